Context: an optimization exercise on an open-source flow, tuned for a short achievable clock period and few clock cycles. The choices shown serve that exercise and are no tape-out recipe. Where RTL was checked, it was by simulation tests only, not by an equivalence proof against the original. Order is by start time. A run may have started before the one above it ended, and the first run may already hold edits. The series may have gaps, and a smaller design here may also do less where the tests do not look. The RTL of runs 1 to 4 and 7 to 10 was laid out without a check of its function. Power is estimated from default activity; no workload was simulated.

File: flow/design.v
module bv_decoder (
    input  wire        clk,
    input  wire        rst,
    input  wire [15:0] width,
    input  wire [15:0] height,
    input  wire        in_valid,
    output wire        in_ready,
    input  wire [31:0] in_data,
    output wire        out_valid,
    input  wire        out_ready,
    output wire [1:0]  out_kind,
    output wire [10:0] out_x,
    output wire [10:0] out_y,
    output wire [15:0] out_pat,
    output wire        fault
);
    localparam [1:0] K_PAT   = 2'd0;
    localparam [1:0] K_INDEX = 2'd1;
    localparam [1:0] K_FLIP  = 2'd2;
    localparam [3:0] S_TAG     = 4'd0;
    localparam [3:0] S_PREFIX  = 4'd1;
    localparam [3:0] S_SLOT    = 4'd2;
    localparam [3:0] S_IDX     = 4'd3;
    localparam [3:0] S_INL     = 4'd4;
    localparam [3:0] S_EMIT    = 4'd5;
    localparam [3:0] S_MOVE    = 4'd6;
    localparam [3:0] S_FLIP    = 4'd7;
    localparam [3:0] S_FLIPOUT = 4'd8;
    localparam [3:0] S_FAULT   = 4'd9;
    reg  [3:0]  state;
    reg  [63:0] bbuf;
    reg  [6:0]  bcnt;
    reg  [7:0]  cur_x;       
    reg  [7:0]  cur_y;
    reg  [1:0]  dir;
    reg  [15:0] mask;
    reg  [4:0]  slot;        
    reg  [1:0]  kind_r;
    reg  [15:0] pat_r;
    wire [12:0] bx = {cur_x[7], cur_x, 4'b0000} + {9'd0, slot[1:0], 2'b00};
    wire [12:0] by = {cur_y[7], cur_y, 4'b0000} + {9'd0, slot[3:2], 2'b00};
    wire x_inside = !bx[12] && ({5'd0, bx[11:0]} + 17'd4 <= {1'b0, width});
    wire y_inside = !by[12] && ({5'd0, by[11:0]} + 17'd4 <= {1'b0, height});
    wire tile_inside = x_inside && y_inside;
    reg  [4:0] cons;
    always @(*) begin
        cons = 5'd0;
        case (state)
            S_TAG:    if (bcnt >= 7'd2)  cons = bbuf[0] ? 5'd1 : 5'd2;
            S_PREFIX: if (bcnt >= 7'd18) cons = 5'd18;
            S_SLOT:   if (!slot[4] && mask[slot[3:0]] && bcnt >= 7'd2) cons = 5'd2;
            S_IDX:    if (bcnt >= 7'd8)  cons = 5'd8;
            S_INL:    if (bcnt >= 7'd16) cons = 5'd16;
            S_MOVE:   if (bcnt >= 7'd10) cons = 5'd10;
            S_FLIP:   if (bcnt >= 7'd16) cons = 5'd16;
            default:  cons = 5'd0;
        endcase
    end
    wire [6:0]  cnt_after = bcnt - {2'b00, cons};
    wire [63:0] buf_after = bbuf >> cons;
    assign in_ready = (bcnt <= 7'd32) && (state != S_FAULT);
    wire   in_fire  = in_valid && in_ready;
    assign out_valid = (state == S_EMIT && tile_inside) || (state == S_FLIPOUT);
    wire   out_fire  = out_valid && out_ready;
    assign out_kind = kind_r;
    assign out_pat  = pat_r;
    assign out_x    = (state == S_FLIPOUT) ? 11'd0 : bx[10:0];
    assign out_y    = (state == S_FLIPOUT) ? 11'd0 : by[10:0];
    assign fault    = (state == S_FAULT);
    always @(posedge clk) begin
        if (rst) begin
            bbuf <= 64'd0;
            bcnt <= 7'd0;
        end else if (in_fire) begin
            bbuf <= buf_after | ({32'd0, in_data} << cnt_after);
            bcnt <= cnt_after + 7'd32;
        end else begin
            bbuf <= buf_after;
            bcnt <= cnt_after;
        end
    end
    always @(posedge clk) begin
        if (rst) begin
            state  <= S_TAG;
            cur_x  <= 8'd0;
            cur_y  <= 8'd0;
            dir    <= 2'd0;
            mask   <= 16'd0;
            slot   <= 5'd0;
            kind_r <= K_PAT;
            pat_r  <= 16'd0;
        end else begin
            case (state)
                S_TAG: begin
                    if (bcnt >= 7'd2) begin
                        if (bbuf[0])
                            state <= S_PREFIX;
                        else if (bbuf[1])
                            state <= S_MOVE;
                        else
                            state <= S_FLIP;
                    end
                end
                S_PREFIX: begin
                    if (bcnt >= 7'd18) begin
                        dir   <= bbuf[1:0];
                        mask  <= bbuf[17:2];
                        slot  <= 5'd0;
                        state <= S_SLOT;
                    end
                end
                S_SLOT: begin
                    if (slot[4]) begin
                        case (dir)
                            2'd0: cur_x <= cur_x + 8'd1;
                            2'd1: cur_y <= cur_y + 8'd1;
                            2'd2: cur_x <= cur_x - 8'd1;
                            2'd3: cur_y <= cur_y - 8'd1;
                        endcase
                        state <= S_TAG;
                    end else if (!mask[slot[3:0]]) begin
                        slot <= slot + 5'd1;
                    end else if (bcnt >= 7'd2) begin
                        if (bbuf[0]) begin
                            kind_r <= K_PAT;
                            pat_r  <= bbuf[1] ? 16'hFFFF : 16'h0000;
                            state  <= S_EMIT;
                        end else if (bbuf[1]) begin
                            state <= S_IDX;
                        end else begin
                            state <= S_INL;
                        end
                    end
                end
                S_IDX: begin
                    if (bcnt >= 7'd8) begin
                        kind_r <= K_INDEX;
                        pat_r  <= {8'd0, bbuf[7:0]};
                        state  <= S_EMIT;
                    end
                end
                S_INL: begin
                    if (bcnt >= 7'd16) begin
                        kind_r <= K_PAT;
                        pat_r  <= bbuf[15:0];
                        state  <= S_EMIT;
                    end
                end
                S_EMIT: begin
                    if (!tile_inside) begin
                        state <= S_FAULT;
                    end else if (out_ready) begin
                        slot  <= slot + 5'd1;
                        state <= S_SLOT;
                    end
                end
                S_MOVE: begin
                    if (bcnt >= 7'd10) begin
                        cur_x <= {3'd0, bbuf[4:0]};
                        cur_y <= {3'd0, bbuf[9:5]};
                        state <= S_TAG;
                    end
                end
                S_FLIP: begin
                    if (bcnt >= 7'd16) begin
                        kind_r <= K_FLIP;
                        pat_r  <= bbuf[15:0];
                        state  <= S_FLIPOUT;
                    end
                end
                S_FLIPOUT: begin
                    if (out_ready) begin
                        cur_x <= 8'd0;
                        cur_y <= 8'd0;
                        state <= S_TAG;
                    end
                end
                S_FAULT: state <= S_FAULT;
                default: state <= S_TAG;
            endcase
        end
    end
endmodule
File: flow/run.sh
#!/bin/bash
# synth_recipe.tcl (not shown) runs the flow's synth.tcl, then flattens the netlist and writes it again
# the make line also repeats each setting of config.mk as NAME=value (left out here)
make -C /OpenROAD-flow-scripts/flow DESIGN_CONFIG=/design/flow/config.mk WORK_HOME=/design/flow/orfs CLKGATE_MAP_FILE= SYNTH_SCRIPT=/design/flow/synth_recipe.tcl finish
File: flow/config.mk
export PLATFORM = sky130hd
export DESIGN_NAME = bv_decoder
export DESIGN_NICKNAME = bv_decoder
export VERILOG_FILES = /design/flow/design.v
export SDC_FILE = /design/flow/constraint.sdc
export NUM_CORES = 4
export LEC_CHECK = 0
export CAP_MARGIN = 20
export CORE_MARGIN = 2
export CORE_UTILIZATION = 40
export SLEW_MARGIN = 20
File: flow/constraint.sdc
create_clock -name core_clock -period 8.0 [get_ports {clk}]
set_input_delay 1.6000 -clock core_clock [delete_from_list [all_inputs] [get_ports {clk}]]
set_output_delay 1.6000 -clock core_clock [all_outputs]
set_load 0.01 [all_outputs]
==> results.ini, run 1 <==
[hold_path]
worstHoldStart = kind_r[0]$_SDFFE_PP0P_
hold_path_class = reg -> reg

[cells_and_area]
drive_above_1_share_pct = 7.193
fin_nets = 1670
final_cell_mix = nand2_1 (196), nor2_1 (182), a21oi_1 (137)
final_common_cell = nand2_1
n_antenna_cell = 0
syn_to_final_growth_pct = 16.76

[grt]
gr-total-overflow = 0
use_met3_pct = 4.901
grtUsageMet2_pct = 45.43
grt-busiest-layer = met2
antenna_found_initial = 0
track_usage_pct = 27.44
grt_pass1_vias = 11130
met1_usage_pct = 35.03
grt_pass1_wl_um = 62500
grt_max_degree = 83

[worst_setup_path]
worstPathMaxFanout = 5
startpoint = width[3]
worstSetupStartpointType = primary input
path_cells = clkdlybuf4s50_1 > inv_1 > ha_1 > a21o_1 > a21o_1 > a21oi_1 > o21ai_0 > a221o_1 > a211oi_1 > nand2_1 > o21ai_0 > clkdlybuf4s50_1
crit_arrival_ps = 4860
critPathSlowestCell = clkdlybuf4s50_1
critical_path.endpoint_type = output port
regToRegStartpoint = bcnt[1]$_SDFF_PP0_
required_ps = 6400
cp_top_family = compound AO/OA/AOI/OAI gates
cp_num_buf_inv = 3
slowest_delay_ps = 580
worst-setup-path-type = in -> out

[route]
ant_nets = 0
drc = 0
viasPerCell = 6.036
vias = 11760
dr.pass1.iters = 5
wl_um = 39890
avgRoutedWirePerCell_um = 20.47
drt-initial-drc-count = 1275

[floorplanning]
fp.dieW_um = 171.5
dieArea_um2 = 29420
fp.coreArea_um2 = 27710
ios = 111
die_h_um = 171.5
initial_utilization_pct = 40.52
rows = 61

[synthesis]
avgSynthCellArea_um2 = 7.357
synth-async-reset-ratio_pct = 0
synth_edf_count = 0
yosysSeqAreaShare_pct = 23.54
synth_flop_cell = dfxtp_1
synthTopCellsByArea = dfxtp_1 (24%), mux2i_1 (7.9%), nand2_1 (6.6%)
netlist_area_um2 = 11230
synth_seq_cells = 132
synth_top_area_cell = dfxtp_1
yosysWarnings = 1
synth_top_area_share_pct = 23.54
synth_cell_types = 81
postSynthCellCount = 1526

[sta]
finalClockSkew_ps = 14.20
max-slew-margin-rel_pct = 30.41
setup_violations = 0
hold_viol = 0
period_minus_slack_ps = 6458
period_share_pct = 80.72
max_freq_mhz = 154.8
setup_tns_ps = 0
grt_setup_unrepaired = false
drv_slew = 0
worst_pin_slew_ps = 1033

[placed_design]
dpl.hpwl_um = 29200
globalplace.congestion = 0.9582
io_buffer_count = 106

[clock_network]
cts_tree = done
cts_resized = 0
cts_made_buffers = 17
clock_latency_ps = 440
cts.sinks = 132
postCtsHoldBufs = 0
post_cts_buffers = 0
clk_pin_slew_worst_paths_ps = 60
clockBufferDepth = 2
root_buffer = clkbuf_16
cts_max_level = 4

[run_status]
status = complete, no violations

[flow_run]
maxCapViolations = 0

==> layout make-up <==
type,instances,area (um^2)
clock inverters,8,126.4
well taps,378,473.0
fillers,2876,14600
repair buffers,131,1246
flip-flops and latches,132,2643
multi-input cells,1225,7955
clock buffers,23,467.9
inverters,52,197.7
==> metrics by stage <==
step	cell area [um^2]	hold slack, ps	util (%)	std cells	setup slack (ps)
2_1_floorplan	11240	454.6	-	1529	2877
3_3_place_gp	12500	461.1	45.13	1918	1581
3_5_place_dp	12500	475.4	45.13	1918	1579
4_1_cts	13100	483.2	47.27	1949	1525
5_1_grt	13110	497.0	47.32	1949	1327
6_report	13110	477.9	47.32	1949	1542
==> logic make-up (layout without fill, tap and decap cells) <==
group / count (synthesis) / count (layout) / share of synthesized area, %
AND/OR/NAND/NOR: 571 / 571 / 22.75
AO/OA/AOI/OAI: 454 / 454 / 26.40
buffers and inverters: 172 / 214 / 6.564
flip-flops: 132 / 132 / 23.54
multiplexers: 120 / 120 / 13.15
adder cells (fa/ha/maj): 43 / 43 / 4.993
XOR/XNOR: 33 / 33 / 2.574
other: 1 / 4 / 0.03340
==> synth_stat cells (16+ instances only) <==
library cell  number
nand2_1          196
nor2_1           183
a21oi_1          138
dfxtp_1          132
mux2i_1           89
clkbuf_1          82
o21ai_0           69
inv_1             49
nand3_1           49
ha_1              40
a211oi_1          38
nor3_1            38
a31oi_1           30
a22oi_1           27
xnor2_1           23
mux4_2            21
a221oi_1          19
buf_2             17
nor2b_1           17
and3_1            16
==> state kept, by name, summed over array words and instances, names as in the netlist <==
register,cells
bbuf,64
cur_x,8
cur_y,8
slot,5
pat_r,16
state,4
mask,16
kind_r,2
bcnt,7
dir,2
==> worst reg2reg max path: stages, from the launching register on <==
cell     delay, ps
dfxtp_1        350
or4_1          540
or3_1          570
nand3_2        180
inv_1           50
buf_4          280
ha_2          1080
mux4_2         630
nand2_1         80
o21ai_0        370
o21ai_0        790
o21ai_0        310
a22oi_1        370
a21oi_1        110
==> layer usage <==
layer | vias to the layer above | wire length (um)
met4 | 0 | 1557
met2 | 501 | 18890
met5 | - | 0
li1 | 5640 | -
met3 | 103 | 2639
met1 | 5520 | 16810
==> worst paths after layout <==
kind,end,slack [ps],depth (start not counted)
worst min-delay path,kind_r[0]$_SDFFE_PP0P_,480,2
worst min register to register,kind_r[0]$_SDFFE_PP0P_,480,2
worst max-delay path,out_valid,1540,12
worst max register to register,bbuf[28]$_SDFF_PP0_,2140,13
Power of run 1 is not shown: the default activity estimate is doubtful for this run.
==> run 2: changes to the inputs <==
==> flow/design.v (replaced) <==
module bv_decoder (
    input  wire        clk,
    input  wire        rst,
    input  wire [15:0] width,
    input  wire [15:0] height,
    input  wire        in_valid,
    output wire        in_ready,
    input  wire [31:0] in_data,
    output wire        out_valid,
    input  wire        out_ready,
    output wire [1:0]  out_kind,
    output wire [10:0] out_x,
    output wire [10:0] out_y,
    output wire [15:0] out_pat,
    output wire        fault
);
    localparam [1:0] K_PAT   = 2'd0;
    localparam [1:0] K_INDEX = 2'd1;
    localparam [1:0] K_FLIP  = 2'd2;
    localparam [1:0] T_SLOT  = 2'd0;
    localparam [1:0] T_MOVE  = 2'd1;
    localparam [1:0] T_FLIP  = 2'd2;
    localparam [1:0] T_STEP  = 2'd3;
    localparam integer CAP = 8;      
    function [3:0] low_index;
        input [15:0] m;
        integer i;
        begin
            low_index = 4'd0;
            for (i = 15; i >= 0; i = i - 1)
                if (m[i]) low_index = i[3:0];
        end
    endfunction
    reg  [31:0] iw0, iw1;
    reg         iwp, irp;
    reg  [1:0]  icnt;
    reg         in_ready_r;
    reg  [95:0] bbuf;        
    reg  [6:0]  bcnt;        
    wire        push = in_valid && in_ready_r;
    wire [31:0] word = irp ? iw1 : iw0;
    wire        app  = (icnt != 2'd0) && (bcnt <= 7'd64);
    assign in_ready = in_ready_r;
    wire [1:0] icnt_next = icnt + {1'b0, push} - {1'b0, app};
    always @(posedge clk) begin
        if (in_ready_r) begin
            if (iwp) iw1 <= in_data;
            else     iw0 <= in_data;
        end
        if (rst) begin
            iwp        <= 1'b0;
            irp        <= 1'b0;
            icnt       <= 2'd0;
            in_ready_r <= 1'b1;
        end else begin
            if (push) iwp <= ~iwp;
            if (app)  irp <= ~irp;
            icnt       <= icnt_next;
            in_ready_r <= (icnt_next != 2'd2);
        end
    end
    reg         pst;         
    reg  [15:0] rem;         
    reg  [1:0]  pdir;
    reg         room;        
    wire [95:0] ins = app ? ({64'd0, word} << bcnt) : 96'd0;
    wire [95:0] bb  = bbuf | ins;
    wire [15:0] hmask = bbuf[18:3];
    wire        mnz   = |hmask;
    wire t_st = !pst &  bbuf[0];
    wire t_mv = !pst & !bbuf[0] &  bbuf[1];
    wire t_fl = !pst & !bbuf[0] & !bbuf[1];
    wire t_em = t_st & !mnz;
    wire t_h  = t_st &  mnz;
    wire h_u  = t_h  &  bbuf[19];
    wire h_i  = t_h  & !bbuf[19] &  bbuf[20];
    wire h_n  = t_h  & !bbuf[19] & !bbuf[20];
    wire s_u  = pst  &  bbuf[0];
    wire s_i  = pst  & !bbuf[0] &  bbuf[1];
    wire s_n  = pst  & !bbuf[0] & !bbuf[1];
    wire l2  = s_u;
    wire l10 = s_i;
    wire l12 = t_mv;
    wire l18 = s_n | t_fl;
    wire l19 = t_em;
    wire l21 = h_u;
    wire l29 = h_i;
    wire l37 = h_n;
    wire ok = (l2  & (bcnt >= 7'd2))  | (l10 & (bcnt >= 7'd10)) |
              (l12 & (bcnt >= 7'd12)) | (l18 & (bcnt >= 7'd18)) |
              (l19 & (bcnt >= 7'd19)) | (l21 & (bcnt >= 7'd21)) |
              (l29 & (bcnt >= 7'd29)) | (l37 & (bcnt >= 7'd37));
    wire fire = ok & room;
    wire [95:0] bb_sh = ({96{l2 }} & (bb >> 2))  | ({96{l10}} & (bb >> 10)) |
                        ({96{l12}} & (bb >> 12)) | ({96{l18}} & (bb >> 18)) |
                        ({96{l19}} & (bb >> 19)) | ({96{l21}} & (bb >> 21)) |
                        ({96{l29}} & (bb >> 29)) | ({96{l37}} & (bb >> 37));
    wire [6:0] len = ({7{l2 }} & 7'd2)  | ({7{l10}} & 7'd10) |
                     ({7{l12}} & 7'd12) | ({7{l18}} & 7'd18) |
                     ({7{l19}} & 7'd19) | ({7{l21}} & 7'd21) |
                     ({7{l29}} & 7'd29) | ({7{l37}} & 7'd37);
    wire [6:0] bcnt_in = bcnt + (app ? 7'd32 : 7'd0);
    wire [15:0] rem1  = rem & (rem - 16'd1);
    wire [15:0] hrem1 = hmask & (hmask - 16'd1);
    always @(posedge clk) begin
        if (rst) begin
            bbuf <= 96'd0;
            bcnt <= 7'd0;
            pst  <= 1'b0;
            rem  <= 16'd0;
            pdir <= 2'd0;
        end else begin
            bbuf <= fire ? bb_sh : bb;
            bcnt <= bcnt_in - (fire ? len : 7'd0);
            if (fire) begin
                if (pst) begin
                    rem <= rem1;
                    pst <= |rem1;
                end else if (t_h) begin
                    rem  <= hrem1;
                    pst  <= |hrem1;
                    pdir <= bbuf[2:1];
                end
            end
        end
    end
    reg         tv;
    reg  [1:0]  ttyp;
    reg  [1:0]  tkind;       
    reg         tuni;        
    reg         tpol;        
    reg  [15:0] tfld;        
    reg  [3:0]  tk;          
    reg         tlast;       
    reg  [1:0]  tdir;
    always @(posedge clk) begin
        if (rst) tv <= 1'b0;
        else     tv <= fire;
        ttyp  <= (t_mv) ? T_MOVE : (t_fl) ? T_FLIP : (t_em) ? T_STEP : T_SLOT;
        tkind <= (s_i | h_i) ? K_INDEX : K_PAT;
        tuni  <= s_u | h_u;
        tpol  <= t_h ? bbuf[20] : bbuf[1];
        tfld  <= t_h ? bbuf[36:21] : bbuf[17:2];
        tk    <= pst ? low_index(rem) : low_index(hmask);
        tlast <= pst ? ~(|rem1) : ~(|hrem1);
        tdir  <= pst ? pdir : bbuf[2:1];
    end
    reg  [7:0]  cur_x, cur_y;
    reg         cv;              
    reg         cflip;
    reg  [1:0]  ckind;
    reg  [15:0] cpat;
    reg  [8:0]  ctx, cty;        
    reg         cxn, cyn;        
    wire step = tv && ((ttyp == T_STEP) || (ttyp == T_SLOT && tlast));
    always @(posedge clk) begin
        if (rst) begin
            cur_x <= 8'd0;
            cur_y <= 8'd0;
            cv    <= 1'b0;
        end else begin
            cv <= tv && (ttyp == T_SLOT || ttyp == T_FLIP);
            if (tv && ttyp == T_MOVE) begin
                cur_x <= {3'd0, tfld[4:0]};
                cur_y <= {3'd0, tfld[9:5]};
            end else if (tv && ttyp == T_FLIP) begin
                cur_x <= 8'd0;
                cur_y <= 8'd0;
            end else if (step) begin
                case (tdir)
                    2'd0: cur_x <= cur_x + 8'd1;
                    2'd1: cur_y <= cur_y + 8'd1;
                    2'd2: cur_x <= cur_x - 8'd1;
                    2'd3: cur_y <= cur_y - 8'd1;
                endcase
            end
        end
        cflip <= (ttyp == T_FLIP);
        ckind <= (ttyp == T_FLIP) ? K_FLIP : tkind;
        cpat  <= (ttyp == T_SLOT && tuni) ? {16{tpol}} :
                 (ttyp == T_SLOT && tkind == K_INDEX) ? {8'd0, tfld[7:0]} : tfld;
        ctx   <= (ttyp == T_FLIP) ? 9'd0 : {cur_x[6:0], tk[1:0]};
        cty   <= (ttyp == T_FLIP) ? 9'd0 : {cur_y[6:0], tk[3:2]};
        cxn   <= (ttyp != T_FLIP) && cur_x[7];
        cyn   <= (ttyp != T_FLIP) && cur_y[7];
    end
    reg  [13:0] w4, h4;      
    always @(posedge clk) begin
        w4 <= width[15:2];
        h4 <= height[15:2];
    end
    wire e_in = cflip || (!cxn && !cyn &&
                            ({5'd0, ctx} < w4) && ({5'd0, cty} < h4));
    reg         faulted;
    wire        epush = cv && !faulted && e_in;
    wire        edrop = cv && (faulted || !e_in);
    always @(posedge clk) begin
        if (rst)               faulted <= 1'b0;
        else if (cv && !e_in) faulted <= 1'b1;
    end
    reg  [35:0] fmem [0:CAP-1];
    reg  [2:0]  fwp, frp;
    reg  [3:0]  fcnt;
    reg         ov;
    reg  [1:0]  okind;
    reg  [8:0]  ox, oy;
    reg  [15:0] opat;
    reg         fault_r;
    wire        ofire = ov && out_ready;
    wire        oload = (!ov || out_ready) && (fcnt != 4'd0);
    wire [35:0] fhead = fmem[frp];
    wire [3:0]  fcnt_next = fcnt + {3'd0, epush} - {3'd0, oload};
    wire        ov_next   = oload | (ov & ~out_ready);
    always @(posedge clk) begin
        if (epush) fmem[fwp] <= {ckind, ctx, cty, cpat};
        if (rst) begin
            fwp     <= 3'd0;
            frp     <= 3'd0;
            fcnt    <= 4'd0;
            ov      <= 1'b0;
            fault_r <= 1'b0;
        end else begin
            if (epush) fwp <= fwp + 3'd1;
            if (oload) frp <= frp + 3'd1;
            fcnt    <= fcnt_next;
            ov      <= ov_next;
            fault_r <= (faulted || (cv && !e_in)) && (fcnt_next == 4'd0) && !ov_next;
        end
        if (oload) begin
            okind <= fhead[35:34];
            ox    <= fhead[33:25];
            oy    <= fhead[24:16];
            opat  <= fhead[15:0];
        end
    end
    assign out_valid = ov;
    assign out_kind  = okind;
    assign out_x     = {ox, 2'b00};
    assign out_y     = {oy, 2'b00};
    assign out_pat   = opat;
    assign fault     = fault_r;
    reg  [3:0] occ;
    wire       cret = tv && (ttyp == T_MOVE || ttyp == T_STEP);
    wire [3:0] occ_next = occ + {3'd0, fire} - {3'd0, cret} - {3'd0, edrop} - {3'd0, ofire};
    always @(posedge clk) begin
        if (rst) begin
            occ  <= 4'd0;
            room <= 1'b1;
        end else begin
            occ  <= occ_next;
            room <= (occ_next < CAP);
        end
    end
endmodule
--- a/flow/config.mk
+++ b/flow/config.mk
@@ -6,6 +6,8 @@
 export NUM_CORES = 4
 export LEC_CHECK = 0
+export ABC_CLOCK_PERIOD_IN_PS = 2500
 export CAP_MARGIN = 20
 export CORE_MARGIN = 2
 export CORE_UTILIZATION = 40
+export SETUP_SLACK_MARGIN = 5
 export SLEW_MARGIN = 20
==> run 2 against run 1 <==
  * Sequential share of layout area increased by 13 points
  * Setup slack improved by 2500 ps
  * Global-route usage up 8.8 points
  * Synthesized cell count grew 110%
  * Utilization grew 12 points
  * Clock-buffer cell count up 73
  * Wire length rose to 4.2 times the previous value
  * Cell area grew to 3.9 times the previous value
  * Flip-flop and latch count grew 513
==> results.ini, run 2 <==
[floorplanning]
fp.dieW_um = 297.1  ; was 171.5 um
initial_utilization_pct = 40.35  ; was 40.52%
rows = 107  ; was 61
fp.coreArea_um2 = 85150  ; was 27,710 um^2
dieArea_um2 = 88240  ; was 29,420 um^2
ios = 111  ; unchanged
die_h_um = 297.1  ; was 171.5 um

[synthesis]
avgSynthCellArea_um2 = 10.94  ; was 7.357 um^2
synth_seq_cells = 645  ; was 132
postSynthCellCount = 3139  ; was 1,526
yosys-top-cells-count = edfxtp_1 (388), nor2_1 (294), dfxtp_1 (257), nand2_1 (236), a21oi_1 (194)  ; was nand2_1 (196), nor2_1 (183), a21oi_1 (138), dfxtp_1 (132), mux2i_1 (89)
synth_xor_xnor_area_share_pct = 0.6884  ; was 2.574%
muxShareOfSynthArea_pct = 12.69  ; was 13.15%
synth_top_area_cell = edfxtp_1  ; was dfxtp_1
synth_edf_count = 388  ; was 0
synth_cell_types = 97  ; was 81
synth_top_area_share_pct = 33.92  ; was 23.54%
netlist_area_um2 = 34350  ; was 11,230 um^2
synthAdderAreaFrac_pct = 2.462  ; was 4.993%
yosysWarnings = 1  ; unchanged
synth-compound-area-share_pct = 19.91  ; was 26.40%
synth_flop_cell = edfxtp_1  ; was dfxtp_1
yosysMostFrequentCell = edfxtp_1  ; was nand2_1
synth_comb_area_leader = compound AO/OA/AOI/OAI gates  ; unchanged
synth-async-reset-ratio_pct = 0  ; unchanged
synth_simple_gate_area_share_pct = 11.31  ; was 22.75%
synthTopCellsByArea = edfxtp_1 (34%), dfxtp_1 (15%), mux4_2 (7.8%)  ; was dfxtp_1 (24%), mux2i_1 (7.9%), nand2_1 (6.6%)
yosysSeqAreaShare_pct = 48.89  ; was 23.54%

[worst_setup_path]
required_ps = 8500  ; was 6400 ps
worstSetupStartpointType = flip-flop  ; was primary input
regToRegStartpoint = bbuf[13]$_SDFF_PP0_  ; was bcnt[1]$_SDFF_PP0_
cp_top_family = adder cells  ; was compound AO/OA/AOI/OAI gates
worstPathMaxFanout = 5  ; unchanged
worstRegToRegCells = 15  ; was 13
worst-setup-path-type = reg -> reg  ; was in -> out
worstReg2RegEnd = occ[2]$_SDFF_PP0_  ; was bbuf[28]$_SDFF_PP0_
slowest_delay_ps = 540  ; was 580 ps
crit_arrival_ps = 4420  ; was 4860 ps
path_cells = or4_4 > buf_6 > nor4_4 > buf_6 > a2111oi_2 > o32a_1 > o21ai_4 > inv_4 > fa_2 > inv_2 > fa_1 > inv_2 > ha_4 > fa_2 > nor2b_1  ; was clkdlybuf4s50_1 > inv_1 > ha_1 > a21o_1 > a21o_1 > a21oi_1 > o21ai_0 > a221o_1 > a211oi_1 > nand2_1 > o21ai_0 > clkdlybuf4s50_1
critical_path.endpoint_type = flip-flop  ; was output port
cp_num_buf_inv = 5  ; was 3
reg2reg_slack_ps = 4080  ; was 2140 ps
critPathSlowestCell = or4_4  ; was clkdlybuf4s50_1

[cells_and_area]
final_common_cell = edfxtp_1  ; was nand2_1
area.sequential_um2 = 16880  ; was 2643 um^2
syn_to_final_growth_pct = 47.84  ; was 16.76%
largest_register_ffs = 288  ; was 64
multi_input_comb_area_um2 = 20340  ; was 7955 um^2
fin_nets = 3830  ; was 1,670
drive_above_1_share_pct = 42.71  ; was 7.193%
nFillCells = 6667  ; was 2,876
final_cell_mix = edfxtp_1 (388), buf_4 (307), nor2_1 (243)  ; was nand2_1 (196), nor2_1 (182), a21oi_1 (137)

[clock_network]
root_buffer = clkbuf_16  ; unchanged
clockBufferDepth = 3  ; was 2
cts_tree = done  ; unchanged
clk_pin_slew_worst_paths_ps = 60  ; about the same
clock_latency_ps = 670  ; was 440 ps
cts_made_buffers = 73  ; was 17
postCtsHoldBufs = 0  ; unchanged
cts.sinks = 645  ; was 132
cts_max_level = 3  ; was 4

[sta]
hold_viol = 0  ; unchanged
period_minus_slack_ps = 3916  ; was 6458 ps
grt_setup_unrepaired = true  ; was false
finalClockSkew_ps = 47.80  ; was 14.20 ps
period_share_pct = 48.95  ; was 80.72%
setup_tns_ps = 0  ; unchanged
worst_pin_slew_ps = 1442  ; was 1033 ps
setup_violations = 0  ; unchanged
max-slew-margin-rel_pct = 3.851  ; was 30.41%
drv_slew = 0  ; unchanged
max_freq_mhz = 255.3  ; was 154.8 MHz

[placed_design]
globalplace.congestion = 1.006  ; was 0.9582
io_buffer_count = 102  ; was 106
dpl.hpwl_um = 91310  ; was 29,200 um

[grt]
grt_max_degree = 77  ; was 83
grt_pass1_vias = 32760  ; was 11.13k
antenna_found_initial = 8  ; was 0
track_usage_pct = 36.25  ; was 27.44%
gr-total-overflow = 0  ; unchanged
grt_pass1_wl_um = 235600  ; was 62,500 um

[hold_path]
worstHoldStart = tfld[11]$_DFF_P_  ; was kind_r[0]$_SDFFE_PP0P_
whs_endpoint = cpat[11]$_DFF_P_  ; was kind_r[0]$_SDFFE_PP0P_
hold_depth = 1  ; was 2
hold_path_class = reg -> reg  ; unchanged

[route]
drt-initial-drc-count = 5140  ; was 1,275
drc = 0  ; unchanged
avgRoutedWirePerCell_um = 34.41  ; was 20.47 um
ant_nets = 0  ; unchanged
dr.pass1.iters = 9  ; was 5
viasPerCell = 6.863  ; was 6.036
vias = 33700  ; was 11.76k
wl_um = 169000  ; was 39,890 um

[run_status]
status = complete, no violations  ; unchanged

[flow_run]
maxCapViolations = 0  ; unchanged

-- run 2: how the worst max path moves through the flow --
stage / startpoint / end / slack [ps] / cells after the start
finish: bbuf[13]$_SDFF_PP0_ / occ[2]$_SDFF_PP0_ / 4080 / 15
global route: bbuf[13]$_SDFF_PP0_ / occ[2]$_SDFF_PP0_ / 4020 / 15
CTS: bbuf[8]$_SDFF_PP0_ / room$_SDFF_PP1_ / 4130 / 15
detailed placement: bcnt[2]$_SDFF_PP0_ / bcnt[6]$_SDFF_PP0_ / 2740 / 13
global placement: bcnt[2]$_SDFF_PP0_ / bbuf[17]$_SDFF_PP0_ / 2830 / 11
floorplan: bbuf[16]$_SDFF_PP0_ / room$_SDFF_PP1_ / 3880 / 20
-- run 2: cell families after synthesis --
| kind of cell | after synthesis |
|---|---|
| adders and majority gates | 64 |
| AOI/OAI and AO/OA | 957 |
| other | 1 |
| xor gates and xnor gates | 27 |
| DFF | 645 |
| and+or+nand+nor | 843 |
| buffers and inverters | 326 |
| muxes | 276 |
-- run 2: routing by layer --
layer / up-vias / wire length (um) / global-route usage, %
met1: 16600 / 60260 / 44.22
li1: 13470 / - / -
met4: 12 / 14630 / 23.33
met5: - / 66 / 0.2165
met2: 2686 / 73390 / 54.92
met3: 923 / 20600 / 12.23
-- run 2: timing repair --
| action | CTS | global route |
|---|---|---|
| gates resized for setup | 846 | 340 |
| setup buffers | 338 | 124 |
| endpoints found under the setup margin | 465 | 440 |
| gates cloned | 60 | 16 |
| pin swaps | 242 | 187 |
-- run 2: layout make-up --
class                      instances  area share, %
inverter                          67         0.5395
tap                             1144          2.818
clock inverter                    38          1.091
sequential                       645          33.24
antenna                            3        0.01478
clock buffer                      96          4.127
multi-input combinational       2172          40.04
timing repair buffer             745          18.13
-- run 2: through the flow --
stage          hold slack, ps  utilization, %  area (um^2)  setup WS [ps]  instances
4_1_cts                 446.6           55.97        47660           4127       4766
2_1_floorplan           403.5               -        34780           3884       3142
5_1_grt                 468.8           59.64        50780           4018       4908
3_3_place_gp            428.5           43.34        36910           2829       4234
3_5_place_dp            432.7           43.37        36920           2735       4234
6_report                457.1           59.65        50790           4084       4910
Power of run 2 is not shown: the default activity estimate is doubtful for this run.
==> run 3: changes to the inputs <==
--- a/flow/config.mk
+++ b/flow/config.mk
@@ -6,8 +6,6 @@
 export NUM_CORES = 4
 export LEC_CHECK = 0
-export ABC_CLOCK_PERIOD_IN_PS = 2500
 export CAP_MARGIN = 20
 export CORE_MARGIN = 2
 export CORE_UTILIZATION = 40
-export SETUP_SLACK_MARGIN = 5
 export SLEW_MARGIN = 20
==> run 3 against run 2 <==
  * Die area unchanged
  * Highest routed layer unchanged
  * Hold slack got worse by 33 ps
  * Critical endpoint is now bbuf[38]$_SDFF_PP0_
  * Clock-buffer cell count up 1
  * Non-clock buffer count is 539 lower
  * Flip-flop and latch count unchanged
  * Synthesized cell count did not move
  * Cell count is 11% lower
  * Setup slack worse by 1100 ps
==> results.ini, run 3 <==
[route]
avgRoutedWirePerCell_um = 29.40  ; was 34.41 um
drt-initial-drc-count = 4662  ; was 5,140
dr.pass1.iters = 10  ; was 9
viasPerCell = 6.671  ; was 6.863
vias = 29150  ; was 33.70k
ant_nets = 0  ; unchanged
drc = 0  ; unchanged
wl_um = 128500  ; was 169,000 um

[grt]
gr-total-overflow = 0  ; unchanged
grt_pass1_wl_um = 190000  ; was 235,600 um
antenna_found_initial = 3  ; was 8
grt_max_degree = 122  ; was 77
grt_pass1_vias = 27950  ; was 32.76k
track_usage_pct = 28.38  ; was 36.25%

[power_and_ir_drop]
max-vdd-ir-drop_v = 0.0003666
leakagePower_nw = 13.31
p_per_area_nw_per_um2 = 453.3
power_w = 0.01779

[worst_setup_path]
worstPathMaxFanout = 52  ; was 5
crit_arrival_ps = 5460  ; was 4420 ps
regToRegStartpoint = irp$_SDFFE_PP0P_  ; was bbuf[13]$_SDFF_PP0_
worst-setup-path-type = reg -> reg  ; unchanged
cp_top_family = compound AO/OA/AOI/OAI gates  ; was adder cells
critPathSlowestCell = o31ai_1  ; was or4_4
required_ps = 8460  ; was 8500 ps
cp_num_buf_inv = 1  ; was 5
worstSetupStartpointType = flip-flop  ; unchanged
path_cells = buf_4 > nand2b_1 > a2bb2o_1 > o31ai_1 > o211ai_1 > nand2b_1 > a2bb2oi_1 > o211ai_1 > a221oi_1 > a311oi_1  ; was or4_4 > buf_6 > nor4_4 > buf_6 > a2111oi_2 > o32a_1 > o21ai_4 > inv_4 > fa_2 > inv_2 > fa_1 > inv_2 > ha_4 > fa_2 > nor2b_1
slowest_delay_ps = 1080  ; was 540 ps
critical_path.endpoint_type = flip-flop  ; unchanged
startpoint = irp$_SDFFE_PP0P_  ; was bbuf[13]$_SDFF_PP0_

[floorplanning]
fp.coreArea_um2 = 85150  ; unchanged
dieArea_um2 = 88240  ; unchanged
ios = 111  ; unchanged
die_h_um = 297.1  ; unchanged
fp.dieW_um = 297.1  ; unchanged
rows = 107  ; unchanged
initial_utilization_pct = 40.35  ; unchanged

[synthesis]
yosys-top-cells-count = edfxtp_1 (388), nor2_1 (294), dfxtp_1 (257), nand2_1 (236), a21oi_1 (194)  ; unchanged
postSynthCellCount = 3139  ; unchanged
synth_flop_cell = edfxtp_1  ; unchanged
synth_edf_count = 388  ; unchanged
synth_seq_cells = 645  ; unchanged
synth-async-reset-ratio_pct = 0  ; unchanged
yosysMostFrequentCell = edfxtp_1  ; unchanged
synth_top_area_cell = edfxtp_1  ; unchanged
avgSynthCellArea_um2 = 10.94  ; unchanged
yosysWarnings = 1  ; unchanged
synth_cell_types = 97  ; unchanged
synthTopCellsByArea = edfxtp_1 (34%), dfxtp_1 (15%), mux4_2 (7.8%)  ; unchanged
synth_top_area_share_pct = 33.92  ; unchanged
yosysSeqAreaShare_pct = 48.89  ; unchanged
netlist_area_um2 = 34350  ; unchanged

[hold_path]
hold_path_class = reg -> reg  ; unchanged
worstHoldStart = tfld[11]$_DFF_P_  ; unchanged

[clock_network]
post_cts_buffers = 0  ; was 338
cts_max_level = 3  ; unchanged
clock_latency_ps = 660  ; was 670 ps
cts_made_buffers = 73  ; unchanged
root_buffer = clkbuf_16  ; unchanged
postCtsHoldBufs = 0  ; unchanged
cts_tree = done  ; unchanged
clockBufferDepth = 3  ; unchanged
cts.sinks = 645  ; unchanged
clk_pin_slew_worst_paths_ps = 60  ; about the same
cts_resized = 0  ; was 846

[flow_run]
maxCapViolations = 0  ; unchanged

[sta]
max-slew-margin-rel_pct = 10.53  ; was 3.851%
timing.hold.ws_ps = 424.6  ; was 457.1 ps
hold_viol = 0  ; unchanged
setup_tns_ps = 0  ; unchanged
finalClockSkew_ps = 46.94  ; was 47.80 ps
setup_ws_ps = 2998  ; was 4084 ps
setup_violations = 0  ; unchanged
period_share_pct = 62.52  ; was 48.95%
period_minus_slack_ps = 5002  ; was 3916 ps
grt_setup_unrepaired = false  ; was true
max_freq_mhz = 199.9  ; was 255.3 MHz
drv_slew = 0  ; unchanged
worst_pin_slew_ps = 1331  ; was 1442 ps

[placed_design]
placed_area_um2 = 36610  ; was 36,920 um^2
io_buffer_count = 102  ; unchanged
dpl_worst_slack_ps = 3106  ; was 2735 ps
globalplace.congestion = 1.015  ; was 1.006
dpl.hpwl_um = 83760  ; was 91,310 um

[cells_and_area]
fin_nets = 3290  ; was 3,830
final_cell_mix = edfxtp_1 (388), nor2_1 (290), dfxtp_1 (249)  ; was edfxtp_1 (388), buf_4 (307), nor2_1 (243)
largest_register_ffs = 288  ; unchanged
syn_to_final_growth_pct = 14.23  ; was 47.84%
final_cell_area_um2 = 39240  ; was 50,790 um^2
drive_above_1_share_pct = 15.78  ; was 42.71%
final_common_cell = edfxtp_1  ; unchanged

[run_status]
status = complete, no violations  ; unchanged

==> run 3: worst register-to-register path, delay by kind of cell, from the launching register on <==
family | cells | cell delay (ps)
AO/OA/AOI/OAI | 7 | 3050
AND/OR/NAND/NOR | 2 | 700
flip-flops | 1 | 530
buffers and inverters | 1 | 540
==> run 3: where the power goes <==
group,internal (W),switching (W)
clock network,0.00211,0.00144
registers,0.00437,0.000693
logic,0.00307,0.00610
==> run 3: kinds of logic after synthesis <==
| group | count (synthesis) | synth area share [%] |
|---|---|---|
| XOR/XNOR | 27 | 0.6884 |
| buffers and inverters | 326 | 4.043 |
| other | 1 | 0.01092 |
| AO/OA/AOI/OAI | 957 | 19.91 |
| flip-flops | 645 | 48.89 |
| AND/OR/NAND/NOR | 843 | 11.31 |
| multiplexers | 276 | 12.69 |
| adder cells (fa/ha/maj) | 64 | 2.462 |
==> run 3: metal layers <==
layer	routed length [um]	vias to the layer above	share of wire, %	global-route usage (%)
met5	48	-	0.037	0
met4	8050	6	6.3	14.92
met3	15400	608	12	8.750
met2	54820	2118	43	41.93
met1	50140	14080	39	37.40
li1	-	12340	-	-
==> run 3: worst paths after layout <==
path,to,slack (ps),cells after the start
setup / recovery,bbuf[38]$_SDFF_PP0_,3000,10
hold / removal,cpat[11]$_DFF_P_,420,1
setup reg to reg,bbuf[38]$_SDFF_PP0_,3000,10
hold reg to reg,cpat[11]$_DFF_P_,420,1
==> run 3: stage by stage <==
step                      util, %  instances
after floorplan                 -       3142
after global placement      42.99       4230
after detailed placement    43.00       4230
after CTS                   46.03       4366
after global routing        46.08       4369
final                       46.09       4370
==> run 3: final cells by class <==
type | instances | area (um^2)
Antenna cell | 1 | 2.502
Clock buffer | 97 | 2069
Clock inverter | 39 | 510.5
Fill cell | 7942 | 45910
Inverter | 67 | 251.5
Multi-Input combinational cell | 2171 | 16340
Sequential cell | 645 | 16810
Tap cell | 1144 | 1431
Timing Repair Buffer | 206 | 1822
==> run 4: changes to the inputs <==
==> flow/design.v (replaced) <==
module bv_decoder (
    input  wire        clk,
    input  wire        rst,
    input  wire [15:0] width,
    input  wire [15:0] height,
    input  wire        in_valid,
    output wire        in_ready,
    input  wire [31:0] in_data,
    output wire        out_valid,
    input  wire        out_ready,
    output wire [1:0]  out_kind,
    output wire [10:0] out_x,
    output wire [10:0] out_y,
    output wire [15:0] out_pat,
    output wire        fault
);
    localparam [1:0] K_PAT   = 2'd0;
    localparam [1:0] K_INDEX = 2'd1;
    localparam [1:0] K_FLIP  = 2'd2;
    localparam [1:0] T_SLOT  = 2'd0;
    localparam [1:0] T_MOVE  = 2'd1;
    localparam [1:0] T_FLIP  = 2'd2;
    localparam [1:0] T_STEP  = 2'd3;
    localparam integer CAP = 8;      
    localparam integer SU = 0, SI = 1, SN = 2, MV = 3, FL = 4, EM = 5,
                       HU = 6, HI = 7, HN = 8;
    function integer tlen;
        input integer c;
        begin
            case (c)
                SU: tlen = 2;   SI: tlen = 10;  SN: tlen = 18;
                MV: tlen = 12;  FL: tlen = 18;  EM: tlen = 19;
                HU: tlen = 21;  HI: tlen = 29;  default: tlen = 37;
            endcase
        end
    endfunction
    function integer tneed;
        input integer c;
        begin
            case (c)
                EM:          tneed = 19;
                HU, HI, HN:  tneed = 21;
                default:     tneed = 2;
            endcase
        end
    endfunction
    function [8:0] classify;
        input [20:0] w;
        input        p;
        reg mnz;
        begin
            mnz = |w[18:3];
            classify = 9'd0;
            classify[SU] =  p &  w[0];
            classify[SI] =  p & ~w[0] &  w[1];
            classify[SN] =  p & ~w[0] & ~w[1];
            classify[MV] = ~p & ~w[0] &  w[1];
            classify[FL] = ~p & ~w[0] & ~w[1];
            classify[EM] = ~p &  w[0] & ~mnz;
            classify[HU] = ~p &  w[0] &  mnz &  w[19];
            classify[HI] = ~p &  w[0] &  mnz & ~w[19] &  w[20];
            classify[HN] = ~p &  w[0] &  mnz & ~w[19] & ~w[20];
        end
    endfunction
    function [3:0] low_index;
        input [15:0] m;
        integer i;
        begin
            low_index = 4'd0;
            for (i = 15; i >= 0; i = i - 1)
                if (m[i]) low_index = i[3:0];
        end
    endfunction
    reg  [31:0] h0, h1;
    reg         v0, v1;
    reg         in_ready_r;
    reg  [95:0] bbuf;        
    reg  [6:0]  bcnt;        
    reg  [7:0]  b8;          
    reg  [8:0]  B8;          
    wire        push = in_valid && in_ready_r;
    wire        app  = v0 && (bcnt <= 7'd64);      
    assign in_ready = in_ready_r;
    reg         v0_n, v1_n;
    always @(*) begin
        if (app) begin
            v0_n = v1 | push;
            v1_n = v1 & push;
        end else begin
            v0_n = v0 | push;
            v1_n = v1 | (v0 & push);
        end
    end
    always @(posedge clk) begin
        if (app) begin
            h0 <= v1 ? h1 : in_data;
            h1 <= in_data;
        end else begin
            if (!v0) h0 <= in_data;
            if (!v1) h1 <= in_data;
        end
        if (rst) begin
            v0         <= 1'b0;
            v1         <= 1'b0;
            in_ready_r <= 1'b1;
        end else begin
            v0         <= v0_n;
            v1         <= v1_n;
            in_ready_r <= ~v1_n;
        end
    end
    reg  [8:0]  sel;         
    reg         nf;          
    reg         pst;         
    reg  [15:0] rem;         
    reg  [1:0]  pdir;
    wire        room_n;      
    reg  [38:0] ins1;
    reg  [95:0] ins;
    integer ia, ib;
    always @(*) begin
        ins1 = 39'd0;
        for (ib = 0; ib < 8; ib = ib + 1)
            ins1 = ins1 | ({39{b8[ib]}} & ({7'd0, h0} << ib));
        ins = 96'd0;
        for (ia = 0; ia < 9; ia = ia + 1)
            ins = ins | ({96{B8[ia]}} & ({57'd0, ins1} << (8 * ia)));
        if (!app) ins = 96'd0;
    end
    wire [95:0] bb = bbuf | ins;
    wire s2  = sel[SU];
    wire s10 = sel[SI];
    wire s12 = sel[MV];
    wire s18 = sel[SN] | sel[FL];
    wire s19 = sel[EM];
    wire s21 = sel[HU];
    wire s29 = sel[HI];
    wire s37 = sel[HN];
    wire [95:0] bb_n = ({96{nf }} & bb)         |
                       ({96{s2 }} & (bb >> 2))  | ({96{s10}} & (bb >> 10)) |
                       ({96{s12}} & (bb >> 12)) | ({96{s18}} & (bb >> 18)) |
                       ({96{s19}} & (bb >> 19)) | ({96{s21}} & (bb >> 21)) |
                       ({96{s29}} & (bb >> 29)) | ({96{s37}} & (bb >> 37));
    wire [6:0]  bcnt_in = bcnt + (app ? 7'd32 : 7'd0);
    wire [15:0] hmask = bbuf[18:3];
    wire [15:0] rem1  = rem & (rem - 16'd1);
    wire [15:0] hrem1 = hmask & (hmask - 16'd1);
    wire        more  = |rem1;
    wire        hmore = |hrem1;
    reg  [8:0]  sel_n;
    reg  [6:0]  bcnt_n;
    reg  [8:0]  cls;
    reg         cp;
    integer     c, j, L;
    always @(*) begin
        sel_n  = 9'd0;
        bcnt_n = 7'd0;
        for (c = 0; c < 10; c = c + 1) begin
            L  = (c == 9) ? 0 : tlen(c);
            cp = (c == SU || c == SI || c == SN) ? more :
                 (c == HU || c == HI || c == HN) ? hmore :
                 (c == 9) ? pst : 1'b0;
            cls = classify(bbuf[L +: 21], cp);
            for (j = 0; j < 9; j = j + 1)
                cls[j] = cls[j] && ({1'b0, bcnt}    >= L + tneed(j))
                                && ({1'b0, bcnt_in} >= L + tlen(j));
            if ((c == 9) ? nf : sel[c]) begin
                sel_n  = sel_n | cls;
                bcnt_n = bcnt_n | (bcnt_in - L[6:0]);
            end
        end
        sel_n = sel_n & {9{room_n}};
    end
    always @(posedge clk) begin
        if (rst) begin
            bbuf <= 96'd0;
            bcnt <= 7'd0;
            b8   <= 8'd1;
            B8   <= 9'd1;
            sel  <= 9'd0;
            nf   <= 1'b1;
            pst  <= 1'b0;
            rem  <= 16'd0;
            pdir <= 2'd0;
        end else begin
            bbuf <= bb_n;
            bcnt <= bcnt_n;
            b8   <= 8'd1 << bcnt_n[2:0];
            B8   <= 9'd1 << bcnt_n[6:3];
            sel  <= sel_n;
            nf   <= ~|sel_n;
            if (sel[SU] | sel[SI] | sel[SN]) begin
                rem <= rem1;
                pst <= more;
            end else if (sel[HU] | sel[HI] | sel[HN]) begin
                rem  <= hrem1;
                pst  <= hmore;
                pdir <= bbuf[2:1];
            end
        end
    end
    wire        fire = ~nf;
    wire        hdr  = sel[HU] | sel[HI] | sel[HN];
    reg         tv;
    reg  [1:0]  ttyp;
    reg         tidx;        
    reg         tuni;        
    reg         tpol;        
    reg  [15:0] tfld;        
    reg  [3:0]  tk;          
    reg         tlast;       
    reg  [1:0]  tdir;
    always @(posedge clk) begin
        if (rst) tv <= 1'b0;
        else     tv <= fire;
        ttyp  <= sel[MV] ? T_MOVE : sel[FL] ? T_FLIP : sel[EM] ? T_STEP : T_SLOT;
        tidx  <= sel[SI] | sel[HI];
        tuni  <= sel[SU] | sel[HU];
        tpol  <= hdr ? bbuf[20] : bbuf[1];
        tfld  <= hdr ? bbuf[36:21] : bbuf[17:2];
        tk    <= pst ? low_index(rem) : low_index(hmask);
        tlast <= pst ? ~more : ~hmore;
        tdir  <= pst ? pdir : bbuf[2:1];
    end
    reg  [13:0] w4, h4;      
    always @(posedge clk) begin
        w4 <= width[15:2];
        h4 <= height[15:2];
    end
    reg  [7:0]  cur_x, cur_y;
    reg         faulted;
    wire        t_slot = tv && ttyp == T_SLOT;
    wire        t_flip = tv && ttyp == T_FLIP;
    wire [8:0]  tx = {cur_x[6:0], tk[1:0]};
    wire [8:0]  ty = {cur_y[6:0], tk[3:2]};
    wire        t_in = !cur_x[7] && !cur_y[7] &&
                       ({5'd0, tx} < w4) && ({5'd0, ty} < h4);
    wire        bad   = t_slot && !t_in;
    wire        epush = !faulted && (t_flip || (t_slot && t_in));
    wire        edrop = (t_slot || t_flip) && !epush;
    wire        step  = tv && (ttyp == T_STEP || (ttyp == T_SLOT && tlast));
    wire [35:0] ev = t_flip ? {K_FLIP, 9'd0, 9'd0, tfld} :
                     {(tidx ? K_INDEX : K_PAT), tx, ty,
                      tuni ? {16{tpol}} : tidx ? {8'd0, tfld[7:0]} : tfld};
    always @(posedge clk) begin
        if (rst) begin
            cur_x   <= 8'd0;
            cur_y   <= 8'd0;
            faulted <= 1'b0;
        end else begin
            if (bad) faulted <= 1'b1;
            if (tv && ttyp == T_MOVE) begin
                cur_x <= {3'd0, tfld[4:0]};
                cur_y <= {3'd0, tfld[9:5]};
            end else if (t_flip) begin
                cur_x <= 8'd0;
                cur_y <= 8'd0;
            end else if (step) begin
                case (tdir)
                    2'd0: cur_x <= cur_x + 8'd1;
                    2'd1: cur_y <= cur_y + 8'd1;
                    2'd2: cur_x <= cur_x - 8'd1;
                    2'd3: cur_y <= cur_y - 8'd1;
                endcase
            end
        end
    end
    reg  [35:0] fmem [0:CAP-1];
    reg  [2:0]  fwp, frp;
    reg  [3:0]  fcnt;
    reg         ov;
    reg  [1:0]  okind;
    reg  [8:0]  ox, oy;
    reg  [15:0] opat;
    reg         fault_r;
    wire        ofire = ov && out_ready;
    wire        oload = (!ov || out_ready) && (fcnt != 4'd0);
    wire [35:0] fhead = fmem[frp];
    wire [3:0]  fcnt_next = fcnt + {3'd0, epush} - {3'd0, oload};
    wire        ov_next   = oload | (ov & ~out_ready);
    always @(posedge clk) begin
        if (epush) fmem[fwp] <= ev;
        if (rst) begin
            fwp     <= 3'd0;
            frp     <= 3'd0;
            fcnt    <= 4'd0;
            ov      <= 1'b0;
            fault_r <= 1'b0;
        end else begin
            if (epush) fwp <= fwp + 3'd1;
            if (oload) frp <= frp + 3'd1;
            fcnt    <= fcnt_next;
            ov      <= ov_next;
            fault_r <= (faulted || bad) && (fcnt_next == 4'd0) && !ov_next;
        end
        if (oload) begin
            okind <= fhead[35:34];
            ox    <= fhead[33:25];
            oy    <= fhead[24:16];
            opat  <= fhead[15:0];
        end
    end
    assign out_valid = ov;
    assign out_kind  = okind;
    assign out_x     = {ox, 2'b00};
    assign out_y     = {oy, 2'b00};
    assign out_pat   = opat;
    assign fault     = fault_r;
    reg  [3:0] occ;
    reg  [1:0] dec_r;
    wire       cret = tv && (ttyp == T_MOVE || ttyp == T_STEP);
    wire [3:0] occ_next = occ + {3'd0, fire} - {2'd0, dec_r};
    assign room_n = (occ_next < CAP);
    always @(posedge clk) begin
        if (rst) begin
            occ   <= 4'd0;
            dec_r <= 2'd0;
        end else begin
            occ   <= occ_next;
            dec_r <= {1'b0, cret} + {1'b0, edrop} + {1'b0, ofire};
        end
    end
endmodule
--- a/flow/config.mk
+++ b/flow/config.mk
@@ -6,6 +6,8 @@
 export NUM_CORES = 4
 export LEC_CHECK = 0
+export ABC_CLOCK_PERIOD_IN_PS = 2500
 export CAP_MARGIN = 20
 export CORE_MARGIN = 2
 export CORE_UTILIZATION = 40
+export SETUP_SLACK_MARGIN = 5
 export SLEW_MARGIN = 20
==> run 4 against run 3 <==
  * Critical path depth grew 6
  * Area after synthesis down 3.0%
  * Sequential power decreased by 14%
  * Wire length is 0.75% lower
  * Hold slack improved by 47 ps
  * Clock-buffer cell count down 4
  * Synthesized cell count down 1.2%
  * Register-to-register slack better by 1400 ps
  * Die area fell by 3.0%
  * Non-clock buffer count increased by 191
  * Sequential share of layout area is 3.6 points lower
==> results.ini, run 4 <==
[hold_path]
worstHoldStart = pdir[0]$_SDFFE_PP0P_  ; was tfld[11]$_DFF_P_
hold_path_class = reg -> reg  ; unchanged

[cells_and_area]
final_cell_area_um2 = 41440  ; was 39,240 um^2
largest_register_ffs = 288  ; unchanged
syn_to_final_growth_pct = 24.38  ; was 14.23%
drive_above_1_share_pct = 24.65  ; was 15.78%
fin_nets = 3349  ; was 3,290
n_antenna_cell = 0  ; was 1
instances_no_fill = 4348  ; was 4,370
nFillCells = 7119  ; was 7,942
final_cell_mix = edfxtp_1 (356), a22oi_1 (319), dfxtp_1 (250)  ; was edfxtp_1 (388), nor2_1 (290), dfxtp_1 (249)
final_common_cell = edfxtp_1  ; unchanged

[worst_setup_path]
worst-setup-path-type = reg -> reg  ; unchanged
startpoint = bcnt[1]$_SDFF_PP0_  ; was irp$_SDFFE_PP0P_
cp_top_family = simple AND/OR/NAND/NOR gates  ; was compound AO/OA/AOI/OAI gates
cp_num_buf_inv = 2  ; was 1
critPathSlowestCell = or4b_1  ; was o31ai_1
slowest_delay_ps = 470  ; was 1080 ps
critical_path.endpoint_type = flip-flop  ; unchanged
worstSetupStartpointType = flip-flop  ; unchanged
regToRegStartpoint = bcnt[1]$_SDFF_PP0_  ; was irp$_SDFFE_PP0P_
worstPathMaxFanout = 5  ; was 52
required_ps = 8510  ; was 8460 ps
crit_arrival_ps = 4100  ; was 5460 ps
path_cells = inv_4 > ha_4 > nor4bb_4 > nand2b_4 > nand2_8 > inv_8 > ha_4 > xor2_4 > a211oi_2 > nor3b_2 > or4b_1 > a31o_1 > a41o_1 > and2_0 > and4_1 > a41o_1  ; was buf_4 > nand2b_1 > a2bb2o_1 > o31ai_1 > o211ai_1 > nand2b_1 > a2bb2oi_1 > o211ai_1 > a221oi_1 > a311oi_1

[route]
wl_um = 127500  ; was 128,500 um
top_layer = met4  ; was met5
viasPerCell = 6.859  ; was 6.671
drc = 0  ; unchanged
vias = 29820  ; was 29.15k
avgRoutedWirePerCell_um = 29.32  ; was 29.40 um
ant_nets = 0  ; unchanged
dr.pass1.iters = 15  ; was 10
drt-met1-wl_um = 47180  ; was 50,140 um
met3_length_um = 12320  ; was 15,400 um
drt-initial-drc-count = 5746  ; was 4,662
wl_met2_um = 60270  ; was 54,820 um

[floorplanning]
fp.coreArea_um2 = 82240  ; was 85,150 um^2
fp.dieW_um = 292.6  ; was 297.1 um
rows = 105  ; was 107
die_h_um = 292.6  ; was 297.1 um
ios = 111  ; unchanged
dieArea_um2 = 85630  ; was 88,240 um^2
initial_utilization_pct = 40.52  ; was 40.35%

[power_and_ir_drop]
intPower_w = 0.007785  ; was 0.009551 W
clockPowerShare_pct = 26.5  ; was 20.0%
sequentialPowerShare_pct = 34.1  ; was 28.5%
leakagePower_nw = 14.32  ; was 13.31 nW
max-vdd-ir-drop_v = 0.0002446  ; was 0.0003666 V
power_w = 0.01271  ; was 0.01779 W
p_per_area_nw_per_um2 = 306.6  ; was 453.3 nW/um^2
p_sw_w = 0.004921  ; was 0.008236 W
power_switching_share_pct = 38.73  ; was 46.31%
combinationalPowerShare_pct = 39.4  ; was 51.6%

[sta]
period_share_pct = 44.94  ; was 62.52%
period_minus_slack_ps = 3595  ; was 5002 ps
drv_slew = 0  ; unchanged
worst_pin_slew_ps = 1211  ; was 1331 ps
max_freq_mhz = 278.2  ; was 199.9 MHz
hold_viol = 0  ; unchanged
max-slew-margin-rel_pct = 19.26  ; was 10.53%
setup_violations = 0  ; unchanged
grt_setup_unrepaired = true  ; was false
setup_tns_ps = 0  ; unchanged
finalClockSkew_ps = 44.51  ; was 46.94 ps

[placed_design]
globalplace.congestion = 0.9297  ; was 1.015
dpl.hpwl_um = 70900  ; was 83,760 um
dpl.cell_count = 3971  ; was 4,230
io_buffer_count = 102  ; unchanged
placed_area_um2 = 34980  ; was 36,610 um^2

[synthesis]
synth_top_area_share_pct = 32.08  ; was 33.92%
synth_top_area_cell = edfxtp_1  ; unchanged
avgSynthCellArea_um2 = 10.74  ; was 10.94 um^2
yosysSeqAreaShare_pct = 48.61  ; was 48.89%
postSynthCellCount = 3102  ; was 3,139
netlist_area_um2 = 33320  ; was 34,350 um^2
yosysWarnings = 1  ; unchanged
synth_edf_count = 356  ; was 388
synth_seq_cells = 631  ; was 645
yosysMostFrequentCell = edfxtp_1  ; unchanged
yosys-top-cells-count = edfxtp_1 (356), a22oi_1 (320), clkbuf_1 (283), dfxtp_1 (275), nand2_1 (223)  ; was edfxtp_1 (388), nor2_1 (294), dfxtp_1 (257), nand2_1 (236), a21oi_1 (194)
synth_flop_cell = edfxtp_1  ; unchanged
synth_cell_types = 89  ; was 97
synthTopCellsByArea = edfxtp_1 (32%), dfxtp_1 (17%), a22oi_1 (7.2%)  ; was edfxtp_1 (34%), dfxtp_1 (15%), mux4_2 (7.8%)
synth-async-reset-ratio_pct = 0  ; unchanged

[grt]
antenna_found_initial = 1  ; was 3
grt_max_degree = 100  ; was 122
gr-total-overflow = 0  ; unchanged
track_usage_pct = 27.78  ; was 28.38%
grt_pass1_vias = 28000  ; was 27.95k
grt_pass1_wl_um = 182500  ; was 190,000 um

[clock_network]
root_buffer = clkbuf_16  ; unchanged
cts_tree = done  ; unchanged
cts_made_buffers = 70  ; was 73
cts.sinks = 631  ; was 645
clockBufferDepth = 3  ; unchanged
postCtsHoldBufs = 0  ; unchanged
cts_max_level = 3  ; unchanged
clk_pin_slew_worst_paths_ps = 60  ; about the same
clock_latency_ps = 660  ; about the same

[flow_run]
maxCapViolations = 0  ; unchanged

[run_status]
status = complete, no violations  ; unchanged

run 4: cell count changes in the layout (fill, tap and decap cells not counted), moves of 45 or more:
cell	delta
o22ai_1	-107
a222oi_1	+160
a211oi_1	-45
mux2i_1	-68
mux4_2	-47
buf_4	+64
or2_2	+47
a221oi_1	-46
nor2_1	-154
o221ai_1	-57
a22oi_1	+283
o21ai_0	-50
run 4: repair_timing:
item / 4_1_cts / 5_1_grt
resized for setup: 220 / 93
pin swaps: 54 / 40
setup buffers: 143 / 48
endpoints found under the setup margin: 490 / 419
gates cloned: 36 / 21
run 4: worst paths after layout:
kind / endpoint / slack [ps] / cells after the start
hold / removal: pdir[0]$_SDFFE_PP0P_ / 470 / 2
setup reg to reg: nf$_SDFF_PP1_ / 4400 / 16
setup / recovery: nf$_SDFF_PP1_ / 4400 / 16
hold reg to reg: pdir[0]$_SDFFE_PP0P_ / 470 / 2
run 4: worst reg2reg max path: cells and delay by family, from the launching register on:
family / cells / cell delay (ps)
adders and majority gates: 2 / 290
and+or+nand+nor: 7 / 1660
xor gates and xnor gates: 1 / 250
AOI/OAI and AO/OA: 4 / 770
buffers and inverters: 2 / 150
DFF: 1 / 360
run 4: final cells by class:
| type | count | area [um^2] | area share (%) |
|---|---|---|---|
| clock buffers | 93 | 1958 | 4.725 |
| multi-input cells | 2053 | 16400 | 39.58 |
| well taps | 1070 | 1339 | 3.230 |
| clock inverters | 36 | 464.2 | 1.120 |
| flip-flops and latches | 631 | 16260 | 39.23 |
| repair buffers | 397 | 4741 | 11.44 |
| inverters | 68 | 282.8 | 0.6823 |
run 4: metal layers:
metal	GRT usage (%)	up-vias
met4	13.32	0
met2	45.74	2131
met5	0	-
li1	-	12630
met1	35.19	14580
met3	5.258	477
run 4: logic make-up (layout without fill, tap and decap cells):
| group | count (synthesis) | in the layout | share of synthesized area [%] |
|---|---|---|---|
| multiplexers | 181 | 181 | 8.535 |
| AND/OR/NAND/NOR | 724 | 727 | 10.92 |
| other | 1 | 4 | 0.01125 |
| buffers and inverters | 424 | 594 | 4.964 |
| adder cells (fa/ha/maj) | 63 | 63 | 2.456 |
| XOR/XNOR | 26 | 26 | 0.6834 |
| AO/OA/AOI/OAI | 1052 | 1052 | 23.82 |
| flip-flops | 631 | 631 | 48.61 |
run 4: stage by stage:
| stage | hold WS (ps) | utilization (%) | setup WS, ps |
|---|---|---|---|
| 6_report | 472.0 | 50.39 | 4405 |
| 5_1_grt | 498.9 | 50.39 | 4290 |
| 4_1_cts | 468.2 | 48.90 | 4365 |
| 3_5_place_dp | 459.7 | 42.54 | 2974 |
| 3_3_place_gp | 450.6 | 42.54 | 3019 |
| 2_1_floorplan | 424.9 | - | 4222 |
run 4: power groups by stage:
stage          Combinational (W)  Sequential (W)  Clock, W
2_1_floorplan            0.00287         0.00410         0
5_1_grt                  0.00524         0.00436   0.00352
3_3_place_gp             0.00403         0.00438         0
3_5_place_dp             0.00406         0.00439         0
4_1_cts                  0.00463         0.00431   0.00339
6_report                 0.00501         0.00433   0.00336
==> run 5: changes to the inputs <==
--- a/flow/design.v
+++ b/flow/design.v
@@ -76,9 +76,10 @@
     reg         in_ready_r;
     reg  [95:0] bbuf;        
-    reg  [6:0]  bcnt;        
+    reg  [127:0] bge;        
     reg  [7:0]  b8;          
     reg  [8:0]  B8;          
     wire        push = in_valid && in_ready_r;
-    wire        app  = v0 && (bcnt <= 7'd64);      
+    reg         app;         
+    wire [255:0] bgx = {128'd0, bge};
     assign in_ready = in_ready_r;
     reg         v0_n, v1_n;
@@ -142,5 +143,4 @@
                        ({96{s19}} & (bb >> 19)) | ({96{s21}} & (bb >> 21)) |
                        ({96{s29}} & (bb >> 29)) | ({96{s37}} & (bb >> 37));
-    wire [6:0]  bcnt_in = bcnt + (app ? 7'd32 : 7'd0);
     wire [15:0] hmask = bbuf[18:3];
     wire [15:0] rem1  = rem & (rem - 16'd1);
@@ -148,34 +148,57 @@
     wire        more  = |rem1;
     wire        hmore = |hrem1;
-    reg  [8:0]  sel_n;
-    reg  [6:0]  bcnt_n;
-    reg  [8:0]  cls;
-    reg         cp;
-    integer     c, j, L;
+    reg  [8:0]   sel_n;
+    reg  [127:0] bge_n;
+    reg  [7:0]   b8_n;
+    reg          low_n;      
+    reg  [8:0]   cls, cls0, cls1;
+    reg  [127:0] sha, shb;
+    reg          cp, tha, thb;
+    integer      c, j, L, ia2, ib2;
     always @(*) begin
         sel_n  = 9'd0;
-        bcnt_n = 7'd0;
+        bge_n  = 128'd0;
+        b8_n   = 8'd0;
+        low_n  = 1'b0;
         for (c = 0; c < 10; c = c + 1) begin
             L  = (c == 9) ? 0 : tlen(c);
+            cls0 = classify(bbuf[L +: 21], 1'b0);
+            cls1 = classify(bbuf[L +: 21], 1'b1);
             cp = (c == SU || c == SI || c == SN) ? more :
                  (c == HU || c == HI || c == HN) ? hmore :
                  (c == 9) ? pst : 1'b0;
-            cls = classify(bbuf[L +: 21], cp);
-            for (j = 0; j < 9; j = j + 1)
-                cls[j] = cls[j] && ({1'b0, bcnt}    >= L + tneed(j))
-                                && ({1'b0, bcnt_in} >= L + tlen(j));
+            cls = cp ? cls1 : cls0;
+            for (j = 0; j < 9; j = j + 1) begin
+                ia2 = L + tlen(j);
+                ib2 = L + tlen(j) - 32;
+                tha = bgx[ia2];
+                thb = (ib2 <= 0) ? 1'b1 : bgx[ib2];
+                cls[j] = cls[j] && bgx[L + tneed(j)] && (app ? thb : tha);
+            end
+            sha = bge >> L;
+            if (L >= 32) shb = bge >> (L - 32);
+            else         shb = (bge << (32 - L)) | ((128'd1 << (32 - L)) - 128'd1);
             if ((c == 9) ? nf : sel[c]) begin
                 sel_n  = sel_n | cls;
-                bcnt_n = bcnt_n | (bcnt_in - L[6:0]);
+                bge_n  = bge_n | (app ? shb : sha);
+                b8_n   = b8_n | ((b8 >> (L % 8)) | (b8 << (8 - (L % 8))));
+                low_n  = low_n | ~(app ? bgx[65 + L - 32] : bgx[65 + L]);
             end
         end
         sel_n = sel_n & {9{room_n}};
     end
+    reg  [8:0] B8_n;
+    integer    a8;
+    always @(*) begin
+        for (a8 = 0; a8 < 9; a8 = a8 + 1)
+            B8_n[a8] = bge_n[8 * a8] & ~bge_n[8 * a8 + 8];
+    end
     always @(posedge clk) begin
         if (rst) begin
             bbuf <= 96'd0;
-            bcnt <= 7'd0;
+            bge  <= 128'd1;
             b8   <= 8'd1;
             B8   <= 9'd1;
+            app  <= 1'b0;
             sel  <= 9'd0;
             nf   <= 1'b1;
@@ -185,7 +208,8 @@
         end else begin
             bbuf <= bb_n;
-            bcnt <= bcnt_n;
-            b8   <= 8'd1 << bcnt_n[2:0];
-            B8   <= 9'd1 << bcnt_n[6:3];
+            bge  <= bge_n;
+            b8   <= b8_n;
+            B8   <= B8_n;
+            app  <= v0_n & low_n;
             sel  <= sel_n;
             nf   <= ~|sel_n;
@@ -267,6 +291,5 @@
     end
     reg  [35:0] fmem [0:CAP-1];
-    reg  [2:0]  fwp, frp;
-    reg  [3:0]  fcnt;
+    reg  [3:0]  fwp, frp;
     reg         ov;
     reg  [1:0]  okind;
@@ -274,23 +297,20 @@
     reg  [15:0] opat;
     reg         fault_r;
-    wire        ofire = ov && out_ready;
-    wire        oload = (!ov || out_ready) && (fcnt != 4'd0);
-    wire [35:0] fhead = fmem[frp];
-    wire [3:0]  fcnt_next = fcnt + {3'd0, epush} - {3'd0, oload};
-    wire        ov_next   = oload | (ov & ~out_ready);
+    wire        fempty = (fwp == frp);
+    wire        ofire  = ov && out_ready;
+    wire        oload  = (!ov || out_ready) && !fempty;
+    wire [35:0] fhead  = fmem[frp[2:0]];
     always @(posedge clk) begin
-        if (epush) fmem[fwp] <= ev;
+        fmem[fwp[2:0]] <= ev;
         if (rst) begin
-            fwp     <= 3'd0;
-            frp     <= 3'd0;
-            fcnt    <= 4'd0;
+            fwp     <= 4'd0;
+            frp     <= 4'd0;
             ov      <= 1'b0;
             fault_r <= 1'b0;
         end else begin
-            if (epush) fwp <= fwp + 3'd1;
-            if (oload) frp <= frp + 3'd1;
-            fcnt    <= fcnt_next;
-            ov      <= ov_next;
-            fault_r <= (faulted || bad) && (fcnt_next == 4'd0) && !ov_next;
+            if (epush) fwp <= fwp + 4'd1;
+            if (oload) frp <= frp + 4'd1;
+            ov      <= oload | (ov & ~out_ready);
+            fault_r <= faulted && fempty && !ov;
         end
         if (oload) begin
@@ -311,5 +331,6 @@
     wire       cret = tv && (ttyp == T_MOVE || ttyp == T_STEP);
     wire [3:0] occ_next = occ + {3'd0, fire} - {2'd0, dec_r};
-    assign room_n = (occ_next < CAP);
+    wire [3:0] occ_d    = occ - {2'd0, dec_r};
+    assign room_n = nf ? (occ_d < CAP) : (occ_d < CAP - 1);
     always @(posedge clk) begin
         if (rst) begin
==> flow/flow/run.sh (new file) <==
#!/bin/bash
# Own layout flow: the standard flow (standard.sh, standard synthesis, same
# floorplan, power grid, placement, CTS and routing steps), with two changes to
# how timing is repaired: the port buffers are plain buffers, and repair may
# resize any cell to a cell of another footprint.
set -euo pipefail
bash standard.sh finish \
    MATCH_CELL_FOOTPRINT=0 \
    "BUFFER_PORTS_ARGS=-buffer_cell sky130_fd_sc_hd__buf_4" \
    > standard.log 2>&1
==> flow/standard.sh (new file) <==
#!/bin/bash
# synth_recipe.tcl (not shown) runs the flow's synth.tcl, then flattens the netlist and writes it again
# the make line also repeats each setting of config.mk as NAME=value (left out here)
make -C /OpenROAD-flow-scripts/flow DESIGN_CONFIG=/design/flow/config.mk WORK_HOME=/design/flow/orfs CLKGATE_MAP_FILE= SYNTH_SCRIPT=/design/flow/synth_recipe.tcl "${@:-finish}"
removed: flow/run.sh
==> run 5 against run 4 <==
  * Utilization shrank 5.3 points
  * Flip-flop and latch count increased by 120
  * Hold slack worse by 19 ps
  * Die area up 25%
  * Clock skew is 6.6 ps lower
  * Setup slack improved by 600 ps
  * Cell area rose by 13%
  * Via count increased by 30%
==> results.ini, run 5 <==
[run_status]
status = complete, no violations  ; unchanged

[worst_setup_path]
critical_path.endpoint_type = flip-flop  ; unchanged
slowest_delay_ps = 530  ; was 470 ps
worst-setup-path-type = reg -> reg  ; unchanged
path_cells = nor4_2 > nand3_1 > nor4_1 > nor2_1 > a311oi_1 > o22ai_1 > a21oi_1 > nor2b_1 > a41o_1  ; was inv_4 > ha_4 > nor4bb_4 > nand2b_4 > nand2_8 > inv_8 > ha_4 > xor2_4 > a211oi_2 > nor3b_2 > or4b_1 > a31o_1 > a41o_1 > and2_0 > and4_1 > a41o_1
worstSetupStartpointType = flip-flop  ; unchanged
startpoint = bbuf[18]$_SDFF_PP0_  ; was bcnt[1]$_SDFF_PP0_
worstRegToRegCells = 9  ; was 16
critPathSlowestCell = dfxtp_1  ; was or4b_1
worstPathMaxFanout = 12  ; was 5
required_ps = 8600  ; was 8510 ps
crit_arrival_ps = 3590  ; was 4100 ps
regToRegStartpoint = bbuf[18]$_SDFF_PP0_  ; was bcnt[1]$_SDFF_PP0_

[route]
wl_um = 160000  ; was 127,500 um
avgRoutedWirePerCell_um = 30.22  ; was 29.32 um
ant_nets = 0  ; unchanged
dr.pass1.iters = 14  ; was 15
viasPerCell = 7.349  ; was 6.859
drt-initial-drc-count = 9086  ; was 5,746
vias = 38900  ; was 29.82k
drc = 0  ; unchanged

[sta]
max_freq_mhz = 334.2  ; was 278.2 MHz
drv_slew = 0  ; unchanged
setup_violations = 0  ; unchanged
period_minus_slack_ps = 2992  ; was 3595 ps
finalClockSkew_ps = 37.88  ; was 44.51 ps
max-slew-margin-rel_pct = 26.66  ; was 19.26%
period_share_pct = 37.40  ; was 44.94%
grt_setup_unrepaired = true  ; unchanged
worst_pin_slew_ps = 1100  ; was 1211 ps
setup_tns_ps = 0  ; unchanged
hold_viol = 0  ; unchanged
setup_ws_ps = 5008  ; was 4405 ps

[floorplanning]
fp.coreArea_um2 = 103500  ; was 82,240 um^2
rows = 118  ; was 105
initial_utilization_pct = 40.37  ; was 40.52%
die_h_um = 327.2  ; was 292.6 um
fp.dieW_um = 327.2  ; was 292.6 um
ios = 111  ; unchanged
dieArea_um2 = 107000  ; was 85,630 um^2

[power_and_ir_drop]
p_per_area_nw_per_um2 = 246.1  ; was 306.6 nW/um^2
leakagePower_nw = 15.46  ; was 14.32 nW
max-vdd-ir-drop_v = 0.0002295  ; was 0.0002446 V

[placed_design]
io_buffer_count = 102  ; unchanged
globalplace.congestion = 0.9492  ; was 0.9297
dpl_worst_slack_ps = 4514  ; was 2974 ps
placed_area_um2 = 42860  ; was 34,980 um^2
dpl.hpwl_um = 92680  ; was 70,900 um

[clock_network]
cts_made_buffers = 83  ; was 70
cts_max_level = 3  ; unchanged
clk_pin_slew_worst_paths_ps = 60  ; about the same
cts.sinks = 751  ; was 631
clock_latency_ps = 700  ; was 660 ps
cts_tree = done  ; unchanged
postCtsHoldBufs = 0  ; unchanged
root_buffer = clkbuf_16  ; unchanged
clockBufferDepth = 3  ; unchanged

[synthesis]
synth-async-reset-ratio_pct = 0  ; unchanged
synth_edf_count = 356  ; unchanged
yosys-top-cells-count = a22oi_1 (469), clkbuf_1 (427), dfxtp_1 (395), edfxtp_1 (356), a222oi_1 (299)  ; was edfxtp_1 (356), a22oi_1 (320), clkbuf_1 (283), dfxtp_1 (275), nand2_1 (223)
synth_cell_types = 79  ; was 89
yosysWarnings = 1  ; unchanged
postSynthCellCount = 4049  ; was 3,102
yosysSeqAreaShare_pct = 44.51  ; was 48.61%
netlist_area_um2 = 41780  ; was 33,320 um^2
yosysMostFrequentCell = a22oi_1  ; was edfxtp_1
synth_top_area_cell = edfxtp_1  ; unchanged
synth_seq_cells = 751  ; was 631
avgSynthCellArea_um2 = 10.32  ; was 10.74 um^2
synthTopCellsByArea = edfxtp_1 (26%), dfxtp_1 (19%), a22oi_1 (8.4%)  ; was edfxtp_1 (32%), dfxtp_1 (17%), a22oi_1 (7.2%)
synth_flop_cell = dfxtp_1  ; was edfxtp_1
synth_top_area_share_pct = 25.59  ; was 32.08%

[cells_and_area]
final_cell_area_um2 = 46660  ; was 41,440 um^2
final_common_cell = a22oi_1  ; was edfxtp_1
largest_register_ffs = 288  ; unchanged
final_cell_mix = a22oi_1 (469), dfxtp_1 (369), edfxtp_1 (356)  ; was edfxtp_1 (356), a22oi_1 (319), dfxtp_1 (250)
syn_to_final_growth_pct = 11.68  ; was 24.38%
fin_nets = 3953  ; was 3,349
drive_above_1_share_pct = 19.45  ; was 24.65%

[grt]
grt_pass1_wl_um = 239400  ; was 182,500 um
antenna_found_initial = 4  ; was 1
gr-total-overflow = 0  ; unchanged
grt_pass1_vias = 36470  ; was 28.00k
grt_max_degree = 182  ; was 100
track_usage_pct = 28.44  ; was 27.78%

[hold_path]
hold_path_class = reg -> reg  ; unchanged
hold_depth = 2  ; unchanged
worstHoldStart = pdir[0]$_SDFFE_PP0P_  ; unchanged

[flow_run]
maxCapViolations = 0  ; unchanged

==> run 5: cell types whose count changed after synthesis, moves of 26 or more <==
cell | before | now
a221oi_1 | 39 | 162
or2_2 | 59 | 33
mux2_2 | 105 | 202
a222oi_1 | 171 | 299
dfxtp_1 | 275 | 395
nand2_1 | 223 | 296
a22o_1 | 29 | 103
a31oi_1 | 59 | 141
clkbuf_1 | 283 | 427
buf_1 | 48 | 74
a22oi_1 | 320 | 469
==> run 5: final cells by class <==
class                           count  area, um^2
Fill cell                        9649       56840
Multi-Input combinational cell   2716       21240
Sequential cell                   751       18660
Clock buffer                      115        2369
Timing Repair Buffer              236        2087
Tap cell                         1380        1727
Clock inverter                     38       357.8
Inverter                           56       216.5
Antenna cell                        2       5.005
==> run 5: layer usage <==
layer | vias up | share of wire (%) | track usage [%]
met5 | - | 0.028 | 0
met4 | 6 | 5.6 | 13.73
met3 | 634 | 12 | 6.255
met2 | 3182 | 44 | 42.55
met1 | 18860 | 39 | 38.99
li1 | 16220 | - | -
==> run 5: logic make-up (layout without fill, tap and decap cells) <==
logic type / after synthesis / after routing / share of synthesized area (%)
DFF: 751 / 751 / 44.51
adders and majority gates: 45 / 45 / 1.414
other: 1 / 6 / 0.008976
xor gates and xnor gates: 25 / 25 / 0.5241
muxes: 281 / 281 / 9.494
buffers and inverters: 585 / 445 / 5.400
AOI/OAI and AO/OA: 1609 / 1609 / 30.04
and+or+nand+nor: 752 / 752 / 8.604
==> run 5: per-stage QoR <==
stage / total power [W] / utilization, % / hold slack [ps] / instances
floorplan: 0.006448 / - / 425.7 / 4052
global route: 0.01184 / 45.08 / 482.2 / 5292
finish: 0.01148 / 45.08 / 453.5 / 5294
detailed placement: 0.007379 / 41.42 / 443.0 / 5070
global placement: 0.007368 / 41.42 / 440.4 / 5070
CTS: 0.01134 / 44.62 / 455.9 / 5270
==> run 5: path summary, 6_finish.rpt <==
kind | to | slack (ps)
min | pdir[0]$_SDFFE_PP0P_ | 450
max | nf$_SDFF_PP1_ | 5010
max reg2reg | nf$_SDFF_PP1_ | 5010
min reg2reg | pdir[0]$_SDFFE_PP0P_ | 450
==> run 5: repair_timing <==
| item | in CTS | in global routing |
|---|---|---|
| endpoints found under the setup margin | 141 | 91 |
| cloned | 0 | 2 |
| resized for setup | 34 | 73 |
| setup buffers | 47 | 20 |
| pin swaps | 22 | 29 |
==> run 5: power breakdown <==
part / internal, W / switching [W] / total, W
registers: 0.00441 / 0.000436 / 0.00484
clock network: 0.00219 / 0.00169 / 0.00388
logic: 0.00107 / 0.00170 / 0.00277
==> run 5: worst max-delay path: cells and delay by family, from the launching register on <==
family	cells	cell delay [ps]
AOI/OAI and AO/OA	4	910
DFF	1	530
and+or+nand+nor	5	1460
Testbench counts for the RTL of run 5, summed over its fixed seeds: cycles 43,802.
==> run 6: changes to the inputs <==
==> flow/run.sh (new file) <==
#!/bin/bash
# synth_recipe.tcl (not shown) runs the flow's synth.tcl, then flattens the netlist and writes it again
# the make line also repeats each setting of config.mk as NAME=value (left out here)
make -C /OpenROAD-flow-scripts/flow DESIGN_CONFIG=/design/flow/config.mk WORK_HOME=/design/flow/orfs CLKGATE_MAP_FILE= SYNTH_SCRIPT=/design/flow/synth_recipe.tcl finish
removed: flow/flow/run.sh
removed: flow/standard.sh
==> run 6 against run 5 <==
  * Largest power group unchanged
  * Total power is 1.7% higher
  * Cell area up 0.61%
  * Non-clock buffer count is 4 higher
  * Sequential share of layout area down 0.24 points
  * Sequential power about the same
  * Flip-flop and latch count stayed put
  * First-iteration DRC count down 1.9%
  * Cell count is 0.21% higher
  * Maximum frequency up 1.1%
  * Via count increased by 0.22%
  * Still clean
  * Die area stayed put
  * Wire length decreased by 0.68%
==> results.ini, run 6 <==
[worst_setup_path]
worstReg2RegEnd = bbuf[20]$_SDFF_PP0_  ; was nf$_SDFF_PP1_
regToRegStartpoint = b8[0]$_SDFF_PP1_  ; was bbuf[18]$_SDFF_PP0_
crit_arrival_ps = 3530  ; was 3590 ps
worstRegToRegCells = 12  ; was 9
worst-setup-path-type = reg -> reg  ; unchanged
path_cells = buf_6 > a222oi_1 > nand3_2 > buf_4 > buf_4 > a22oi_1 > nand2_1 > a21o_1 > a22oi_1 > nand2_1 > a221oi_1 > a21oi_1  ; was nor4_2 > nand3_1 > nor4_1 > nor2_1 > a311oi_1 > o22ai_1 > a21oi_1 > nor2b_1 > a41o_1
worstSetupStartpointType = flip-flop  ; unchanged
cp_top_family = compound AO/OA/AOI/OAI gates  ; was simple AND/OR/NAND/NOR gates
reg2reg_slack_ps = 5040  ; was 5010 ps
slowest_delay_ps = 400  ; was 530 ps
cp_num_buf_inv = 3  ; was 0
critPathSlowestCell = a222oi_1  ; was dfxtp_1
worstPathMaxFanout = 37  ; was 12
required_ps = 8570  ; was 8600 ps
critical_path.endpoint_type = flip-flop  ; unchanged

[clock_network]
clk_pin_slew_worst_paths_ps = 60  ; about the same
cts_max_level = 3  ; unchanged
clockBufferDepth = 3  ; unchanged
root_buffer = clkbuf_16  ; unchanged
cts_made_buffers = 85  ; was 83
clock_latency_ps = 720  ; was 700 ps
cts.sinks = 751  ; unchanged
cts_tree = done  ; unchanged

[synthesis]
synth_top_area_share_pct = 25.59  ; unchanged
yosysMostFrequentCell = a22oi_1  ; unchanged
synthTopCellsByArea = edfxtp_1 (26%), dfxtp_1 (19%), a22oi_1 (8.4%)  ; unchanged
synth_top_area_cell = edfxtp_1  ; unchanged
synth_cell_types = 79  ; unchanged
avgSynthCellArea_um2 = 10.32  ; unchanged
synth_edf_count = 356  ; unchanged
yosysWarnings = 1  ; unchanged
synth-async-reset-ratio_pct = 0  ; unchanged
yosysSeqAreaShare_pct = 44.51  ; unchanged
postSynthCellCount = 4049  ; unchanged
synth_seq_cells = 751  ; unchanged
synth_flop_cell = dfxtp_1  ; unchanged
yosys-top-cells-count = a22oi_1 (469), clkbuf_1 (427), dfxtp_1 (395), edfxtp_1 (356), a222oi_1 (299)  ; unchanged
netlist_area_um2 = 41780  ; unchanged

[sta]
setup_ws_ps = 5040  ; was 5008 ps
max_freq_mhz = 337.8  ; was 334.2 MHz
hold_viol = 0  ; unchanged
period_share_pct = 37.00  ; was 37.40%
grt_setup_unrepaired = true  ; unchanged
setup_violations = 0  ; unchanged
period_minus_slack_ps = 2960  ; was 2992 ps
setup_tns_ps = 0  ; unchanged
worst_pin_slew_ps = 1154  ; was 1100 ps
drv_slew = 0  ; unchanged
max-slew-margin-rel_pct = 22.90  ; was 26.66%
finalClockSkew_ps = 46.46  ; was 37.88 ps

[power_and_ir_drop]
max-vdd-ir-drop_v = 0.0001699  ; was 0.0002295 V
p_per_area_nw_per_um2 = 248.8  ; was 246.1 nW/um^2
leakagePower_nw = 15.46  ; about the same

[route]
drt-initial-drc-count = 8915  ; was 9,086
dr.pass1.iters = 14  ; unchanged
avgRoutedWirePerCell_um = 29.95  ; was 30.22 um
ant_nets = 0  ; unchanged
vias = 38990  ; was 38.90k
drc = 0  ; unchanged
wl_um = 158900  ; was 160,000 um
viasPerCell = 7.349  ; about the same

[cells_and_area]
largest_register_ffs = 288  ; unchanged
fin_nets = 3960  ; was 3,953
final_cell_mix = a22oi_1 (468), dfxtp_1 (370), edfxtp_1 (356)  ; was a22oi_1 (469), dfxtp_1 (369), edfxtp_1 (356)
drive_above_1_share_pct = 16.87  ; was 19.45%
final_common_cell = a22oi_1  ; unchanged
syn_to_final_growth_pct = 12.36  ; was 11.68%

[floorplanning]
fp.dieW_um = 327.2  ; unchanged
ios = 111  ; unchanged
dieArea_um2 = 107000  ; unchanged
fp.coreArea_um2 = 103500  ; unchanged
die_h_um = 327.2  ; unchanged
initial_utilization_pct = 40.37  ; unchanged
rows = 118  ; unchanged

[placed_design]
globalplace.congestion = 0.9482  ; was 0.9492
dpl.hpwl_um = 92130  ; was 92,680 um
dpl_worst_slack_ps = 4363  ; was 4514 ps
io_buffer_count = 102  ; unchanged

[hold_path]
hold_depth = 2  ; unchanged
worstHoldStart = pdir[0]$_SDFFE_PP0P_  ; unchanged
hold_path_class = reg -> reg  ; unchanged
whs_endpoint = pdir[0]$_SDFFE_PP0P_  ; unchanged

[grt]
grt_max_degree = 187  ; was 182
grt_pass1_vias = 36470  ; unchanged
gr-total-overflow = 0  ; unchanged
antenna_found_initial = 4  ; unchanged
grt_pass1_wl_um = 237200  ; was 239,400 um
track_usage_pct = 28.29  ; was 28.44%

[run_status]
status = complete, no violations  ; unchanged

[flow_run]
maxCapViolations = 0  ; unchanged

[run 6: cell types whose count changed in the layout (fill, tap and decap cells not counted), sizes merged]
| cell | delta |
|---|---|
| buf | -95 |
| clkdlybuf4s50 | +62 |
| dlygate4sd2 | +31 |
| bufinv | +6 |
| clkdlybuf4s15 | +5 |
| clkinvlp | +2 |
| inv | +2 |
| clkbuf | -1 |
| clkinv | -1 |
| diode | -1 |
| or4 | +1 |
[run 6: worst max-delay path by stage]
stage | to | slack [ps] | startpoint | cells after the start
3_3_place_gp | rem[10]$_SDFFE_PP0P_ | 4320 | sel[6]$_SDFF_PP0_ | 7
4_1_cts | out_pat[11] | 5000 | opat[11]$_DFFE_PP_ | 1
2_1_floorplan | fmem[1][0]$_DFFE_PP_ | 4210 | fwp[0]$_SDFFE_PP0P_ | 2
5_1_grt | bbuf[36]$_SDFF_PP0_ | 4950 | h0[31]$_DFFE_PP_ | 7
6_report | bbuf[20]$_SDFF_PP0_ | 5040 | b8[0]$_SDFF_PP1_ | 12
3_5_place_dp | rem[10]$_SDFFE_PP0P_ | 4360 | sel[6]$_SDFF_PP0_ | 7
[run 6: through the flow]
| stage | instances | instance area [um^2] | total power (W) | hold WS, ps | util [%] |
|---|---|---|---|---|---|
| detailed placement | 5072 | 43130 | 0.007398 | 447.8 | 41.67 |
| global route | 5304 | 46940 | 0.01203 | 473.8 | 45.35 |
| global placement | 5072 | 43130 | 0.007386 | 438.8 | 41.67 |
| floorplan | 4052 | 41790 | 0.006448 | 425.7 | - |
| CTS | 5272 | 46460 | 0.01151 | 454.5 | 44.89 |
| finish | 5305 | 46940 | 0.01168 | 454.6 | 45.36 |
[run 6: what timing repair did]
| action | CTS | global route |
|---|---|---|
| resized for setup | 72 | 73 |
| cloned | 0 | 2 |
| setup buffers | 40 | 30 |
| hold buffers | 0 | 0 |
| endpoints found under the setup margin | 159 | 90 |
| pin swaps | 19 | 31 |
[run 6: area by class of cell]
cell class | count | area (um^2)
antenna | 1 | 2.502
clock buffer | 113 | 2323
clock inverter | 47 | 568.0
fill | 9682 | 56550
inverter | 56 | 216.5
multi-input combinational | 2717 | 21230
sequential | 751 | 18660
tap | 1380 | 1727
timing repair buffer | 240 | 2213
[run 6: cells by family (layout without fill, tap and decap cells)]
| logic type | count (synthesis) | count (layout) | share of synthesized area, % |
|---|---|---|---|
| compound gates | 1609 | 1609 | 30.04 |
| buf+inv | 585 | 456 | 5.400 |
| xor+xnor | 25 | 25 | 0.5241 |
| other cells | 1 | 5 | 0.008976 |
| simple gates | 752 | 753 | 8.604 |
| mux | 281 | 281 | 9.494 |
| flops | 751 | 751 | 44.51 |
| fa+ha+maj | 45 | 45 | 1.414 |
[run 6: power breakdown]
part	switching [W]	leakage [nW]	internal [W]	total [W]
logic	0.00173	7.40	0.00106	0.00279
registers	0.000401	6.65	0.00441	0.00481
clock network	0.00172	1.41	0.00236	0.00408
total	0.00385	15.5	0.00783	0.0117
[run 6: per-layer routing]
layer	global-route usage [%]	vias to the layer above	share of wire [%]
met5	0.1775	-	0.016
met4	14.46	4	5.8
met3	7.218	700	13
met2	41.76	3309	43
met1	38.28	18740	39
li1	-	16240	-
[run 6: worst register-to-register path: stages, from the launching register on]
cell and delay (ps):
dfxtp_1 300, buf_6 190, a222oi_1 420, nand3_2 200, buf_4 220, buf_4 150
a22oi_1 180, nand2_1 140, a21o_1 370, a22oi_1 250, nand2_1 80, a221oi_1 230
a21oi_1 110
==> run 7: changes to the inputs <==
--- a/flow/design.v
+++ b/flow/design.v
@@ -72,14 +72,18 @@
         end
     endfunction
+    reg         irst;
+    always @(posedge clk) irst <= rst;
     reg  [31:0] h0, h1;
     reg         v0, v1;
     reg         in_ready_r;
     reg  [95:0] bbuf;        
-    reg  [127:0] bge;        
+    reg  [96:0] bge;         
+    reg  [96:0] bgi;         
     reg  [7:0]  b8;          
     reg  [8:0]  B8;          
     wire        push = in_valid && in_ready_r;
     reg         app;         
-    wire [255:0] bgx = {128'd0, bge};
+    wire [127:0] bgx = {31'd0, bge};
+    wire [127:0] bgy = {31'd0, bgi};
     assign in_ready = in_ready_r;
     reg         v0_n, v1_n;
@@ -101,13 +105,17 @@
             if (!v1) h1 <= in_data;
         end
-        if (rst) begin
-            v0         <= 1'b0;
-            v1         <= 1'b0;
-            in_ready_r <= 1'b1;
+        if (irst) begin
+            v0 <= 1'b0;
+            v1 <= 1'b0;
         end else begin
-            v0         <= v0_n;
-            v1         <= v1_n;
-            in_ready_r <= ~v1_n;
+            v0 <= v0_n;
+            v1 <= v1_n;
         end
+        if (rst)
+            in_ready_r <= 1'b0;
+        else if (irst)
+            in_ready_r <= 1'b1;
+        else
+            in_ready_r <= ~v1_n;
     end
     reg  [8:0]  sel;         
@@ -127,5 +135,4 @@
         for (ia = 0; ia < 9; ia = ia + 1)
             ins = ins | ({96{B8[ia]}} & ({57'd0, ins1} << (8 * ia)));
-        if (!app) ins = 96'd0;
     end
     wire [95:0] bb = bbuf | ins;
@@ -149,16 +156,13 @@
     wire        hmore = |hrem1;
     reg  [8:0]   sel_n;
-    reg  [127:0] bge_n;
+    reg  [96:0]  bge_n;
     reg  [7:0]   b8_n;
-    reg          low_n;      
     reg  [8:0]   cls, cls0, cls1;
-    reg  [127:0] sha, shb;
-    reg          cp, tha, thb;
-    integer      c, j, L, ia2, ib2;
+    reg          cp;
+    integer      c, j, L;
     always @(*) begin
         sel_n  = 9'd0;
-        bge_n  = 128'd0;
+        bge_n  = 97'd0;
         b8_n   = 8'd0;
-        low_n  = 1'b0;
         for (c = 0; c < 10; c = c + 1) begin
             L  = (c == 9) ? 0 : tlen(c);
@@ -169,57 +173,52 @@
                  (c == 9) ? pst : 1'b0;
             cls = cp ? cls1 : cls0;
-            for (j = 0; j < 9; j = j + 1) begin
-                ia2 = L + tlen(j);
-                ib2 = L + tlen(j) - 32;
-                tha = bgx[ia2];
-                thb = (ib2 <= 0) ? 1'b1 : bgx[ib2];
-                cls[j] = cls[j] && bgx[L + tneed(j)] && (app ? thb : tha);
-            end
-            sha = bge >> L;
-            if (L >= 32) shb = bge >> (L - 32);
-            else         shb = (bge << (32 - L)) | ((128'd1 << (32 - L)) - 128'd1);
+            for (j = 0; j < 9; j = j + 1)
+                cls[j] = cls[j] && bgx[L + tneed(j)] && bgy[L + tlen(j)];
             if ((c == 9) ? nf : sel[c]) begin
                 sel_n  = sel_n | cls;
-                bge_n  = bge_n | (app ? shb : sha);
+                bge_n  = bge_n | (bgi >> L);
                 b8_n   = b8_n | ((b8 >> (L % 8)) | (b8 << (8 - (L % 8))));
-                low_n  = low_n | ~(app ? bgx[65 + L - 32] : bgx[65 + L]);
             end
         end
         sel_n = sel_n & {9{room_n}};
     end
+    wire         app_n = (app ? v1 : v0) & ~bge_n[65];
+    wire [96:0]  bgi_n = app_n ? ((bge_n << 32) | 97'hFFFF_FFFF) : bge_n;
     reg  [8:0] B8_n;
     integer    a8;
     always @(*) begin
         for (a8 = 0; a8 < 9; a8 = a8 + 1)
-            B8_n[a8] = bge_n[8 * a8] & ~bge_n[8 * a8 + 8];
+            B8_n[a8] = app_n & bge_n[8 * a8] & ~bge_n[8 * a8 + 8];
     end
     always @(posedge clk) begin
-        if (rst) begin
+        if (irst) begin
             bbuf <= 96'd0;
-            bge  <= 128'd1;
+            bge  <= 97'd1;
+            bgi  <= 97'd1;
             b8   <= 8'd1;
-            B8   <= 9'd1;
+            B8   <= 9'd0;
             app  <= 1'b0;
             sel  <= 9'd0;
             nf   <= 1'b1;
             pst  <= 1'b0;
-            rem  <= 16'd0;
-            pdir <= 2'd0;
         end else begin
             bbuf <= bb_n;
             bge  <= bge_n;
+            bgi  <= bgi_n;
             b8   <= b8_n;
             B8   <= B8_n;
-            app  <= v0_n & low_n;
+            app  <= app_n;
             sel  <= sel_n;
             nf   <= ~|sel_n;
-            if (sel[SU] | sel[SI] | sel[SN]) begin
-                rem <= rem1;
+            if (sel[SU] | sel[SI] | sel[SN])
                 pst <= more;
-            end else if (sel[HU] | sel[HI] | sel[HN]) begin
-                rem  <= hrem1;
-                pst  <= hmore;
-                pdir <= bbuf[2:1];
-            end
+            else if (sel[HU] | sel[HI] | sel[HN])
+                pst <= hmore;
+        end
+        if (sel[SU] | sel[SI] | sel[SN]) begin
+            rem <= rem1;
+        end else if (sel[HU] | sel[HI] | sel[HN]) begin
+            rem  <= hrem1;
+            pdir <= bbuf[2:1];
         end
     end
@@ -236,5 +235,5 @@
     reg  [1:0]  tdir;
     always @(posedge clk) begin
-        if (rst) tv <= 1'b0;
+        if (irst) tv <= 1'b0;
         else     tv <= fire;
         ttyp  <= sel[MV] ? T_MOVE : sel[FL] ? T_FLIP : sel[EM] ? T_STEP : T_SLOT;
@@ -268,5 +267,5 @@
                       tuni ? {16{tpol}} : tidx ? {8'd0, tfld[7:0]} : tfld};
     always @(posedge clk) begin
-        if (rst) begin
+        if (irst) begin
             cur_x   <= 8'd0;
             cur_y   <= 8'd0;
@@ -303,12 +302,15 @@
     always @(posedge clk) begin
         fmem[fwp[2:0]] <= ev;
-        if (rst) begin
-            fwp     <= 4'd0;
-            frp     <= 4'd0;
-            ov      <= 1'b0;
-            fault_r <= 1'b0;
+        if (irst) begin
+            fwp <= 4'd0;
+            frp <= 4'd0;
         end else begin
             if (epush) fwp <= fwp + 4'd1;
             if (oload) frp <= frp + 4'd1;
+        end
+        if (rst || irst) begin
+            ov      <= 1'b0;
+            fault_r <= 1'b0;
+        end else begin
             ov      <= oload | (ov & ~out_ready);
             fault_r <= faulted && fempty && !ov;
@@ -334,5 +336,5 @@
     assign room_n = nf ? (occ_d < CAP) : (occ_d < CAP - 1);
     always @(posedge clk) begin
-        if (rst) begin
+        if (irst) begin
             occ   <= 4'd0;
             dec_r <= 2'd0;
--- a/flow/config.mk
+++ b/flow/config.mk
@@ -9,5 +9,5 @@
 export CAP_MARGIN = 20
 export CORE_MARGIN = 2
-export CORE_UTILIZATION = 40
+export CORE_UTILIZATION = 30
 export SETUP_SLACK_MARGIN = 5
 export SLEW_MARGIN = 20
==> run 7 against run 6 <==
  * Cell area is 6.7% lower
  * Clock power down 2%
  * Via count shrank 12%
  * Cell count shrank 1.7%
  * Maximum frequency fell by 1.5%
  * First-iteration DRC count shrank 17%
  * Largest power group unchanged
  * Still clean on timing, DRC and antenna
==> results.ini, run 7 <==
[floorplanning]
initial_utilization_pct = 30.15  ; was 40.37%
rows = 131  ; was 118
die_h_um = 361.5  ; was 327.2 um
fp.dieW_um = 361.5  ; was 327.2 um
fp.coreArea_um2 = 127200  ; was 103,500 um^2
dieArea_um2 = 130700  ; was 107,000 um^2
ios = 111  ; unchanged

[hold_path]
hold_path_class = reg -> reg  ; unchanged

[clock_network]
cts_max_level = 3  ; unchanged
clockBufferDepth = 3  ; unchanged
cts.sinks = 741  ; was 751
postCtsHoldBufs = 0  ; unchanged
cts_tree = done  ; unchanged
cts_made_buffers = 80  ; was 85
clk_pin_slew_worst_paths_ps = 60  ; about the same
clock_latency_ps = 680  ; was 720 ps
root_buffer = clkbuf_16  ; unchanged

[worst_setup_path]
worstPathMaxFanout = 27  ; was 37
path_cells = buf_4 > a22oi_1 > nand4_1 > buf_4 > buf_4 > a221oi_1 > nand2_1 > a221oi_1 > a31oi_1  ; was buf_6 > a222oi_1 > nand3_2 > buf_4 > buf_4 > a22oi_1 > nand2_1 > a21o_1 > a22oi_1 > nand2_1 > a221oi_1 > a21oi_1
crit_arrival_ps = 3510  ; was 3530 ps
slowest_delay_ps = 470  ; was 400 ps
critical_path.endpoint_type = flip-flop  ; unchanged
critical_path.most_common_cell = buf_4
critPathSlowestCell = a221oi_1  ; was a222oi_1
worstSetupStartpointType = flip-flop  ; unchanged
required_ps = 8500  ; was 8570 ps
worst-setup-path-type = reg -> reg  ; unchanged

[route]
vias = 34160  ; was 38.99k
ant_nets = 0  ; unchanged
top_layer = met5  ; unchanged
wl_met2_um = 59820  ; was 67,850 um
drt-initial-drc-count = 7400  ; was 8,915
dr.pass1.iters = 30  ; was 14
drt-met1-wl_um = 55170  ; was 61,600 um
avgRoutedWirePerCell_um = 26.80  ; was 29.95 um
viasPerCell = 6.547  ; was 7.349
drc = 0  ; unchanged
wl_um = 139800  ; was 158,900 um
met3_length_um = 17370  ; was 20,190 um

[sta]
grt_setup_unrepaired = true  ; unchanged
drv_slew = 0  ; unchanged
max_freq_mhz = 332.7  ; was 337.8 MHz
max-slew-margin-rel_pct = 30.20  ; was 22.90%
period_minus_slack_ps = 3006  ; was 2960 ps
setup_violations = 0  ; unchanged
timing.hold.ws_ps = 477.4  ; was 454.6 ps
worst_pin_slew_ps = 1047  ; was 1154 ps
period_share_pct = 37.58  ; was 37.00%
setup_tns_ps = 0  ; unchanged
finalClockSkew_ps = 27.27  ; was 46.46 ps
hold_viol = 0  ; unchanged

[synthesis]
muxShareOfSynthArea_pct = 7.517  ; was 9.494%
synth_cell_types = 74  ; was 79
synthAdderAreaFrac_pct = 1.462  ; was 1.414%
synthTopCellsByArea = edfxtp_1 (29%), dfxtp_1 (19%), a22oi_1 (7.5%)  ; was edfxtp_1 (26%), dfxtp_1 (19%), a22oi_1 (8.4%)
synth_seq_cells = 741  ; was 751
netlist_area_um2 = 38350  ; was 41,780 um^2
yosys-top-cells-count = a22oi_1 (385), edfxtp_1 (373), dfxtp_1 (368), clkbuf_1 (359), nand2_1 (314)  ; was a22oi_1 (469), clkbuf_1 (427), dfxtp_1 (395), edfxtp_1 (356), a222oi_1 (299)
synth_xor_xnor_area_share_pct = 0.5710  ; was 0.5241%
yosysWarnings = 1  ; unchanged
avgSynthCellArea_um2 = 10.52  ; was 10.32 um^2
synth_top_area_share_pct = 29.21  ; was 25.59%
synth_edf_count = 373  ; was 356
synth_comb_area_leader = compound AO/OA/AOI/OAI gates  ; unchanged
synth-compound-area-share_pct = 26.79  ; was 30.04%
synth_simple_gate_area_share_pct = 10.08  ; was 8.604%
synth-async-reset-ratio_pct = 0  ; unchanged
yosysSeqAreaShare_pct = 48.42  ; was 44.51%
postSynthCellCount = 3644  ; was 4,049
synth_flop_cell = edfxtp_1  ; was dfxtp_1
synth_top_area_cell = edfxtp_1  ; unchanged
yosysMostFrequentCell = a22oi_1  ; unchanged

[cells_and_area]
n_antenna_cell = 0  ; was 1
syn_to_final_growth_pct = 14.27  ; was 12.36%
final_common_cell = a22oi_1  ; unchanged
drive_above_1_share_pct = 14.88  ; was 16.87%
fin_nets = 3596  ; was 3,960
final_cell_mix = a22oi_1 (385), edfxtp_1 (373), dfxtp_1 (343)  ; was a22oi_1 (468), dfxtp_1 (370), edfxtp_1 (356)
largest_register_ffs = 288  ; unchanged

[power_and_ir_drop]
leakagePower_nw = 14.68  ; was 15.46 nW
p_per_area_nw_per_um2 = 220.6  ; was 248.8 nW/um^2
max-vdd-ir-drop_v = 0.0001535  ; was 0.0001699 V

[grt]
track_usage_pct = 20.35  ; was 28.29%
antenna_found_initial = 2  ; was 4
grt_pass1_vias = 32360  ; was 36.47k
grt_pass1_wl_um = 209300  ; was 237,200 um
gr-total-overflow = 0  ; unchanged
grt_max_degree = 160  ; was 187

[run_status]
status = complete, no violations  ; unchanged

[placed_design]
io_buffer_count = 102  ; unchanged
globalplace.congestion = 0.9040  ; was 0.9482
dpl.hpwl_um = 81400  ; was 92,130 um

[flow_run]
maxCapViolations = 0  ; unchanged

## run 7: logic make-up after synthesis
| kind of cell | after synthesis |
|---|---|
| muxes | 185 |
| other | 1 |
| adders and majority gates | 42 |
| DFF | 741 |
| xor gates and xnor gates | 25 |
| AOI/OAI and AO/OA | 1317 |
| and+or+nand+nor | 818 |
| buffers and inverters | 515 |
## run 7: stage by stage
stage	cells	setup WS (ps)	area, um^2	utilization, %	power [W]
2_1_floorplan	3647	4208	38360	-	0.005181
3_3_place_gp	4997	4411	40190	31.60	0.005654
3_5_place_dp	4997	4383	40190	31.60	0.005666
4_1_cts	5202	5001	43470	34.18	0.009636
5_1_grt	5217	4949	43820	34.45	0.009947
6_report	5217	4994	43820	34.45	0.009668
## run 7: final timing paths
| check | start | to | slack [ps] | depth (start not counted) |
|---|---|---|---|---|
| max reg2reg | b8[3]$_SDFF_PP0_ | bbuf[16]$_SDFF_PP0_ | 4990 | 9 |
| min reg2reg | h1[20]$_DFF_P_ | h1[20]$_DFF_P_ | 480 | 1 |
| min | h1[20]$_DFF_P_ | h1[20]$_DFF_P_ | 480 | 1 |
| max | b8[3]$_SDFF_PP0_ | bbuf[16]$_SDFF_PP0_ | 4990 | 9 |
## run 7: report_power, final
group,switching (W),total [W],internal (W)
registers,0.000300,0.00448,0.00418
logic,0.000675,0.00120,0.000524
clock network,0.00165,0.00398,0.00233
total,0.00263,0.00967,0.00704
## run 7: per-layer routing
| layer | vias to the layer above | global-route usage [%] |
|---|---|---|
| li1 | 14410 | - |
| met1 | 16500 | 27.41 |
| met2 | 2680 | 30.13 |
| met3 | 559 | 5.696 |
| met4 | 4 | 9.371 |
| met5 | - | 0 |
## run 7: layout make-up
| cell class | count | area, um^2 |
|---|---|---|
| fill | 12600 | 83370 |
| multi-input combinational | 2391 | 18090 |
| clock buffer | 110 | 2300 |
| clock inverter | 40 | 536.8 |
| tap | 1662 | 2079 |
| sequential | 741 | 18630 |
| timing repair buffer | 227 | 2011 |
| inverter | 46 | 172.7 |
## run 7: critical path, delay by kind of cell, from the launching register on
family	cells	cell delay, ps
DFF	1	420
buffers and inverters	3	680
AOI/OAI and AO/OA	4	1200
and+or+nand+nor	2	540
## run 7: what timing repair did
action | 4_1_cts | 5_1_grt
pin swaps | 22 | 13
gates resized for setup | 74 | 61
setup buffers | 55 | 15
setup endpoints to repair | 123 | 152
==> run 8: changes to the inputs <==
==> flow/flow/run.sh (new file) <==
#!/bin/bash
set -euo pipefail
bash standard.sh finish \
    MATCH_CELL_FOOTPRINT=0 \
    "BUFFER_PORTS_ARGS=-buffer_cell sky130_fd_sc_hd__buf_4" \
    SETUP_SLACK_MARGIN=5.6 \
    > standard.log 2>&1
==> flow/standard.sh (new file) <==
#!/bin/bash
# synth_recipe.tcl (not shown) runs the flow's synth.tcl, then flattens the netlist and writes it again
# the make line also repeats each setting of config.mk as NAME=value (left out here)
make -C /OpenROAD-flow-scripts/flow DESIGN_CONFIG=/design/flow/config.mk WORK_HOME=/design/flow/orfs CLKGATE_MAP_FILE= SYNTH_SCRIPT=/design/flow/synth_recipe.tcl "${@:-finish}"
removed: flow/run.sh
==> run 8 against run 7 <==
  * Non-clock buffer count is 318 higher
  * Wire length is 9.8% higher
  * Flip-flop and latch count stayed put
  * Clock power is 2% higher
  * Register-to-register slack better by 96 ps
  * Via count is 8.7% higher
  * Cell count is 6.3% higher
  * Cell area is 12% higher
  * First-iteration DRC count is 18% higher
  * Critical endpoint is now bbuf[11]$_SDFF_PP0_
  * Highest routed layer is now met4
==> results.ini, run 8 <==
[hold_path]
worstHoldStart = pdir[0]$_DFFE_PP_  ; was h1[20]$_DFF_P_
hold_depth = 1  ; unchanged
whs_endpoint = tdir[0]$_DFF_P_  ; was h1[20]$_DFF_P_
hold_path_class = reg -> reg  ; unchanged

[route]
avgRoutedWirePerCell_um = 27.68  ; was 26.80 um
viasPerCell = 6.695  ; was 6.547
drc = 0  ; unchanged
drt-initial-drc-count = 8747  ; was 7,400
vias = 37130  ; was 34.16k
dr.pass1.iters = 22  ; was 30
ant_nets = 0  ; unchanged
wl_um = 153500  ; was 139,800 um

[synthesis]
synthAdderAreaFrac_pct = 1.462  ; unchanged
synth-async-reset-ratio_pct = 0  ; unchanged
synth_simple_gate_area_share_pct = 10.08  ; unchanged
synth_flop_cell = edfxtp_1  ; unchanged
yosysMostFrequentCell = a22oi_1  ; unchanged
postSynthCellCount = 3644  ; unchanged
avgSynthCellArea_um2 = 10.52  ; unchanged
synth-compound-area-share_pct = 26.79  ; unchanged
synth_xor_xnor_area_share_pct = 0.5710  ; unchanged
muxShareOfSynthArea_pct = 7.517  ; unchanged
yosys-top-cells-count = a22oi_1 (385), edfxtp_1 (373), dfxtp_1 (368), clkbuf_1 (359), nand2_1 (314)  ; unchanged
synth_edf_count = 373  ; unchanged
netlist_area_um2 = 38350  ; unchanged
synthTopCellsByArea = edfxtp_1 (29%), dfxtp_1 (19%), a22oi_1 (7.5%)  ; unchanged
synth_comb_area_leader = compound AO/OA/AOI/OAI gates  ; unchanged
yosysSeqAreaShare_pct = 48.42  ; unchanged
synth_top_area_share_pct = 29.21  ; unchanged
synth_cell_types = 74  ; unchanged
synth_seq_cells = 741  ; unchanged
synth_top_area_cell = edfxtp_1  ; unchanged
yosysWarnings = 1  ; unchanged

[sta]
hold_viol = 0  ; unchanged
setup_ws_ps = 5090  ; was 4994 ps
drv_slew = 0  ; unchanged
finalClockSkew_ps = 39.23  ; was 27.27 ps
max-slew-margin-rel_pct = 14.22  ; was 30.20%
max_freq_mhz = 343.7  ; was 332.7 MHz
period_minus_slack_ps = 2910  ; was 3006 ps
period_share_pct = 36.37  ; was 37.58%
setup_tns_ps = 0  ; unchanged
worst_pin_slew_ps = 1287  ; was 1047 ps
grt_setup_unrepaired = true  ; unchanged
setup_violations = 0  ; unchanged

[floorplanning]
rows = 131  ; unchanged
ios = 111  ; unchanged
initial_utilization_pct = 30.15  ; unchanged
dieArea_um2 = 130700  ; unchanged
fp.dieW_um = 361.5  ; unchanged
die_h_um = 361.5  ; unchanged
fp.coreArea_um2 = 127200  ; unchanged

[placed_design]
placed_area_um2 = 40000  ; was 40,190 um^2
io_buffer_count = 102  ; unchanged
globalplace.congestion = 0.9137  ; was 0.9040
dpl.hpwl_um = 81000  ; was 81,400 um
dpl_worst_slack_ps = 4417  ; was 4383 ps

[clock_network]
cts_made_buffers = 80  ; unchanged
cts_tree = done  ; unchanged
root_buffer = clkbuf_16  ; unchanged
clockBufferDepth = 3  ; unchanged
clk_pin_slew_worst_paths_ps = 60  ; about the same
cts_max_level = 3  ; unchanged
postCtsHoldBufs = 0  ; unchanged
clock_latency_ps = 680  ; about the same
cts.sinks = 741  ; unchanged

[cells_and_area]
final_common_cell = edfxtp_1  ; was a22oi_1
largest_register_ffs = 288  ; unchanged
syn_to_final_growth_pct = 27.80  ; was 14.27%
drive_above_1_share_pct = 32.89  ; was 14.88%
fin_nets = 3924  ; was 3,596
final_cell_area_um2 = 49010  ; was 43,820 um^2
final_cell_mix = edfxtp_1 (373), buf_4 (334), a22oi_1 (320)  ; was a22oi_1 (385), edfxtp_1 (373), dfxtp_1 (343)

[worst_setup_path]
worstSetupStartpointType = flip-flop  ; unchanged
reg2reg_slack_ps = 5090  ; was 4990 ps
critPathSlowestCell = a221oi_2  ; was a221oi_1
worstPathMaxFanout = 9  ; was 27
worstReg2RegEnd = bbuf[11]$_SDFF_PP0_  ; was bbuf[16]$_SDFF_PP0_
cp_num_buf_inv = 3  ; unchanged
cp_top_family = compound AO/OA/AOI/OAI gates  ; unchanged
required_ps = 8520  ; was 8500 ps
path_cells = buf_12 > buf_8 > and2_1 > a221oi_2 > nand2_8 > buf_6 > a222oi_1 > a31oi_1  ; was buf_4 > a22oi_1 > nand4_1 > buf_4 > buf_4 > a221oi_1 > nand2_1 > a221oi_1 > a31oi_1
worst-setup-path-type = reg -> reg  ; unchanged
worstRegToRegCells = 8  ; was 9
slowest_delay_ps = 860  ; was 470 ps
critical_path.endpoint_type = flip-flop  ; unchanged
startpoint = b8[0]$_SDFF_PP1_  ; was b8[3]$_SDFF_PP0_
crit_arrival_ps = 3430  ; was 3510 ps
regToRegStartpoint = b8[0]$_SDFF_PP1_  ; was b8[3]$_SDFF_PP0_

[run_status]
status = complete, no violations  ; unchanged

[grt]
grt_pass1_wl_um = 225200  ; was 209,300 um
gr-total-overflow = 0  ; unchanged
antenna_found_initial = 0  ; was 2
track_usage_pct = 22.02  ; was 20.35%
grt_pass1_vias = 34610  ; was 32.36k
grt_max_degree = 191  ; was 160

[power_and_ir_drop]
p_per_area_nw_per_um2 = 206.0  ; was 220.6 nW/um^2
max-vdd-ir-drop_v = 0.0001607  ; was 0.0001535 V
leakagePower_nw = 17.10  ; was 14.68 nW

[flow_run]
maxCapViolations = 0  ; unchanged

run 8: cells by family (layout without fill, tap and decap cells):
group	count (synthesis)	count (layout)
simple gates	818	825
fa+ha+maj	42	42
flops	741	741
xor+xnor	25	25
other cells	1	5
mux	185	185
compound gates	1317	1320
buf+inv	515	741
run 8: power by group:
part / internal (W) / switching (W) / leakage, nW / total [W]
sequential: 0.00418 / 0.000303 / 6.57 / 0.00449
clock: 0.00238 / 0.00167 / 1.43 / 0.00405
combinational: 0.000739 / 0.000821 / 9.11 / 0.00156
run 8: stage by stage:
step	std cells	util [%]	total power, W	hold WS [ps]
floorplan	3647	-	0.005191	406.4
global placement	4999	31.45	0.005637	456.5
global route	5545	38.53	0.01038	485.9
finish	5546	38.53	0.01010	463.2
detailed placement	4999	31.45	0.005644	465.8
CTS	5441	37.23	0.009949	461.0
run 8: worst max-delay path by stage:
stage,end,cells past startpoint
6_report,bbuf[11]$_SDFF_PP0_,8
5_1_grt,out_pat[9],1
4_1_cts,out_pat[9],1
3_5_place_dp,B8[0]$_SDFF_PP0_,10
3_3_place_gp,B8[0]$_SDFF_PP0_,10
2_1_floorplan,fmem[5][0]$_DFFE_PP_,3
run 8: cell type report:
class	count	area (um^2)
timing repair buffer	545	5234
antenna	1	2.502
multi-input combinational	2401	19910
clock inverter	44	631.9
inverter	46	176.4
fill	12000	78180
tap	1662	2079
clock buffer	106	2267
sequential	741	18710
run 8: metal layers:
| metal | GRT usage, % | routed length [um] |
|---|---|---|
| met1 | 28.98 | 58070 |
| met5 | 0.1480 | 0 |
| met4 | 10.09 | 9811 |
| met2 | 32.56 | 64360 |
| met3 | 7.281 | 21280 |
run 8: timing repair:
item / in CTS / in global routing
resized for setup: 514 / 179
setup buffers: 275 / 101
pin swaps: 314 / 203
gates cloned: 17 / 3
setup endpoints to repair: 377 / 198
==> run 9: changes to the inputs <==
--- a/flow/design.v
+++ b/flow/design.v
@@ -77,4 +77,5 @@
     reg         v0, v1;
     reg         in_ready_r;
+    reg  [38:0] h0s;         
     reg  [95:0] bbuf;        
     reg  [96:0] bge;         
@@ -82,27 +83,25 @@
     reg  [7:0]  b8;          
     reg  [8:0]  B8;          
-    wire        push = in_valid && in_ready_r;
     reg         app;         
+    wire        push = in_valid && in_ready_r;
     wire [127:0] bgx = {31'd0, bge};
     wire [127:0] bgy = {31'd0, bgi};
     assign in_ready = in_ready_r;
     reg         v0_n, v1_n;
+    reg  [31:0] h0_n;
     always @(*) begin
         if (app) begin
             v0_n = v1 | push;
             v1_n = v1 & push;
+            h0_n = v1 ? h1 : in_data;
         end else begin
             v0_n = v0 | push;
             v1_n = v1 | (v0 & push);
+            h0_n = v0 ? h0 : in_data;
         end
     end
     always @(posedge clk) begin
-        if (app) begin
-            h0 <= v1 ? h1 : in_data;
-            h1 <= in_data;
-        end else begin
-            if (!v0) h0 <= in_data;
-            if (!v1) h1 <= in_data;
-        end
+        h0 <= h0_n;
+        if (app || !v1) h1 <= in_data;
         if (irst) begin
             v0 <= 1'b0;
@@ -119,35 +118,34 @@
             in_ready_r <= ~v1_n;
     end
-    reg  [8:0]  sel;         
-    reg         nf;          
+    reg  [8:0]  sel;
+    reg         nf;
+    reg  [9:0]  sbl_n, sbh, sg_n;
+    wire [9:0]  sbl = ~sbl_n;
+    wire [9:0]  sg  = ~sg_n;
     reg         pst;         
     reg  [15:0] rem;         
     reg  [1:0]  pdir;
     wire        room_n;      
-    reg  [38:0] ins1;
     reg  [95:0] ins;
-    integer ia, ib;
+    integer ia;
     always @(*) begin
-        ins1 = 39'd0;
-        for (ib = 0; ib < 8; ib = ib + 1)
-            ins1 = ins1 | ({39{b8[ib]}} & ({7'd0, h0} << ib));
         ins = 96'd0;
         for (ia = 0; ia < 9; ia = ia + 1)
-            ins = ins | ({96{B8[ia]}} & ({57'd0, ins1} << (8 * ia)));
+            ins = ins | ({96{B8[ia]}} & ({57'd0, h0s} << (8 * ia)));
     end
     wire [95:0] bb = bbuf | ins;
-    wire s2  = sel[SU];
-    wire s10 = sel[SI];
-    wire s12 = sel[MV];
-    wire s18 = sel[SN] | sel[FL];
-    wire s19 = sel[EM];
-    wire s21 = sel[HU];
-    wire s29 = sel[HI];
-    wire s37 = sel[HN];
-    wire [95:0] bb_n = ({96{nf }} & bb)         |
-                       ({96{s2 }} & (bb >> 2))  | ({96{s10}} & (bb >> 10)) |
-                       ({96{s12}} & (bb >> 12)) | ({96{s18}} & (bb >> 18)) |
-                       ({96{s19}} & (bb >> 19)) | ({96{s21}} & (bb >> 21)) |
-                       ({96{s29}} & (bb >> 29)) | ({96{s37}} & (bb >> 37));
+    function [95:0] shift_by;
+        input [95:0] v;
+        input [9:0]  s;      
+        integer k;
+        begin
+            shift_by = {96{s[9]}} & v;
+            for (k = 0; k < 9; k = k + 1)
+                shift_by = shift_by | ({96{s[k]}} & (v >> tlen(k)));
+        end
+    endfunction
+    wire [95:0] bb_lo = shift_by(bb, sbl);
+    wire [95:0] bb_hi = shift_by(bb, sbh);
+    wire [95:0] bb_n  = {bb_hi[95:48], bb_lo[47:0]};
     wire [15:0] hmask = bbuf[18:3];
     wire [15:0] rem1  = rem & (rem - 16'd1);
@@ -155,14 +153,21 @@
     wire        more  = |rem1;
     wire        hmore = |hrem1;
+    wire        avail = app ? v1 : v0;   
     reg  [8:0]   sel_n;
-    reg  [96:0]  bge_n;
+    reg  [96:0]  bge_n, bgi_n;
     reg  [7:0]   b8_n;
+    reg  [8:0]   B8_n;
+    reg          app_n;
     reg  [8:0]   cls, cls0, cls1;
-    reg          cp;
-    integer      c, j, L;
+    reg          cp, ac;
+    reg  [96:0]  g0, g1;
+    integer      c, j, L, t;
     always @(*) begin
         sel_n  = 9'd0;
         bge_n  = 97'd0;
+        bgi_n  = 97'd0;
         b8_n   = 8'd0;
+        B8_n   = 9'd0;
+        app_n  = 1'b0;
         for (c = 0; c < 10; c = c + 1) begin
             L  = (c == 9) ? 0 : tlen(c);
@@ -175,40 +180,53 @@
             for (j = 0; j < 9; j = j + 1)
                 cls[j] = cls[j] && bgx[L + tneed(j)] && bgy[L + tlen(j)];
+            g0 = bgi >> L;                           
+            ac = avail & ~bgy[65 + L];
+            g1 = (g0 << 32) | 97'hFFFF_FFFF;        
             if ((c == 9) ? nf : sel[c]) begin
-                sel_n  = sel_n | cls;
-                bge_n  = bge_n | (bgi >> L);
-                b8_n   = b8_n | ((b8 >> (L % 8)) | (b8 << (8 - (L % 8))));
+                sel_n = sel_n | cls;
+                b8_n  = b8_n | ((b8 >> (L % 8)) | (b8 << (8 - (L % 8))));
+            end
+            if (sg[c]) begin
+                bge_n = bge_n | g0;
+                bgi_n = bgi_n | (ac ? g1 : g0);
+                app_n = app_n | ac;
+                for (t = 0; t < 9; t = t + 1)
+                    B8_n[t] = B8_n[t] | (ac & g0[8 * t] & ~g0[8 * t + 8]);
             end
         end
         sel_n = sel_n & {9{room_n}};
     end
-    wire         app_n = (app ? v1 : v0) & ~bge_n[65];
-    wire [96:0]  bgi_n = app_n ? ((bge_n << 32) | 97'hFFFF_FFFF) : bge_n;
-    reg  [8:0] B8_n;
-    integer    a8;
+    wire       nf_n = ~|sel_n;
+    reg  [38:0] h0s_n;
+    integer ib;
     always @(*) begin
-        for (a8 = 0; a8 < 9; a8 = a8 + 1)
-            B8_n[a8] = app_n & bge_n[8 * a8] & ~bge_n[8 * a8 + 8];
+        h0s_n = 39'd0;
+        for (ib = 0; ib < 8; ib = ib + 1)
+            h0s_n = h0s_n | ({39{b8_n[ib]}} & ({7'd0, h0_n} << ib));
     end
     always @(posedge clk) begin
         if (irst) begin
-            bbuf <= 96'd0;
-            bge  <= 97'd1;
-            bgi  <= 97'd1;
-            b8   <= 8'd1;
-            B8   <= 9'd0;
-            app  <= 1'b0;
-            sel  <= 9'd0;
-            nf   <= 1'b1;
-            pst  <= 1'b0;
-        end else begin
-            bbuf <= bb_n;
-            bge  <= bge_n;
-            bgi  <= bgi_n;
-            b8   <= b8_n;
-            B8   <= B8_n;
-            app  <= app_n;
-            sel  <= sel_n;
-            nf   <= ~|sel_n;
+            bbuf  <= 96'd0;
+            bge   <= 97'd1;
+            bgi   <= 97'd1;
+            b8    <= 8'd1;
+            B8    <= 9'd0;
+            app   <= 1'b0;
+            sel   <= 9'd0;
+            nf    <= 1'b1;
+            sbl_n <= ~10'h200;
+            pst   <= 1'b0;
+            h0s   <= {7'd0, h0_n};
+        end else begin
+            bbuf  <= bb_n;
+            bge   <= bge_n;
+            bgi   <= bgi_n;
+            b8    <= b8_n;
+            B8    <= B8_n;
+            app   <= app_n;
+            sel   <= sel_n;
+            nf    <= nf_n;
+            sbl_n <= ~{nf_n, sel_n};
+            h0s   <= h0s_n;
             if (sel[SU] | sel[SI] | sel[SN])
                 pst <= more;
@@ -216,4 +234,11 @@
                 pst <= hmore;
         end
+        if (rst || irst) begin
+            sbh  <= 10'h200;
+            sg_n <= ~10'h200;
+        end else begin
+            sbh  <= {nf_n, sel_n};
+            sg_n <= ~{nf_n, sel_n};
+        end
         if (sel[SU] | sel[SI] | sel[SN]) begin
             rem <= rem1;
@@ -292,7 +317,6 @@
     reg  [3:0]  fwp, frp;
     reg         ov;
-    reg  [1:0]  okind;
-    reg  [8:0]  ox, oy;
-    reg  [15:0] opat;
+    reg  [35:0] oev;         
+    reg  [35:0] oport;       
     reg         fault_r;
     wire        fempty = (fwp == frp);
@@ -316,16 +340,13 @@
             fault_r <= faulted && fempty && !ov;
         end
-        if (oload) begin
-            okind <= fhead[35:34];
-            ox    <= fhead[33:25];
-            oy    <= fhead[24:16];
-            opat  <= fhead[15:0];
-        end
+        if (irst)       oev <= 36'd0;
+        else if (oload) oev <= fhead;
+        oport <= oload ? fhead : oev;
     end
     assign out_valid = ov;
-    assign out_kind  = okind;
-    assign out_x     = {ox, 2'b00};
-    assign out_y     = {oy, 2'b00};
-    assign out_pat   = opat;
+    assign out_kind  = oport[35:34];
+    assign out_x     = {oport[33:25], 2'b00};
+    assign out_y     = {oport[24:16], 2'b00};
+    assign out_pat   = oport[15:0];
     assign fault     = fault_r;
     reg  [3:0] occ;
--- a/flow/config.mk
+++ b/flow/config.mk
@@ -10,4 +10,6 @@
 export CORE_MARGIN = 2
 export CORE_UTILIZATION = 30
+export CTS_CLUSTER_DIAMETER = 150
+export CTS_CLUSTER_SIZE = 40
 export SETUP_SLACK_MARGIN = 5
 export SLEW_MARGIN = 20
==> run 9 against run 8 <==
  * Area after synthesis increased by 22%
  * Synthesized cell count increased by 45%
  * The flow now stops in global routing (5_1_grt)
==> results.ini, run 9 <==
[synthesis]
yosysMostFrequentCell = nand2_1  ; was a22oi_1
avgSynthCellArea_um2 = 8.834  ; was 10.52 um^2
yosysWarnings = 1  ; unchanged
yosys-top-cells-count = nand2_1 (557), clkbuf_1 (551), dfxtp_1 (512), a21oi_1 (461), nor2_1 (421)  ; was a22oi_1 (385), edfxtp_1 (373), dfxtp_1 (368), clkbuf_1 (359), nand2_1 (314)
synth_seq_cells = 849  ; was 741
yosysSeqAreaShare_pct = 43.65  ; was 48.42%
synth_top_area_share_pct = 21.96  ; was 29.21%
synth_top_area_cell = dfxtp_1  ; was edfxtp_1
synth_edf_count = 337  ; was 373
synth_flop_cell = dfxtp_1  ; was edfxtp_1
synth-async-reset-ratio_pct = 0  ; unchanged
netlist_area_um2 = 46670  ; was 38,350 um^2
postSynthCellCount = 5283  ; was 3,644
synthTopCellsByArea = dfxtp_1 (22%), edfxtp_1 (22%), o22ai_1 (5.2%)  ; was edfxtp_1 (29%), dfxtp_1 (19%), a22oi_1 (7.5%)
synth_cell_types = 87  ; was 74

[clock_network]
root_buffer = clkbuf_16  ; unchanged
cts_made_buffers = 26  ; was 80
postCtsHoldBufs = 0  ; unchanged
cts_max_level = 1  ; was 3
clockBufferDepth = 3  ; unchanged
cts.sinks = 849  ; was 741

[grt]
gr-total-overflow = 1
track_usage_pct = 29.43
grt_max_degree = 81

[floorplanning]
die_h_um = 398.4  ; was 361.5 um
fp.dieW_um = 398.4  ; was 361.5 um
rows = 144  ; was 131
ios = 111  ; unchanged
initial_utilization_pct = 30.26  ; was 30.15%

[run_status]
haltStage = global routing (5_1_grt)
status = did not finish  ; was complete, no violations
error_line = [ERROR GRT-0232] Routing congestion too high. Check the congestion heatmap in the GUI.

[placed_design]
globalplace.congestion = 0.9885  ; was 0.9137
dpl.hpwl_um = 124400  ; was 81,000 um
io_buffer_count = 102  ; unchanged

[run 9: how the worst min path moves through the flow]
stage	start	endpoint	cells after the start
after floorplan	oev[0]$_SDFF_PP0_	oport[0]$_DFF_P_	2
after global placement	oev[20]$_SDFF_PP0_	oport[20]$_DFF_P_	2
after detailed placement	oev[33]$_SDFF_PP0_	oport[33]$_DFF_P_	2
after CTS	oev[23]$_SDFF_PP0_	oport[23]$_DFF_P_	2
[run 9: through the flow]
step                std cells  setup slack, ps  area, um^2  utilization, %
detailed placement       6982             3444       49730           32.24
CTS                      7277             4785       55180           35.78
global placement         6980             3460       49720           32.24
floorplan                5286             5122       47320               -
[run 9: logic make-up after synthesis]
| kind of cell | after synthesis | synth area share (%) |
|---|---|---|
| compound gates | 1908 | 27.60 |
| simple gates | 1470 | 14.43 |
| flops | 849 | 43.65 |
| buf+inv | 791 | 6.402 |
| mux | 197 | 6.241 |
| fa+ha+maj | 43 | 1.223 |
| xor+xnor | 24 | 0.4504 |
| other cells | 1 | 0.008035 |
[run 9: timing repair]
action | in CTS
setup endpoints to repair | 300
cloned | 50
setup buffers | 198
pin swaps | 126
gates resized for setup | 485
[run 9: per-layer routing]
metal | GRT overflow | GRT usage [%]
met5 | 0 | 7.809
met2 | 1 | 39.79
met4 | 0 | 17.14
met1 | 0 | 35.48
met3 | 0 | 16.53
==> run 10: changes to the inputs <==
--- a/flow/design.v
+++ b/flow/design.v
@@ -151,7 +151,46 @@
     wire [15:0] rem1  = rem & (rem - 16'd1);
     wire [15:0] hrem1 = hmask & (hmask - 16'd1);
-    wire        more  = |rem1;
-    wire        hmore = |hrem1;
-    wire        avail = app ? v1 : v0;   
+    reg         more, hmore;
+    function [1:0] cnt4;
+        input [3:0] m;
+        begin
+            cnt4[1] = (m[0] & m[1]) | (m[0] & m[2]) | (m[0] & m[3]) |
+                      (m[1] & m[2]) | (m[1] & m[3]) | (m[2] & m[3]);
+            cnt4[0] = (^m) | (m[0] & m[1] & m[2]) | (m[0] & m[1] & m[3]) |
+                      (m[0] & m[2] & m[3]) | (m[1] & m[2] & m[3]);
+        end
+    endfunction
+    function [1:0] sat3;
+        input [1:0] a, b;
+        begin
+            sat3[1] = a[1] | b[1] | (a[0] & b[0]);
+            sat3[0] = (a[0] ^ b[0]) | (a[1] & b[1]) | (a[1] & b[0]) |
+                      (a[0] & b[1]);
+        end
+    endfunction
+    function [1:0] cnt16;        
+        input [15:0] m;
+        begin
+            cnt16 = sat3(sat3(cnt4(m[3:0]),  cnt4(m[7:4])),
+                         sat3(cnt4(m[11:8]), cnt4(m[15:12])));
+        end
+    endfunction
+    function ge2;                
+        input [15:0] m;
+        reg   [1:0]  n;
+        begin
+            n   = cnt16(m);
+            ge2 = n[1];
+        end
+    endfunction
+    function ge3;                
+        input [15:0] m;
+        reg   [1:0]  n;
+        begin
+            n   = cnt16(m);
+            ge3 = &n;
+        end
+    endfunction
+    reg         avail;       
     reg  [8:0]   sel_n;
     reg  [96:0]  bge_n, bgi_n;
@@ -197,4 +236,21 @@
         sel_n = sel_n & {9{room_n}};
     end
+    reg  more_n, hmore_n, hmore3_n, hmore3;
+    integer c2, L2;
+    always @(*) begin
+        hmore_n  = nf & ge2(bbuf[18:3]);
+        hmore3_n = nf & ge3(bbuf[18:3]);
+        for (c2 = 0; c2 < 9; c2 = c2 + 1) begin
+            L2 = tlen(c2);
+            hmore_n  = hmore_n  | (sel[c2] & ge2(bbuf[L2 + 3 +: 16]));
+            hmore3_n = hmore3_n | (sel[c2] & ge3(bbuf[L2 + 3 +: 16]));
+        end
+        if (sel[SU] | sel[SI] | sel[SN])
+            more_n = ge3(rem);
+        else if (sel[HU] | sel[HI] | sel[HN])
+            more_n = hmore3;
+        else
+            more_n = more;
+    end
     wire       nf_n = ~|sel_n;
     reg  [38:0] h0s_n;
@@ -241,4 +297,8 @@
             sg_n <= ~{nf_n, sel_n};
         end
+        more   <= more_n;
+        hmore  <= hmore_n;
+        hmore3 <= hmore3_n;
+        avail  <= !irst && (app_n ? v1_n : v0_n);
         if (sel[SU] | sel[SI] | sel[SN]) begin
             rem <= rem1;
--- a/flow/config.mk
+++ b/flow/config.mk
@@ -10,6 +10,4 @@
 export CORE_MARGIN = 2
 export CORE_UTILIZATION = 30
-export CTS_CLUSTER_DIAMETER = 150
-export CTS_CLUSTER_SIZE = 40
 export SETUP_SLACK_MARGIN = 5
 export SLEW_MARGIN = 20
==> run 10 against run 9 <==
  * Now clean on timing, DRC and antenna
  * Synthesized cell count is 8.0% higher
  * Area after synthesis grew 8.5%
==> results.ini, run 10 <==
[route]
wl_um = 234700
ant_nets = 0
dr.pass1.iters = 15
drt-initial-drc-count = 11370
viasPerCell = 6.675
avgRoutedWirePerCell_um = 29.24
vias = 53580
drc = 0

[sta]
drv_slew = 0
period_share_pct = 38.22
max_freq_mhz = 327.0
hold_viol = 0
period_minus_slack_ps = 3058
timing.hold.ws_ps = 441.0
max-slew-margin-rel_pct = 17.14
setup_tns_ps = 0
worst_pin_slew_ps = 1241
setup_violations = 0
grt_setup_unrepaired = true
finalClockSkew_ps = 44.41

[power_and_ir_drop]
p_sw_w = 0.003539
max-vdd-ir-drop_v = 0.0001471
sequentialPowerShare_pct = 42.9
power_switching_share_pct = 30.34
intPower_w = 0.008126
p_per_area_nw_per_um2 = 187.1
leakagePower_nw = 21.19
clockPowerShare_pct = 40.0
combinationalPowerShare_pct = 17.2

[grt]
grt_pass1_wl_um = 334400
track_usage_pct = 25.31
grt_pass1_vias = 49650
antenna_found_initial = 13
grt_max_degree = 77
gr-total-overflow = 0

[synthesis]
synth_flop_cell = dfxtp_1  ; unchanged
synth_top_area_cell = dfxtp_1  ; unchanged
synthTopCellsByArea = dfxtp_1 (20%), edfxtp_1 (20%), o22ai_1 (4.8%)  ; was dfxtp_1 (22%), edfxtp_1 (22%), o22ai_1 (5.2%)
yosysMostFrequentCell = nand2_1  ; unchanged
synthAdderAreaFrac_pct = 4.092  ; was 1.223%
synth_seq_cells = 853  ; was 849
avgSynthCellArea_um2 = 8.874  ; was 8.834 um^2
yosysWarnings = 1  ; unchanged
muxShareOfSynthArea_pct = 6.986  ; was 6.241%
synth_comb_area_leader = compound AO/OA/AOI/OAI gates  ; unchanged
synth-async-reset-ratio_pct = 0  ; unchanged
synth-compound-area-share_pct = 26.63  ; was 27.60%
synth_edf_count = 338  ; was 337
postSynthCellCount = 5706  ; was 5,283
yosys-top-cells-count = nand2_1 (593), dfxtp_1 (515), clkbuf_1 (494), a21oi_1 (445), nor2_1 (394)  ; was nand2_1 (557), clkbuf_1 (551), dfxtp_1 (512), a21oi_1 (461), nor2_1 (421)
synth_simple_gate_area_share_pct = 14.29  ; was 14.43%
yosysSeqAreaShare_pct = 40.41  ; was 43.65%
synth_xor_xnor_area_share_pct = 0.9514  ; was 0.4504%
netlist_area_um2 = 50630  ; was 46,670 um^2
synth_cell_types = 100  ; was 87
synth_top_area_share_pct = 20.36  ; was 21.96%

[cells_and_area]
final_common_cell = nand2_1
drive_above_1_share_pct = 22.74
syn_to_final_growth_pct = 23.15
final_cell_mix = nand2_1 (579), a21oi_1 (435), buf_4 (389)
largest_register_ffs = 288
nFillCells = 16480
fin_nets = 5964

[floorplanning]
ios = 111  ; unchanged
dieArea_um2 = 172100
initial_utilization_pct = 30.25  ; was 30.26%
die_h_um = 414.8  ; was 398.4 um
rows = 150  ; was 144
fp.dieW_um = 414.8  ; was 398.4 um
fp.coreArea_um2 = 167400

[worst_setup_path]
crit_arrival_ps = 3650
worstSetupStartpointType = flip-flop
critical_path.endpoint_type = flip-flop
worst-setup-path-type = reg -> reg
worstPathMaxFanout = 2
required_ps = 8600

[run_status]
status = complete, no violations  ; was did not finish

[flow_run]
maxCapViolations = 0

[clock_network]
cts.sinks = 853  ; was 849
cts_max_level = 3  ; was 1
cts_tree = done
postCtsHoldBufs = 0  ; unchanged
clk_pin_slew_worst_paths_ps = 60
clockBufferDepth = 3  ; unchanged
clock_latency_ps = 750
cts_made_buffers = 93  ; was 26
root_buffer = clkbuf_16  ; unchanged

[placed_design]
globalplace.congestion = 0.9913  ; was 0.9885
dpl.hpwl_um = 128600  ; was 124,400 um
io_buffer_count = 102  ; unchanged

[hold_path]
hold_path_class = reg -> reg

## run 10: cell types whose count changed after synthesis, sizes merged, moves of 18 or more
cell,change
o21ai,+27
ha,+120
clkbuf,-56
mux2i,+68
nor2,-26
a22o,+24
nand2,+36
a22oi,-18
buf,+61
or3,+19
xor2,+19
inv,+60
## run 10: worst max-delay path: stages (launching register included)
cell	delay, ps
dfxtp_4	380
clkinvlp_4	140
ha_4	280
buf_6	120
xor2_2	160
a221o_1	300
ha_2	180
or4b_4	530
or3_4	370
a21oi_2	160
o211ai_1	90
nand4b_1	190
## run 10: layout make-up
cell class,count,area (um^2),area share (%)
multi-input combinational,4010,29250,46.90
inverter,226,910.9,1.461
antenna,9,22.52,0.03612
sequential,853,20810,33.37
timing repair inverter,2,12.51,0.02007
clock buffer,119,2566,4.115
tap,2204,2758,4.422
clock inverter,56,724.4,1.162
timing repair buffer,548,5309,8.514
## run 10: logic make-up after synthesis
group / Yosys count
and+or+nand+nor: 1561
AOI/OAI and AO/OA: 1962
xor gates and xnor gates: 55
buffers and inverters: 852
other: 1
DFF: 853
adders and majority gates: 162
muxes: 260
## run 10: worst paths after layout
kind / startpoint / endpoint / slack, ps / depth (start not counted)
max: bbuf[32]$_SDFF_PP0_ / hmore3$_DFF_P_ / 4940 / 11
min: oev[6]$_SDFF_PP0_ / oport[6]$_DFF_P_ / 440 / 2
max reg2reg: bbuf[32]$_SDFF_PP0_ / hmore3$_DFF_P_ / 4940 / 11
min reg2reg: oev[6]$_SDFF_PP0_ / oport[6]$_DFF_P_ / 440 / 2
## run 10: timing repair
action,in CTS,in global routing
pin swaps,80,100
hold endpoints to repair,0,0
setup buffers,158,105
endpoints found under the setup margin,375,254
gates resized for setup,473,256
gates cloned,19,10
## run 10: power groups by stage
stage	Combinational [W]	Clock [W]	Sequential [W]
2_1_floorplan	0.00119	0	0.00483
3_3_place_gp	0.00147	0	0.00511
3_5_place_dp	0.00149	0	0.00511
4_1_cts	0.00174	0.00470	0.00497
5_1_grt	0.00208	0.00487	0.00500
6_report	0.00200	0.00466	0.00500
## run 10: metrics by stage
step                setup slack (ps)  utilization (%)  power [W]  std cells  cell area (um^2)
finish                          4942            37.25    0.01166       8027             62360
global route                    4883            37.24    0.01194       8021             62340
CTS                             5040            35.88    0.01141       7903             60060
detailed placement              4349            31.98   0.006602       7551             53540
global placement                4338            31.95   0.006583       7548             53490
floorplan                       5178                -   0.006015       5709             51210
## run 10: routing by layer
layer  part of all wire [%]  vias to the layer above  GRT usage (%)  wire length (um)
met1                     36                    25310          31.71             85520
li1                       -                    21770              -                 -
met2                     41                     4987          36.45             95380
met5                   0.15                        -              0               347
met4                    7.5                       22          13.83             17660
met3                     15                     1496          10.78             35800
==> run 11: changes to the inputs <==
--- a/flow/design.v
+++ b/flow/design.v
@@ -48,7 +48,6 @@
         input [20:0] w;
         input        p;
-        reg mnz;
+        input        mnz;        
         begin
-            mnz = |w[18:3];
             classify = 9'd0;
             classify[SU] =  p &  w[0];
@@ -148,37 +147,46 @@
     wire [95:0] bb_hi = shift_by(bb, sbh);
     wire [95:0] bb_n  = {bb_hi[95:48], bb_lo[47:0]};
+    reg  [55:0] q4;
+    reg  [95:0] bb4;
+    wire [99:0] bbp = {4'd0, bb};
+    integer i4;
+    always @(*) begin
+        for (i4 = 0; i4 < 96; i4 = i4 + 1)
+            bb4[i4] = |bbp[i4 +: 4];
+    end
+    wire [95:0] bb4_n = shift_by(bb4, sbl);
     wire [15:0] hmask = bbuf[18:3];
     wire [15:0] rem1  = rem & (rem - 16'd1);
     wire [15:0] hrem1 = hmask & (hmask - 16'd1);
     reg         more, hmore;
-    function [1:0] cnt4;
-        input [3:0] m;
-        begin
-            cnt4[1] = (m[0] & m[1]) | (m[0] & m[2]) | (m[0] & m[3]) |
-                      (m[1] & m[2]) | (m[1] & m[3]) | (m[2] & m[3]);
-            cnt4[0] = (^m) | (m[0] & m[1] & m[2]) | (m[0] & m[1] & m[3]) |
-                      (m[0] & m[2] & m[3]) | (m[1] & m[2] & m[3]);
-        end
-    endfunction
-    function [1:0] sat3;
-        input [1:0] a, b;
+    function [2:0] thr_join;
+        input [2:0] a, b;
         begin
-            sat3[1] = a[1] | b[1] | (a[0] & b[0]);
-            sat3[0] = (a[0] ^ b[0]) | (a[1] & b[1]) | (a[1] & b[0]) |
-                      (a[0] & b[1]);
+            thr_join[0] = a[0] | b[0];
+            thr_join[1] = a[1] | b[1] | (a[0] & b[0]);
+            thr_join[2] = a[2] | b[2] | (a[1] & b[0]) | (a[0] & b[1]);
         end
     endfunction
-    function [1:0] cnt16;        
+    function [2:0] thr16;
         input [15:0] m;
+        reg   [2:0]  t2 [0:7];
+        reg   [2:0]  t4 [0:3];
+        reg   [2:0]  t8 [0:1];
+        integer i;
         begin
-            cnt16 = sat3(sat3(cnt4(m[3:0]),  cnt4(m[7:4])),
-                         sat3(cnt4(m[11:8]), cnt4(m[15:12])));
+            for (i = 0; i < 8; i = i + 1)
+                t2[i] = {1'b0, m[2*i] & m[2*i+1], m[2*i] | m[2*i+1]};
+            for (i = 0; i < 4; i = i + 1)
+                t4[i] = thr_join(t2[2*i], t2[2*i+1]);
+            for (i = 0; i < 2; i = i + 1)
+                t8[i] = thr_join(t4[2*i], t4[2*i+1]);
+            thr16 = thr_join(t8[0], t8[1]);
         end
     endfunction
     function ge2;                
         input [15:0] m;
-        reg   [1:0]  n;
+        reg   [2:0]  n;
         begin
-            n   = cnt16(m);
+            n   = thr16(m);
             ge2 = n[1];
         end
@@ -186,8 +194,8 @@
     function ge3;                
         input [15:0] m;
-        reg   [1:0]  n;
+        reg   [2:0]  n;
         begin
-            n   = cnt16(m);
-            ge3 = &n;
+            n   = thr16(m);
+            ge3 = n[2];
         end
     endfunction
@@ -199,5 +207,5 @@
     reg          app_n;
     reg  [8:0]   cls, cls0, cls1;
-    reg          cp, ac;
+    reg          cp, ac, mz;
     reg  [96:0]  g0, g1;
     integer      c, j, L, t;
@@ -211,6 +219,7 @@
         for (c = 0; c < 10; c = c + 1) begin
             L  = (c == 9) ? 0 : tlen(c);
-            cls0 = classify(bbuf[L +: 21], 1'b0);
-            cls1 = classify(bbuf[L +: 21], 1'b1);
+            mz   = q4[L + 3] | q4[L + 7] | q4[L + 11] | q4[L + 15];
+            cls0 = classify(bbuf[L +: 21], 1'b0, mz);
+            cls1 = classify(bbuf[L +: 21], 1'b1, mz);
             cp = (c == SU || c == SI || c == SN) ? more :
                  (c == HU || c == HI || c == HN) ? hmore :
@@ -272,4 +281,5 @@
             nf    <= 1'b1;
             sbl_n <= ~10'h200;
+            q4    <= 56'd0;
             pst   <= 1'b0;
             h0s   <= {7'd0, h0_n};
@@ -284,4 +294,5 @@
             nf    <= nf_n;
             sbl_n <= ~{nf_n, sel_n};
+            q4    <= bb4_n[55:0];
             h0s   <= h0s_n;
             if (sel[SU] | sel[SI] | sel[SN])
==> run 11 against run 10 <==
  * Still clean
  * Register-to-register slack better by 220 ps
  * Sequential power increased by 4.6%
  * Cell area increased by 0.92%
  * Clock-buffer cell count increased by 24
  * Combinational power rose by 29%
  * Cell count up 3.0%
  * Largest cell class unchanged
==> results.ini, run 11 <==
[worst_setup_path]
required_ps = 8550  ; was 8600 ps
worstSetupStartpointType = flip-flop  ; unchanged
worst-setup-path-type = reg -> reg  ; unchanged
worstPathMaxFanout = 22  ; was 2
critical_path.endpoint_type = flip-flop  ; unchanged
crit_arrival_ps = 3390  ; was 3650 ps

[grt]
grt-busiest-layer = met2  ; unchanged
track_usage_pct = 26.96  ; was 25.31%
antenna_found_initial = 13  ; unchanged
grt_max_degree = 95  ; was 77
grt_pass1_vias = 52280  ; was 49.65k
grt_pass1_wl_um = 358600  ; was 334,400 um
met1_usage_pct = 34.08  ; was 31.71%
gr-total-overflow = 0  ; unchanged
use_met3_pct = 11.87  ; was 10.78%
grtUsageMet2_pct = 38.43  ; was 36.45%

[clock_network]
clock_latency_ps = 770  ; was 750 ps
root_buffer = clkbuf_16  ; unchanged
postCtsHoldBufs = 0  ; unchanged
cts_made_buffers = 99  ; was 93
cts_max_level = 3  ; unchanged
clockBufferDepth = 3  ; unchanged
cts.sinks = 880  ; was 853
cts_tree = done  ; unchanged
clk_pin_slew_worst_paths_ps = 60  ; about the same

[hold_path]
hold_path_class = reg -> reg  ; unchanged

[route]
avgRoutedWirePerCell_um = 30.66  ; was 29.24 um
drc = 0  ; unchanged
drt-initial-drc-count = 13080  ; was 11.37k
dr.pass1.iters = 27  ; was 15
wl_um = 253500  ; was 234,700 um
viasPerCell = 6.895  ; was 6.675
vias = 57010  ; was 53.58k
ant_nets = 0  ; unchanged

[synthesis]
synth_top_area_cell = dfxtp_1  ; unchanged
netlist_area_um2 = 51530  ; was 50,630 um^2
postSynthCellCount = 6034  ; was 5,706
avgSynthCellArea_um2 = 8.540  ; was 8.874 um^2
yosys-top-cells-count = nand2_1 (699), clkbuf_1 (644), dfxtp_1 (542), o22ai_1 (496), a21oi_1 (482)  ; was nand2_1 (593), dfxtp_1 (515), clkbuf_1 (494), a21oi_1 (445), nor2_1 (394)
synth-async-reset-ratio_pct = 0  ; unchanged
synth_edf_count = 338  ; unchanged
synthTopCellsByArea = dfxtp_1 (21%), edfxtp_1 (20%), o22ai_1 (6.0%)  ; was dfxtp_1 (20%), edfxtp_1 (20%), o22ai_1 (4.8%)
synth_cell_types = 87  ; was 100
yosysWarnings = 64  ; was 1
synth_top_area_share_pct = 21.06  ; was 20.36%
yosysMostFrequentCell = nand2_1  ; unchanged
yosysSeqAreaShare_pct = 40.75  ; was 40.41%
synth_seq_cells = 880  ; was 853
synth_flop_cell = dfxtp_1  ; unchanged

[run_status]
status = complete, no violations  ; unchanged

[power_and_ir_drop]
power_switching_share_pct = 31.57  ; was 30.34%
sequentialPowerShare_pct = 41.4  ; was 42.9%
p_sw_w = 0.003989  ; was 0.003539 W
max-vdd-ir-drop_v = 0.0001766  ; was 0.0001471 V
leakagePower_nw = 21.29  ; was 21.19 nW
clockPowerShare_pct = 38.3  ; was 40.0%
p_per_area_nw_per_um2 = 200.8  ; was 187.1 nW/um^2
intPower_w = 0.008647  ; was 0.008126 W
combinationalPowerShare_pct = 20.4  ; was 17.2%

[sta]
setup_violations = 0  ; unchanged
finalClockSkew_ps = 58.76  ; was 44.41 ps
max-slew-margin-rel_pct = 14.25  ; was 17.14%
period_share_pct = 35.42  ; was 38.22%
max_freq_mhz = 352.9  ; was 327.0 MHz
period_minus_slack_ps = 2833  ; was 3058 ps
drv_slew = 0  ; unchanged
setup_tns_ps = 0  ; unchanged
hold_viol = 0  ; unchanged
worst_pin_slew_ps = 1284  ; was 1241 ps
grt_setup_unrepaired = true  ; unchanged
timing.hold.ws_ps = 444.8  ; was 441.0 ps

[placed_design]
dpl.hpwl_um = 138800  ; was 128,600 um
globalplace.congestion = 0.9786  ; was 0.9913
io_buffer_count = 102  ; unchanged

[cells_and_area]
syn_to_final_growth_pct = 22.13  ; was 23.15%
fin_nets = 6057  ; was 5,964
final_cell_mix = nand2_1 (666), o22ai_1 (491), a21oi_1 (456)  ; was nand2_1 (579), a21oi_1 (435), buf_4 (389)
largest_register_ffs = 288  ; unchanged
final_common_cell = nand2_1  ; unchanged
drive_above_1_share_pct = 22.96  ; was 22.74%
nFillCells = 17120  ; was 16.48k

[flow_run]
maxCapViolations = 0  ; unchanged

[floorplanning]
rows = 152  ; was 150
fp.dieW_um = 418.4  ; was 414.8 um
initial_utilization_pct = 30.10  ; was 30.25%
dieArea_um2 = 175100  ; was 172,100 um^2
ios = 111  ; unchanged
die_h_um = 418.4  ; was 414.8 um
fp.coreArea_um2 = 171200  ; was 167,400 um^2

==> run 11: cell types whose count changed after synthesis, sizes merged, moves of 20 or more <==
| cell | change |
|---|---|
| clkbuf | +149 |
| ha | -120 |
| nand2 | +106 |
| o22ai | +105 |
| inv | -70 |
| nor2 | +61 |
| buf | -40 |
| a21oi | +37 |
| nor4 | +34 |
| maj3 | +33 |
| dfxtp | +27 |
| mux2i | -20 |
| or4 | +20 |
==> run 11: metal layers <==
metal,wire length [um],up-vias
met5,419,-
met4,19540,24
met3,39940,1722
met2,101200,5474
met1,92400,26920
li1,-,22870
==> run 11: kinds of logic (layout without fill, tap and decap cells) <==
group / count (synthesis) / after routing / share of synthesized area [%]
AOI/OAI and AO/OA: 2103 / 2103 / 27.66
and+or+nand+nor: 1813 / 1818 / 16.23
buffers and inverters: 891 / 882 / 6.578
DFF: 880 / 880 / 40.75
muxes: 247 / 247 / 6.629
adders and majority gates: 74 / 74 / 1.712
xor gates and xnor gates: 25 / 25 / 0.4249
other: 1 / 7 / 0.007278
==> run 11: per-stage QoR <==
| stage | util (%) | power (W) | area, um^2 | worst slack (ps) | instances |
|---|---|---|---|---|---|
| after CTS | 35.27 | 0.01232 | 60380 | 5151 | 8121 |
| after detailed placement | 31.82 | 0.007217 | 54460 | 3852 | 7831 |
| after global routing | 36.77 | 0.01294 | 62930 | 5133 | 8268 |
| after floorplan | - | 0.006439 | 52040 | 5249 | 6037 |
| final | 36.77 | 0.01264 | 62930 | 5167 | 8269 |
| after global placement | 31.81 | 0.007202 | 54450 | 3818 | 7831 |
==> run 11: area by class of cell <==
class	instances	area, um^2	share of cell area (%)
inverters	156	625.6	0.9941
multi-input cells	4271	29480	46.84
well taps	2233	2794	4.440
flip-flops and latches	880	21260	33.79
diodes	3	7.507	0.01193
clock inverters	43	644.4	1.024
repair buffers	539	5331	8.472
clock buffers	143	2784	4.424
repair inverters	1	5.005	0.007953
==> run 11: worst max-delay path: stages, from the launching register on <==
cell       delay (ps)
dfxtp_1           310
buf_6             170
or4_4             550
maj3_1            400
a21oi_1           210
o22ai_2           160
o21ai_1           150
nand4_1           130
nor4_2            320
o2111ai_2         210
==> run 11: path summary, 6_finish.rpt <==
check / from / end / slack (ps) / cells after the start
hold / removal: oev[24]$_SDFF_PP0_ / oport[24]$_DFF_P_ / 440 / 2
setup / recovery: bbuf[26]$_SDFF_PP0_ / hmore3$_DFF_P_ / 5170 / 9
setup reg to reg: bbuf[26]$_SDFF_PP0_ / hmore3$_DFF_P_ / 5170 / 9
hold reg to reg: oev[24]$_SDFF_PP0_ / oport[24]$_DFF_P_ / 440 / 2
==> run 11: power by group through the flow <==
stage	clock, W	sequential [W]	combinational (W)
3_5_place_dp	0	0.00530	0.00192
2_1_floorplan	0	0.00501	0.00143
6_report	0.00483	0.00523	0.00258
5_1_grt	0.00506	0.00522	0.00265
4_1_cts	0.00488	0.00518	0.00227
3_3_place_gp	0	0.00529	0.00191
==> run 11: timing repair <==
item | 4_1_cts | 5_1_grt
endpoints found under the setup margin | 439 | 217
setup buffers | 92 | 129
gates cloned | 12 | 16
pin swaps | 60 | 90
gates resized for setup | 459 | 331
Testbench counts for the RTL of run 11, summed over its fixed seeds: cycles 43,834.
==> run 12: changes to the inputs <==
==> flow/run.sh (new file) <==
#!/bin/bash
# synth_recipe.tcl (not shown) runs the flow's synth.tcl, then flattens the netlist and writes it again
# the make line also repeats each setting of config.mk as NAME=value (left out here)
make -C /OpenROAD-flow-scripts/flow DESIGN_CONFIG=/design/flow/config.mk WORK_HOME=/design/flow/orfs CLKGATE_MAP_FILE= SYNTH_SCRIPT=/design/flow/synth_recipe.tcl finish
removed: flow/flow/run.sh
removed: flow/standard.sh
==> run 12 against run 11 <==
  * Still clean on timing, DRC and antenna
  * Flip-flop and latch count stayed put
  * Clock skew decreased by 1.8 ps
  * Sequential share of layout area rose by 2.5 points
  * Clock power decreased by 2%
  * Largest cell class unchanged
==> results.ini, run 12 <==
[synthesis]
avgSynthCellArea_um2 = 8.540  ; unchanged
synth_flop_cell = dfxtp_1  ; unchanged
synth_seq_cells = 880  ; unchanged
yosysWarnings = 64  ; unchanged
synthTopCellsByArea = dfxtp_1 (21%), edfxtp_1 (20%), o22ai_1 (6.0%)  ; unchanged
yosysMostFrequentCell = nand2_1  ; unchanged
synth_edf_count = 338  ; unchanged
postSynthCellCount = 6034  ; unchanged
yosysSeqAreaShare_pct = 40.75  ; unchanged
synth-async-reset-ratio_pct = 0  ; unchanged
yosys-top-cells-count = nand2_1 (699), clkbuf_1 (644), dfxtp_1 (542), o22ai_1 (496), a21oi_1 (482)  ; unchanged
synth_top_area_cell = dfxtp_1  ; unchanged
synth_top_area_share_pct = 21.06  ; unchanged
netlist_area_um2 = 51530  ; unchanged
synth_cell_types = 87  ; unchanged

[worst_setup_path]
worst-setup-path-type = reg -> reg  ; unchanged
worstPathMaxFanout = 19  ; was 22
required_ps = 8580  ; was 8550 ps
worstReg2RegEnd = bgi[58]$_SDFF_PP0_  ; was hmore3$_DFF_P_
cp_top_family = simple AND/OR/NAND/NOR gates  ; unchanged
slowest_delay_ps = 800  ; was 550 ps
critical_path.endpoint_type = flip-flop  ; unchanged
worstRegToRegCells = 8  ; was 9
worstSetupStartpointType = flip-flop  ; unchanged
regToRegStartpoint = bgi[75]$_SDFF_PP0_  ; was bbuf[26]$_SDFF_PP0_
cp_num_buf_inv = 2  ; was 1
crit_arrival_ps = 3710  ; was 3390 ps
path_cells = buf_4 > nand2b_1 > buf_4 > nor2_1 > a21oi_1 > o22ai_1 > nor4_1 > nor2_1  ; was buf_6 > or4_4 > maj3_1 > a21oi_1 > o22ai_2 > o21ai_1 > nand4_1 > nor4_2 > o2111ai_2
reg2reg_slack_ps = 4860  ; was 5170 ps
critPathSlowestCell = nand2b_1  ; was or4_4

[clock_network]
root_buffer = clkbuf_16  ; unchanged
cts_made_buffers = 98  ; was 99
cts_max_level = 3  ; unchanged
clockBufferDepth = 3  ; unchanged
cts_tree = done  ; unchanged
clk_pin_slew_worst_paths_ps = 60  ; about the same
clock_latency_ps = 760  ; was 770 ps
cts.sinks = 880  ; unchanged

[route]
drc = 0  ; unchanged
viasPerCell = 6.793  ; was 6.895
ant_nets = 0  ; unchanged
vias = 54550  ; was 57.01k
avgRoutedWirePerCell_um = 29.40  ; was 30.66 um
drt-initial-drc-count = 12120  ; was 13.08k
wl_um = 236100  ; was 253,500 um
dr.pass1.iters = 15  ; was 27

[flow_run]
maxCapViolations = 0  ; unchanged

[hold_path]
whs_endpoint = oport[32]$_DFF_P_  ; was oport[24]$_DFF_P_
hold_depth = 2  ; unchanged
hold_path_class = reg -> reg  ; unchanged
worstHoldStart = oev[32]$_SDFF_PP0_  ; was oev[24]$_SDFF_PP0_

[sta]
timing.hold.ws_ps = 450.7  ; was 444.8 ps
setup_violations = 0  ; unchanged
worst_pin_slew_ps = 1342  ; was 1284 ps
max_freq_mhz = 318.9  ; was 352.9 MHz
grt_setup_unrepaired = true  ; unchanged
drv_slew = 0  ; unchanged
max-slew-margin-rel_pct = 10.43  ; was 14.25%
hold_viol = 0  ; unchanged
finalClockSkew_ps = 56.99  ; was 58.76 ps
period_minus_slack_ps = 3136  ; was 2833 ps
setup_tns_ps = 0  ; unchanged
period_share_pct = 39.20  ; was 35.42%

[grt]
track_usage_pct = 25.68  ; was 26.96%
gr-total-overflow = 0  ; unchanged
grt_max_degree = 83  ; was 95
antenna_found_initial = 6  ; was 13
grt_pass1_wl_um = 344400  ; was 358,600 um
grt_pass1_vias = 51460  ; was 52.28k

[cells_and_area]
syn_to_final_growth_pct = 12.64  ; was 22.13%
largest_register_ffs = 288  ; unchanged
instances_no_fill = 8030  ; was 8,269
final_cell_mix = nand2_1 (696), dfxtp_1 (496), o22ai_1 (496)  ; was nand2_1 (666), o22ai_1 (491), a21oi_1 (456)
drive_above_1_share_pct = 11.73  ; was 22.96%
final_common_cell = nand2_1  ; unchanged
fin_nets = 5816  ; was 6,057

[floorplanning]
fp.dieW_um = 418.4  ; unchanged
fp.coreArea_um2 = 171200  ; unchanged
rows = 152  ; unchanged
initial_utilization_pct = 30.10  ; unchanged
ios = 111  ; unchanged
dieArea_um2 = 175100  ; unchanged
die_h_um = 418.4  ; unchanged

[power_and_ir_drop]
p_per_area_nw_per_um2 = 206.8  ; was 200.8 nW/um^2
leakagePower_nw = 19.33  ; was 21.29 nW
max-vdd-ir-drop_v = 0.0001600  ; was 0.0001766 V

[run_status]
status = complete, no violations  ; unchanged

[placed_design]
io_buffer_count = 102  ; unchanged
globalplace.congestion = 0.9945  ; was 0.9786
dpl.hpwl_um = 137400  ; was 138,800 um
dpl.cell_count = 7831  ; unchanged

run 12: routing by layer:
layer	routed length [um]	up-vias	GRT usage (%)
li1	-	22380	-
met1	87480	25680	32.23
met2	96350	5026	37.02
met3	35920	1452	10.85
met4	16260	6	13.85
met5	74	-	0.08336
run 12: layout make-up:
type                    count  area (um^2)
fillers                 17580       113100
multi-input cells        4266        27630
flip-flops and latches    880        21070
clock buffers             137         2806
well taps                2233         2794
repair buffers            305         2608
inverters                 156        586.8
clock inverters            47        533.0
diodes                      6        15.01
run 12: report_power, final:
part	leakage [nW]	switching (W)	internal [W]
Combinational	9.95	0.00132	0.000696
Sequential	7.74	0.000392	0.00485
Clock	1.65	0.00207	0.00268
Total	19.3	0.00378	0.00823
run 12: cells by family (layout without fill, tap and decap cells):
group	after synthesis	count (layout)	synth area share, %
xor gates and xnor gates	25	25	0.4249
muxes	247	247	6.629
buffers and inverters	891	645	6.578
other	1	10	0.007278
DFF	880	880	40.75
AOI/OAI and AO/OA	2103	2103	27.66
adders and majority gates	74	74	1.712
and+or+nand+nor	1813	1813	16.23
run 12: what timing repair did:
action | in CTS | in global routing
endpoints found under the setup margin | 134 | 94
setup buffers | 3 | 5
hold buffers | 0 | 0
hold endpoints to repair | 0 | 0
gates resized for setup | 79 | 89
pin swaps | 4 | 6
run 12: metrics by stage:
step	utilization, %	cell area (um^2)	setup slack [ps]	power, W
6_report	33.91	58040	4864	0.01200
3_5_place_dp	31.70	54260	3850	0.007175
5_1_grt	33.90	58030	4943	0.01231
2_1_floorplan	-	51540	4204	0.006374
4_1_cts	33.71	57690	4811	0.01190
3_3_place_gp	31.70	54250	3810	0.007159
run 12: worst min-delay path, delay by kind of cell (launching register included):
kind,cells,cell delay [ps]
AO/OA/AOI/OAI,1,70
AND/OR/NAND/NOR,1,40
flip-flops,1,300
run 12: worst max path at each step:
stage,start,endpoint,depth (start not counted)
final,bgi[75]$_SDFF_PP0_,bgi[58]$_SDFF_PP0_,8
after global routing,avail$_DFF_P_,avail$_DFF_P_,11
after CTS,sg_n[0]$_SDFF_PP1_,avail$_DFF_P_,11
after detailed placement,sg_n[0]$_SDFF_PP1_,avail$_DFF_P_,11
after global placement,sg_n[0]$_SDFF_PP1_,avail$_DFF_P_,11
after floorplan,fwp[1]$_SDFFE_PP0P_,fmem[2][0]$_DFFE_PP_,2
==> run 13: changes to the inputs <==
--- a/flow/design.v
+++ b/flow/design.v
@@ -147,13 +147,33 @@
     wire [95:0] bb_hi = shift_by(bb, sbh);
     wire [95:0] bb_n  = {bb_hi[95:48], bb_lo[47:0]};
-    reg  [55:0] q4;
-    reg  [95:0] bb4;
+    reg  [55:0] q4, q42, q43;
+    reg  [95:0] bb4, bb42, bb43;
     wire [99:0] bbp = {4'd0, bb};
     integer i4;
     always @(*) begin
-        for (i4 = 0; i4 < 96; i4 = i4 + 1)
-            bb4[i4] = |bbp[i4 +: 4];
+        for (i4 = 0; i4 < 96; i4 = i4 + 1) begin
+            bb4[i4]  = |bbp[i4 +: 4];
+            bb42[i4] = (bbp[i4] & bbp[i4 + 1]) | (bbp[i4 + 2] & bbp[i4 + 3]) |
+                       ((bbp[i4] | bbp[i4 + 1]) & (bbp[i4 + 2] | bbp[i4 + 3]));
+            bb43[i4] = (bbp[i4] & bbp[i4 + 1] & (bbp[i4 + 2] | bbp[i4 + 3])) |
+                       (bbp[i4 + 2] & bbp[i4 + 3] & (bbp[i4] | bbp[i4 + 1]));
+        end
+    end
+    wire [95:0] bb4_n  = shift_by(bb4, sbl);
+    wire [95:0] bb42_n = shift_by(bb42, sbl);
+    wire [95:0] bb43_n = shift_by(bb43, sbl);
+    reg  [2:0]  thw [0:52];
+    integer iw;
+    always @(*) begin
+        for (iw = 0; iw < 53; iw = iw + 1)
+            if (iw + 12 < 56)
+                thw[iw] = thr_join(
+                    thr_join({q43[iw],      q42[iw],      q4[iw]},
+                             {q43[iw + 4],  q42[iw + 4],  q4[iw + 4]}),
+                    thr_join({q43[iw + 8],  q42[iw + 8],  q4[iw + 8]},
+                             {q43[iw + 12], q42[iw + 12], q4[iw + 12]}));
+            else
+                thw[iw] = 3'd0;
     end
-    wire [95:0] bb4_n = shift_by(bb4, sbl);
     wire [15:0] hmask = bbuf[18:3];
     wire [15:0] rem1  = rem & (rem - 16'd1);
@@ -246,12 +266,15 @@
     end
     reg  more_n, hmore_n, hmore3_n, hmore3;
+    reg  [2:0] tw;
     integer c2, L2;
     always @(*) begin
-        hmore_n  = nf & ge2(bbuf[18:3]);
-        hmore3_n = nf & ge3(bbuf[18:3]);
+        tw       = thw[3];
+        hmore_n  = nf & tw[1];
+        hmore3_n = nf & tw[2];
         for (c2 = 0; c2 < 9; c2 = c2 + 1) begin
             L2 = tlen(c2);
-            hmore_n  = hmore_n  | (sel[c2] & ge2(bbuf[L2 + 3 +: 16]));
-            hmore3_n = hmore3_n | (sel[c2] & ge3(bbuf[L2 + 3 +: 16]));
+            tw       = thw[L2 + 3];
+            hmore_n  = hmore_n  | (sel[c2] & tw[1]);
+            hmore3_n = hmore3_n | (sel[c2] & tw[2]);
         end
         if (sel[SU] | sel[SI] | sel[SN])
@@ -282,4 +305,6 @@
             sbl_n <= ~10'h200;
             q4    <= 56'd0;
+            q42   <= 56'd0;
+            q43   <= 56'd0;
             pst   <= 1'b0;
             h0s   <= {7'd0, h0_n};
@@ -295,4 +320,6 @@
             sbl_n <= ~{nf_n, sel_n};
             q4    <= bb4_n[55:0];
+            q42   <= bb42_n[55:0];
+            q43   <= bb43_n[55:0];
             h0s   <= h0s_n;
             if (sel[SU] | sel[SI] | sel[SN])
==> flow/flow/run.sh (new file) <==
#!/bin/bash
set -euo pipefail
bash standard.sh finish \
    MATCH_CELL_FOOTPRINT=0 \
    "BUFFER_PORTS_ARGS=-buffer_cell sky130_fd_sc_hd__buf_4" \
    SETUP_SLACK_MARGIN=5.6 \
    > standard.log 2>&1
==> flow/standard.sh (new file) <==
#!/bin/bash
# synth_recipe.tcl (not shown) runs the flow's synth.tcl, then flattens the netlist and writes it again
# the make line also repeats each setting of config.mk as NAME=value (left out here)
make -C /OpenROAD-flow-scripts/flow DESIGN_CONFIG=/design/flow/config.mk WORK_HOME=/design/flow/orfs CLKGATE_MAP_FILE= SYNTH_SCRIPT=/design/flow/synth_recipe.tcl "${@:-finish}"
removed: flow/run.sh
==> run 13 against run 12 <==
  * Still clean
  * Sequential power rose by 8.0%
  * Non-clock buffer count rose by 819
  * Cell count rose by 23%
  * Via count increased by 32%
  * Clock-buffer cell count unchanged
==> results.ini, run 13 <==
[clock_network]
clock_latency_ps = 840  ; was 760 ps
cts_tree = done  ; unchanged
clk_pin_slew_worst_paths_ps = 60  ; about the same
root_buffer = clkbuf_16  ; unchanged
cts_max_level = 3  ; unchanged
cts.sinks = 934  ; was 880
cts_made_buffers = 103  ; was 98
clockBufferDepth = 3  ; unchanged
postCtsHoldBufs = 0  ; unchanged

[worst_setup_path]
worstRegToRegCells = 10  ; was 8
worstPathMaxFanout = 5  ; was 19
regToRegStartpoint = B8[2]$_SDFF_PP0_  ; was bgi[75]$_SDFF_PP0_
worstReg2RegEnd = q43[17]$_SDFF_PP0_  ; was bgi[58]$_SDFF_PP0_
worst-setup-path-type = reg -> reg  ; unchanged
reg2reg_slack_ps = 5050  ; was 4860 ps
critical_path.endpoint_type = flip-flop  ; unchanged
worstSetupStartpointType = flip-flop  ; unchanged
required_ps = 8600  ; was 8580 ps
crit_arrival_ps = 3550  ; was 3710 ps

[synthesis]
synthTopCellsByArea = dfxtp_1 (21%), edfxtp_1 (18%), o22ai_1 (6.5%)  ; was dfxtp_1 (21%), edfxtp_1 (20%), o22ai_1 (6.0%)
yosysWarnings = 5  ; was 64
synth_seq_cells = 934  ; was 880
synth_top_area_share_pct = 20.89  ; was 21.06%
avgSynthCellArea_um2 = 8.358  ; was 8.540 um^2
yosysSeqAreaShare_pct = 38.66  ; was 40.75%
yosys-top-cells-count = nand2_1 (729), clkbuf_1 (658), nor2_1 (598), dfxtp_1 (596), o22ai_1 (593)  ; was nand2_1 (699), clkbuf_1 (644), dfxtp_1 (542), o22ai_1 (496), a21oi_1 (482)
yosysMostFrequentCell = nand2_1  ; unchanged
synth_top_area_cell = dfxtp_1  ; unchanged
netlist_area_um2 = 57120  ; was 51,530 um^2
synth_cell_types = 98  ; was 87
synth_edf_count = 338  ; unchanged
postSynthCellCount = 6834  ; was 6,034
synth_flop_cell = dfxtp_1  ; unchanged
synth-async-reset-ratio_pct = 0  ; unchanged

[sta]
worst_pin_slew_ps = 1295  ; was 1342 ps
period_minus_slack_ps = 2947  ; was 3136 ps
period_share_pct = 36.83  ; was 39.20%
grt_setup_unrepaired = true  ; unchanged
drv_slew = 0  ; unchanged
finalClockSkew_ps = 135.0  ; was 56.99 ps
max_freq_mhz = 339.4  ; was 318.9 MHz
hold_viol = 0  ; unchanged
max-slew-margin-rel_pct = 13.54  ; was 10.43%
setup_violations = 0  ; unchanged
setup_tns_ps = 0  ; unchanged

[power_and_ir_drop]
max-vdd-ir-drop_v = 0.0002229  ; was 0.0001600 V
p_per_area_nw_per_um2 = 182.3  ; was 206.8 nW/um^2
power_w = 0.01445  ; was 0.01200 W
leakagePower_nw = 26.62  ; was 19.33 nW

[hold_path]
whs_endpoint = oport[14]$_DFF_P_  ; was oport[32]$_DFF_P_
hold_path_class = reg -> reg  ; unchanged
hold_depth = 2  ; unchanged
worstHoldStart = oev[14]$_SDFF_PP0_  ; was oev[32]$_SDFF_PP0_

[placed_design]
globalplace.congestion = 1.084  ; was 0.9945
io_buffer_count = 102  ; unchanged
dpl.cell_count = 8906  ; was 7,831
dpl.hpwl_um = 205500  ; was 137,400 um

[route]
dr.pass1.iters = 36  ; was 15
drt-initial-drc-count = 16740  ; was 12.12k
ant_nets = 0  ; unchanged
vias = 72130  ; was 54.55k
drc = 0  ; unchanged
avgRoutedWirePerCell_um = 37.09  ; was 29.40 um
wl_um = 367000  ; was 236,100 um
viasPerCell = 7.291  ; was 6.793

[run_status]
status = complete, no violations  ; unchanged

[cells_and_area]
drive_above_1_share_pct = 33.98  ; was 11.73%
final_common_cell = buf_4  ; was nand2_1
multi_input_comb_area_um2 = 37600  ; was 27,630 um^2
largest_register_ffs = 288  ; unchanged
syn_to_final_growth_pct = 38.79  ; was 12.64%
nFillCells = 18180  ; was 17.58k
final_core_util_pct = 41.81  ; was 33.91%
instances_no_fill = 9893  ; was 8,030
final_cell_mix = buf_4 (674), nand2_1 (641), o22ai_1 (499)  ; was nand2_1 (696), dfxtp_1 (496), o22ai_1 (496)
fin_nets = 7382  ; was 5,816
area.sequential_um2 = 22400  ; was 21,070 um^2

[floorplanning]
ios = 111  ; unchanged
fp.coreArea_um2 = 189600  ; was 171,200 um^2
fp.dieW_um = 440.3  ; was 418.4 um
initial_utilization_pct = 30.13  ; was 30.10%
die_h_um = 440.3  ; was 418.4 um
dieArea_um2 = 193900  ; was 175,100 um^2
rows = 160  ; was 152

[grt]
gr-total-overflow = 0  ; unchanged
grt_pass1_vias = 64990  ; was 51.46k
track_usage_pct = 34.96  ; was 25.68%
grt_pass1_wl_um = 493600  ; was 344,400 um
antenna_found_initial = 28  ; was 6
grt_max_degree = 88  ; was 83

[flow_run]
maxCapViolations = 0  ; unchanged

## run 13: cell count changes after synthesis, moves of 40 or more
cell / previous run / this run
dfxtp_1: 542 / 596
o22ai_1: 496 / 593
o21ai_0: 168 / 208
a21oi_1: 482 / 585
nor2_1: 455 / 598
nor3_1: 138 / 185
## run 13: worst max path at each step
stage                         endpoint  depth (start not counted)        startpoint
global route         q42[5]$_SDFF_PP0_                         12  B8[2]$_SDFF_PP0_
floorplan              h0s[20]$_DFF_P_                          7       in_data[18]
CTS                          out_valid                          1     ov$_SDFF_PP0_
finish              q43[17]$_SDFF_PP0_                         10  B8[2]$_SDFF_PP0_
global placement    q42[28]$_SDFF_PP0_                          8  B8[5]$_SDFF_PP0_
detailed placement  q42[28]$_SDFF_PP0_                          8  B8[5]$_SDFF_PP0_
## run 13: report_power, final
group	switching [W]	total [W]	leakage, nW	internal (W)
Clock	0.00227	0.00509	1.72	0.00283
Combinational	0.00225	0.00369	16.8	0.00145
Sequential	0.000446	0.00566	8.14	0.00522
## run 13: logic make-up after synthesis
| kind of cell | after synthesis | share of synthesized area, % |
|---|---|---|
| XOR/XNOR | 22 | 0.3373 |
| other | 1 | 0.006566 |
| AO/OA/AOI/OAI | 2530 | 30.10 |
| adder cells (fa/ha/maj) | 100 | 2.020 |
| AND/OR/NAND/NOR | 2054 | 16.47 |
| buffers and inverters | 955 | 6.596 |
| flip-flops | 934 | 38.66 |
| multiplexers | 238 | 5.814 |
## run 13: per-stage QoR
step / setup WS [ps] / hold slack, ps / instance area (um^2)
floorplan: 5175 / 422.0 / 57470
global placement: 3720 / 434.6 / 60330
global route: 5083 / 463.2 / 79250
detailed placement: 3644 / 442.5 / 60350
CTS: 5103 / 454.4 / 74010
finish: 5053 / 448.3 / 79270
## run 13: layer usage
| layer | routed length [um] | GRT usage [%] | up-vias |
|---|---|---|---|
| li1 | - | - | 27290 |
| met1 | 125500 | 41.22 | 34010 |
| met2 | 136000 | 46.15 | 7790 |
| met3 | 65450 | 20.55 | 2982 |
| met4 | 38650 | 24.94 | 56 |
| met5 | 1392 | 2.829 | - |
## run 13: critical path, stage by stage (launching register included)
cell      delay [ps]
dfxtp_4          380
buf_8            160
buf_12           150
a222oi_1         420
and2_4           250
buf_4            150
maj3_2           330
o21a_2           290
o22ai_1          140
nor3_2           270
a31oi_4          230
## run 13: cell type report
cell class                      instances  area share (%)
Multi-Input combinational cell       4953           47.43
Sequential cell                       934           28.25
Antenna cell                           19         0.05998
Clock buffer                          137           3.636
Inverter                              156          0.8097
Clock inverter                         58          0.8633
Timing Repair Buffer                 1124           14.98
Tap cell                             2511           3.963
Timing Repair inverter                  1        0.006313
## run 13: timing repair
| item | in CTS | in global routing |
|---|---|---|
| pin swaps | 359 | 378 |
| setup buffers | 493 | 232 |
| gates resized for setup | 1326 | 635 |
| endpoints found under the hold margin | 0 | 0 |
| setup endpoints to repair | 665 | 296 |
| cloned | 29 | 18 |
Testbench counts for the RTL of run 13, summed over its fixed seeds: cycles 43,834.

[port drivers added, routing unchanged]
The results above use ideal ports. As a check the final layouts listed here were re-extracted and re-timed, cells and wires unchanged.
Step 1 assumes that a clkbuf_16 drives the clock port and a buf_2 every other input.
Step 2 also shifts input and output timing later by t, the mid clock arrival at the registers, as if the neighbouring blocks saw the same clock.
Three values: no drivers, after step 1, after step 2; two values: the first two.
run	t, ns	setup WS [ns]	worst data-port slew with drivers (ns)
run 1	0.491	1.542 / 1.519 / 1.519	0.04
run 2	0.721	4.084 / 4.084 / 3.594	0.09
run 3	0.713	2.998 / 2.998 / 2.998	0.09
run 4	0.697	4.405 / 4.405 / 4.302	0.04
run 5	0.746	5.008 / 5.008 / 4.464	0.05
run 6	0.764	5.040 / 4.969 / 4.408	0.05
run 7	0.749	4.994 / 4.963 / 4.358	0.14
run 8	0.746	5.090 / 5.033 / 5.011	0.15
run 10	0.805	4.942 / 4.942 / 4.875	0.12
run 11	0.823	5.167 / 5.092 / 4.824	0.17
run 12	0.810	4.864 / 4.864 / 4.273	0.18
run 13	0.856	5.053 / 5.053 / 4.718	0.15
After both steps setup and hold are still met in every run listed. The setup slack of run 7, which loses most, moves by -0.031 ns with the drivers and by -0.636 ns with both steps.
